This is an optimization exercise on Yosys and OpenROAD, whose aim is small area, a short achievable clock period and few clock cycles, not a production implementation.
RTL that was checked went through simulation tests only; none was proved equivalent to the original.
Runs are listed by start time; runs that overlapped did not see each other's results, and the first one shown may already differ from the original design.
Not every run is shown, and edits may drop behaviour that the tests do not exercise.
No functional check of the RTL was part of runs 2 to 8, 12 to 14 and 21.

### design/flow/design.v
module chillhub_rx (
    input  wire        clk,
    input  wire        rst,
    input  wire        in_valid,
    output wire        in_ready,
    input  wire [1:0]  in_op,       
    input  wire [7:0]  in_data,     
    input  wire [1:0]  in_class,    
    input  wire [15:0] in_cb,       
    output reg         ev_valid,
    output reg  [1:0]  ev_type,     
    output reg  [15:0] ev_cb,
    output reg  [1:0]  ev_class,
    output reg  [7:0]  ev_symbol,
    output reg  [2:0]  ev_kind,
    output reg  [7:0]  ev_len,
    output reg  [7:0]  ev_data,
    output reg  [2:0]  ev_code
);
    localparam P      = 64;        
    localparam SLOTS  = 10;
    localparam [7:0] STX = 8'hFF;
    localparam [7:0] ESC = 8'hFE;
    localparam [7:0] MT_ALARM_NOTIFY  = 8'h05;
    localparam [7:0] MT_TIME_RESPONSE = 8'h07;
    localparam [7:0] DT_STRING = 8'h02;
    localparam [7:0] DT_U8     = 8'h03;
    localparam [7:0] DT_U16    = 8'h05;
    localparam [7:0] DT_U32    = 8'h07;
    localparam [7:0] DT_BOOL   = 8'h09;
    localparam [1:0] C_FRIDGE = 2'd0, C_ALARM = 2'd1, C_TIME = 2'd2, C_CLOUD = 2'd3;
    localparam [2:0] K_U8 = 3'd0, K_BOOL = 3'd1, K_U16 = 3'd2, K_U32 = 3'd3,
                     K_STRING = 3'd4, K_TIME4 = 3'd5;
    localparam [2:0] DG_CHECKSUM = 3'd2, DG_UNKNOWN = 3'd3, DG_FULL = 3'd4;
    localparam [1:0] OP_BYTE = 2'd0, OP_REG = 2'd1, OP_REMOVE = 2'd2;
    localparam [2:0] S_STX    = 3'd0,
                     S_LEN    = 3'd1,
                     S_PKT    = 3'd2,
                     S_VERIFY = 3'd3,
                     S_DECODE = 3'd4,
                     S_LOOKUP = 3'd5,
                     S_DATA   = 3'd6;
    reg [2:0]  state;
    reg        esc;           
    reg [7:0]  pkt_len;
    reg [7:0]  pkt_idx;
    reg [7:0]  pkt [0:P-1];
    reg [15:0] sum;           
    reg [15:0] rx_cs;         
    reg [1:0]  m_class;
    reg [7:0]  m_symbol;
    reg [2:0]  m_kind;
    reg [7:0]  m_len;         
    reg [7:0]  rd_idx;        
    reg [7:0]  rd_left;
    reg              slot_used [0:SLOTS-1];
    reg [7:0]        slot_sym  [0:SLOTS-1];
    reg [1:0]        slot_cls  [0:SLOTS-1];
    reg [15:0]       slot_cb   [0:SLOTS-1];
    wire receiving = (state == S_STX) || (state == S_LEN) || (state == S_PKT);
    assign in_ready = receiving;
    wire take = in_valid && in_ready;
    wire lit_ok = !(in_data == ESC && !esc);
    wire [7:0] key_sym = (state == S_LOOKUP) ? m_symbol : in_data;
    wire [1:0] key_cls = (state == S_LOOKUP) ? m_class  : in_class;
    reg [SLOTS-1:0] hit;
    reg [SLOTS-1:0] free;
    integer i;
    always @(*) begin
        for (i = 0; i < SLOTS; i = i + 1) begin
            hit[i]  = slot_used[i] && slot_sym[i] == key_sym && slot_cls[i] == key_cls;
            free[i] = !slot_used[i];
        end
    end
    reg        any_hit;
    reg [3:0]  hit_idx;
    reg        any_free;
    reg [3:0]  free_idx;
    always @(*) begin
        any_hit  = 1'b0;
        hit_idx  = 4'd0;
        any_free = 1'b0;
        free_idx = 4'd0;
        for (i = SLOTS - 1; i >= 0; i = i - 1) begin
            if (hit[i]) begin
                any_hit = 1'b1;
                hit_idx = i[3:0];
            end
            if (free[i]) begin
                any_free = 1'b1;
                free_idx = i[3:0];
            end
        end
    end
    wire [7:0] L  = pkt_len;
    wire [7:0] mt = pkt[1];
    wire [7:0] dt = pkt[2];
    wire [7:0] n  = pkt_len - 8'd3;
    reg        d_drop;
    reg [1:0]  d_class;
    reg [7:0]  d_symbol;
    reg [2:0]  d_kind;
    reg [7:0]  d_len;
    reg [7:0]  d_start;
    always @(*) begin
        d_drop   = 1'b0;
        d_class  = C_FRIDGE;
        d_symbol = mt;
        d_kind   = K_U8;
        d_len    = 8'd1;
        d_start  = 8'd3;
        if (L < 8'd3) begin
            d_drop = 1'b1;
        end else if (mt == MT_ALARM_NOTIFY) begin
            d_class  = C_ALARM;
            d_symbol = pkt[3];
            d_kind   = K_TIME4;
            d_len    = 8'd4;
            d_start  = 8'd4;
            d_drop   = (L < 8'd8);
        end else if (mt == MT_TIME_RESPONSE) begin
            d_class  = C_TIME;
            d_symbol = 8'd0;
            d_kind   = K_TIME4;
            d_len    = 8'd4;
            d_drop   = (L < 8'd7);
        end else begin
            d_class = (mt <= 8'h4F) ? C_FRIDGE : C_CLOUD;
            case (dt)
                DT_U8:     begin d_kind = K_U8;     d_len = 8'd1; d_drop = (n < 8'd1); end
                DT_BOOL:   begin d_kind = K_BOOL;   d_len = 8'd1; d_drop = (n < 8'd1); end
                DT_U16:    begin d_kind = K_U16;    d_len = 8'd2; d_drop = (n < 8'd2); end
                DT_U32:    begin d_kind = K_U32;    d_len = 8'd4; d_drop = (n < 8'd4); end
                DT_STRING: begin d_kind = K_STRING; d_len = n; end
                default:   d_drop = 1'b1;
            endcase
        end
    end
    always @(posedge clk) begin
        if (rst) begin
            state    <= S_STX;
            esc      <= 1'b0;
            ev_valid <= 1'b0;
            for (i = 0; i < SLOTS; i = i + 1)
                slot_used[i] <= 1'b0;
        end else begin
            ev_valid <= 1'b0;
            case (state)
                S_STX, S_LEN, S_PKT: begin
                    if (take) begin
                        if (in_op == OP_REG) begin
                            if (any_hit) begin
                                slot_cb[hit_idx] <= in_cb;
                            end else if (any_free) begin
                                slot_used[free_idx] <= 1'b1;
                                slot_sym[free_idx]  <= in_data;
                                slot_cls[free_idx]  <= in_class;
                                slot_cb[free_idx]   <= in_cb;
                            end else begin
                                ev_valid <= 1'b1;
                                ev_type  <= 2'd2;
                                ev_code  <= DG_FULL;
                            end
                        end else if (in_op == OP_REMOVE) begin
                            if (any_hit)
                                slot_used[hit_idx] <= 1'b0;
                        end else if (in_op == OP_BYTE) begin
                            if (state == S_STX) begin
                                if (in_data == STX) begin
                                    state <= S_LEN;
                                    esc   <= 1'b0;
                                end
                            end else if (!lit_ok) begin
                                esc <= 1'b1;
                            end else begin
                                esc <= 1'b0;
                                if (state == S_LEN) begin
                                    pkt_len <= in_data;
                                    pkt_idx <= 8'd0;
                                    sum     <= 16'd42;
                                    if ({1'b0, in_data} + 9'd2 > P)
                                        state <= S_STX;
                                    else
                                        state <= S_PKT;
                                end else begin
                                    pkt[pkt_idx[5:0]] <= in_data;
                                    if (pkt_idx < pkt_len)
                                        sum <= sum + {8'd0, in_data};
                                    else if (pkt_idx == pkt_len)
                                        rx_cs[15:8] <= in_data;
                                    else
                                        rx_cs[7:0] <= in_data;
                                    pkt_idx <= pkt_idx + 8'd1;
                                    if (pkt_idx + 8'd1 == pkt_len + 8'd2)
                                        state <= S_VERIFY;
                                end
                            end
                        end
                    end
                end
                S_VERIFY: begin
                    if (sum == rx_cs) begin
                        state <= S_DECODE;
                    end else begin
                        ev_valid <= 1'b1;
                        ev_type  <= 2'd2;
                        ev_code  <= DG_CHECKSUM;
                        state    <= S_STX;
                    end
                end
                S_DECODE: begin
                    if (d_drop) begin
                        ev_valid <= 1'b1;
                        ev_type  <= 2'd2;
                        ev_code  <= DG_UNKNOWN;
                        state    <= S_STX;
                    end else begin
                        m_class  <= d_class;
                        m_symbol <= d_symbol;
                        m_kind   <= d_kind;
                        m_len    <= d_len;
                        rd_idx   <= d_start;
                        rd_left  <= d_len;
                        state    <= S_LOOKUP;
                    end
                end
                S_LOOKUP: begin
                    if (any_hit) begin
                        ev_valid  <= 1'b1;
                        ev_type   <= 2'd0;
                        ev_cb     <= slot_cb[hit_idx];
                        ev_class  <= m_class;
                        ev_symbol <= m_symbol;
                        ev_kind   <= m_kind;
                        ev_len    <= m_len;
                        if (m_class == C_TIME)
                            slot_used[hit_idx] <= 1'b0;
                        state <= (m_len == 8'd0) ? S_STX : S_DATA;
                    end else begin
                        state <= S_STX;
                    end
                end
                S_DATA: begin
                    ev_valid <= 1'b1;
                    ev_type  <= 2'd1;
                    ev_data  <= pkt[rd_idx[5:0]];
                    rd_idx   <= rd_idx + 8'd1;
                    rd_left  <= rd_left - 8'd1;
                    if (rd_left == 8'd1)
                        state <= S_STX;
                end
                default: state <= S_STX;
            endcase
        end
    end
endmodule
### design/flow/run.sh
#!/bin/bash
# synth_recipe.tcl (not shown) runs the flow's synth.tcl, then flattens the netlist and writes it again
# the make line also repeats each setting of config.mk as NAME=value (left out here)
make -C /OpenROAD-flow-scripts/flow DESIGN_CONFIG=/design/flow/config.mk WORK_HOME=/design/flow/orfs CLKGATE_MAP_FILE= SYNTH_SCRIPT=/design/flow/synth_recipe.tcl finish
### design/flow/config.mk
export PLATFORM = sky130hd
export DESIGN_NAME = chillhub_rx
export DESIGN_NICKNAME = chillhub_rx
export VERILOG_FILES = /design/flow/design.v
export SDC_FILE = /design/flow/constraint.sdc
export NUM_CORES = 4
export LEC_CHECK = 0
export CAP_MARGIN = 20
export CORE_MARGIN = 2
export CORE_UTILIZATION = 40
export PLACE_DENSITY = 0.6
export SLEW_MARGIN = 20
### design/flow/constraint.sdc
create_clock -name core_clock -period 5.0 [get_ports {clk}]
set_input_delay 1.0000 -clock core_clock [delete_from_list [all_inputs] [get_ports {clk}]]
set_output_delay 1.0000 -clock core_clock [all_outputs]
set_load 0.01 [all_outputs]
==> flow_metrics.py, run 1 <==
metrics = {
    "setup_path": {
        "cp_top_family": "simple AND/OR/NAND/NOR gates",
        "r2r_end": "slot_cb[0][12]$_DFFE_PP_",
        "rrSetupSlack_ns": 0.56,
        "crit_arrival_ns": 4.80,
        "slowest_delay_ns": 0.57,
        "cp_cell_sequence": "and3b_2 -> buf_4 -> mux2i_2 -> xnor2_1 -> or3_1 -> nor3_1 -> o2111ai_2 -> a31o_2 -> a211o_1 -> nor2_1 -> buf_4",
        "cp-start-kind": "register",
        "path_buf_inv": 2,
        "r2r_cells": 11,
        "worstSetupStartpoint": "state[1]$_SDFFE_PP0P_",
        "r2r_start": "state[1]$_SDFFE_PP0P_",
        "required_ns": 5.36,
        "path_common_cell": "buf_4",
        "crit_fanout": 17,
        "cp_num_cells": 11,
        "critPathCaptureType": "register",
        "path_class": "reg -> reg",
        "endpoint": "slot_cb[0][12]$_DFFE_PP_",
        "crit_slowest_cell": "and3b_2",
    },
    "timing": {
        "maxSlewViolCount": 0,
        "fin_setup_tns_ns": 0,
        "setup_violations": 0,
        "tightest_slew_ns": 1.108,
        "rsz0062_at_grt": "false",
        "timing.final.ws_setup_ns": 0.5604,
        "fmax_ghz": 0.2252,
        "hold_ws_ns": 0.4238,
        "relSlewSlack_pct": 25.83,
        "fin_skew_ns": 0.04605,
        "min_period_ns": 4.440,
        "hold_viol_final": 0,
        "period_share_pct": 88.79,
    },
    "clock_network": {
        "clk_pin_slew_worst_paths_ns": 0.06,
        "hold_buffers": 0,
        "cts_max_level": 3,
        "cts_setup_buffers": 0,
        "cts_root_buf": "clkbuf_16",
        "clkLatencyLatePin_ns": 0.69,
        "cts-resized-gates": 0,
        "cts_tree": "built",
        "cts_made_buffers": 98,
        "cts_buffer_depth": 3,
        "cts_sinks": 920,
    },
    "layout": {
        "final.fill_count": 8291,
        "multi_input_area_sq_um": 11490,
        "nNetsFinal": 2643,
        "drive_gt1_share_pct": 18.06,
        "regArea_sq_um": 27580,
        "largest_reg_flops": 512,
        "num_antenna_cells": 0,
        "syn2layout_area_growth_pct": 14.84,
    },
    "place": {
        "dpl_worst_slack_ns": 0.1611,
        "dp_hpwl_um": 65740,
        "port_buffers": 82,
        "routabilityCongestion": 0.9231,
    },
    "floorplanning": {
        "io_pins": 83,
        "die_w_um": 319.5,
        "core-area_sq_um": 98560,
        "die_y_um": 319.5,
        "initial_core_util_pct": 40.40,
        "num_rows": 115,
        "dieArea_sq_um": 102100,
    },
    "status": {
        "run_status": "complete, no violations",
    },
    "logic_synthesis": {
        "ys_ff_latch": 920,
        "ys_seq_area_share_pct": 69.26,
        "synth_edf_count": 915,
        "syn_avg_cell_area_sq_um": 16.43,
        "syn_inst": 2424,
        "yosysWarningCount": 1,
        "yosys-mux-area-fraction_pct": 11.50,
        "synth_comb_area_leader": "multiplexers",
        "synth_ff_type": "edfxtp_1",
        "async_flop_share_pct": 0,
        "ys_types": 85,
        "synth_simple_gate_area_share_pct": 7.507,
        "synthTopCellsByArea": "edfxtp_1 (69%), mux4_2 (9.5%), xnor2_1 (2.0%), nor2_1 (1.7%), xor2_1 (1.6%)",
        "synth_xor_area_share_pct": 3.541,
        "synthAdderAreaFrac_pct": 0.8987,
        "synth_largest_area_cell": "edfxtp_1",
        "yosysTopAreaCellShare_pct": 69.00,
        "synth_compound_area_share_pct": 5.323,
        "synth_common_cells": "edfxtp_1 (915), nor2_1 (182), mux4_2 (168)",
        "synth_most_common_cell": "edfxtp_1",
        "netlist_area_sq_um": 39820,
    },
    "grt": {
        "grt_pass1_vias": 23175,
        "grt_overflow_total": 0,
        "grt_max_degree": 123,
        "grt_antenna_before_repair": 5,
        "track_usage_pct": 19.45,
        "grt_first_pass_wirelength_um": 149400,
    },
    "detailed_routing": {
        "wl_per_cell_um": 25.18,
        "drt-total-wl_um": 99480,
        "remaining_drc_errors": 0,
        "vias": 22552,
        "via_per_inst": 5.709,
        "drtIter0Drc": 2300,
        "ant_nets": 0,
        "firstDrtPassIters": 8,
    },
    "run": {
        "maxCapViolations": 0,
    },
    "worst_hold_path": {
        "min_path_type": "reg -> reg",
    },
}
[cells in the final DEF, fill, tap and decap left out, types with 27 or more instances in the layout]
master and n:
xnor2_1 89, nand2_1 95, nor3_1 37, inv_1 71, nand2b_1 35, nor2b_1 30, edfxtp_1 915, nand4_1 27
nor2_1 180, mux4_2 168, mux2_2 40, a21oi_1 56, o21ai_0 47, xor2_1 72, nor4_1 36, buf_4 100
nand3_1 53, clkbuf_16 99, clkdlybuf4s50_1 74, ha_1 27
[final cells by class]
type / count / share of cell area, %
multi-input combinational: 1314 / 25.13
timing repair buffer: 179 / 3.481
clock buffer: 121 / 5.598
inverter: 71 / 0.5828
tap: 1287 / 3.522
clock inverter: 58 / 1.382
sequential: 920 / 60.31
[worst reg2reg max path, stage by stage (launching register included)]
cell and delay (ns):
dfxtp_1 0.34, and3b_2 0.57, buf_4 0.30, mux2i_2 0.57, xnor2_1 0.14, or3_1 0.32, nor3_1 0.32, o2111ai_2 0.26
a31o_2 0.43, a211o_1 0.31, nor2_1 0.30, buf_4 0.30
[worst min path at each step]
stage	startpoint	to	depth (start not counted)	slack [ns]
floorplan	m_kind[0]$_SDFFCE_PP0P_	ev_kind[0]$_DFFE_PP_	0	0.40
global placement	m_kind[0]$_SDFFCE_PP0P_	ev_kind[0]$_DFFE_PP_	0	0.41
detailed placement	m_kind[1]$_SDFFCE_PP0P_	ev_kind[1]$_DFFE_PP_	0	0.42
CTS	m_len[4]$_DFFE_PP_	ev_len[4]$_DFFE_PP_	0	0.43
global route	m_len[4]$_DFFE_PP_	ev_len[4]$_DFFE_PP_	0	0.45
finish	m_kind[1]$_SDFFCE_PP0P_	ev_kind[1]$_DFFE_PP_	0	0.42
[per-stage QoR]
stage               utilization (%)  instance area, sq um  cells
floorplan                         -                 39820   2424
global placement              43.14                 42520   3771
detailed placement            43.14                 42520   3771
CTS                           46.38                 45720   3950
global route                  46.39                 45730   3950
finish                        46.39                 45730   3950
[cell families (layout without fill, tap and decap cells)]
family | count (synthesis) | in the layout
simple gates | 588 | 588
compound gates | 298 | 298
flops | 920 | 920
buf+inv | 190 | 429
xor+xnor | 161 | 161
mux | 239 | 239
fa+ha+maj | 28 | 28
[routing by layer]
metal / vias to the layer above / track usage [%] / share of wire, %
li1: 9918 / - / -
met4: 2 / 6.048 / 2.8
met2: 879 / 31.79 / 48
met5: - / 0 / 0.013
met3: 169 / 3.407 / 6.7
met1: 11584 / 26.60 / 43
Testbench counts, summed over its fixed seeds: cycles 19,183.
Power of run 1 is not shown: the default activity estimate is doubtful for this run.
==> inputs of run 2 (changes only) <==
==> design/flow/design.v (replaced) <==
module chillhub_rx (
    input  wire        clk,
    input  wire        rst,
    input  wire        in_valid,
    output wire        in_ready,
    input  wire [1:0]  in_op,       
    input  wire [7:0]  in_data,     
    input  wire [1:0]  in_class,    
    input  wire [15:0] in_cb,       
    output reg         ev_valid,
    output reg  [1:0]  ev_type,     
    output reg  [15:0] ev_cb,
    output reg  [1:0]  ev_class,
    output reg  [7:0]  ev_symbol,
    output reg  [2:0]  ev_kind,
    output reg  [7:0]  ev_len,
    output reg  [7:0]  ev_data,
    output reg  [2:0]  ev_code
);
    localparam SLOTS  = 10;
    localparam [7:0] STX = 8'hFF;
    localparam [7:0] ESC = 8'hFE;
    localparam [1:0] C_FRIDGE = 2'd0, C_ALARM = 2'd1, C_TIME = 2'd2, C_CLOUD = 2'd3;
    localparam [2:0] K_U8 = 3'd0, K_BOOL = 3'd1, K_U16 = 3'd2, K_U32 = 3'd3,
                     K_STRING = 3'd4, K_TIME4 = 3'd5;
    localparam [2:0] DG_CHECKSUM = 3'd2, DG_UNKNOWN = 3'd3, DG_FULL = 3'd4;
    localparam [1:0] OP_BYTE = 2'd0, OP_REG = 2'd1, OP_REMOVE = 2'd2;
    localparam [1:0] S_STX = 2'd0, S_LEN = 2'd1, S_PKT = 2'd2;
    integer i;
    reg        q_v;
    reg [1:0]  q_op;
    reg [7:0]  q_d;
    reg [1:0]  q_c;
    reg [15:0] q_cb;
    reg [1:0]  rx;
    reg        esc;
    reg [5:0]  plen;          
    reg [5:0]  k;             
    reg [13:0] sum;           
    reg        hi_ok;         
    reg [7:0]  pbuf [3:61];   
    reg        m_alarm;       
    reg        m_time;        
    reg [1:0]  m_cls;
    reg [7:0]  m_sym;
    reg [2:0]  m_kind;
    reg        m_dt_bad;      
    reg [2:0]  m_need;        
    reg [5:0]  rd;
    reg [5:0]  left;
    wire busy = (left != 6'd0);
    reg              slot_used [0:SLOTS-1];
    reg [7:0]        slot_sym  [0:SLOTS-1];
    reg [1:0]        slot_cls  [0:SLOTS-1];
    reg [15:0]       slot_cb   [0:SLOTS-1];
    reg full;
    always @(*) begin
        full = 1'b1;
        for (i = 0; i < SLOTS; i = i + 1)
            full = full & slot_used[i];
    end
    wire fin_state = (rx == S_PKT) && (k == plen + 6'd1);
    wire stall = busy && ((q_op == OP_BYTE && fin_state) || (q_op == OP_REG && full));
    wire go = q_v && !stall;
    assign in_ready = !q_v || !stall;
    always @(posedge clk) begin
        if (rst)
            q_v <= 1'b0;
        else if (in_ready)
            q_v <= in_valid;
        if (in_ready) begin
            q_op <= in_op;
            q_d  <= in_data;
            q_c  <= in_class;
            q_cb <= in_cb;
        end
    end
    wire [7:0] key_sym = (q_op == OP_BYTE) ? m_sym : q_d;
    wire [1:0] key_cls = (q_op == OP_BYTE) ? m_cls : q_c;
    reg [SLOTS-1:0] hit;
    reg [SLOTS-1:0] first_free;
    reg             any_hit;
    reg             seen_free;
    reg [15:0]      hit_cb;
    always @(*) begin
        any_hit   = 1'b0;
        seen_free = 1'b0;
        hit_cb    = 16'd0;
        for (i = 0; i < SLOTS; i = i + 1) begin
            hit[i]        = slot_used[i] && slot_sym[i] == key_sym && slot_cls[i] == key_cls;
            any_hit       = any_hit | hit[i];
            hit_cb        = hit_cb | (slot_cb[i] & {16{hit[i]}});
            first_free[i] = !slot_used[i] && !seen_free;
            seen_free     = seen_free | !slot_used[i];
        end
    end
    wire is_byte  = go && q_op == OP_BYTE;
    wire is_esc   = (q_d == ESC) && !esc;
    wire lit      = is_byte && rx != S_STX && !is_esc;
    wire in_pay   = (k < plen);
    wire pay_lit  = lit && rx == S_PKT && in_pay;
    wire fin_lit  = lit && fin_state;
    wire [5:0] n = plen - 6'd3;
    wire cs_ok = hi_ok && (q_d == sum[7:0]);
    reg       d_drop;
    reg [5:0] d_len;
    always @(*) begin
        d_len  = {3'd0, m_need};
        if (plen < 6'd3)
            d_drop = 1'b1;
        else if (m_alarm)
            d_drop = plen < 6'd8;
        else if (m_time)
            d_drop = plen < 6'd7;
        else if (m_kind == K_STRING) begin
            d_drop = 1'b0;
            d_len  = n;
        end else
            d_drop = m_dt_bad || (n < {3'd0, m_need});
    end
    always @(posedge clk) begin
        if (rst) begin
            rx       <= S_STX;
            esc      <= 1'b0;
            ev_valid <= 1'b0;
            left     <= 6'd0;
            for (i = 0; i < SLOTS; i = i + 1)
                slot_used[i] <= 1'b0;
        end else begin
            ev_valid <= 1'b0;
            if (busy) begin
                ev_valid <= 1'b1;
                ev_type  <= 2'd1;
                ev_data  <= pbuf[rd];
                rd       <= rd + 6'd1;
                left     <= left - 6'd1;
            end
            if (go && q_op == OP_REG) begin
                if (any_hit) begin
                    for (i = 0; i < SLOTS; i = i + 1)
                        if (hit[i]) slot_cb[i] <= q_cb;
                end else if (!full) begin
                    for (i = 0; i < SLOTS; i = i + 1)
                        if (first_free[i]) begin
                            slot_used[i] <= 1'b1;
                            slot_sym[i]  <= q_d;
                            slot_cls[i]  <= q_c;
                            slot_cb[i]   <= q_cb;
                        end
                end else begin
                    ev_valid <= 1'b1;
                    ev_type  <= 2'd2;
                    ev_code  <= DG_FULL;
                end
            end
            if (go && q_op == OP_REMOVE) begin
                for (i = 0; i < SLOTS; i = i + 1)
                    if (hit[i]) slot_used[i] <= 1'b0;
            end
            if (is_byte) begin
                if (rx == S_STX) begin
                    if (q_d == STX) begin
                        rx  <= S_LEN;
                        esc <= 1'b0;
                    end
                end else if (is_esc) begin
                    esc <= 1'b1;
                end else begin
                    esc <= 1'b0;
                end
            end
            if (lit && rx == S_LEN) begin
                plen <= q_d[5:0];
                k    <= 6'd0;
                sum  <= 14'd42;
                if (q_d > 8'd62)
                    rx <= S_STX;
                else
                    rx <= S_PKT;
            end
            if (lit && rx == S_PKT) begin
                k <= k + 6'd1;
                if (in_pay)
                    sum <= sum + {6'd0, q_d};
                if (k == plen)
                    hi_ok <= (q_d == {2'b00, sum[13:8]});
            end
            if (pay_lit) begin
                if (k == 6'd1) begin
                    m_alarm <= (q_d == 8'h05);
                    m_time  <= (q_d == 8'h07);
                    m_cls   <= (q_d == 8'h05) ? C_ALARM :
                               (q_d == 8'h07) ? C_TIME  :
                               (q_d <= 8'h4F) ? C_FRIDGE : C_CLOUD;
                    m_sym   <= (q_d == 8'h07) ? 8'h00 : q_d;
                end
                if (k == 6'd2) begin
                    m_dt_bad <= 1'b0;
                    case (q_d)
                        8'h03:   begin m_kind <= K_U8;     m_need <= 3'd1; end
                        8'h09:   begin m_kind <= K_BOOL;   m_need <= 3'd1; end
                        8'h05:   begin m_kind <= K_U16;    m_need <= 3'd2; end
                        8'h07:   begin m_kind <= K_U32;    m_need <= 3'd4; end
                        8'h02:   begin m_kind <= K_STRING; m_need <= 3'd0; end
                        default: begin m_kind <= K_U8;     m_need <= 3'd1; m_dt_bad <= 1'b1; end
                    endcase
                    if (m_alarm || m_time) begin
                        m_kind <= K_TIME4;
                        m_need <= 3'd4;
                    end
                end
                if (k == 6'd3 && m_alarm)
                    m_sym <= q_d;
                if (k >= 6'd3)
                    pbuf[k] <= q_d;
            end
            if (fin_lit) begin
                rx <= S_STX;
                if (!cs_ok) begin
                    ev_valid <= 1'b1;
                    ev_type  <= 2'd2;
                    ev_code  <= DG_CHECKSUM;
                end else if (d_drop) begin
                    ev_valid <= 1'b1;
                    ev_type  <= 2'd2;
                    ev_code  <= DG_UNKNOWN;
                end else if (any_hit) begin
                    ev_valid  <= 1'b1;
                    ev_type   <= 2'd0;
                    ev_cb     <= hit_cb;
                    ev_class  <= m_cls;
                    ev_symbol <= m_sym;
                    ev_kind   <= m_kind;
                    ev_len    <= {2'b00, d_len};
                    left      <= d_len;
                    rd        <= m_alarm ? 6'd4 : 6'd3;
                    if (m_time)
                        for (i = 0; i < SLOTS; i = i + 1)
                            if (hit[i]) slot_used[i] <= 1'b0;
                end
            end
        end
    end
endmodule
==> run 2 against run 1 <==
Still clean. Final area shrank 7.0%. Clock-buffer cell count down 12. Non-clock buffer count rose by 23. Clock skew is 0.0053 ns lower. Area after synthesis is 7.7% lower. Setup slack worse by 0.29 ns. Die area shrank 7.6%. Core utilization is 0.16 points higher. Synthesized cell count decreased by 10%. First-iteration DRC count up 12%. Worst hold slack better by 0.094 ns. Sequential share of layout area is 1.4 points higher.
==> flow_metrics.py, run 2 <==
metrics = {
    "setup_path": {
        "r2r_end": "slot_cb[4][10]$_DFFE_PP_",
        "path_class": "reg -> out",
        "r2r_start": "q_op[0]$_DFFE_PP_",
        "crit_arrival_ns": 3.73,
        "cp-start-kind": "register",
        "r2r_cells": 10,
        "crit_fanout": 5,
        "rrSetupSlack_ns": 0.41,
        "required_ns": 4.00,
        "critPathCaptureType": "primary output",
    },
    "logic_synthesis": {
        "synth_largest_area_cell": "edfxtp_1",
        "ys_types": 91,
        "synth_edf_count": 860,
        "synth_ff_type": "edfxtp_1",
        "yosysTopAreaCellShare_pct": 70.24,
        "syn_avg_cell_area_sq_um": 16.94,
        "synth_common_cells": "edfxtp_1 (860), mux4_2 (151), nor2_1 (137)",
        "ys_seq_area_share_pct": 71.38,
        "synth_most_common_cell": "edfxtp_1",
        "netlist_area_sq_um": 36770,
        "ys_ff_latch": 881,
        "async_flop_share_pct": 0,
        "synthTopCellsByArea": "edfxtp_1 (70%), mux4_2 (9.2%), xnor2_1 (2.0%), nor2_1 (1.4%), a222oi_1 (1.4%)",
        "syn_inst": 2170,
        "yosysWarningCount": 5,
    },
    "worst_hold_path": {
        "min_path_cells": 0,
        "hold_start": "m_kind[1]$_SDFFCE_PP0P_",
        "min_path_type": "reg -> reg",
        "hold_end": "ev_kind[1]$_DFFE_PP_",
    },
    "clock_network": {
        "cts_tree": "built",
        "cts_buffer_depth": 3,
        "cts_root_buf": "clkbuf_16",
        "clk_pin_slew_worst_paths_ns": 0.06,
        "cts-resized-gates": 0,
        "cts_max_level": 3,
        "cts_setup_buffers": 0,
        "cts_made_buffers": 93,
        "hold_buffers": 0,
        "cts_sinks": 881,
        "clkLatencyLatePin_ns": 0.67,
    },
    "floorplanning": {
        "core-area_sq_um": 91390,
        "num_rows": 111,
        "die_w_um": 307.2,
        "die_y_um": 307.2,
        "initial_core_util_pct": 40.24,
        "dieArea_sq_um": 94360,
        "io_pins": 83,
    },
    "grt": {
        "grt_overflow_total": 0,
        "grt_antenna_before_repair": 2,
        "grt_pass1_vias": 20855,
        "track_usage_pct": 20.12,
        "grt_max_degree": 82,
        "grt_first_pass_wirelength_um": 140200,
    },
    "detailed_routing": {
        "met2WireLength_um": 46330,
        "remaining_drc_errors": 0,
        "vias": 20893,
        "firstDrtPassIters": 7,
        "drt-met1-wl_um": 40420,
        "ant_nets": 0,
        "via_per_inst": 5.799,
        "wl_per_cell_um": 26.40,
        "drt-total-wl_um": 95120,
        "top_layer_used": "met4",
        "drtIter0Drc": 2577,
        "routed-wl-met3_um": 5942,
    },
    "timing": {
        "min_period_ns": 4.730,
        "hold_ws_ns": 0.5182,
        "tightest_slew_ns": 1.076,
        "period_share_pct": 94.61,
        "hold_viol_final": 0,
        "maxSlewViolCount": 0,
        "rsz0062_at_grt": "false",
        "relSlewSlack_pct": 27.53,
        "setup_violations": 0,
        "fmax_ghz": 0.2114,
        "fin_setup_tns_ns": 0,
        "fin_skew_ns": 0.04077,
    },
    "layout": {
        "multi_input_area_sq_um": 9844,
        "regArea_sq_um": 26250,
        "nNetsFinal": 2393,
        "drive_gt1_share_pct": 18.34,
        "syn2layout_area_growth_pct": 15.71,
        "final_common_cell": "edfxtp_1",
        "final.fill_count": 7715,
        "largest_reg_flops": 472,
        "design_area_sq_um": 42540,
        "final_cell_mix": "edfxtp_1 (860), mux4_2 (151), nor2_1 (136)",
    },
    "place": {
        "placed_cell_area_sq_um": 39520,
        "routabilityCongestion": 0.8880,
        "port_buffers": 80,
        "dp_hpwl_um": 62270,
    },
    "status": {
        "run_status": "complete, no violations",
    },
    "run": {
        "maxCapViolations": 0,
    },
}
-- run 2: metrics by stage --
stage          setup slack [ns]  utilization, %  std cells
2_1_floorplan           0.02038               -       2171
3_3_place_gp             0.5137           43.24       3430
3_5_place_dp             0.5000           43.24       3430
4_1_cts                  0.2202           46.55       3601
5_1_grt                 0.08754           46.55       3601
6_report                 0.2697           46.56       3603
-- run 2: logic make-up (layout without fill, tap and decap cells) --
family,count (synthesis),in the layout,share of synthesized area (%)
AOI/OAI and AO/OA,280,280,5.506
buffers and inverters,180,424,2.008
and+or+nand+nor,503,503,7.258
muxes,173,173,9.964
other,1,4,0.01020
adders and majority gates,23,23,0.8031
DFF,881,881,71.38
xor gates and xnor gates,129,129,3.073
-- run 2: layout make-up --
cell class / instances / share of cell area [%]
sequential: 881 / 61.69
inverter: 51 / 0.4500
multi-input combinational: 1110 / 23.14
clock buffer: 109 / 5.761
timing repair buffer: 202 / 4.123
clock inverter: 62 / 1.338
antenna: 2 / 0.01176
tap: 1186 / 3.488
-- run 2: worst max-delay path, stage by stage (launching register included) --
cell             delay (ns)
edfxtp_1               0.48
ha_1                   0.38
xor2_1                 0.15
or3_1                  0.34
or4_1                  0.66
o21ai_0                0.26
nand3_2                0.22
clkdlybuf4s50_1        0.57
-- run 2: how the worst max path moves through the flow --
stage / slack (ns) / from / cells after the start / endpoint
floorplan: 0.02 / q_d[5]$_DFFE_PP_ / 12 / ev_cb[0]$_DFFE_PP_
global placement: 0.51 / q_op[0]$_DFFE_PP_ / 10 / slot_cb[4][12]$_DFFE_PP_
detailed placement: 0.50 / q_op[0]$_DFFE_PP_ / 10 / slot_cb[4][10]$_DFFE_PP_
CTS: 0.22 / plen[0]$_DFFE_PP_ / 7 / in_ready
global route: 0.09 / plen[0]$_DFFE_PP_ / 8 / in_ready
finish: 0.27 / plen[0]$_DFFE_PP_ / 7 / in_ready
-- run 2: routing by layer --
| metal | vias up | track usage (%) |
|---|---|---|
| li1 | 9056 | - |
| met1 | 10896 | 27.98 |
| met2 | 789 | 33.10 |
| met3 | 152 | 2.966 |
| met4 | 0 | 5.695 |
| met5 | - | 0 |
Power of run 2 is not shown: the default activity estimate is doubtful for this run.
==> inputs of run 3 (changes only) <==
==> design/flow/design.v (replaced) <==
module chillhub_rx (
    input  wire        clk,
    input  wire        rst,
    input  wire        in_valid,
    output wire        in_ready,
    input  wire [1:0]  in_op,       
    input  wire [7:0]  in_data,     
    input  wire [1:0]  in_class,    
    input  wire [15:0] in_cb,       
    output reg         ev_valid,
    output reg  [1:0]  ev_type,     
    output reg  [15:0] ev_cb,
    output wire [1:0]  ev_class,
    output wire [7:0]  ev_symbol,
    output wire [2:0]  ev_kind,
    output wire [7:0]  ev_len,
    output reg  [7:0]  ev_data,
    output reg  [2:0]  ev_code
);
    localparam SLOTS  = 10;
    localparam [7:0] STX = 8'hFF;
    localparam [7:0] ESC = 8'hFE;
    localparam [1:0] C_FRIDGE = 2'd0, C_ALARM = 2'd1, C_TIME = 2'd2, C_CLOUD = 2'd3;
    localparam [2:0] K_U8 = 3'd0, K_BOOL = 3'd1, K_U16 = 3'd2, K_U32 = 3'd3,
                     K_STRING = 3'd4, K_TIME4 = 3'd5;
    localparam [2:0] DG_CHECKSUM = 3'd2, DG_UNKNOWN = 3'd3, DG_FULL = 3'd4;
    localparam [1:0] OP_BYTE = 2'd0, OP_REG = 2'd1, OP_REMOVE = 2'd2;
    localparam [1:0] S_STX = 2'd0, S_LEN = 2'd1, S_PKT = 2'd2;
    integer i;
    reg        q_v;
    reg [1:0]  q_op;
    reg [7:0]  q_d;
    reg [1:0]  q_c;
    reg [15:0] q_cb;
    reg [1:0]  rx;
    reg        esc;
    reg [5:0]  k;             
    reg [5:0]  rem;           
    reg [13:0] sum;           
    reg        hi_ok;         
    reg [7:0]  pbuf [3:61];   
    reg        m_alarm;       
    reg        m_time;        
    reg [1:0]  m_cls;
    reg [7:0]  m_sym;
    reg [2:0]  m_kind;
    reg        m_dt_bad;      
    reg [2:0]  m_need;        
    reg [5:0]  rd;
    reg [5:0]  left;
    reg        busy;          
    reg              slot_used [0:SLOTS-1];
    reg [7:0]        slot_sym  [0:SLOTS-1];
    reg [1:0]        slot_cls  [0:SLOTS-1];
    reg [15:0]       slot_cb   [0:SLOTS-1];
    reg [SLOTS-1:0]  mhit;        
    reg              tbl_chg;     
    reg full;
    always @(*) begin
        full = 1'b1;
        for (i = 0; i < SLOTS; i = i + 1)
            full = full & slot_used[i];
    end
    wire fin_state = (rx == S_PKT) && (rem == 6'd0);
    wire stall = ((q_op == OP_BYTE) && fin_state && (busy || tbl_chg)) ||
                 ((q_op == OP_REG) && full && busy);
    wire go = q_v && !stall;
    assign in_ready = !q_v || !stall;
    always @(posedge clk) begin
        if (rst)
            q_v <= 1'b0;
        else if (in_ready)
            q_v <= in_valid;
        if (in_ready) begin
            q_op <= in_op;
            q_d  <= in_data;
            q_c  <= in_class;
            q_cb <= in_cb;
        end
    end
    reg [SLOTS-1:0] hit;          
    reg [SLOTS-1:0] mhit_n;       
    reg [SLOTS-1:0] first_free;
    reg             any_hit;
    reg             seen_free;
    reg             any_mhit;
    reg [15:0]      hit_cb;
    always @(*) begin
        any_hit   = 1'b0;
        any_mhit  = 1'b0;
        seen_free = 1'b0;
        hit_cb    = 16'd0;
        for (i = 0; i < SLOTS; i = i + 1) begin
            hit[i]        = slot_used[i] && slot_sym[i] == q_d && slot_cls[i] == q_c;
            mhit_n[i]     = slot_used[i] && slot_sym[i] == m_sym && slot_cls[i] == m_cls;
            any_hit       = any_hit | hit[i];
            any_mhit      = any_mhit | mhit[i];
            hit_cb        = hit_cb | (slot_cb[i] & {16{mhit[i]}});
            first_free[i] = !slot_used[i] && !seen_free;
            seen_free     = seen_free | !slot_used[i];
        end
    end
    wire is_byte  = go && q_op == OP_BYTE;
    wire is_reg   = go && q_op == OP_REG;
    wire is_rem   = go && q_op == OP_REMOVE;
    wire is_esc   = (q_d == ESC) && !esc;
    wire lit      = is_byte && rx != S_STX && !is_esc;
    wire pkt_lit  = lit && rx == S_PKT;
    wire pay_lit  = pkt_lit && rem[5:1] != 5'd0;
    wire fin_lit  = pkt_lit && rem == 6'd0;
    wire [5:0] n = k - 6'd4;
    wire cs_ok = hi_ok && (q_d == sum[7:0]);
    reg       d_drop;
    reg [5:0] d_len;
    always @(*) begin
        d_len  = {3'd0, m_need};
        if (k < 6'd4)
            d_drop = 1'b1;
        else if (m_alarm)
            d_drop = k < 6'd9;
        else if (m_time)
            d_drop = k < 6'd8;
        else if (m_kind == K_STRING) begin
            d_drop = 1'b0;
            d_len  = n;
        end else
            d_drop = m_dt_bad || (n < {3'd0, m_need});
    end
    wire dispatch = fin_lit && cs_ok && !d_drop && any_mhit;
    reg [5:0] hdr_len;
    assign ev_class  = m_cls;
    assign ev_symbol = m_sym;
    assign ev_kind   = m_kind;
    assign ev_len    = {2'b00, hdr_len};
    always @(posedge clk) begin
        ev_cb   <= hit_cb;
        hdr_len <= d_len;
        ev_data <= pbuf[rd];
        ev_type <= busy ? 2'd1 : dispatch ? 2'd0 : 2'd2;
        ev_code <= !fin_lit ? DG_FULL : cs_ok ? DG_UNKNOWN : DG_CHECKSUM;
        mhit    <= mhit_n;
        tbl_chg <= is_reg || is_rem;
    end
    always @(posedge clk) begin
        if (rst) begin
            rx       <= S_STX;
            esc      <= 1'b0;
            ev_valid <= 1'b0;
            busy     <= 1'b0;
            for (i = 0; i < SLOTS; i = i + 1)
                slot_used[i] <= 1'b0;
        end else begin
            ev_valid <= busy || (is_reg && full && !any_hit) ||
                        (fin_lit && !(cs_ok && !d_drop && !any_mhit));
            if (busy) begin
                rd   <= rd + 6'd1;
                left <= left - 6'd1;
                busy <= (left != 6'd1);
            end
            for (i = 0; i < SLOTS; i = i + 1) begin
                if (is_reg && first_free[i]) begin
                    slot_sym[i] <= q_d;
                    slot_cls[i] <= q_c;
                    if (!any_hit)
                        slot_used[i] <= 1'b1;
                end
                if (is_reg && (hit[i] || first_free[i]))
                    slot_cb[i] <= q_cb;
                if (is_rem && hit[i])
                    slot_used[i] <= 1'b0;
                if (dispatch && m_time && mhit[i])
                    slot_used[i] <= 1'b0;
            end
            if (is_byte) begin
                if (rx == S_STX) begin
                    if (q_d == STX) begin
                        rx  <= S_LEN;
                        esc <= 1'b0;
                    end
                end else if (is_esc) begin
                    esc <= 1'b1;
                end else begin
                    esc <= 1'b0;
                end
            end
            if (lit && rx == S_LEN) begin
                k    <= 6'd0;
                rem  <= q_d[5:0] + 6'd1;
                sum  <= 14'd42;
                if (q_d > 8'd62)
                    rx <= S_STX;
                else
                    rx <= S_PKT;
            end
            if (pkt_lit) begin
                k   <= k + 6'd1;
                rem <= rem - 6'd1;
                if (rem == 6'd1)
                    hi_ok <= (q_d == {2'b00, sum[13:8]});
            end
            if (pay_lit) begin
                sum <= sum + {6'd0, q_d};
                if (k == 6'd1) begin
                    m_alarm <= (q_d == 8'h05);
                    m_time  <= (q_d == 8'h07);
                    m_cls   <= (q_d == 8'h05) ? C_ALARM :
                               (q_d == 8'h07) ? C_TIME  :
                               (q_d <= 8'h4F) ? C_FRIDGE : C_CLOUD;
                    m_sym   <= (q_d == 8'h07) ? 8'h00 : q_d;
                end
                if (k == 6'd2) begin
                    m_dt_bad <= 1'b0;
                    case (q_d)
                        8'h03:   begin m_kind <= K_U8;     m_need <= 3'd1; end
                        8'h09:   begin m_kind <= K_BOOL;   m_need <= 3'd1; end
                        8'h05:   begin m_kind <= K_U16;    m_need <= 3'd2; end
                        8'h07:   begin m_kind <= K_U32;    m_need <= 3'd4; end
                        8'h02:   begin m_kind <= K_STRING; m_need <= 3'd0; end
                        default: begin m_kind <= K_U8;     m_need <= 3'd1; m_dt_bad <= 1'b1; end
                    endcase
                    if (m_alarm || m_time) begin
                        m_kind <= K_TIME4;
                        m_need <= 3'd4;
                    end
                end
                if (k == 6'd3 && m_alarm)
                    m_sym <= q_d;
                if (k >= 6'd3)
                    pbuf[k] <= q_d;
            end
            if (fin_lit) begin
                rx <= S_STX;
                if (dispatch) begin
                    left <= d_len;
                    busy <= (d_len != 6'd0);
                    rd   <= m_alarm ? 6'd4 : 6'd3;
                end
            end
        end
    end
endmodule
==> run 3 against run 2 <==
Clock-buffer cell count grew 15. Die area shrank 1.8%. Global-route usage shrank 1.0 points. Synthesized cell count shrank 4.3%. Via count shrank 7.8%. Non-clock buffer count shrank 67. Area after synthesis shrank 1.9%.
==> flow_metrics.py, run 3 <==
metrics = {
    "logic_synthesis": {
        "yosysTopAreaCellShare_pct": 68.08,
        "ys_seq_area_share_pct": 71.52,
        "syn_avg_cell_area_sq_um": 17.37,
        "ys_types": 71,
        "synthTopCellsByArea": "edfxtp_1 (68%), mux4_2 (9.5%), xnor2_1 (5.5%), dfxtp_1 (3.4%), nand4_1 (1.6%)",
        "synth_comb_area_leader": "multiplexers",
        "yosys-mux-area-fraction_pct": 9.876,
        "yosysWarningCount": 5,
        "synth_edf_count": 818,
        "synth_most_common_cell": "edfxtp_1",
        "syn_inst": 2077,
        "synth_xor_area_share_pct": 5.826,
        "synth_ff_type": "edfxtp_1",
        "synthAdderAreaFrac_pct": 0.9571,
        "netlist_area_sq_um": 36080,
        "synth_largest_area_cell": "edfxtp_1",
        "synth_simple_gate_area_share_pct": 6.162,
        "ys_ff_latch": 880,
        "async_flop_share_pct": 0,
        "synth_compound_area_share_pct": 3.752,
        "synth_common_cells": "edfxtp_1 (818), xnor2_1 (226), mux4_2 (152)",
    },
    "layout": {
        "post-route-util_pct": 46.11,
        "syn2layout_area_growth_pct": 14.68,
        "drive_gt1_share_pct": 17.15,
        "largest_reg_flops": 472,
        "nNetsFinal": 2242,
        "num_antenna_cells": 0,
        "final_cell_mix": "edfxtp_1 (818), xnor2_1 (226), mux4_2 (152)",
        "design_area_sq_um": 41380,
        "final.fill_count": 7547,
        "final_common_cell": "edfxtp_1",
    },
    "timing": {
        "fin_skew_ns": 0.02812,
        "fin_setup_tns_ns": 0,
        "tightest_slew_ns": 1.164,
        "setup_violations": 0,
        "min_period_ns": 4.069,
        "period_share_pct": 81.37,
        "relSlewSlack_pct": 22.39,
        "fmax_ghz": 0.2458,
        "hold_viol_final": 0,
        "rsz0062_at_grt": "false",
        "maxSlewViolCount": 0,
    },
    "place": {
        "port_buffers": 80,
        "routabilityCongestion": 0.8281,
        "placed_cell_area_sq_um": 38290,
        "dp_hpwl_um": 55050,
    },
    "detailed_routing": {
        "via_per_inst": 5.609,
        "drtIter0Drc": 1974,
        "firstDrtPassIters": 5,
        "remaining_drc_errors": 0,
        "vias": 19256,
        "drt-total-wl_um": 88830,
        "wl_per_cell_um": 25.88,
        "ant_nets": 0,
    },
    "grt": {
        "grt_overflow_total": 0,
        "met3_usage_pct": 3.155,
        "grt_antenna_before_repair": 1,
        "grt_max_degree": 79,
        "met1_usage_pct": 26.37,
        "grt_pass1_vias": 19681,
        "grt_first_pass_wirelength_um": 131900,
        "track_usage_pct": 19.10,
        "use_met2_pct": 31.44,
        "busiest_layer": "met2",
    },
    "setup_path": {
        "slowest_delay_ns": 0.58,
        "required_ns": 4.00,
        "critPathCaptureType": "primary output",
        "path_class": "reg -> out",
        "crit_slowest_cell": "dfxtp_1",
        "path_buf_inv": 2,
        "crit_fanout": 30,
        "cp_top_family": "buffers and inverters",
        "crit_arrival_ns": 3.07,
        "cp_cell_sequence": "and3_1 -> nand3_4 -> o31ai_1 -> nand2_1 -> buf_4 -> clkdlybuf4s50_1",
        "cp-start-kind": "register",
    },
    "floorplanning": {
        "io_pins": 83,
        "num_rows": 110,
        "die_w_um": 304.3,
        "dieArea_sq_um": 92620,
        "core-area_sq_um": 89740,
        "die_y_um": 304.3,
        "initial_core_util_pct": 40.21,
    },
    "clock_network": {
        "clk_pin_slew_worst_paths_ns": 0.06,
        "hold_buffers": 0,
        "cts_tree": "built",
        "cts-resized-gates": 0,
        "cts_made_buffers": 92,
        "cts_max_level": 3,
        "clkLatencyLatePin_ns": 0.65,
        "cts_sinks": 880,
        "cts_setup_buffers": 0,
        "cts_root_buf": "clkbuf_16",
        "cts_buffer_depth": 3,
    },
    "status": {
        "run_status": "complete, no violations",
    },
    "worst_hold_path": {
        "min_path_type": "reg -> reg",
    },
    "run": {
        "maxCapViolations": 0,
    },
}
## run 3: worst paths after layout
path | startpoint | end | slack, ns | depth (start not counted)
max | slot_used[0]$_SDFFE_PP0P_ | in_ready | 0.93 | 6
min | slot_cb[7][7]$_DFFE_PP_ | ev_cb[7]$_DFF_P_ | 0.48 | 2
max reg2reg | rem[0]$_DFFE_PP_ | pbuf[11][4]$_DFFE_PP_ | 1.17 | 9
min reg2reg | slot_cb[7][7]$_DFFE_PP_ | ev_cb[7]$_DFF_P_ | 0.48 | 2
## run 3: kinds of logic (layout without fill, tap and decap cells)
family                   Yosys count  count (layout)
XOR/XNOR                         240             240
adder cells (fa/ha/maj)           27              27
buffers and inverters            154             333
AND/OR/NAND/NOR                  436             436
other                              1               2
flip-flops                       880             880
AO/OA/AOI/OAI                    174             174
multiplexers                     165             165
## run 3: tightest hold or removal path, stage by stage (launching register included)
cell and delay (ns):
edfxtp_1 0.32, a221oi_1 0.07, nand4_1 0.06
## run 3: routing by layer
layer / share of wire (%) / wire length, um / vias up
met1: 43 / 38440 / 10001
met4: 2.5 / 2261 / 0
met3: 5.7 / 5034 / 156
met2: 49 / 43100 / 713
met5: 0 / 0 / -
li1: - / - / 8386
## run 3: final cells by class
class | count | area, sq um | share of cell area [%]
Timing Repair Buffer | 135 | 1264 | 3.054
Multi-Input combinational cell | 1044 | 9632 | 23.28
Sequential cell | 880 | 25800 | 62.36
Inverter | 31 | 116.4 | 0.2812
Tap cell | 1176 | 1471 | 3.556
Clock buffer | 124 | 2628 | 6.350
Clock inverter | 43 | 462.9 | 1.119
## run 3: per-stage QoR
step | instances | worst slack (ns) | hold WS (ns)
final | 3433 | 0.9313 | 0.4803
after global routing | 3433 | 0.7471 | 0.5073
after CTS | 3433 | 0.9199 | 0.4855
after detailed placement | 3266 | 1.137 | 0.4643
after global placement | 3266 | 1.247 | 0.4686
after floorplan | 2078 | 0.6722 | 0.4152
Power of run 3 is not shown: the default activity estimate is doubtful for this run.
==> inputs of run 4 (changes only) <==
--- a/design/flow/config.mk
+++ b/design/flow/config.mk
@@ -9,4 +9,5 @@
 export CORE_MARGIN = 2
 export CORE_UTILIZATION = 40
 export PLACE_DENSITY = 0.6
+export SETUP_SLACK_MARGIN = 2.3
 export SLEW_MARGIN = 20
==> run 4 against run 3 <==
Still clean on timing, DRC and antenna. Register-to-register slack gained 0.80 ns. Core utilization grew 3.8 points. Via count grew 5.1%. Highest routed layer unchanged.
==> flow_metrics.py, run 4 <==
metrics = {
    "status": {
        "run_status": "complete, no violations",
    },
    "floorplanning": {
        "initial_core_util_pct": 40.21,
        "core-area_sq_um": 89740,
        "num_rows": 110,
        "die_y_um": 304.3,
        "dieArea_sq_um": 92620,
        "die_w_um": 304.3,
        "io_pins": 83,
    },
    "clock_network": {
        "hold_buffers": 0,
        "cts_max_level": 3,
        "cts_root_buf": "clkbuf_16",
        "clkLatencyLatePin_ns": 0.66,
        "clk_pin_slew_worst_paths_ns": 0.07,
        "cts_made_buffers": 91,
        "cts_buffer_depth": 3,
        "cts_sinks": 880,
        "cts_tree": "built",
    },
    "timing": {
        "maxSlewViolCount": 0,
        "fin_skew_ns": 0.02726,
        "setup_violations": 0,
        "min_period_ns": 3.154,
        "hold_viol_final": 0,
        "relSlewSlack_pct": 22.21,
        "rsz0062_at_grt": "true",
        "fin_setup_tns_ns": 0,
        "period_share_pct": 63.09,
        "fmax_ghz": 0.3170,
        "tightest_slew_ns": 1.165,
    },
    "logic_synthesis": {
        "synth_common_cells": "edfxtp_1 (818), xnor2_1 (226), mux4_2 (152)",
        "ys_seq_area_share_pct": 71.52,
        "yosysWarningCount": 5,
        "synth_ff_type": "edfxtp_1",
        "yosysTopAreaCellShare_pct": 68.08,
        "ys_ff_latch": 880,
        "netlist_area_sq_um": 36080,
        "synth_most_common_cell": "edfxtp_1",
        "ys_types": 71,
        "synth_largest_area_cell": "edfxtp_1",
        "async_flop_share_pct": 0,
        "synth_edf_count": 818,
        "syn_avg_cell_area_sq_um": 17.37,
        "syn_inst": 2077,
        "synthTopCellsByArea": "edfxtp_1 (68%), mux4_2 (9.5%), xnor2_1 (5.5%), dfxtp_1 (3.4%), nand4_1 (1.6%)",
    },
    "run": {
        "maxCapViolations": 0,
    },
    "grt": {
        "grt_overflow_total": 0,
        "grt_pass1_vias": 20322,
        "grt_max_degree": 68,
        "grt_first_pass_wirelength_um": 139300,
        "busiest_layer": "met2",
        "met1_usage_pct": 27.67,
        "track_usage_pct": 20.42,
        "use_met2_pct": 34.26,
        "met3_usage_pct": 3.085,
        "grt_antenna_before_repair": 0,
    },
    "layout": {
        "final_common_cell": "edfxtp_1",
        "post-route-util_pct": 49.94,
        "final.fill_count": 7192,
        "final_cell_mix": "edfxtp_1 (818), xnor2_1 (225), mux4_2 (152)",
        "largest_reg_flops": 472,
        "syn2layout_area_growth_pct": 24.20,
        "nNetsFinal": 2387,
        "regArea_sq_um": 25810,
        "multi_input_area_sq_um": 10750,
        "num_antenna_cells": 0,
        "drive_gt1_share_pct": 28.17,
    },
    "place": {
        "port_buffers": 80,
        "routabilityCongestion": 0.8465,
        "dp_hpwl_um": 55110,
    },
    "detailed_routing": {
        "wl_per_cell_um": 27.09,
        "via_per_inst": 5.650,
        "ant_nets": 0,
        "vias": 20245,
        "drtIter0Drc": 2141,
        "firstDrtPassIters": 7,
        "drt-total-wl_um": 97060,
        "remaining_drc_errors": 0,
    },
    "setup_path": {
        "r2r_cells": 10,
        "crit_arrival_ns": 2.15,
        "crit_fanout": 16,
        "cp-start-kind": "register",
        "required_ns": 4.00,
        "critPathCaptureType": "primary output",
        "path_class": "reg -> out",
    },
    "worst_hold_path": {
        "min_path_cells": 2,
        "min_path_type": "reg -> reg",
    },
}
## run 4: cell types whose count changed in the layout (fill, tap and decap cells not counted), sizes merged
cell | previous run | this run
and3 | 5 | 7
buf | 55 | 188
bufbuf | 0 | 8
bufinv | 8 | 12
clkinv | 24 | 33
clkinvlp | 7 | 1
inv | 35 | 34
clkdlybuf4s50 | 80 | 77
dlygate4sd2 | 0 | 2
clkbuf | 124 | 126
## run 4: per-layer routing
metal	wire length [um]	vias to the layer above
li1	-	8718
met1	39490	10544
met2	48270	822
met3	6568	161
met4	2730	0
met5	0	-
## run 4: through the flow
stage	hold slack, ns	area [sq um]	cells	setup slack [ns]
2_1_floorplan	0.4152	36670	2078	1.210
3_3_place_gp	0.4523	38660	3256	1.303
3_5_place_dp	0.4660	38660	3256	1.213
4_1_cts	0.4818	44060	3536	1.540
5_1_grt	0.4971	44810	3583	1.796
6_report	0.4786	44810	3583	1.846
## run 4: kinds of logic (layout without fill, tap and decap cells)
logic type      after synthesis  in the layout  synth area share [%]
flops                       880            880                 71.52
simple gates                436            438                 6.162
xor+xnor                    240            240                 5.826
compound gates              174            174                 3.752
mux                         165            165                 9.876
buf+inv                     154            481                 1.900
fa+ha+maj                    27             27                0.9571
other cells                   1              2               0.01039
## run 4: worst paths after layout
kind                                         endpoint               startpoint  slack, ns
worst min-delay path                 ev_cb[9]$_DFF_P_  slot_cb[7][9]$_DFFE_PP_       0.48
worst max-delay path                         in_ready          busy$_SDFF_PP0_       1.85
worst min register to register       ev_cb[9]$_DFF_P_  slot_cb[7][9]$_DFFE_PP_       0.48
worst max register to register  pbuf[33][2]$_DFFE_PP_         q_d[7]$_DFFE_PP_       1.97
## run 4: area by class of cell
cell class / count / share of cell area, %
Tap cell: 1176 / 3.283
Multi-Input combinational cell: 1046 / 23.98
Clock buffer: 122 / 5.523
Timing Repair Buffer: 279 / 7.960
Clock inverter: 49 / 1.388
Inverter: 31 / 0.2652
Sequential cell: 880 / 57.60
## run 4: repair_timing
action	CTS	global route
resized for setup	188	65
setup buffers	96	42
cloned	13	5
pin swaps	55	38
setup endpoints to repair	831	717
## run 4: worst max-delay path: stages (launching register included)
cell and delay [ns]:
dfxtp_1 0.42, buf_8 0.22, nand4_1 0.21, o31ai_4 0.34, nand2_4 0.14, buf_6 0.16
Power of run 4 is not shown: the default activity estimate is doubtful for this run.
==> inputs of run 5 (changes only) <==
==> design/flow/design.v (replaced) <==
module chillhub_rx (
    input  wire        clk,
    input  wire        rst,
    input  wire        in_valid,
    output wire        in_ready,
    input  wire [1:0]  in_op,       
    input  wire [7:0]  in_data,     
    input  wire [1:0]  in_class,    
    input  wire [15:0] in_cb,       
    output reg         ev_valid,
    output reg  [1:0]  ev_type,     
    output reg  [15:0] ev_cb,
    output wire [1:0]  ev_class,
    output wire [7:0]  ev_symbol,
    output wire [2:0]  ev_kind,
    output wire [7:0]  ev_len,
    output reg  [7:0]  ev_data,
    output reg  [2:0]  ev_code
);
    localparam SLOTS  = 10;
    localparam [7:0] STX = 8'hFF;
    localparam [7:0] ESC = 8'hFE;
    localparam [1:0] C_FRIDGE = 2'd0, C_ALARM = 2'd1, C_TIME = 2'd2, C_CLOUD = 2'd3;
    localparam [2:0] K_U8 = 3'd0, K_BOOL = 3'd1, K_U16 = 3'd2, K_U32 = 3'd3,
                     K_STRING = 3'd4, K_TIME4 = 3'd5;
    localparam [2:0] DG_CHECKSUM = 3'd2, DG_UNKNOWN = 3'd3, DG_FULL = 3'd4;
    localparam [1:0] OP_BYTE = 2'd0, OP_REG = 2'd1, OP_REMOVE = 2'd2;
    localparam [1:0] S_STX = 2'd0, S_LEN = 2'd1, S_PKT = 2'd2;
    integer i;
    reg             q_v;
    reg [1:0]       q_op;
    reg [7:0]       q_d;
    reg [1:0]       q_c;
    reg [15:0]      q_cb;
    reg             q_esc;        
    reg             q_stx;        
    reg             q_lo;         
    reg [SLOTS-1:0] q_hit;        
    reg             rdy;          
    reg [1:0]  rx;
    reg        esc;
    reg [5:0]  k;             
    reg [5:0]  rem;           
    reg [13:0] sum;           
    reg        hi_ok;         
    reg [7:0]  pbuf [3:61];   
    reg        m_alarm;       
    reg        m_time;        
    reg [1:0]  m_cls;
    reg [7:0]  m_sym;
    reg [2:0]  m_kind;
    reg        m_dt_bad;      
    reg [2:0]  m_need;        
    reg        m_drop;        
    reg [5:0]  m_len;         
    reg [5:0]  rd;
    reg [5:0]  left;
    reg        busy;          
    reg              slot_used [0:SLOTS-1];
    reg [7:0]        slot_sym  [0:SLOTS-1];
    reg [1:0]        slot_cls  [0:SLOTS-1];
    reg [15:0]       slot_cb   [0:SLOTS-1];
    reg full;
    reg any_hit;
    reg [SLOTS-1:0] first_free;
    reg seen_free;
    reg [15:0] hit_cb;
    always @(*) begin
        full      = 1'b1;
        any_hit   = 1'b0;
        seen_free = 1'b0;
        hit_cb    = 16'd0;
        for (i = 0; i < SLOTS; i = i + 1) begin
            full          = full & slot_used[i];
            any_hit       = any_hit | q_hit[i];
            hit_cb        = hit_cb | (slot_cb[i] & {16{q_hit[i]}});
            first_free[i] = !slot_used[i] && !seen_free;
            seen_free     = seen_free | !slot_used[i];
        end
    end
    wire fin_state = (rx == S_PKT) && (rem == 6'd0);
    wire stall = busy && (((q_op == OP_BYTE) && fin_state) || ((q_op == OP_REG) && full));
    wire go = q_v && !stall;
    wire is_byte  = go && q_op == OP_BYTE;
    wire is_reg   = go && q_op == OP_REG;
    wire is_rem   = go && q_op == OP_REMOVE;
    wire is_esc   = q_esc && !esc;
    wire lit      = is_byte && rx != S_STX && !is_esc;
    wire len_lit  = lit && rx == S_LEN;
    wire pkt_lit  = lit && rx == S_PKT;
    wire pay_lit  = pkt_lit && rem[5:1] != 5'd0;
    wire hi_lit   = pkt_lit && rem == 6'd1;
    wire fin_lit  = pkt_lit && rem == 6'd0;
    wire dispatch = fin_lit && hi_ok && q_lo && !m_drop && any_hit;
    wire diag     = (fin_lit && !(hi_ok && q_lo && !m_drop && !any_hit)) ||
                    (is_reg && full && !any_hit);
    reg [SLOTS-1:0] set_slot, clr_slot;
    always @(*) begin
        for (i = 0; i < SLOTS; i = i + 1) begin
            set_slot[i] = is_reg && first_free[i] && !any_hit;
            clr_slot[i] = (is_rem || (dispatch && m_time)) && q_hit[i];
        end
    end
    wire       busy_n = busy ? (left != 6'd1) : (dispatch && m_len != 6'd0);
    wire [1:0] rx_n   = (is_byte && rx == S_STX && q_stx) ? S_LEN :
                        (len_lit) ? ((q_d > 8'd62) ? S_STX : S_PKT) :
                        (fin_lit) ? S_STX : rx;
    wire [5:0] rem_n  = len_lit ? q_d[5:0] + 6'd1 : pkt_lit ? rem - 6'd1 : rem;
    wire [13:0] sum_n = len_lit ? 14'd42 : pay_lit ? sum + {6'd0, q_d} : sum;
    reg full_n;
    always @(*) begin
        full_n = 1'b1;
        for (i = 0; i < SLOTS; i = i + 1)
            full_n = full_n & ((slot_used[i] & !clr_slot[i]) | set_slot[i]);
    end
    wire       take_q = rdy;
    wire       q_v_n  = rdy ? in_valid : (q_v && !go);
    wire [1:0] q_op_n = rdy ? in_op : q_op;
    wire stall_n = busy_n && (((q_op_n == OP_BYTE) && rx_n == S_PKT && rem_n == 6'd0) ||
                              ((q_op_n == OP_REG) && full_n));
    wire [7:0] in_key_sym = (in_op == OP_BYTE) ? m_sym : in_data;
    wire [1:0] in_key_cls = (in_op == OP_BYTE) ? m_cls : in_class;
    wire       key_is_q   = (in_key_sym == q_d) && (in_key_cls == q_c);
    reg [SLOTS-1:0] in_hit;
    always @(*) begin
        for (i = 0; i < SLOTS; i = i + 1)
            in_hit[i] = set_slot[i] ? key_is_q :
                        (slot_used[i] && !clr_slot[i] &&
                         slot_sym[i] == in_key_sym && slot_cls[i] == in_key_cls);
    end
    assign in_ready = rdy;
    always @(posedge clk) begin
        if (rst) begin
            q_v <= 1'b0;
            rdy <= 1'b1;
        end else begin
            q_v <= q_v_n;
            rdy <= !q_v_n || !stall_n;
        end
        if (take_q) begin
            q_op  <= in_op;
            q_d   <= in_data;
            q_c   <= in_class;
            q_cb  <= in_cb;
            q_esc <= (in_data == ESC);
            q_stx <= (in_data == STX);
            q_lo  <= (in_data == sum_n[7:0]);
            q_hit <= in_hit;
        end
    end
    assign ev_class  = m_cls;
    assign ev_symbol = m_sym;
    assign ev_kind   = m_kind;
    assign ev_len    = {2'b00, m_len};
    always @(posedge clk) begin
        ev_cb   <= hit_cb;
        ev_data <= pbuf[rd];
        ev_type <= busy ? 2'd1 : dispatch ? 2'd0 : 2'd2;
        ev_code <= !fin_lit ? DG_FULL : (hi_ok && q_lo) ? DG_UNKNOWN : DG_CHECKSUM;
        for (i = 3; i <= 61; i = i + 1)
            if (k == i)
                pbuf[i] <= q_d;
    end
    wire [5:0] n = k - 6'd3;
    always @(posedge clk) begin
        if (hi_lit) begin
            m_len  <= {3'd0, m_need};
            if (k < 6'd3)
                m_drop <= 1'b1;
            else if (m_alarm)
                m_drop <= k < 6'd8;
            else if (m_time)
                m_drop <= k < 6'd7;
            else if (m_kind == K_STRING) begin
                m_drop <= 1'b0;
                m_len  <= n;
            end else
                m_drop <= m_dt_bad || (n < {3'd0, m_need});
        end
    end
    always @(posedge clk) begin
        if (rst) begin
            rx       <= S_STX;
            esc      <= 1'b0;
            ev_valid <= 1'b0;
            busy     <= 1'b0;
            for (i = 0; i < SLOTS; i = i + 1)
                slot_used[i] <= 1'b0;
        end else begin
            ev_valid <= busy || diag;
            busy     <= busy_n;
            rx       <= rx_n;
            rem      <= rem_n;
            sum      <= sum_n;
            if (busy) begin
                rd   <= rd + 6'd1;
                left <= left - 6'd1;
            end
            for (i = 0; i < SLOTS; i = i + 1) begin
                if (is_reg && first_free[i]) begin
                    slot_sym[i] <= q_d;
                    slot_cls[i] <= q_c;
                end
                if (is_reg && (q_hit[i] || first_free[i]))
                    slot_cb[i] <= q_cb;
                if (set_slot[i])
                    slot_used[i] <= 1'b1;
                if (clr_slot[i])
                    slot_used[i] <= 1'b0;
            end
            if (is_byte) begin
                if (rx == S_STX) begin
                    if (q_stx)
                        esc <= 1'b0;
                end else begin
                    esc <= is_esc;
                end
            end
            if (len_lit)
                k <= 6'd0;
            if (pkt_lit) begin
                k <= k + 6'd1;
                if (hi_lit)
                    hi_ok <= (q_d == {2'b00, sum[13:8]});
            end
            if (pay_lit) begin
                if (k == 6'd1) begin
                    m_alarm <= (q_d == 8'h05);
                    m_time  <= (q_d == 8'h07);
                    m_cls   <= (q_d == 8'h05) ? C_ALARM :
                               (q_d == 8'h07) ? C_TIME  :
                               (q_d <= 8'h4F) ? C_FRIDGE : C_CLOUD;
                    m_sym   <= (q_d == 8'h07) ? 8'h00 : q_d;
                end
                if (k == 6'd2) begin
                    m_dt_bad <= 1'b0;
                    case (q_d)
                        8'h03:   begin m_kind <= K_U8;     m_need <= 3'd1; end
                        8'h09:   begin m_kind <= K_BOOL;   m_need <= 3'd1; end
                        8'h05:   begin m_kind <= K_U16;    m_need <= 3'd2; end
                        8'h07:   begin m_kind <= K_U32;    m_need <= 3'd4; end
                        8'h02:   begin m_kind <= K_STRING; m_need <= 3'd0; end
                        default: begin m_kind <= K_U8;     m_need <= 3'd1; m_dt_bad <= 1'b1; end
                    endcase
                    if (m_alarm || m_time) begin
                        m_kind <= K_TIME4;
                        m_need <= 3'd4;
                    end
                end
                if (k == 6'd3 && m_alarm)
                    m_sym <= q_d;
            end
            if (dispatch) begin
                left <= m_len;
                rd   <= m_alarm ? 6'd4 : 6'd3;
            end
        end
    end
endmodule
--- a/design/flow/config.mk
+++ b/design/flow/config.mk
@@ -9,5 +9,5 @@
 export CORE_MARGIN = 2
 export CORE_UTILIZATION = 40
 export PLACE_DENSITY = 0.6
-export SETUP_SLACK_MARGIN = 2.3
+export SETUP_SLACK_MARGIN = 2.7
 export SLEW_MARGIN = 20
==> run 5 against run 4 <==
Die area fell by 2.5%. Non-clock buffer count rose by 140. Register-to-register slack improved by 0.11 ns. Setup slack improved by 0.24 ns. Global-route usage rose by 6.0 points. Sequential cell count rose by 4. Largest cell class unchanged. Fmax rose by 8.2%.
==> flow_metrics.py, run 5 <==
metrics = {
    "layout": {
        "num_antenna_cells": 0,
        "drive_gt1_share_pct": 30.10,
        "final.fill_count": 7026,
        "syn2layout_area_growth_pct": 29.86,
        "nNetsFinal": 2795,
        "post-route-util_pct": 52.50,
        "final_cell_mix": "edfxtp_1 (836), a22oi_1 (247), buf_4 (206)",
        "regArea_sq_um": 26100,
        "final_common_cell": "edfxtp_1",
        "multi_input_area_sq_um": 10410,
        "largest_reg_flops": 472,
    },
    "floorplanning": {
        "num_rows": 108,
        "initial_core_util_pct": 40.43,
        "die_y_um": 300.6,
        "io_pins": 83,
        "core-area_sq_um": 87020,
        "dieArea_sq_um": 90350,
        "die_w_um": 300.6,
    },
    "detailed_routing": {
        "ant_nets": 0,
        "firstDrtPassIters": 7,
        "wl_per_cell_um": 30.88,
        "drt-total-wl_um": 122400,
        "via_per_inst": 6.138,
        "drtIter0Drc": 3437,
        "vias": 24319,
        "remaining_drc_errors": 0,
    },
    "timing": {
        "fin_setup_tns_ns": 0,
        "relSlewSlack_pct": 25.98,
        "rsz0062_at_grt": "true",
        "fmax_ghz": 0.3429,
        "fin_skew_ns": 0.06008,
        "maxSlewViolCount": 0,
        "tightest_slew_ns": 1.102,
        "period_share_pct": 58.32,
        "timing.final.ws_setup_ns": 2.084,
        "setup_violations": 0,
        "hold_viol_final": 0,
        "min_period_ns": 2.916,
    },
    "logic_synthesis": {
        "synth_largest_area_cell": "edfxtp_1",
        "yosys-mux-area-fraction_pct": 0.9851,
        "synthAdderAreaFrac_pct": 0.9460,
        "synth_common_cells": "edfxtp_1 (836), a22oi_1 (273), nor2_1 (196)",
        "synth_most_common_cell": "edfxtp_1",
        "syn_avg_cell_area_sq_um": 15.19,
        "synth_xor_area_share_pct": 3.734,
        "ys_ff_latch": 884,
        "synth_compound_area_share_pct": 9.997,
        "ys_seq_area_share_pct": 74.09,
        "synthTopCellsByArea": "edfxtp_1 (71%), a22oi_1 (5.8%), xor2_1 (2.7%), dfxtp_1 (2.7%), nor2_1 (2.1%)",
        "syn_inst": 2316,
        "ys_types": 88,
        "synth_edf_count": 836,
        "netlist_area_sq_um": 35180,
        "yosysWarningCount": 30,
        "synth_ff_type": "edfxtp_1",
        "async_flop_share_pct": 0,
        "synth_comb_area_leader": "compound AO/OA/AOI/OAI gates",
        "synth_simple_gate_area_share_pct": 8.692,
        "yosysTopAreaCellShare_pct": 71.35,
    },
    "setup_path": {
        "path_class": "reg -> reg",
        "critPathCaptureType": "register",
        "crit_arrival_ns": 3.48,
        "cp-start-kind": "register",
        "rrSetupSlack_ns": 2.08,
        "crit_fanout": 8,
        "required_ns": 5.57,
    },
    "clock_network": {
        "cts_max_level": 3,
        "cts_buffer_depth": 3,
        "clk_pin_slew_worst_paths_ns": 0.06,
        "clkLatencyLatePin_ns": 0.68,
        "cts_made_buffers": 91,
        "cts_root_buf": "clkbuf_16",
        "cts_sinks": 884,
        "cts_tree": "built",
    },
    "place": {
        "routabilityCongestion": 0.9896,
        "dpl_worst_slack_ns": 0.9408,
        "port_buffers": 80,
        "dp_hpwl_um": 73440,
    },
    "grt": {
        "grt_pass1_vias": 23488,
        "grt_overflow_total": 0,
        "track_usage_pct": 26.42,
        "grt_max_degree": 75,
        "grt_antenna_before_repair": 3,
        "grt_first_pass_wirelength_um": 170500,
    },
    "status": {
        "run_status": "complete, no violations",
    },
    "run": {
        "maxCapViolations": 0,
    },
    "worst_hold_path": {
        "min_path_type": "reg -> reg",
    },
}
run 5: area by class of cell:
class | count | share of cell area (%)
clock buffer | 117 | 5.378
clock inverter | 45 | 1.224
inverter | 39 | 0.3368
multi-input combinational | 1303 | 22.78
sequential | 884 | 57.12
tap | 1155 | 3.163
timing repair buffer | 419 | 10.00
run 5: metal layers:
layer	up-vias	track usage, %	share of wire, %
met3	372	6.400	11
met4	4	11.41	5.3
met2	1640	41.36	46
li1	10023	-	-
met5	-	0	0.022
met1	12280	35.21	38
run 5: kinds of logic after synthesis:
| kind of cell | after synthesis |
|---|---|
| mux | 32 |
| flops | 884 |
| xor+xnor | 150 |
| compound gates | 474 |
| buf+inv | 137 |
| other cells | 1 |
| fa+ha+maj | 26 |
| simple gates | 612 |
run 5: per-stage QoR:
stage                     hold WS, ns  area [sq um]  cells
after global routing           0.4810         45690   3962
final                          0.4716         45690   3962
after global placement         0.4622         38140   3547
after detailed placement       0.4594         38190   3549
after floorplan                0.4009         35690   2317
after CTS                      0.4739         44560   3901
run 5: final timing paths:
check,start,cells past startpoint,endpoint
worst max-delay path,rd[0]$_DFFE_PP_,10,ev_data[7]$_DFF_P_
worst min-delay path,pbuf[3][2]$_DFFE_PP_,1,ev_data[2]$_DFF_P_
worst max register to register,rd[0]$_DFFE_PP_,10,ev_data[7]$_DFF_P_
worst min register to register,pbuf[3][2]$_DFFE_PP_,1,ev_data[2]$_DFF_P_
run 5: worst max-delay path, stage by stage, from the launching register on:
cell and delay [ns]:
edfxtp_1 0.51, inv_2 0.12, ha_4 0.21, nand3b_1 0.17, nor2_1 0.11, buf_4 0.23
a222oi_1 0.35, nand3_1 0.21, nor4_2 0.31, nand3_2 0.26, mux2_2 0.34
run 5: what timing repair did:
item	CTS	global route
hold buffers	0	0
setup buffers	162	57
gates resized for setup	422	134
hold endpoints to repair	0	0
pin swaps	98	65
setup endpoints to repair	741	646
gates cloned	28	4
Power of run 5 is not shown: the default activity estimate is doubtful for this run.
==> inputs of run 6 (changes only) <==
--- a/design/flow/config.mk
+++ b/design/flow/config.mk
@@ -9,5 +9,5 @@
 export CORE_MARGIN = 2
 export CORE_UTILIZATION = 40
 export PLACE_DENSITY = 0.6
-export SETUP_SLACK_MARGIN = 2.7
+export SETUP_SLACK_MARGIN = 2.4
 export SLEW_MARGIN = 20
==> run 6 against run 5 <==
Still clean. Global-route usage decreased by 0.92 points. Setup slack got worse by 0.028 ns. Synthesized cell count stayed put. Register-to-register slack lost 0.03 ns. Sequential cell count did not move. Critical endpoint is now ev_data[5]$_DFF_P_. Largest cell class unchanged.
==> flow_metrics.py, run 6 <==
metrics = {
    "status": {
        "run_status": "complete, no violations",
    },
    "setup_path": {
        "crit_fanout": 8,
        "required_ns": 5.55,
        "critPathCaptureType": "register",
        "cp-start-kind": "register",
        "crit_arrival_ns": 3.50,
        "path_class": "reg -> reg",
    },
    "detailed_routing": {
        "drt-total-wl_um": 117600,
        "via_per_inst": 6.084,
        "drtIter0Drc": 3266,
        "firstDrtPassIters": 9,
        "wl_per_cell_um": 30.29,
        "remaining_drc_errors": 0,
        "ant_nets": 0,
        "vias": 23611,
    },
    "logic_synthesis": {
        "syn_avg_cell_area_sq_um": 15.19,
        "async_flop_share_pct": 0,
        "synthTopCellsByArea": "edfxtp_1 (71%), a22oi_1 (5.8%), xor2_1 (2.7%), dfxtp_1 (2.7%), nor2_1 (2.1%)",
        "ys_ff_latch": 884,
        "ys_seq_area_share_pct": 74.09,
        "synth_largest_area_cell": "edfxtp_1",
        "synth_edf_count": 836,
        "synth_ff_type": "edfxtp_1",
        "syn_inst": 2316,
        "yosysWarningCount": 30,
        "synth_common_cells": "edfxtp_1 (836), a22oi_1 (273), nor2_1 (196)",
        "yosysTopAreaCellShare_pct": 71.35,
        "ys_types": 88,
        "netlist_area_sq_um": 35180,
        "synth_most_common_cell": "edfxtp_1",
    },
    "grt": {
        "grt_antenna_before_repair": 4,
        "grt_pass1_vias": 22661,
        "grt_max_degree": 78,
        "grt_first_pass_wirelength_um": 165400,
        "grt_overflow_total": 0,
        "track_usage_pct": 25.50,
    },
    "timing": {
        "fin_skew_ns": 0.06428,
        "fmax_ghz": 0.3397,
        "rsz0062_at_grt": "true",
        "period_share_pct": 58.87,
        "maxSlewViolCount": 0,
        "fin_setup_tns_ns": 0,
        "relSlewSlack_pct": 25.05,
        "tightest_slew_ns": 1.124,
        "hold_viol_final": 0,
        "setup_violations": 0,
        "min_period_ns": 2.944,
    },
    "clock_network": {
        "clkLatencyLatePin_ns": 0.66,
        "cts_tree": "built",
        "cts_buffer_depth": 3,
        "cts_root_buf": "clkbuf_16",
        "cts_sinks": 884,
        "cts_made_buffers": 91,
        "cts_max_level": 3,
        "clk_pin_slew_worst_paths_ns": 0.06,
    },
    "layout": {
        "largest_reg_flops": 472,
        "nNetsFinal": 2707,
        "syn2layout_area_growth_pct": 25.25,
        "final_cell_mix": "edfxtp_1 (836), a22oi_1 (231), buf_4 (193)",
        "final_common_cell": "edfxtp_1",
        "drive_gt1_share_pct": 25.41,
        "final.fill_count": 7182,
    },
    "floorplanning": {
        "io_pins": 83,
        "core-area_sq_um": 87020,
        "num_rows": 108,
        "initial_core_util_pct": 40.43,
        "die_w_um": 300.6,
        "dieArea_sq_um": 90350,
        "die_y_um": 300.6,
    },
    "place": {
        "port_buffers": 80,
        "routabilityCongestion": 0.9856,
        "dp_hpwl_um": 73410,
    },
    "worst_hold_path": {
        "min_path_type": "reg -> reg",
    },
    "run": {
        "maxCapViolations": 0,
    },
}
==> run 6: cell counts after synthesis <==
No cell type changed its count.
==> run 6: per-stage QoR <==
step           cell area [sq um]  setup slack [ns]  std cells  util [%]  hold WS [ns]
2_1_floorplan              35400             1.788       2317         -        0.3909
3_3_place_gp               37990             1.122       3549     43.66        0.4626
3_5_place_dp               38030             1.097       3549     43.70        0.4586
4_1_cts                    43180             2.218       3834     49.62        0.4761
5_1_grt                    44060             2.054       3879     50.63        0.4851
6_report                   44070             2.056       3881     50.64        0.4699
==> run 6: final timing paths <==
check / endpoint / depth (start not counted) / from / slack, ns
worst max-delay path: ev_data[5]$_DFF_P_ / 11 / rd[1]$_DFFE_PP_ / 2.06
worst min register to register: ev_data[2]$_DFF_P_ / 1 / pbuf[3][2]$_DFFE_PP_ / 0.47
worst min-delay path: ev_data[2]$_DFF_P_ / 1 / pbuf[3][2]$_DFFE_PP_ / 0.47
worst max register to register: ev_data[5]$_DFF_P_ / 11 / rd[1]$_DFFE_PP_ / 2.06
==> run 6: repair_timing <==
item / CTS / global route
endpoints found under the setup margin: 443 / 435
resized for setup: 228 / 125
endpoints found under the hold margin: 0 / 0
pin swaps: 93 / 58
cloned: 1 / 3
hold buffers: 0 / 0
setup buffers: 118 / 41
==> run 6: kinds of logic after synthesis <==
kind of cell | share of synthesized area (%)
DFF | 74.09
and+or+nand+nor | 8.692
AOI/OAI and AO/OA | 9.997
xor gates and xnor gates | 3.734
buffers and inverters | 1.551
muxes | 0.9851
adders and majority gates | 0.9460
other | 0.01066
==> run 6: cell type report <==
class	instances	area [sq um]	share of cell area (%)
Sequential cell	884	26080	59.17
Clock buffer	109	2397	5.440
Clock inverter	57	720.7	1.635
Tap cell	1155	1445	3.279
Timing Repair Buffer	334	3154	7.158
Antenna cell	3	7.507	0.01704
Multi-Input combinational cell	1300	10110	22.94
Inverter	39	160.2	0.3634
==> run 6: worst max-delay path, cell delays in order, from the launching register on <==
cell and delay, ns:
edfxtp_1 0.49, buf_6 0.15, inv_6 0.04, ha_4 0.19, nand3b_1 0.26, buf_4 0.19
nor2_4 0.09, a22oi_2 0.23, nand4_1 0.30, nor4_4 0.47, nand3_1 0.14, mux2_2 0.27
==> run 6: layer usage <==
metal | wire (um) | GRT usage, % | part of all wire, % | up-vias
li1 | - | - | - | 9823
met1 | 46260 | 35.05 | 39 | 11869
met4 | 5043 | 9.761 | 4.3 | 2
met2 | 53230 | 39.23 | 45 | 1614
met5 | 11 | 0 | 0.0094 | -
met3 | 13030 | 6.255 | 11 | 303
Power of run 6 is not shown: the default activity estimate is doubtful for this run.
==> inputs of run 7 (changes only) <==
==> design/flow/design.v (replaced) <==
module chillhub_rx (
    input  wire        clk,
    input  wire        rst,
    input  wire        in_valid,
    output wire        in_ready,
    input  wire [1:0]  in_op,       
    input  wire [7:0]  in_data,     
    input  wire [1:0]  in_class,    
    input  wire [15:0] in_cb,       
    output reg         ev_valid,
    output reg  [1:0]  ev_type,     
    output reg  [15:0] ev_cb,
    output wire [1:0]  ev_class,
    output wire [7:0]  ev_symbol,
    output wire [2:0]  ev_kind,
    output wire [7:0]  ev_len,
    output reg  [7:0]  ev_data,
    output reg  [2:0]  ev_code
);
    localparam SLOTS  = 10;
    localparam [7:0] STX = 8'hFF;
    localparam [7:0] ESC = 8'hFE;
    localparam [1:0] C_FRIDGE = 2'd0, C_ALARM = 2'd1, C_TIME = 2'd2, C_CLOUD = 2'd3;
    localparam [2:0] K_U8 = 3'd0, K_BOOL = 3'd1, K_U16 = 3'd2, K_U32 = 3'd3,
                     K_STRING = 3'd4, K_TIME4 = 3'd5;
    localparam [2:0] DG_CHECKSUM = 3'd2, DG_UNKNOWN = 3'd3, DG_FULL = 3'd4;
    localparam [1:0] OP_BYTE = 2'd0, OP_REG = 2'd1, OP_REMOVE = 2'd2;
    integer i;
    reg             q_v;
    reg             q_byte, q_reg, q_rem;     
    reg [7:0]       q_d;
    reg [1:0]       q_c;
    reg [15:0]      q_cb;
    reg             q_esc;        
    reg             q_stx;        
    reg             q_lo;         
    reg [SLOTS-1:0] q_key;        
    reg             rdy;          
    reg        st_stx, st_len, st_pay, st_hi, st_lo;
    reg        esc;
    reg [5:0]  k;             
    reg [5:0]  rem;           
    reg [13:0] sum;           
    reg        hi_ok;         
    reg [7:0]  pbuf [3:61];   
    reg        m_alarm;       
    reg        m_time;        
    reg [1:0]  m_cls;
    reg [7:0]  m_sym;
    reg [2:0]  m_kind;
    reg        m_dt_bad;      
    reg [2:0]  m_need;        
    reg        m_drop;        
    reg [5:0]  m_len;         
    reg [7:0]  rd_row;
    reg [7:0]  rd_col;
    reg [5:0]  left;
    reg        last;          
    reg        busy;          
    reg              slot_used [0:SLOTS-1];
    reg [7:0]        slot_sym  [0:SLOTS-1];
    reg [1:0]        slot_cls  [0:SLOTS-1];
    reg [15:0]       slot_cb   [0:SLOTS-1];
    reg [SLOTS-1:0] hit;
    reg [SLOTS-1:0] first_free;
    reg full;
    reg any_hit;
    reg seen_free;
    reg [15:0] hit_cb;
    reg [3:0]  n_used;
    always @(*) begin
        full      = 1'b1;
        any_hit   = 1'b0;
        seen_free = 1'b0;
        hit_cb    = 16'd0;
        n_used    = 4'd0;
        for (i = 0; i < SLOTS; i = i + 1) begin
            hit[i]        = q_key[i] && slot_used[i];
            full          = full & slot_used[i];
            any_hit       = any_hit | hit[i];
            hit_cb        = hit_cb | (slot_cb[i] & {16{hit[i]}});
            first_free[i] = !slot_used[i] && !seen_free;
            seen_free     = seen_free | !slot_used[i];
            n_used        = n_used + {3'd0, slot_used[i]};
        end
    end
    wire is_lit   = q_v && q_byte && !(q_esc && !esc);
    wire pay_lit  = is_lit && st_pay;
    wire hi_lit   = is_lit && st_hi;
    wire fin_lit  = is_lit && st_lo && !busy;
    wire len_lit  = is_lit && st_len;
    wire stx_byte = q_v && q_byte && st_stx && q_stx;
    wire is_reg   = q_v && q_reg && !(busy && full);
    wire is_rem   = q_v && q_rem;
    wire stall    = busy && ((q_byte && st_lo) || (q_reg && full));
    wire go       = q_v && !stall;
    wire cs_ok    = hi_ok && q_lo;
    wire dispatch = fin_lit && cs_ok && !m_drop && any_hit;
    wire diag     = (fin_lit && !(cs_ok && !m_drop && !any_hit)) ||
                    (is_reg && full && !any_hit);
    wire busy_n = busy ? !last : (dispatch && m_len != 6'd0);
    wire len_ok = (q_d <= 8'd62);
    wire [5:0] rem_n = len_lit ? q_d[5:0] + 6'd1 : (pay_lit || hi_lit) ? rem - 6'd1 : rem;
    wire st_pay_n = len_lit ? (len_ok && q_d != 8'd0) :
                    pay_lit ? (rem != 6'd2) : st_pay;
    wire st_hi_n  = len_lit ? (q_d == 8'd0) :
                    pay_lit ? (rem == 6'd2) : (hi_lit ? 1'b0 : st_hi);
    wire st_lo_n  = hi_lit ? 1'b1 : (is_lit && st_lo && !busy) ? 1'b0 : st_lo;
    wire st_len_n = stx_byte ? 1'b1 : len_lit ? 1'b0 : st_len;
    wire st_stx_n = (len_lit && !len_ok) || fin_lit ? 1'b1 : stx_byte ? 1'b0 : st_stx;
    wire [13:0] sum_n = len_lit ? 14'd42 : pay_lit ? sum + {6'd0, q_d} : sum;
    wire q_v_n    = rdy ? in_valid : (q_v && !go);
    wire q_byte_n = rdy ? (in_op == OP_BYTE) : q_byte;
    wire q_reg_n  = rdy ? (in_op == OP_REG) : q_reg;
    wire stall_n = busy_n && ((q_byte_n && st_lo_n) || (q_reg_n && n_used >= 4'd9));
    wire [7:0] in_key_sym = (in_op == OP_BYTE) ? m_sym : in_data;
    wire [1:0] in_key_cls = (in_op == OP_BYTE) ? m_cls : in_class;
    wire       key_is_q   = (in_key_sym == q_d) && (in_key_cls == q_c);
    reg [SLOTS-1:0] in_key;
    always @(*) begin
        for (i = 0; i < SLOTS; i = i + 1)
            in_key[i] = (is_reg && first_free[i]) ? key_is_q :
                        (slot_sym[i] == in_key_sym && slot_cls[i] == in_key_cls);
    end
    assign in_ready = rdy;
    always @(posedge clk) begin
        if (rst) begin
            q_v <= 1'b0;
            rdy <= 1'b1;
        end else begin
            q_v <= q_v_n;
            rdy <= !q_v_n || !stall_n;
        end
        if (rdy) begin
            q_byte <= (in_op == OP_BYTE);
            q_reg  <= (in_op == OP_REG);
            q_rem  <= (in_op == OP_REMOVE);
            q_d    <= in_data;
            q_c    <= in_class;
            q_cb   <= in_cb;
            q_esc  <= (in_data == ESC);
            q_stx  <= (in_data == STX);
            q_lo   <= (in_data == sum_n[7:0]);
            q_key  <= in_key;
        end
    end
    assign ev_class  = m_cls;
    assign ev_symbol = m_sym;
    assign ev_kind   = m_kind;
    assign ev_len    = {2'b00, m_len};
    reg [7:0] rd_byte;
    always @(*) begin
        rd_byte = 8'd0;
        for (i = 3; i <= 61; i = i + 1)
            rd_byte = rd_byte | (pbuf[i] & {8{rd_row[i / 8] & rd_col[i % 8]}});
    end
    always @(posedge clk) begin
        ev_cb   <= hit_cb;
        ev_data <= rd_byte;
        ev_type <= busy ? 2'd1 : dispatch ? 2'd0 : 2'd2;
        ev_code <= !fin_lit ? DG_FULL : cs_ok ? DG_UNKNOWN : DG_CHECKSUM;
        for (i = 3; i <= 61; i = i + 1)
            if (k == i)
                pbuf[i] <= q_d;
        if (dispatch) begin
            rd_row <= 8'b0000_0001;
            rd_col <= m_alarm ? 8'b0001_0000 : 8'b0000_1000;
        end else begin
            rd_col <= {rd_col[6:0], rd_col[7]};
            if (rd_col[7])
                rd_row <= {rd_row[6:0], rd_row[7]};
        end
    end
    wire [5:0] n = k - 6'd3;
    always @(posedge clk) begin
        if (hi_lit) begin
            m_len  <= {3'd0, m_need};
            if (k < 6'd3)
                m_drop <= 1'b1;
            else if (m_alarm)
                m_drop <= k < 6'd8;
            else if (m_time)
                m_drop <= k < 6'd7;
            else if (m_kind == K_STRING) begin
                m_drop <= 1'b0;
                m_len  <= n;
            end else
                m_drop <= m_dt_bad || (n < {3'd0, m_need});
        end
    end
    always @(posedge clk) begin
        if (rst) begin
            st_stx   <= 1'b1;
            st_len   <= 1'b0;
            st_pay   <= 1'b0;
            st_hi    <= 1'b0;
            st_lo    <= 1'b0;
            esc      <= 1'b0;
            ev_valid <= 1'b0;
            busy     <= 1'b0;
            for (i = 0; i < SLOTS; i = i + 1)
                slot_used[i] <= 1'b0;
        end else begin
            ev_valid <= busy || diag;
            busy     <= busy_n;
            st_stx   <= st_stx_n;
            st_len   <= st_len_n;
            st_pay   <= st_pay_n;
            st_hi    <= st_hi_n;
            st_lo    <= st_lo_n;
            rem      <= rem_n;
            sum      <= sum_n;
            if (dispatch) begin
                left <= m_len;
                last <= (m_len == 6'd1);
            end else if (busy) begin
                left <= left - 6'd1;
                last <= (left == 6'd2);
            end
            for (i = 0; i < SLOTS; i = i + 1) begin
                if (is_reg && first_free[i]) begin
                    slot_sym[i] <= q_d;
                    slot_cls[i] <= q_c;
                    if (!any_hit)
                        slot_used[i] <= 1'b1;
                end
                if (is_reg && (hit[i] || first_free[i]))
                    slot_cb[i] <= q_cb;
                if ((is_rem || (dispatch && m_time)) && hit[i])
                    slot_used[i] <= 1'b0;
            end
            if (q_v && q_byte && !stall) begin
                if (st_stx) begin
                    if (q_stx)
                        esc <= 1'b0;
                end else begin
                    esc <= q_esc && !esc;
                end
            end
            if (len_lit)
                k <= 6'd0;
            if (pay_lit || hi_lit || fin_lit)
                k <= k + 6'd1;
            if (hi_lit)
                hi_ok <= (q_d == {2'b00, sum[13:8]});
            if (pay_lit) begin
                if (k == 6'd1) begin
                    m_alarm <= (q_d == 8'h05);
                    m_time  <= (q_d == 8'h07);
                    m_cls   <= (q_d == 8'h05) ? C_ALARM :
                               (q_d == 8'h07) ? C_TIME  :
                               (q_d <= 8'h4F) ? C_FRIDGE : C_CLOUD;
                    m_sym   <= (q_d == 8'h07) ? 8'h00 : q_d;
                end
                if (k == 6'd2) begin
                    m_dt_bad <= 1'b0;
                    case (q_d)
                        8'h03:   begin m_kind <= K_U8;     m_need <= 3'd1; end
                        8'h09:   begin m_kind <= K_BOOL;   m_need <= 3'd1; end
                        8'h05:   begin m_kind <= K_U16;    m_need <= 3'd2; end
                        8'h07:   begin m_kind <= K_U32;    m_need <= 3'd4; end
                        8'h02:   begin m_kind <= K_STRING; m_need <= 3'd0; end
                        default: begin m_kind <= K_U8;     m_need <= 3'd1; m_dt_bad <= 1'b1; end
                    endcase
                    if (m_alarm || m_time) begin
                        m_kind <= K_TIME4;
                        m_need <= 3'd4;
                    end
                end
                if (k == 6'd3 && m_alarm)
                    m_sym <= q_d;
            end
        end
    end
endmodule
--- a/design/flow/config.mk
+++ b/design/flow/config.mk
@@ -9,5 +9,5 @@
 export CORE_MARGIN = 2
 export CORE_UTILIZATION = 40
 export PLACE_DENSITY = 0.6
-export SETUP_SLACK_MARGIN = 2.4
+export SETUP_SLACK_MARGIN = 2.5
 export SLEW_MARGIN = 20
==> run 7 against run 6 <==
Setup slack got worse by 0.30 ns. Final area fell by 3.0%. Highest routed layer unchanged. Via count fell by 5.5%. Fmax fell by 9.1%. Area after synthesis rose by 1.0%. First-iteration DRC count fell by 11%. Sequential share of layout area rose by 2.5 points. Core utilization fell by 2.2 points. Worst hold slack improved by 0.0045 ns. Clock skew rose by 0.0088 ns.
==> flow_metrics.py, run 7 <==
metrics = {
    "status": {
        "run_status": "complete, no violations",
    },
    "layout": {
        "multi_input_area_sq_um": 9056,
        "syn2layout_area_growth_pct": 20.20,
        "post-route-util_pct": 48.42,
        "num_antenna_cells": 0,
        "final_cell_mix": "edfxtp_1 (832), a22oi_1 (167), buf_4 (128)",
        "design_area_sq_um": 42730,
        "final.fill_count": 7382,
        "largest_reg_flops": 472,
        "final_common_cell": "edfxtp_1",
        "regArea_sq_um": 26360,
        "drive_gt1_share_pct": 18.74,
        "nNetsFinal": 2591,
    },
    "clock_network": {
        "clkLatencyLatePin_ns": 0.68,
        "cts_root_buf": "clkbuf_16",
        "cts_sinks": 899,
        "hold_buffers": 0,
        "cts_made_buffers": 93,
        "cts_tree": "built",
        "cts_max_level": 3,
        "clk_pin_slew_worst_paths_ns": 0.06,
        "cts_buffer_depth": 3,
    },
    "logic_synthesis": {
        "ys_types": 80,
        "synthTopCellsByArea": "edfxtp_1 (70%), dfxtp_1 (3.8%), a22oi_1 (3.6%), xnor2_1 (2.6%), nor2_1 (1.7%)",
        "ys_seq_area_share_pct": 74.06,
        "yosysTopAreaCellShare_pct": 70.28,
        "syn_inst": 2318,
        "syn_avg_cell_area_sq_um": 15.34,
        "synth_ff_type": "edfxtp_1",
        "yosysWarningCount": 6,
        "synth_edf_count": 832,
        "synth_most_common_cell": "edfxtp_1",
        "netlist_area_sq_um": 35550,
        "synth_common_cells": "edfxtp_1 (832), a22oi_1 (169), nor2_1 (162)",
        "async_flop_share_pct": 0,
        "synth_largest_area_cell": "edfxtp_1",
        "ys_ff_latch": 899,
    },
    "setup_path": {
        "cp-start-kind": "register",
        "cp_cell_sequence": "fa_1 -> inv_1 -> fa_1 -> fa_1 -> inv_1 -> ha_2 -> fa_1 -> nor3b_2 -> nor2_1 -> a32o_1 -> nand3b_1",
        "path_buf_inv": 2,
        "path_common_cell": "fa_1",
        "required_ns": 5.52,
        "slowest_delay_ns": 0.53,
        "path_class": "reg -> reg",
        "crit_arrival_ns": 3.76,
        "crit_fanout": 2,
        "crit_slowest_cell": "fa_1",
        "cp_top_family": "adder cells",
        "critPathCaptureType": "register",
    },
    "run": {
        "maxCapViolations": 0,
    },
    "grt": {
        "grt_pass1_vias": 21804,
        "grt_max_degree": 78,
        "grt_first_pass_wirelength_um": 151800,
        "grt_overflow_total": 0,
        "track_usage_pct": 23.04,
        "grt_antenna_before_repair": 2,
    },
    "worst_hold_path": {
        "min_path_type": "reg -> reg",
    },
    "floorplanning": {
        "initial_core_util_pct": 40.29,
        "die_y_um": 302.1,
        "num_rows": 109,
        "io_pins": 83,
        "dieArea_sq_um": 91270,
        "die_w_um": 302.1,
        "core-area_sq_um": 88240,
    },
    "detailed_routing": {
        "drt-total-wl_um": 106000,
        "via_per_inst": 5.920,
        "vias": 22313,
        "firstDrtPassIters": 6,
        "drtIter0Drc": 2921,
        "wl_per_cell_um": 28.11,
        "remaining_drc_errors": 0,
        "ant_nets": 0,
    },
    "timing": {
        "fin_skew_ns": 0.07304,
        "fin_setup_tns_ns": 0,
        "fmax_ghz": 0.3087,
        "period_share_pct": 64.78,
        "setup_violations": 0,
        "min_period_ns": 3.239,
        "hold_viol_final": 0,
        "rsz0062_at_grt": "true",
        "relSlewSlack_pct": 27.87,
        "maxSlewViolCount": 0,
        "tightest_slew_ns": 1.078,
    },
    "place": {
        "routabilityCongestion": 0.9236,
        "port_buffers": 80,
        "dp_hpwl_um": 65720,
        "placed_cell_area_sq_um": 38070,
    },
}
-- run 7: cell count changes after synthesis, sizes merged, moves of 18 or more --
cell / previous run / this run
nor3: 53 / 24
xnor2: 40 / 107
xor2: 110 / 33
dfxtp: 48 / 67
a22o: 16 / 58
mux2i: 11 / 31
a22oi: 273 / 169
nand4: 74 / 56
nor2: 197 / 163
buf: 31 / 68
a222oi: 3 / 34
-- run 7: area by class of cell --
type / instances / area share [%]
multi-input combinational: 1221 / 21.20
sequential: 899 / 61.70
timing repair buffer: 259 / 5.857
inverter: 53 / 0.5095
clock inverter: 59 / 1.567
tap: 1165 / 3.412
clock buffer: 113 / 5.763
-- run 7: timing repair --
item                                    in CTS  in global routing
pin swaps                                   31                 24
resized for setup                          155                 60
cloned                                       1                  0
hold endpoints to repair                     0                  0
setup buffers                               75                 17
endpoints found under the setup margin     475                388
-- run 7: through the flow --
step                hold WS [ns]  cells  setup WS, ns
floorplan                 0.3290   2319         1.695
global placement          0.4594   3500        0.9905
detailed placement        0.4662   3503        0.9762
CTS                       0.4759   3751         1.768
global route              0.4896   3769         1.644
finish                    0.4745   3769         1.761
-- run 7: cells by family after synthesis --
| logic type | Yosys count | synth area share [%] |
|---|---|---|
| DFF | 899 | 74.06 |
| buffers and inverters | 199 | 2.397 |
| muxes | 35 | 0.9996 |
| other | 1 | 0.01055 |
| xor gates and xnor gates | 140 | 3.449 |
| AOI/OAI and AO/OA | 488 | 10.40 |
| and+or+nand+nor | 523 | 7.374 |
| adders and majority gates | 33 | 1.309 |
-- run 7: layer usage --
metal	global-route usage (%)	share of wire (%)
met4	9.724	4.3
met3	6.105	10
met2	36.01	46
met5	0.4141	0.062
met1	30.46	39
-- run 7: worst paths after layout --
kind                             startpoint                 to  slack, ns  cells past startpoint
setup / recovery  slot_used[5]$_SDFFE_PP0P_     rdy$_SDFF_PP1_       1.76                     11
hold / removal     slot_cb[1][12]$_DFFE_PP_  ev_cb[12]$_DFF_P_       0.47                      2
setup reg to reg  slot_used[5]$_SDFFE_PP0P_     rdy$_SDFF_PP1_       1.76                     11
hold reg to reg    slot_cb[1][12]$_DFFE_PP_  ev_cb[12]$_DFF_P_       0.47                      2
-- run 7: worst register-to-register path, cell delays in order (launching register included) --
cell and delay [ns]:
dfxtp_4 0.35, fa_1 0.53, inv_1 0.05, fa_1 0.48, fa_1 0.51, inv_1 0.04, ha_2 0.17, fa_1 0.50
nor3b_2 0.05, nor2_1 0.18, a32o_1 0.21, nand3b_1 0.08
Power of run 7 is not shown: the default activity estimate is doubtful for this run.
==> inputs of run 8 (changes only) <==
--- a/design/flow/config.mk
+++ b/design/flow/config.mk
@@ -9,5 +9,5 @@
 export CORE_MARGIN = 2
 export CORE_UTILIZATION = 40
 export PLACE_DENSITY = 0.6
-export SETUP_SLACK_MARGIN = 2.5
+export SETUP_SLACK_MARGIN = 2.8
 export SLEW_MARGIN = 20
==> run 8 against run 7 <==
Sequential share of layout area decreased by 2.1 points. Cell count increased by 1.7%. Sequential cell count unchanged. Synthesized cell count unchanged. Core utilization increased by 1.8 points. Area after synthesis unchanged. Critical path type unchanged. Highest routed layer unchanged.
==> flow_metrics.py, run 8 <==
metrics = {
    "status": {
        "run_status": "complete, no violations",
    },
    "logic_synthesis": {
        "yosysTopAreaCellShare_pct": 70.28,
        "synth_largest_area_cell": "edfxtp_1",
        "syn_inst": 2318,
        "synth_most_common_cell": "edfxtp_1",
        "syn_avg_cell_area_sq_um": 15.34,
        "synthTopCellsByArea": "edfxtp_1 (70%), dfxtp_1 (3.8%), a22oi_1 (3.6%), xnor2_1 (2.6%), nor2_1 (1.7%)",
        "ys_ff_latch": 899,
        "netlist_area_sq_um": 35550,
        "synth_edf_count": 832,
        "yosysWarningCount": 6,
        "async_flop_share_pct": 0,
        "synth_ff_type": "edfxtp_1",
        "synth_common_cells": "edfxtp_1 (832), a22oi_1 (169), nor2_1 (162)",
        "ys_types": 80,
        "ys_seq_area_share_pct": 74.06,
    },
    "grt": {
        "track_usage_pct": 23.33,
        "grt_first_pass_wirelength_um": 155000,
        "grt_pass1_vias": 22085,
        "grt_max_degree": 83,
        "grt_antenna_before_repair": 4,
        "grt_overflow_total": 0,
    },
    "setup_path": {
        "critPathCaptureType": "register",
        "cp-start-kind": "register",
        "r2r_cells": 11,
        "rrSetupSlack_ns": 1.70,
        "r2r_start": "slot_used[5]$_SDFFE_PP0P_",
        "path_class": "reg -> reg",
        "crit_fanout": 2,
        "crit_arrival_ns": 3.86,
        "r2r_end": "rdy$_SDFF_PP1_",
        "required_ns": 5.56,
    },
    "layout": {
        "final.fill_count": 7135,
        "final_common_cell": "edfxtp_1",
        "syn2layout_area_growth_pct": 24.71,
        "largest_reg_flops": 472,
        "final_cell_mix": "edfxtp_1 (832), a22oi_1 (165), buf_4 (152)",
        "fin_cells": 3833,
        "drive_gt1_share_pct": 26.22,
        "design_area_sq_um": 44330,
        "regArea_sq_um": 26400,
        "nNetsFinal": 2654,
        "multi_input_area_sq_um": 9813,
    },
    "detailed_routing": {
        "drt-total-wl_um": 110800,
        "firstDrtPassIters": 8,
        "remaining_drc_errors": 0,
        "ant_nets": 0,
        "drtIter0Drc": 3496,
        "vias": 23273,
        "via_per_inst": 6.072,
        "wl_per_cell_um": 28.91,
    },
    "timing": {
        "period_share_pct": 66.05,
        "timing.final.ws_setup_ns": 1.697,
        "relSlewSlack_pct": 37.63,
        "min_period_ns": 3.303,
        "maxSlewViolCount": 0,
        "hold_viol_final": 0,
        "fin_setup_tns_ns": 0,
        "tightest_slew_ns": 0.9356,
        "setup_violations": 0,
        "rsz0062_at_grt": "true",
        "fin_skew_ns": 0.03586,
        "fmax_ghz": 0.3028,
    },
    "floorplanning": {
        "die_y_um": 302.1,
        "core-area_sq_um": 88240,
        "initial_core_util_pct": 40.29,
        "num_rows": 109,
        "dieArea_sq_um": 91270,
        "die_w_um": 302.1,
        "io_pins": 83,
    },
    "clock_network": {
        "cts_sinks": 899,
        "cts_tree": "built",
        "hold_buffers": 0,
        "cts_buffer_depth": 3,
        "cts_max_level": 3,
        "clkLatencyLatePin_ns": 0.66,
        "cts_made_buffers": 89,
        "cts_root_buf": "clkbuf_16",
        "clk_pin_slew_worst_paths_ns": 0.06,
    },
    "worst_hold_path": {
        "hold_start": "slot_cb[1][12]$_DFFE_PP_",
        "hold_end": "ev_cb[12]$_DFF_P_",
        "min_path_type": "reg -> reg",
        "min_path_cells": 2,
    },
    "place": {
        "dp_hpwl_um": 65390,
        "placed_cell_area_sq_um": 38040,
        "port_buffers": 80,
        "place_inst": 3493,
        "dpl_worst_slack_ns": 1.046,
        "routabilityCongestion": 0.9197,
    },
    "run": {
        "maxCapViolations": 0,
    },
}
==> run 8: cell counts after synthesis <==
No cell type changed its count.
==> run 8: stage by stage <==
stage	hold slack, ns	utilization (%)
4_1_cts	0.4763	48.93
2_1_floorplan	0.3290	-
6_report	0.4745	50.24
3_5_place_dp	0.4644	43.11
5_1_grt	0.4823	50.23
3_3_place_gp	0.4593	43.08
==> run 8: worst max-delay path by stage <==
stage                                   start               endpoint  slack [ns]  cells after the start
floorplan                    q_d[0]$_DFFE_PP_  sum[12]$_SDFFCE_PP0P_        1.69                      9
global placement                     in_op[1]     q_key[0]$_DFFE_PP_        1.08                      8
detailed placement                   in_op[0]     q_key[0]$_DFFE_PP_        1.05                      8
CTS                 slot_used[3]$_SDFFE_PP0P_         rdy$_SDFF_PP1_        1.73                     11
global route        slot_used[5]$_SDFFE_PP0P_         rdy$_SDFF_PP1_        1.56                     11
finish              slot_used[5]$_SDFFE_PP0P_         rdy$_SDFF_PP1_        1.70                     11
==> run 8: what timing repair did <==
item                                    in CTS  in global routing
resized for setup                          459                129
cloned                                       3                  5
pin swaps                                   61                 57
endpoints found under the setup margin     828                588
endpoints found under the hold margin        0                  0
setup buffers                              104                 59
==> run 8: worst max-delay path: stages, from the launching register on <==
cell	delay, ns
dfxtp_4	0.35
fa_1	0.54
inv_1	0.05
fa_1	0.48
fa_1	0.52
inv_1	0.04
ha_2	0.18
fa_1	0.46
nor3b_2	0.19
nor2_1	0.09
a32o_1	0.25
nand3b_1	0.08
==> run 8: per-layer routing <==
| metal | global-route usage [%] | part of all wire [%] |
|---|---|---|
| met5 | 0 | 0.018 |
| met4 | 7.826 | 3.5 |
| met3 | 5.056 | 11 |
| met2 | 34.91 | 45 |
| met1 | 33.82 | 40 |
==> run 8: final cells by class <==
class	count	area share [%]
antenna	2	0.01129
timing repair buffer	324	7.296
clock buffer	118	5.639
sequential	899	59.55
tap	1165	3.288
clock inverter	49	1.566
multi-input combinational	1223	22.14
inverter	53	0.5137
==> run 8: cells by family after synthesis <==
group,after synthesis,synth area share (%)
AOI/OAI and AO/OA,488,10.40
buffers and inverters,199,2.397
DFF,899,74.06
adders and majority gates,33,1.309
xor gates and xnor gates,140,3.449
other,1,0.01055
and+or+nand+nor,523,7.374
muxes,35,0.9996
Power of run 8 is not shown: the default activity estimate is doubtful for this run.
==> inputs of run 9 (changes only) <==
--- a/design/flow/design.v
+++ b/design/flow/design.v
@@ -67,21 +67,21 @@
     reg any_hit;
     reg seen_free;
     reg [15:0] hit_cb;
-    reg [3:0]  n_used;
+    reg        one_free;      
     always @(*) begin
         full      = 1'b1;
         any_hit   = 1'b0;
         seen_free = 1'b0;
         hit_cb    = 16'd0;
-        n_used    = 4'd0;
+        one_free  = 1'b0;
         for (i = 0; i < SLOTS; i = i + 1) begin
             hit[i]        = q_key[i] && slot_used[i];
             full          = full & slot_used[i];
             any_hit       = any_hit | hit[i];
             hit_cb        = hit_cb | (slot_cb[i] & {16{hit[i]}});
             first_free[i] = !slot_used[i] && !seen_free;
+            one_free      = (one_free & slot_used[i]) | first_free[i];
             seen_free     = seen_free | !slot_used[i];
-            n_used        = n_used + {3'd0, slot_used[i]};
         end
     end
     wire is_lit   = q_v && q_byte && !(q_esc && !esc);
@@ -112,7 +112,8 @@
     wire q_v_n    = rdy ? in_valid : (q_v && !go);
     wire q_byte_n = rdy ? (in_op == OP_BYTE) : q_byte;
     wire q_reg_n  = rdy ? (in_op == OP_REG) : q_reg;
-    wire stall_n = busy_n && ((q_byte_n && st_lo_n) || (q_reg_n && n_used >= 4'd9));
+    wire full_n  = (full && !(is_rem && any_hit)) || (one_free && is_reg && !any_hit);
+    wire stall_n = busy_n && ((q_byte_n && st_lo_n) || (q_reg_n && full_n));
     wire [7:0] in_key_sym = (in_op == OP_BYTE) ? m_sym : in_data;
     wire [1:0] in_key_cls = (in_op == OP_BYTE) ? m_cls : in_class;
     wire       key_is_q   = (in_key_sym == q_d) && (in_key_cls == q_c);
==> design/flow/config.mk (replaced) <==
export PLATFORM = sky130hd
export DESIGN_NAME = chillhub_rx
export DESIGN_NICKNAME = chillhub_rx
export VERILOG_FILES = /design/flow/design.v
export SDC_FILE = /design/flow/constraint.sdc
export NUM_CORES = 4
export LEC_CHECK = 0
export ABC_CLOCK_PERIOD_IN_PS = 2500
export CAP_MARGIN = 20
export CORE_MARGIN = 2
export CORE_UTILIZATION = 55
export PLACE_DENSITY = 0.7
export SETUP_SLACK_MARGIN = 2.6
export SLEW_MARGIN = 20
==> run 9 against run 8 <==
Still clean. Global-route usage rose by 7.0 points. Clock-buffer cell count up 6. Register-to-register slack better by 0.67 ns. Wire length down 8.1%. Clock skew fell by 0.016 ns. Synthesized cell count grew 0.35%. Setup slack improved by 0.67 ns. Sequential cell count is the same. Die area decreased by 27%. Final area is 5.4% lower.
==> flow_metrics.py, run 9 <==
metrics = {
    "status": {
        "run_status": "complete, no violations",
    },
    "clock_network": {
        "clk_pin_slew_worst_paths_ns": 0.06,
        "cts_max_level": 3,
        "clkLatencyLatePin_ns": 0.64,
        "cts_sinks": 899,
        "cts_root_buf": "clkbuf_16",
        "cts_made_buffers": 88,
        "cts_tree": "built",
        "cts_buffer_depth": 3,
    },
    "setup_path": {
        "crit_fanout": 16,
        "required_ns": 5.24,
        "slowest_delay_ns": 1.07,
        "cp_top_family": "simple AND/OR/NAND/NOR gates",
        "rrSetupSlack_ns": 2.37,
        "critPathCaptureType": "register",
        "path_buf_inv": 0,
        "path_class": "reg -> reg",
        "cp-start-kind": "register",
        "crit_arrival_ns": 2.87,
        "crit_slowest_cell": "nor2_1",
        "cp_cell_sequence": "nand2b_1 -> nor2_1",
    },
    "logic_synthesis": {
        "yosysWarningCount": 6,
        "synthTopCellsByArea": "edfxtp_1 (71%), dfxtp_1 (3.8%), a22oi_1 (3.8%), xnor2_1 (2.7%), nor2_1 (1.8%)",
        "syn_inst": 2326,
        "ys_ff_latch": 899,
        "synth_most_common_cell": "edfxtp_1",
        "synth_largest_area_cell": "edfxtp_1",
        "ys_types": 78,
        "async_flop_share_pct": 0,
        "yosysTopAreaCellShare_pct": 70.69,
        "synth_ff_type": "edfxtp_1",
        "synth_edf_count": 832,
        "syn_avg_cell_area_sq_um": 15.19,
        "netlist_area_sq_um": 35340,
        "ys_seq_area_share_pct": 74.49,
        "synth_common_cells": "edfxtp_1 (832), a22oi_1 (177), nor2_1 (169)",
    },
    "timing": {
        "fin_setup_tns_ns": 0,
        "fmax_ghz": 0.3797,
        "period_share_pct": 52.67,
        "setup_violations": 0,
        "min_period_ns": 2.634,
        "fin_skew_ns": 0.02018,
        "hold_viol_final": 0,
        "hold_ws_ns": 0.4858,
        "maxSlewViolCount": 0,
        "relSlewSlack_pct": 23.79,
        "tightest_slew_ns": 1.139,
        "rsz0062_at_grt": "true",
    },
    "layout": {
        "multi_input_area_sq_um": 9082,
        "final_common_cell": "edfxtp_1",
        "final_cell_mix": "edfxtp_1 (832), a22oi_1 (175), nor2_1 (109)",
        "final.fill_count": 4325,
        "regArea_sq_um": 26370,
        "largest_reg_flops": 472,
        "syn2layout_area_growth_pct": 18.63,
        "num_antenna_cells": 0,
        "nNetsFinal": 2560,
        "drive_gt1_share_pct": 18.11,
    },
    "floorplanning": {
        "core-area_sq_um": 63310,
        "dieArea_sq_um": 66300,
        "die_y_um": 257.5,
        "io_pins": 83,
        "num_rows": 92,
        "initial_core_util_pct": 55.82,
        "die_w_um": 257.5,
    },
    "detailed_routing": {
        "firstDrtPassIters": 9,
        "via_per_inst": 6.675,
        "drt-total-wl_um": 101800,
        "drtIter0Drc": 3477,
        "ant_nets": 0,
        "vias": 22854,
        "wl_per_cell_um": 29.73,
        "remaining_drc_errors": 0,
    },
    "place": {
        "port_buffers": 80,
        "routabilityCongestion": 0.9391,
        "dp_hpwl_um": 61390,
    },
    "run": {
        "maxCapViolations": 0,
    },
    "grt": {
        "grt_overflow_total": 0,
        "grt_antenna_before_repair": 2,
        "track_usage_pct": 30.28,
        "grt_first_pass_wirelength_um": 147100,
        "grt_pass1_vias": 21694,
        "grt_max_degree": 73,
    },
    "worst_hold_path": {
        "min_path_type": "reg -> reg",
    },
}
-- run 9: through the flow --
stage               cell area (sq um)  utilization (%)  instances  setup WS [ns]
global placement                37380            59.05       3169          1.213
CTS                             41290            65.22       3383          2.431
detailed placement              37420            59.10       3170          1.106
floorplan                       35700                -       2327          1.839
finish                          41930            66.22       3424          2.366
global route                    41930            66.22       3424          2.350
-- run 9: cell families after synthesis --
| family | synth area share [%] |
|---|---|
| fa+ha+maj | 0.9347 |
| simple gates | 7.785 |
| mux | 0.9488 |
| buf+inv | 2.117 |
| flops | 74.49 |
| compound gates | 10.10 |
| other cells | 0.01061 |
| xor+xnor | 3.618 |
-- run 9: worst paths after layout --
check / from / endpoint / depth (start not counted)
min: slot_cb[9][10]$_DFFE_PP_ / ev_cb[10]$_DFF_P_ / 2
min reg2reg: slot_cb[9][10]$_DFFE_PP_ / ev_cb[10]$_DFF_P_ / 2
max: k[4]$_SDFFCE_PN0P_ / pbuf[37][0]$_DFFE_PN_ / 2
max reg2reg: k[4]$_SDFFCE_PN0P_ / pbuf[37][0]$_DFFE_PN_ / 2
-- run 9: area by class of cell --
cell class	instances	area share (%)
Clock buffer	124	5.939
Clock inverter	40	1.089
Inverter	38	0.3820
Multi-Input combinational cell	1248	21.66
Sequential cell	899	62.89
Tap cell	846	2.525
Timing Repair Buffer	229	5.512
-- run 9: routing by layer --
| layer | share of wire [%] | vias up | global-route usage (%) |
|---|---|---|---|
| li1 | - | 9514 | - |
| met1 | 38 | 11395 | 43.12 |
| met2 | 46 | 1664 | 46.10 |
| met3 | 12 | 279 | 6.846 |
| met4 | 4.1 | 2 | 11.11 |
| met5 | 0.013 | - | 0 |
-- run 9: what timing repair did --
| item | 4_1_cts | 5_1_grt |
|---|---|---|
| cloned | 3 | 3 |
| setup buffers | 46 | 38 |
| gates resized for setup | 180 | 74 |
| setup endpoints to repair | 621 | 558 |
| pin swaps | 25 | 17 |
| endpoints found under the hold margin | 0 | 0 |
| hold buffers | 0 | 0 |
-- run 9: worst min-delay path: cells and delay by family (launching register included) --
family             cells  cell delay [ns]
AOI/OAI and AO/OA      1             0.06
and+or+nand+nor        1             0.07
DFF                    1             0.32
Testbench counts for the RTL of run 9, summed over its fixed seeds: cycles 14,173.
Power of run 9 is not shown: the default activity estimate is doubtful for this run.
==> inputs of run 10 (changes only) <==
--- a/design/flow/config.mk
+++ b/design/flow/config.mk
@@ -9,6 +9,9 @@
 export CAP_MARGIN = 20
 export CORE_MARGIN = 2
 export CORE_UTILIZATION = 55
+export CTS_BUF_LIST = sky130_fd_sc_hd__clkbuf_8 sky130_fd_sc_hd__clkbuf_16
+export CTS_CLUSTER_DIAMETER = 60
+export CTS_CLUSTER_SIZE = 20
 export PLACE_DENSITY = 0.7
 export SETUP_SLACK_MARGIN = 2.6
 export SLEW_MARGIN = 20
==> run 10 against run 9 <==
Clock skew up 0.0097 ns. Worst hold slack better by 0.0039 ns. Synthesized cell count unchanged. Via count down 1.7%. Core utilization down 1.9 points. Sequential cell count unchanged. First-iteration DRC count up 7.6%. Highest routed layer unchanged.
==> flow_metrics.py, run 10 <==
metrics = {
    "status": {
        "run_status": "complete, no violations",
    },
    "timing": {
        "setup_violations": 0,
        "relSlewSlack_pct": 20.88,
        "fin_setup_tns_ns": 0,
        "min_period_ns": 2.652,
        "hold_viol_final": 0,
        "timing.final.ws_setup_ns": 2.348,
        "fmax_ghz": 0.3770,
        "period_share_pct": 53.04,
        "maxSlewViolCount": 0,
        "rsz0062_at_grt": "true",
        "tightest_slew_ns": 1.182,
        "fin_skew_ns": 0.02987,
    },
    "floorplanning": {
        "initial_core_util_pct": 55.82,
        "io_pins": 83,
        "die_w_um": 257.5,
        "num_rows": 92,
        "core-area_sq_um": 63310,
        "dieArea_sq_um": 66300,
        "die_y_um": 257.5,
    },
    "clock_network": {
        "cts_max_level": 2,
        "hold_buffers": 0,
        "cts_tree": "built",
        "cts_buffer_depth": 3,
        "clk_pin_slew_worst_paths_ns": 0.08,
        "clkLatencyLatePin_ns": 0.66,
        "cts_root_buf": "clkbuf_16",
        "cts_sinks": 899,
        "cts_made_buffers": 57,
    },
    "detailed_routing": {
        "drtIter0Drc": 3741,
        "firstDrtPassIters": 9,
        "wl_per_cell_um": 30.12,
        "vias": 22473,
        "drt-total-wl_um": 101400,
        "remaining_drc_errors": 0,
        "via_per_inst": 6.676,
        "ant_nets": 0,
    },
    "place": {
        "dp_hpwl_um": 61390,
        "port_buffers": 80,
        "routabilityCongestion": 0.9391,
        "placed_cell_area_sq_um": 37420,
        "place_inst": 3170,
        "dpl_worst_slack_ns": 1.106,
    },
    "grt": {
        "grt_overflow_total": 0,
        "track_usage_pct": 29.98,
        "grt_antenna_before_repair": 2,
        "grt_max_degree": 73,
        "grt_first_pass_wirelength_um": 145800,
        "grt_pass1_vias": 21403,
    },
    "layout": {
        "largest_reg_flops": 472,
        "final.fill_count": 4463,
        "syn2layout_area_growth_pct": 15.31,
        "fin_cells": 3366,
        "drive_gt1_share_pct": 16.40,
        "nNetsFinal": 2526,
        "final_common_cell": "edfxtp_1",
        "design_area_sq_um": 40750,
        "final_cell_mix": "edfxtp_1 (832), a22oi_1 (175), nor2_1 (114)",
    },
    "logic_synthesis": {
        "yosysTopAreaCellShare_pct": 70.69,
        "synth_common_cells": "edfxtp_1 (832), a22oi_1 (177), nor2_1 (169)",
        "synth_comb_area_leader": "compound AO/OA/AOI/OAI gates",
        "async_flop_share_pct": 0,
        "ys_ff_latch": 899,
        "synth_most_common_cell": "edfxtp_1",
        "synth_ff_type": "edfxtp_1",
        "yosys-mux-area-fraction_pct": 0.9488,
        "synth_edf_count": 832,
        "netlist_area_sq_um": 35340,
        "synth_largest_area_cell": "edfxtp_1",
        "syn_avg_cell_area_sq_um": 15.19,
        "synthAdderAreaFrac_pct": 0.9346,
        "synthTopCellsByArea": "edfxtp_1 (71%), dfxtp_1 (3.8%), a22oi_1 (3.8%), xnor2_1 (2.7%), nor2_1 (1.8%)",
        "synth_simple_gate_area_share_pct": 7.785,
        "syn_inst": 2326,
        "synth_xor_area_share_pct": 3.618,
        "ys_types": 78,
        "ys_seq_area_share_pct": 74.49,
        "yosysWarningCount": 6,
        "synth_compound_area_share_pct": 10.10,
    },
    "setup_path": {
        "critPathCaptureType": "register",
        "crit_arrival_ns": 2.90,
        "worstSetupStartpoint": "k[4]$_SDFFCE_PN0P_",
        "r2r_cells": 2,
        "endpoint": "pbuf[37][7]$_DFFE_PN_",
        "cp-start-kind": "register",
        "crit_fanout": 16,
        "required_ns": 5.25,
        "path_class": "reg -> reg",
        "rrSetupSlack_ns": 2.35,
        "r2r_start": "k[4]$_SDFFCE_PN0P_",
        "r2r_end": "pbuf[37][7]$_DFFE_PN_",
    },
    "run": {
        "maxCapViolations": 0,
    },
    "worst_hold_path": {
        "min_path_type": "reg -> reg",
    },
}
[run 10: critical path, stage by stage, from the launching register on]
cell      delay (ns)
edfxtp_1        0.54
nand2b_1        0.62
nor2_1          1.10
[run 10: area by class of cell]
type                    instances  area, sq um  share of cell area [%]
repair buffers                226         2256                   5.536
multi-input cells            1248         9070                   22.26
inverters                      38        161.4                  0.3961
clock inverters                48        340.3                  0.8351
diodes                          1        2.502                0.006140
well taps                     846         1059                   2.597
flip-flops and latches        899        26370                   64.72
clock buffers                  60         1490                   3.657
[run 10: cells by family (layout without fill, tap and decap cells)]
| family | count (synthesis) | in the layout |
|---|---|---|
| AND/OR/NAND/NOR | 553 | 553 |
| XOR/XNOR | 146 | 146 |
| other | 1 | 3 |
| AO/OA/AOI/OAI | 487 | 488 |
| flip-flops | 899 | 899 |
| buffers and inverters | 181 | 372 |
| multiplexers | 33 | 33 |
| adder cells (fa/ha/maj) | 26 | 26 |
[run 10: how the worst min path moves through the flow]
stage / cells after the start / slack [ns] / from / to
final: 2 / 0.49 / slot_cb[1][11]$_DFFE_PP_ / ev_cb[11]$_DFF_P_
after global routing: 2 / 0.52 / slot_cb[1][11]$_DFFE_PP_ / ev_cb[11]$_DFF_P_
after CTS: 2 / 0.50 / slot_cb[1][11]$_DFFE_PP_ / ev_cb[11]$_DFF_P_
after detailed placement: 2 / 0.48 / slot_cb[3][11]$_DFFE_PP_ / ev_cb[11]$_DFF_P_
after global placement: 2 / 0.47 / slot_cb[3][12]$_DFFE_PP_ / ev_cb[12]$_DFF_P_
after floorplan: 0 / 0.39 / busy$_SDFF_PP0_ / ev_type[0]$_SDFF_PP1_
[run 10: timing repair]
action                     in CTS  in global routing
setup buffers                  52                 29
pin swaps                      25                 17
setup endpoints to repair     627                410
gates resized for setup       190                 69
gates cloned                    4                  2
[run 10: metal layers]
layer	global-route usage, %	share of wire, %
met1	42.87	38
met2	45.79	46
met3	6.856	12
met4	10.12	3.7
met5	0	0.018
[run 10: through the flow]
step                utilization [%]  hold slack, ns
floorplan                         -          0.3853
global placement              59.05          0.4685
detailed placement            59.10          0.4790
CTS                           63.59          0.4972
global route                  64.37          0.5192
finish                        64.37          0.4897
Power of run 10 is not shown: the default activity estimate is doubtful for this run.
==> inputs of run 11 (changes only) <==
--- a/design/flow/config.mk
+++ b/design/flow/config.mk
@@ -9,9 +9,9 @@
 export CAP_MARGIN = 20
 export CORE_MARGIN = 2
 export CORE_UTILIZATION = 55
-export CTS_BUF_LIST = sky130_fd_sc_hd__clkbuf_8 sky130_fd_sc_hd__clkbuf_16
-export CTS_CLUSTER_DIAMETER = 60
-export CTS_CLUSTER_SIZE = 20
+export CTS_BUF_LIST = sky130_fd_sc_hd__clkbuf_8
+export CTS_CLUSTER_DIAMETER = 50
+export CTS_CLUSTER_SIZE = 15
 export PLACE_DENSITY = 0.7
 export SETUP_SLACK_MARGIN = 2.6
 export SLEW_MARGIN = 20
==> run 11 against run 10 <==
Clock skew increased by 0.025 ns. Core utilization rose by 0.16 points. Critical path depth unchanged. Setup slack better by 0.018 ns. Largest cell class unchanged.
==> flow_metrics.py, run 11 <==
metrics = {
    "logic_synthesis": {
        "ys_types": 78,
        "synth_common_cells": "edfxtp_1 (832), a22oi_1 (177), nor2_1 (169)",
        "netlist_area_sq_um": 35340,
        "syn_inst": 2326,
        "async_flop_share_pct": 0,
        "ys_seq_area_share_pct": 74.49,
        "synth_ff_type": "edfxtp_1",
        "synthTopCellsByArea": "edfxtp_1 (71%), dfxtp_1 (3.8%), a22oi_1 (3.8%), xnor2_1 (2.7%), nor2_1 (1.8%)",
        "synth_most_common_cell": "edfxtp_1",
        "synth_largest_area_cell": "edfxtp_1",
        "yosysTopAreaCellShare_pct": 70.69,
        "synth_edf_count": 832,
        "ys_ff_latch": 899,
        "syn_avg_cell_area_sq_um": 15.19,
        "yosysWarningCount": 6,
    },
    "clock_network": {
        "cts_buffer_depth": 3,
        "cts_root_buf": "clkbuf_8",
        "cts_made_buffers": 86,
        "cts_max_level": 3,
        "cts_tree": "built",
        "cts_sinks": 899,
        "clk_pin_slew_worst_paths_ns": 0.09,
        "hold_buffers": 0,
        "clkLatencyLatePin_ns": 0.75,
    },
    "grt": {
        "grt_overflow_total": 0,
        "grt_antenna_before_repair": 2,
        "grt_first_pass_wirelength_um": 146800,
        "track_usage_pct": 30.25,
        "grt_max_degree": 73,
        "grt_pass1_vias": 21807,
    },
    "timing": {
        "fin_setup_tns_ns": 0,
        "hold_viol_final": 0,
        "maxSlewViolCount": 0,
        "rsz0062_at_grt": "true",
        "fin_skew_ns": 0.05455,
        "relSlewSlack_pct": 14.64,
        "period_share_pct": 52.68,
        "tightest_slew_ns": 1.280,
        "setup_violations": 0,
        "fmax_ghz": 0.3796,
        "min_period_ns": 2.634,
    },
    "setup_path": {
        "slowest_delay_ns": 1.04,
        "cp-start-kind": "register",
        "critPathCaptureType": "register",
        "path_class": "reg -> reg",
        "rrSetupSlack_ns": 2.37,
        "cp_top_family": "simple AND/OR/NAND/NOR gates",
        "required_ns": 5.32,
        "crit_fanout": 16,
        "path_buf_inv": 0,
        "crit_slowest_cell": "nor2_1",
        "cp_cell_sequence": "nand2b_1 -> nor2_1",
        "crit_arrival_ns": 2.95,
    },
    "place": {
        "dp_hpwl_um": 61390,
        "routabilityCongestion": 0.9391,
        "port_buffers": 80,
    },
    "layout": {
        "drive_gt1_share_pct": 19.34,
        "syn2layout_area_growth_pct": 15.59,
        "largest_reg_flops": 472,
        "final_cell_mix": "edfxtp_1 (832), a22oi_1 (175), buf_4 (119)",
        "final.fill_count": 4481,
        "final_common_cell": "edfxtp_1",
        "nNetsFinal": 2572,
    },
    "floorplanning": {
        "dieArea_sq_um": 66300,
        "num_rows": 92,
        "initial_core_util_pct": 55.82,
        "die_w_um": 257.5,
        "die_y_um": 257.5,
        "io_pins": 83,
        "core-area_sq_um": 63310,
    },
    "detailed_routing": {
        "drt-total-wl_um": 101500,
        "remaining_drc_errors": 0,
        "vias": 22816,
        "ant_nets": 0,
        "wl_per_cell_um": 29.57,
        "via_per_inst": 6.644,
        "drtIter0Drc": 3545,
        "firstDrtPassIters": 6,
    },
    "worst_hold_path": {
        "min_path_type": "reg -> reg",
    },
    "status": {
        "run_status": "complete, no violations",
    },
    "run": {
        "maxCapViolations": 0,
    },
}
[run 11: cell types whose count changed in the layout (fill, tap and decap cells not counted), moves of 5 or more]
cell,change
clkbuf_8,+92
clkbuf_16,-58
buf_2,+17
buf_4,+17
clkdlybuf4s15_1,-7
clkinv_8,+7
dlygate4sd2_1,-6
bufinv_16,+5
nor2_1,-5
[run 11: timing repair]
action	4_1_cts	5_1_grt
gates cloned	4	2
setup endpoints to repair	638	291
gates resized for setup	239	51
pin swaps	31	12
setup buffers	72	26
[run 11: cell type report]
cell class / count / area [sq um] / share of cell area, %
Sequential cell: 899 / 26370 / 64.56
Multi-Input combinational cell: 1249 / 9069 / 22.20
Timing Repair Buffer: 242 / 2265 / 5.544
Clock buffer: 93 / 1280 / 3.133
Tap cell: 846 / 1059 / 2.591
Clock inverter: 64 / 641.9 / 1.571
Inverter: 38 / 157.7 / 0.3859
Antenna cell: 3 / 7.507 / 0.01838
[run 11: path summary, 6_finish.rpt]
| check | end | start | cells past startpoint |
|---|---|---|---|
| worst max register to register | pbuf[37][1]$_DFFE_PN_ | k[4]$_SDFFCE_PN0P_ | 2 |
| worst min register to register | ev_cb[12]$_DFF_P_ | slot_cb[3][12]$_DFFE_PP_ | 2 |
| worst max-delay path | pbuf[37][1]$_DFFE_PN_ | k[4]$_SDFFCE_PN0P_ | 2 |
| worst min-delay path | ev_cb[12]$_DFF_P_ | slot_cb[3][12]$_DFFE_PP_ | 2 |
[run 11: kinds of logic after synthesis]
group	after synthesis	synth area share (%)
DFF	899	74.49
and+or+nand+nor	553	7.785
AOI/OAI and AO/OA	487	10.10
buffers and inverters	181	2.117
xor gates and xnor gates	146	3.618
muxes	33	0.9488
adders and majority gates	26	0.9347
other	1	0.01061
[run 11: per-stage QoR]
stage	utilization, %	hold slack (ns)	setup WS, ns	instances	instance area [sq um]
finish	64.53	0.4970	2.366	3434	40850
global route	64.52	0.5252	2.339	3433	40850
CTS	63.80	0.5048	2.387	3403	40390
detailed placement	59.10	0.4790	1.106	3170	37420
global placement	59.05	0.4685	1.213	3169	37380
floorplan	-	0.3853	1.839	2327	35700
[run 11: per-layer routing]
metal / GRT usage [%] / share of wire (%)
met4: 11.35 / 4.3
met5: 0 / 0.017
met1: 42.84 / 38
met2: 45.92 / 46
met3: 7.220 / 12
[run 11: worst register-to-register path: stages (launching register included)]
cell and delay, ns:
edfxtp_1 0.54, nand2b_1 0.64, nor2_1 1.05
Power of run 11 is not shown: the default activity estimate is doubtful for this run.
==> inputs of run 12 (changes only) <==
--- a/design/flow/design.v
+++ b/design/flow/design.v
@@ -10,9 +10,9 @@
     output reg         ev_valid,
     output reg  [1:0]  ev_type,     
     output reg  [15:0] ev_cb,
-    output wire [1:0]  ev_class,
-    output wire [7:0]  ev_symbol,
-    output wire [2:0]  ev_kind,
+    output reg  [1:0]  ev_class,
+    output reg  [7:0]  ev_symbol,
+    output reg  [2:0]  ev_kind,
     output wire [7:0]  ev_len,
     output reg  [7:0]  ev_data,
     output reg  [2:0]  ev_code
@@ -123,6 +123,7 @@
             in_key[i] = (is_reg && first_free[i]) ? key_is_q :
                         (slot_sym[i] == in_key_sym && slot_cls[i] == in_key_cls);
     end
+    wire rdy_n = !q_v_n || !stall_n;
     assign in_ready = rdy;
     always @(posedge clk) begin
         if (rst) begin
@@ -130,7 +131,7 @@
             rdy <= 1'b1;
         end else begin
             q_v <= q_v_n;
-            rdy <= !q_v_n || !stall_n;
+            rdy <= rdy_n;
         end
         if (rdy) begin
             q_byte <= (in_op == OP_BYTE);
@@ -145,10 +146,8 @@
             q_key  <= in_key;
         end
     end
-    assign ev_class  = m_cls;
-    assign ev_symbol = m_sym;
-    assign ev_kind   = m_kind;
-    assign ev_len    = {2'b00, m_len};
+    reg [5:0] hdr_len;
+    assign ev_len = {2'b00, hdr_len};
     reg [7:0] rd_byte;
     always @(*) begin
         rd_byte = 8'd0;
@@ -156,7 +155,11 @@
             rd_byte = rd_byte | (pbuf[i] & {8{rd_row[i / 8] & rd_col[i % 8]}});
     end
     always @(posedge clk) begin
-        ev_cb   <= hit_cb;
+        ev_cb     <= hit_cb;
+        ev_class  <= m_cls;
+        ev_symbol <= m_sym;
+        ev_kind   <= m_kind;
+        hdr_len   <= m_len;
         ev_data <= rd_byte;
         ev_type <= busy ? 2'd1 : dispatch ? 2'd0 : 2'd2;
         ev_code <= !fin_lit ? DG_FULL : cs_ok ? DG_UNKNOWN : DG_CHECKSUM;
--- a/design/flow/config.mk
+++ b/design/flow/config.mk
@@ -13,5 +13,5 @@
 export CTS_CLUSTER_DIAMETER = 50
 export CTS_CLUSTER_SIZE = 15
 export PLACE_DENSITY = 0.7
-export SETUP_SLACK_MARGIN = 2.6
+export SETUP_SLACK_MARGIN = 2.45
 export SLEW_MARGIN = 20
==> run 12 against run 11 <==
Register-to-register slack lost 0.02 ns. Critical path depth grew 3. Highest routed layer unchanged. Die area grew 0.42%. Area after synthesis grew 0.43%. Wire length grew 1.1%. Via count shrank 0.51%. Cell count is essentially flat. Clock skew grew 0.021 ns. Clock-buffer cell count shrank 1. Global-route usage grew 0.32 points. Fmax shrank 0.75%. Synthesized cell count shrank 0.47%.
==> flow_metrics.py, run 12 <==
metrics = {
    "layout": {
        "nNetsFinal": 2557,
        "multi_input_area_sq_um": 8728,
        "drive_gt1_share_pct": 17.54,
        "design_area_sq_um": 40910,
        "largest_reg_flops": 472,
        "fin_cells": 3433,
        "final_common_cell": "edfxtp_1",
        "syn2layout_area_growth_pct": 15.26,
        "final.fill_count": 4492,
        "regArea_sq_um": 26740,
        "final_cell_mix": "edfxtp_1 (832), a22oi_1 (174), buf_4 (106)",
    },
    "floorplanning": {
        "io_pins": 83,
        "dieArea_sq_um": 66580,
        "die_w_um": 258.0,
        "core-area_sq_um": 64120,
        "initial_core_util_pct": 55.36,
        "num_rows": 93,
        "die_y_um": 258.0,
    },
    "timing": {
        "hold_viol_final": 0,
        "fin_setup_tns_ns": 0,
        "timing.final.ws_setup_ns": 2.346,
        "fmax_ghz": 0.3768,
        "maxSlewViolCount": 0,
        "relSlewSlack_pct": 21.15,
        "period_share_pct": 53.08,
        "fin_skew_ns": 0.07519,
        "tightest_slew_ns": 1.178,
        "setup_violations": 0,
        "rsz0062_at_grt": "true",
        "min_period_ns": 2.654,
    },
    "grt": {
        "grt_overflow_total": 0,
        "grt_max_degree": 75,
        "track_usage_pct": 30.57,
        "grt_antenna_before_repair": 5,
        "grt_pass1_vias": 21329,
        "grt_first_pass_wirelength_um": 147800,
    },
    "setup_path": {
        "worstSetupStartpoint": "rd_col[3]$_DFF_P_",
        "crit_slowest_cell": "a222oi_1",
        "cp_cell_sequence": "buf_4 -> a222oi_1 -> o22ai_1 -> nor4_2 -> nand4_1",
        "r2r_cells": 5,
        "slowest_delay_ns": 0.94,
        "path_class": "reg -> reg",
        "cp-start-kind": "register",
        "rrSetupSlack_ns": 2.35,
        "required_ns": 5.51,
        "endpoint": "ev_data[2]$_DFF_P_",
        "r2r_start": "rd_col[3]$_DFF_P_",
        "critPathCaptureType": "register",
        "r2r_end": "ev_data[2]$_DFF_P_",
        "crit_fanout": 13,
        "crit_arrival_ns": 3.17,
    },
    "clock_network": {
        "cts_buffer_depth": 3,
        "cts_max_level": 3,
        "cts_root_buf": "clkbuf_8",
        "clk_pin_slew_worst_paths_ns": 0.09,
        "cts_tree": "built",
        "cts_made_buffers": 88,
        "clkLatencyLatePin_ns": 0.77,
        "cts_sinks": 918,
    },
    "logic_synthesis": {
        "yosysTopAreaCellShare_pct": 70.39,
        "ys_seq_area_share_pct": 75.24,
        "syn_avg_cell_area_sq_um": 15.33,
        "synth_ff_type": "edfxtp_1",
        "synth_compound_area_share_pct": 10.03,
        "ys_ff_latch": 918,
        "synth_xor_area_share_pct": 3.800,
        "yosys-mux-area-fraction_pct": 0.7156,
        "synth_comb_area_leader": "compound AO/OA/AOI/OAI gates",
        "synthTopCellsByArea": "edfxtp_1 (70%), dfxtp_1 (4.9%), a22oi_1 (3.7%), xor2_1 (2.0%), xnor2_1 (1.8%)",
        "synth_common_cells": "edfxtp_1 (832), a22oi_1 (174), nor2_1 (153)",
        "synth_simple_gate_area_share_pct": 7.209,
        "syn_inst": 2315,
        "synth_edf_count": 832,
        "netlist_area_sq_um": 35490,
        "yosysWarningCount": 6,
        "ys_types": 76,
        "synth_largest_area_cell": "edfxtp_1",
        "async_flop_share_pct": 0,
        "synthAdderAreaFrac_pct": 0.9024,
        "synth_most_common_cell": "edfxtp_1",
    },
    "place": {
        "routabilityCongestion": 0.9301,
        "place_inst": 3179,
        "placed_cell_area_sq_um": 37590,
        "dp_hpwl_um": 62710,
        "port_buffers": 80,
        "dpl_worst_slack_ns": 1.026,
    },
    "detailed_routing": {
        "firstDrtPassIters": 7,
        "via_per_inst": 6.612,
        "drtIter0Drc": 3686,
        "vias": 22699,
        "wl_per_cell_um": 29.91,
        "remaining_drc_errors": 0,
        "drt-total-wl_um": 102700,
        "ant_nets": 0,
    },
    "run": {
        "maxCapViolations": 0,
    },
    "status": {
        "run_status": "complete, no violations",
    },
    "worst_hold_path": {
        "min_path_type": "reg -> reg",
    },
}
==> run 12: cell type report <==
| cell class | instances | share of cell area [%] |
|---|---|---|
| clock buffer | 92 | 3.095 |
| tap | 855 | 2.615 |
| inverter | 48 | 0.5169 |
| clock inverter | 74 | 1.664 |
| multi-input combinational | 1215 | 21.33 |
| sequential | 918 | 65.36 |
| antenna | 1 | 0.006117 |
| timing repair buffer | 230 | 5.413 |
==> run 12: metal layers <==
metal | GRT usage, % | part of all wire [%] | wire length [um]
met1 | 44.49 | 38 | 38890
met4 | 10.61 | 3.8 | 3912
met2 | 45.48 | 45 | 45790
met3 | 7.440 | 14 | 14080
met5 | 0 | 0.0088 | 9
==> run 12: cells by family (layout without fill, tap and decap cells) <==
group,after synthesis,count (layout)
compound gates,488,488
flops,918,918
simple gates,517,521
buf+inv,187,444
xor+xnor,154,154
fa+ha+maj,25,25
other cells,1,3
mux,25,25
==> run 12: worst min path at each step <==
stage	start	to	slack (ns)	cells past startpoint
3_3_place_gp	m_sym[2]$_DFFE_PP_	ev_symbol[2]$_DFF_P_	0.40	0
5_1_grt	m_sym[3]$_DFFE_PP_	ev_symbol[3]$_DFF_P_	0.42	0
3_5_place_dp	m_sym[3]$_DFFE_PP_	ev_symbol[3]$_DFF_P_	0.40	0
6_report	m_len[2]$_DFFE_PP_	hdr_len[2]$_DFF_P_	0.42	0
4_1_cts	m_sym[3]$_DFFE_PP_	ev_symbol[3]$_DFF_P_	0.42	0
2_1_floorplan	m_cls[1]$_SDFFCE_PP0P_	ev_class[1]$_DFF_P_	0.35	0
==> run 12: worst max-delay path, delay by kind of cell (launching register included) <==
family / cells / cell delay, ns
simple gates: 2 / 0.61
buf+inv: 1 / 0.24
compound gates: 2 / 1.15
flops: 1 / 0.43
==> run 12: timing repair <==
action,CTS,global route
pin swaps,20,16
resized for setup,147,50
setup endpoints to repair,544,445
setup buffers,61,21
hold buffers,0,0
gates cloned,4,1
==> run 12: metrics by stage <==
stage | hold WS [ns] | util (%)
6_report | 0.4154 | 63.81
4_1_cts | 0.4177 | 63.23
3_5_place_dp | 0.3963 | 58.64
5_1_grt | 0.4190 | 63.81
3_3_place_gp | 0.4025 | 58.59
2_1_floorplan | 0.3478 | -
Power of run 12 is not shown: the default activity estimate is doubtful for this run.
==> inputs of run 13 (changes only) <==
--- a/design/flow/design.v
+++ b/design/flow/design.v
@@ -35,6 +35,7 @@
     reg             q_stx;        
     reg             q_lo;         
     reg [SLOTS-1:0] q_key;        
+    reg [SLOTS-1:0] m_key;        
     reg             rdy;          
     reg        st_stx, st_len, st_pay, st_hi, st_lo;
     reg        esc;
@@ -61,24 +62,29 @@
     reg [7:0]        slot_sym  [0:SLOTS-1];
     reg [1:0]        slot_cls  [0:SLOTS-1];
     reg [15:0]       slot_cb   [0:SLOTS-1];
-    reg [SLOTS-1:0] hit;
+    reg [SLOTS-1:0] hit;          
+    reg [SLOTS-1:0] mhit;         
     reg [SLOTS-1:0] first_free;
     reg full;
     reg any_hit;
+    reg any_mhit;
     reg seen_free;
     reg [15:0] hit_cb;
     reg        one_free;      
     always @(*) begin
         full      = 1'b1;
         any_hit   = 1'b0;
+        any_mhit  = 1'b0;
         seen_free = 1'b0;
         hit_cb    = 16'd0;
         one_free  = 1'b0;
         for (i = 0; i < SLOTS; i = i + 1) begin
             hit[i]        = q_key[i] && slot_used[i];
+            mhit[i]       = m_key[i] && slot_used[i];
             full          = full & slot_used[i];
             any_hit       = any_hit | hit[i];
-            hit_cb        = hit_cb | (slot_cb[i] & {16{hit[i]}});
+            any_mhit      = any_mhit | mhit[i];
+            hit_cb        = hit_cb | (slot_cb[i] & {16{mhit[i]}});
             first_free[i] = !slot_used[i] && !seen_free;
             one_free      = (one_free & slot_used[i]) | first_free[i];
             seen_free     = seen_free | !slot_used[i];
@@ -95,8 +101,8 @@
     wire stall    = busy && ((q_byte && st_lo) || (q_reg && full));
     wire go       = q_v && !stall;
     wire cs_ok    = hi_ok && q_lo;
-    wire dispatch = fin_lit && cs_ok && !m_drop && any_hit;
-    wire diag     = (fin_lit && !(cs_ok && !m_drop && !any_hit)) ||
+    wire dispatch = fin_lit && cs_ok && !m_drop && any_mhit;
+    wire diag     = (fin_lit && !(cs_ok && !m_drop && !any_mhit)) ||
                     (is_reg && full && !any_hit);
     wire busy_n = busy ? !last : (dispatch && m_len != 6'd0);
     wire len_ok = (q_d <= 8'd62);
@@ -114,14 +120,16 @@
     wire q_reg_n  = rdy ? (in_op == OP_REG) : q_reg;
     wire full_n  = (full && !(is_rem && any_hit)) || (one_free && is_reg && !any_hit);
     wire stall_n = busy_n && ((q_byte_n && st_lo_n) || (q_reg_n && full_n));
-    wire [7:0] in_key_sym = (in_op == OP_BYTE) ? m_sym : in_data;
-    wire [1:0] in_key_cls = (in_op == OP_BYTE) ? m_cls : in_class;
-    wire       key_is_q   = (in_key_sym == q_d) && (in_key_cls == q_c);
-    reg [SLOTS-1:0] in_key;
+    wire in_is_q = (in_data == q_d) && (in_class == q_c);
+    wire m_is_q  = (m_sym == q_d) && (m_cls == q_c);
+    reg [SLOTS-1:0] in_key, m_key_n;
     always @(*) begin
-        for (i = 0; i < SLOTS; i = i + 1)
-            in_key[i] = (is_reg && first_free[i]) ? key_is_q :
-                        (slot_sym[i] == in_key_sym && slot_cls[i] == in_key_cls);
+        for (i = 0; i < SLOTS; i = i + 1) begin
+            in_key[i]  = (is_reg && first_free[i]) ? in_is_q :
+                         (slot_sym[i] == in_data && slot_cls[i] == in_class);
+            m_key_n[i] = (is_reg && first_free[i]) ? m_is_q :
+                         (slot_sym[i] == m_sym && slot_cls[i] == m_cls);
+        end
     end
     wire rdy_n = !q_v_n || !stall_n;
     assign in_ready = rdy;
@@ -156,6 +164,7 @@
     end
     always @(posedge clk) begin
         ev_cb     <= hit_cb;
+        m_key     <= m_key_n;
         ev_class  <= m_cls;
         ev_symbol <= m_sym;
         ev_kind   <= m_kind;
@@ -230,7 +239,7 @@
                 end
                 if (is_reg && (hit[i] || first_free[i]))
                     slot_cb[i] <= q_cb;
-                if ((is_rem || (dispatch && m_time)) && hit[i])
+                if ((is_rem && hit[i]) || (dispatch && m_time && mhit[i]))
                     slot_used[i] <= 1'b0;
             end
             if (q_v && q_byte && !stall) begin
--- a/design/flow/config.mk
+++ b/design/flow/config.mk
@@ -5,7 +5,7 @@
 export SDC_FILE = /design/flow/constraint.sdc
 export NUM_CORES = 4
 export LEC_CHECK = 0
-export ABC_CLOCK_PERIOD_IN_PS = 2500
+export ABC_AREA = 1
 export CAP_MARGIN = 20
 export CORE_MARGIN = 2
 export CORE_UTILIZATION = 55
@@ -13,5 +13,5 @@
 export CTS_CLUSTER_DIAMETER = 50
 export CTS_CLUSTER_SIZE = 15
 export PLACE_DENSITY = 0.7
-export SETUP_SLACK_MARGIN = 2.45
+export SETUP_SLACK_MARGIN = 2.5
 export SLEW_MARGIN = 20
==> run 13 against run 12 <==
Fmax increased by 1.5%. Worst hold slack got worse by 0.012 ns. Register-to-register slack improved by 0.04 ns. Final area grew 3.7%. Non-clock buffer count shrank 42. Critical endpoint is now ev_data[6]$_DFF_P_. Critical path depth grew 1. Global-route usage grew 3.2 points. Setup slack better by 0.040 ns. Still clean. Core utilization fell by 0.73 points. Area after synthesis rose by 5.4%. Clock-buffer cell count grew 8.
==> flow_metrics.py, run 13 <==
metrics = {
    "setup_path": {
        "cp-start-kind": "register",
        "required_ns": 5.58,
        "crit_fanout": 8,
        "path_class": "reg -> reg",
        "crit_arrival_ns": 3.20,
        "critPathCaptureType": "register",
    },
    "floorplanning": {
        "dieArea_sq_um": 70120,
        "num_rows": 95,
        "die_w_um": 264.8,
        "core-area_sq_um": 67280,
        "initial_core_util_pct": 55.60,
        "io_pins": 83,
        "die_y_um": 264.8,
    },
    "layout": {
        "final_cell_mix": "edfxtp_1 (832), nand2_1 (787), inv_1 (254)",
        "nNetsFinal": 3315,
        "drive_gt1_share_pct": 11.54,
        "largest_reg_flops": 472,
        "final_common_cell": "edfxtp_1",
        "design_area_sq_um": 42440,
        "final.fill_count": 5169,
        "post-route-util_pct": 63.08,
        "syn2layout_area_growth_pct": 13.45,
    },
    "detailed_routing": {
        "drt-total-wl_um": 119100,
        "via_per_inst": 6.212,
        "wl_per_cell_um": 28.25,
        "firstDrtPassIters": 9,
        "drtIter0Drc": 4070,
        "remaining_drc_errors": 0,
        "ant_nets": 0,
        "vias": 26183,
    },
    "clock_network": {
        "cts_root_buf": "clkbuf_8",
        "cts_tree": "built",
        "cts_max_level": 3,
        "cts_sinks": 928,
        "cts_made_buffers": 93,
        "clkLatencyLatePin_ns": 0.77,
        "hold_buffers": 0,
        "cts_buffer_depth": 3,
        "clk_pin_slew_worst_paths_ns": 0.10,
    },
    "timing": {
        "period_share_pct": 52.28,
        "fin_setup_tns_ns": 0,
        "tightest_slew_ns": 1.125,
        "setup_violations": 0,
        "rsz0062_at_grt": "true",
        "fmax_ghz": 0.3825,
        "fin_skew_ns": 0.06437,
        "min_period_ns": 2.614,
        "maxSlewViolCount": 0,
        "hold_viol_final": 0,
        "relSlewSlack_pct": 24.74,
    },
    "logic_synthesis": {
        "async_flop_share_pct": 0,
        "yosys-mux-area-fraction_pct": 0,
        "synth_compound_area_share_pct": 5.372,
        "synth_largest_area_cell": "edfxtp_1",
        "synth_ff_type": "edfxtp_1",
        "synth_xor_area_share_pct": 3.161,
        "ys_seq_area_share_pct": 71.92,
        "synth_most_common_cell": "edfxtp_1",
        "synthTopCellsByArea": "edfxtp_1 (67%), nand2_1 (7.9%), dfxtp_1 (5.1%), inv_1 (2.4%), nand4_1 (2.2%)",
        "ys_ff_latch": 928,
        "synth_edf_count": 832,
        "synth_comb_area_leader": "simple AND/OR/NAND/NOR gates",
        "yosysTopAreaCellShare_pct": 66.79,
        "synth_common_cells": "edfxtp_1 (832), nand2_1 (787), inv_1 (244)",
        "synth_simple_gate_area_share_pct": 15.16,
        "netlist_area_sq_um": 37410,
        "synthAdderAreaFrac_pct": 0.8562,
        "syn_avg_cell_area_sq_um": 12.28,
        "syn_inst": 3046,
        "ys_types": 55,
        "yosysWarningCount": 6,
    },
    "status": {
        "run_status": "complete, no violations",
    },
    "place": {
        "dp_hpwl_um": 78700,
        "routabilityCongestion": 0.9716,
        "port_buffers": 80,
        "placed_cell_area_sq_um": 39570,
    },
    "worst_hold_path": {
        "min_path_type": "reg -> reg",
    },
    "grt": {
        "grt_first_pass_wirelength_um": 169700,
        "grt_pass1_vias": 24847,
        "grt_max_degree": 68,
        "grt_antenna_before_repair": 3,
        "track_usage_pct": 33.74,
        "grt_overflow_total": 0,
    },
    "run": {
        "maxCapViolations": 0,
    },
}
[run 13: area by class of cell]
type / instances / area, sq um / area share [%]
repair inverters: 1 / 7.507 / 0.01769
repair buffers: 188 / 1724 / 4.063
flip-flops and latches: 928 / 26910 / 63.42
well taps: 873 / 1092 / 2.574
inverters: 270 / 1049 / 2.471
diodes: 5 / 12.51 / 0.02948
clock buffers: 100 / 1376 / 3.243
clock inverters: 73 / 650.6 / 1.533
multi-input cells: 1777 / 9612 / 22.65
[run 13: layer usage]
metal / track usage (%) / part of all wire [%] / vias to the layer above
met2: 52.10 / 45 / 1837
met4: 14.84 / 4.7 / 0
met5: 0 / 0 / -
met1: 45.52 / 38 / 12776
li1: - / - / 11241
met3: 8.806 / 12 / 329
[run 13: timing repair]
item | 4_1_cts | 5_1_grt
setup buffers | 28 | 15
gates cloned | 1 | 1
endpoints found under the setup margin | 414 | 305
gates resized for setup | 108 | 60
pin swaps | 5 | 2
[run 13: logic make-up after synthesis]
family | after synthesis
other cells | 1
xor+xnor | 135
compound gates | 296
flops | 928
simple gates | 1319
fa+ha+maj | 25
buf+inv | 342
[run 13: worst paths after layout]
check | startpoint | endpoint | slack (ns) | cells after the start
min | m_kind[0]$_SDFFCE_PP1P_ | ev_kind[0]$_DFF_P_ | 0.40 | 0
max reg2reg | rd_col[2]$_SDFF_PP0_ | ev_data[6]$_DFF_P_ | 2.39 | 6
max | rd_col[2]$_SDFF_PP0_ | ev_data[6]$_DFF_P_ | 2.39 | 6
min reg2reg | m_kind[0]$_SDFFCE_PP1P_ | ev_kind[0]$_DFF_P_ | 0.40 | 0
[run 13: metrics by stage]
step,setup slack [ns],hold WS [ns],std cells
after floorplan,1.914,0.3427,3047
after global placement,1.370,0.3958,3990
after detailed placement,1.295,0.3944,3992
after CTS,2.463,0.4128,4194
after global routing,2.479,0.4327,4211
final,2.386,0.4036,4215
[run 13: worst max-delay path, stage by stage, from the launching register on]
cell and delay [ns]:
dfxtp_1 0.47, nand2_1 0.25, inv_1 0.31, a22o_1 0.30, a221oi_1 0.65, and3_1 0.31
nand4_1 0.13
Power of run 13 is not shown: the default activity estimate is doubtful for this run.
==> inputs of run 14 (changes only) <==
--- a/design/flow/config.mk
+++ b/design/flow/config.mk
@@ -5,7 +5,7 @@
 export SDC_FILE = /design/flow/constraint.sdc
 export NUM_CORES = 4
 export LEC_CHECK = 0
-export ABC_AREA = 1
+export ABC_CLOCK_PERIOD_IN_PS = 2500
 export CAP_MARGIN = 20
 export CORE_MARGIN = 2
 export CORE_UTILIZATION = 55
==> run 14 against run 13 <==
Still clean. First-iteration DRC count down 10%. Final area down 0.49%. Sequential cell count unchanged. Cell count down 14%. Clock skew down 0.017 ns. Core utilization down 0.31 points. Via count down 6.9%. Global-route usage down 2.7 points. Non-clock buffer count up 11. Die area about the same. Worst hold slack worse by 0.016 ns. Wire length down 8.0%. Critical path type unchanged.
==> flow_metrics.py, run 14 <==
metrics = {
    "detailed_routing": {
        "drt-total-wl_um": 109600,
        "remaining_drc_errors": 0,
        "drtIter0Drc": 3645,
        "via_per_inst": 6.705,
        "wl_per_cell_um": 30.16,
        "firstDrtPassIters": 6,
        "vias": 24365,
        "ant_nets": 0,
    },
    "clock_network": {
        "clk_pin_slew_worst_paths_ns": 0.10,
        "cts_made_buffers": 88,
        "cts_tree": "built",
        "cts_sinks": 928,
        "hold_buffers": 0,
        "clkLatencyLatePin_ns": 0.73,
        "cts_root_buf": "clkbuf_8",
        "cts_buffer_depth": 3,
        "cts_max_level": 3,
    },
    "setup_path": {
        "cp-start-kind": "register",
        "cp_cell_sequence": "nand2b_1 -> nor2_1",
        "required_ns": 5.32,
        "crit_fanout": 16,
        "r2r_cells": 2,
        "crit_slowest_cell": "nor2_1",
        "endpoint": "pbuf[44][1]$_DFFE_PN_",
        "r2r_end": "pbuf[44][1]$_DFFE_PN_",
        "slowest_delay_ns": 1.08,
        "rrSetupSlack_ns": 2.30,
        "critPathCaptureType": "register",
        "crit_arrival_ns": 3.01,
        "r2r_start": "k[4]$_SDFFCE_PN0P_",
        "path_class": "reg -> reg",
        "worstSetupStartpoint": "k[4]$_SDFFCE_PN0P_",
    },
    "logic_synthesis": {
        "ys_types": 81,
        "synth_edf_count": 832,
        "ys_ff_latch": 928,
        "syn_inst": 2564,
        "syn_avg_cell_area_sq_um": 14.60,
        "synth_largest_area_cell": "edfxtp_1",
        "synth_ff_type": "edfxtp_1",
        "async_flop_share_pct": 0,
        "synth_most_common_cell": "edfxtp_1",
        "ys_seq_area_share_pct": 71.88,
        "netlist_area_sq_um": 37430,
        "synth_common_cells": "edfxtp_1 (832), a22oi_1 (181), xor2_1 (165)",
        "yosysWarningCount": 6,
        "synthTopCellsByArea": "edfxtp_1 (67%), dfxtp_1 (5.1%), xor2_1 (3.9%), a22oi_1 (3.6%), xnor2_1 (2.0%)",
        "yosysTopAreaCellShare_pct": 66.74,
    },
    "timing": {
        "fin_skew_ns": 0.04715,
        "hold_viol_final": 0,
        "relSlewSlack_pct": 22.50,
        "maxSlewViolCount": 0,
        "rsz0062_at_grt": "true",
        "fmax_ghz": 0.3710,
        "fin_setup_tns_ns": 0,
        "period_share_pct": 53.91,
        "min_period_ns": 2.696,
        "tightest_slew_ns": 1.158,
        "setup_violations": 0,
    },
    "grt": {
        "track_usage_pct": 31.06,
        "busiest_layer": "met2",
        "met1_usage_pct": 44.84,
        "grt_antenna_before_repair": 4,
        "use_met2_pct": 45.22,
        "met3_usage_pct": 8.788,
        "grt_first_pass_wirelength_um": 158900,
        "grt_overflow_total": 0,
        "grt_pass1_vias": 23650,
        "grt_max_degree": 82,
    },
    "layout": {
        "final_cell_mix": "edfxtp_1 (832), a22oi_1 (179), xor2_1 (165)",
        "syn2layout_area_growth_pct": 12.82,
        "final_common_cell": "edfxtp_1",
        "drive_gt1_share_pct": 14.82,
        "final.fill_count": 4910,
        "largest_reg_flops": 472,
        "nNetsFinal": 2747,
    },
    "floorplanning": {
        "io_pins": 83,
        "num_rows": 95,
        "dieArea_sq_um": 70160,
        "die_y_um": 264.9,
        "core-area_sq_um": 67280,
        "die_w_um": 264.9,
        "initial_core_util_pct": 55.64,
    },
    "run": {
        "maxCapViolations": 0,
    },
    "place": {
        "port_buffers": 80,
        "routabilityCongestion": 0.9621,
        "dp_hpwl_um": 68080,
    },
    "status": {
        "run_status": "complete, no violations",
    },
    "worst_hold_path": {
        "min_path_type": "reg -> reg",
    },
}
## run 14: cell count changes in the layout (fill, tap and decap cells not counted), sizes merged, moves of 64 or more
cell,previous run,this run
nand4,134,70
nand2,796,128
a22oi,1,181
nor2,232,148
xor2,93,165
inv,292,83
## run 14: kinds of logic after synthesis
group,count (synthesis),share of synthesized area [%]
adder cells (fa/ha/maj),25,0.8557
multiplexers,18,0.4980
flip-flops,928,71.88
buffers and inverters,213,2.313
AND/OR/NAND/NOR,598,8.086
XOR/XNOR,252,5.896
AO/OA/AOI/OAI,529,10.46
other,1,0.01002
## run 14: timing repair
item | CTS | global route
resized for setup | 109 | 49
pin swaps | 4 | 7
endpoints found under the setup margin | 571 | 416
setup buffers | 26 | 7
## run 14: per-layer routing
metal  wire length [um]  vias up
met3              15060      269
met2              47620     1809
li1                   -    10175
met5                 13        -
met1              43130    12110
met4               3780        2
## run 14: critical path, delay by kind of cell (launching register included)
family        cells  cell delay [ns]
simple gates      2             1.71
flops             1             0.56
## run 14: how the worst min path moves through the flow
stage,start,end,cells past startpoint
2_1_floorplan,m_kind[1]$_SDFFCE_PP0P_,ev_kind[1]$_DFF_P_,0
4_1_cts,m_kind[1]$_SDFFCE_PP0P_,ev_kind[1]$_DFF_P_,0
3_5_place_dp,m_kind[1]$_SDFFCE_PP0P_,ev_kind[1]$_DFF_P_,0
6_report,m_kind[1]$_SDFFCE_PP0P_,ev_kind[1]$_DFF_P_,0
5_1_grt,m_kind[1]$_SDFFCE_PP0P_,ev_kind[1]$_DFF_P_,0
3_3_place_gp,m_kind[1]$_SDFFCE_PP0P_,ev_kind[1]$_DFF_P_,0
## run 14: per-stage QoR
stage | cells | utilization, % | cell area (sq um) | hold slack [ns] | setup WS (ns)
after floorplan | 2565 | - | 37660 | 0.3487 | 1.845
after global placement | 3438 | 58.72 | 39510 | 0.3643 | 1.627
after detailed placement | 3441 | 58.82 | 39570 | 0.3663 | 1.560
after CTS | 3626 | 62.38 | 41970 | 0.3891 | 2.362
after global routing | 3634 | 62.77 | 42230 | 0.3975 | 2.307
final | 3634 | 62.77 | 42230 | 0.3880 | 2.305
## run 14: cell type report
type                    count  area (sq um)  area share [%]
diodes                      1         2.502        0.005926
clock buffers              93          1280           3.031
clock inverters            66         660.6           1.564
inverters                  50         190.2          0.4503
multi-input cells        1424         10270           24.31
flip-flops and latches    928         26920           63.76
well taps                 873          1092           2.587
repair buffers            199          1813           4.293
Power of run 14 is not shown: the default activity estimate is doubtful for this run.
==> inputs of run 15 (changes only) <==
--- a/design/flow/design.v
+++ b/design/flow/design.v
@@ -10,9 +10,9 @@
     output reg         ev_valid,
     output reg  [1:0]  ev_type,     
     output reg  [15:0] ev_cb,
-    output reg  [1:0]  ev_class,
-    output reg  [7:0]  ev_symbol,
-    output reg  [2:0]  ev_kind,
+    output wire [1:0]  ev_class,
+    output wire [7:0]  ev_symbol,
+    output wire [2:0]  ev_kind,
     output wire [7:0]  ev_len,
     output reg  [7:0]  ev_data,
     output reg  [2:0]  ev_code
@@ -154,8 +154,10 @@
             q_key  <= in_key;
         end
     end
-    reg [5:0] hdr_len;
-    assign ev_len = {2'b00, hdr_len};
+    assign ev_class  = m_cls;
+    assign ev_symbol = m_sym;
+    assign ev_kind   = m_kind;
+    assign ev_len    = {2'b00, m_len};
     reg [7:0] rd_byte;
     always @(*) begin
         rd_byte = 8'd0;
@@ -165,10 +167,6 @@
     always @(posedge clk) begin
         ev_cb     <= hit_cb;
         m_key     <= m_key_n;
-        ev_class  <= m_cls;
-        ev_symbol <= m_sym;
-        ev_kind   <= m_kind;
-        hdr_len   <= m_len;
         ev_data <= rd_byte;
         ev_type <= busy ? 2'd1 : dispatch ? 2'd0 : 2'd2;
         ev_code <= !fin_lit ? DG_FULL : cs_ok ? DG_UNKNOWN : DG_CHECKSUM;
--- a/design/flow/config.mk
+++ b/design/flow/config.mk
@@ -6,7 +6,7 @@
 export NUM_CORES = 4
 export LEC_CHECK = 0
 export ABC_CLOCK_PERIOD_IN_PS = 2500
-export CAP_MARGIN = 20
+export CAP_MARGIN = 40
 export CORE_MARGIN = 2
 export CORE_UTILIZATION = 55
 export CTS_BUF_LIST = sky130_fd_sc_hd__clkbuf_8
@@ -14,4 +14,4 @@
 export CTS_CLUSTER_SIZE = 15
 export PLACE_DENSITY = 0.7
 export SETUP_SLACK_MARGIN = 2.5
-export SLEW_MARGIN = 20
+export SLEW_MARGIN = 65
==> run 15 against run 14 <==
Die area is 1.3% lower. Critical path depth is 5 higher. Cell count hardly changed. Clock skew is 0.0026 ns lower. First-iteration DRC count is 8.9% higher. Clock-buffer cell count is 2 lower. Critical endpoint is now ev_data[3]$_DFF_P_. Largest cell class unchanged. Highest routed layer unchanged.
==> flow_metrics.py, run 15 <==
metrics = {
    "timing": {
        "fin_skew_ns": 0.04459,
        "setup_violations": 0,
        "relSlewSlack_pct": 62.33,
        "fmax_ghz": 0.3886,
        "tightest_slew_ns": 0.5616,
        "period_share_pct": 51.46,
        "min_period_ns": 2.573,
        "hold_viol_final": 0,
        "rsz0062_at_grt": "true",
        "timing.final.ws_setup_ns": 2.427,
        "maxSlewViolCount": 0,
        "fin_setup_tns_ns": 0,
    },
    "logic_synthesis": {
        "synthTopCellsByArea": "edfxtp_1 (68%), xor2_1 (4.3%), dfxtp_1 (4.2%), a22oi_1 (3.5%), xnor2_1 (1.8%)",
        "ys_ff_latch": 909,
        "yosysTopAreaCellShare_pct": 67.66,
        "synth_edf_count": 832,
        "synth_ff_type": "edfxtp_1",
        "yosysWarningCount": 6,
        "async_flop_share_pct": 0,
        "netlist_area_sq_um": 36930,
        "syn_inst": 2523,
        "syn_avg_cell_area_sq_um": 14.64,
        "synth_common_cells": "edfxtp_1 (832), xor2_1 (183), a22oi_1 (171)",
        "ys_types": 83,
        "synth_most_common_cell": "edfxtp_1",
        "synth_largest_area_cell": "edfxtp_1",
        "ys_seq_area_share_pct": 71.84,
    },
    "grt": {
        "grt_first_pass_wirelength_um": 157200,
        "grt_overflow_total": 0,
        "grt_max_degree": 65,
        "grt_pass1_vias": 23088,
        "track_usage_pct": 30.99,
        "grt_antenna_before_repair": 6,
    },
    "layout": {
        "fin_cells": 3633,
        "final_cell_mix": "edfxtp_1 (832), xor2_1 (182), a22oi_1 (171)",
        "largest_reg_flops": 472,
        "drive_gt1_share_pct": 17.99,
        "nNetsFinal": 2756,
        "syn2layout_area_growth_pct": 14.62,
        "final_common_cell": "edfxtp_1",
    },
    "setup_path": {
        "crit_arrival_ns": 3.14,
        "worstSetupStartpoint": "rd_col[6]$_SDFF_PP0_",
        "cp-start-kind": "register",
        "path_class": "reg -> reg",
        "crit_fanout": 18,
        "r2r_cells": 7,
        "critPathCaptureType": "register",
        "required_ns": 5.56,
        "r2r_start": "rd_col[6]$_SDFF_PP0_",
    },
    "clock_network": {
        "clk_pin_slew_worst_paths_ns": 0.09,
        "cts_tree": "built",
        "cts_sinks": 909,
        "cts_made_buffers": 83,
        "hold_buffers": 0,
        "cts_root_buf": "clkbuf_8",
        "cts_buffer_depth": 3,
        "cts_max_level": 3,
        "clkLatencyLatePin_ns": 0.72,
    },
    "floorplanning": {
        "die_y_um": 263.1,
        "die_w_um": 263.1,
        "num_rows": 94,
        "core-area_sq_um": 66100,
        "dieArea_sq_um": 69230,
        "initial_core_util_pct": 55.86,
        "io_pins": 83,
    },
    "place": {
        "port_buffers": 80,
        "routabilityCongestion": 0.9403,
        "place_inst": 3422,
        "dpl_worst_slack_ns": 1.613,
        "dp_hpwl_um": 70150,
    },
    "detailed_routing": {
        "wl_per_cell_um": 30.16,
        "firstDrtPassIters": 7,
        "ant_nets": 0,
        "vias": 24470,
        "drtIter0Drc": 3970,
        "via_per_inst": 6.735,
        "drt-total-wl_um": 109600,
        "remaining_drc_errors": 0,
    },
    "worst_hold_path": {
        "min_path_cells": 2,
        "hold_start": "slot_cb[4][0]$_DFFE_PP_",
        "min_path_type": "reg -> reg",
    },
    "run": {
        "maxCapViolations": 0,
    },
    "status": {
        "run_status": "complete, no violations",
    },
}
run 15: worst paths after layout:
kind,endpoint,slack (ns)
max,ev_data[3]$_DFF_P_,2.43
min,ev_cb[0]$_DFF_P_,0.49
max reg2reg,ev_data[3]$_DFF_P_,2.43
min reg2reg,ev_cb[0]$_DFF_P_,0.49
run 15: logic make-up after synthesis:
kind of cell / after synthesis / synth area share (%)
buffers and inverters: 210 / 2.369
flip-flops: 909 / 71.84
XOR/XNOR: 260 / 6.204
adder cells (fa/ha/maj): 25 / 0.8675
AND/OR/NAND/NOR: 579 / 7.936
other: 1 / 0.01016
AO/OA/AOI/OAI: 525 / 10.39
multiplexers: 14 / 0.3897
run 15: final cells by class:
type | count | area (sq um)
inverters | 43 | 163.9
repair buffers | 258 | 2295
diodes | 1 | 2.502
clock buffers | 91 | 1252
clock inverters | 62 | 456.7
fillers | 4739 | 23780
multi-input cells | 1405 | 10500
flip-flops and latches | 909 | 26570
well taps | 864 | 1081
run 15: repair_timing:
item                                    in CTS  in global routing
resized for setup                          141                 22
setup buffers                               29                 20
pin swaps                                   16                 12
endpoints found under the setup margin     335                 74
cloned                                       0                  0
run 15: through the flow:
step / util [%] / area, sq um / hold slack (ns)
3_5_place_dp: 60.32 / 39870 / 0.4722
6_report: 64.03 / 42320 / 0.4862
5_1_grt: 64.03 / 42320 / 0.5168
4_1_cts: 63.47 / 41950 / 0.4914
3_3_place_gp: 58.93 / 38950 / 0.4601
2_1_floorplan: - / 37200 / 0.4168
run 15: worst max-delay path, stage by stage, from the launching register on:
cell and delay (ns):
dfxtp_4 0.41, buf_4 0.17, buf_4 0.24, a31oi_1 0.21
nand4_1 0.17, a311oi_2 0.40, o2111ai_2 0.24, or4_4 0.58
run 15: per-layer routing:
metal	part of all wire (%)	wire [um]	track usage [%]
met5	0.028	31	0
met4	3.4	3699	10.41
met3	14	15540	9.298
met2	43	47550	45.60
met1	39	42740	44.33
Testbench counts for the RTL of run 15, summed over its fixed seeds: cycles 14,173.
Power of run 15 is not shown: the default activity estimate is doubtful for this run.
==> inputs of run 16 (changes only) <==
--- a/design/flow/design.v
+++ b/design/flow/design.v
@@ -40,6 +40,8 @@
     reg        st_stx, st_len, st_pay, st_hi, st_lo;
     reg        esc;
     reg [5:0]  k;             
+    reg [7:0]  k_row;         
+    reg [7:0]  k_col;         
     reg [5:0]  rem;           
     reg [13:0] sum;           
     reg        hi_ok;         
@@ -171,7 +173,7 @@
         ev_type <= busy ? 2'd1 : dispatch ? 2'd0 : 2'd2;
         ev_code <= !fin_lit ? DG_FULL : cs_ok ? DG_UNKNOWN : DG_CHECKSUM;
         for (i = 3; i <= 61; i = i + 1)
-            if (k == i)
+            if (k_row[i / 8] && k_col[i % 8])
                 pbuf[i] <= q_d;
         if (dispatch) begin
             rd_row <= 8'b0000_0001;
@@ -248,14 +250,21 @@
                     esc <= q_esc && !esc;
                 end
             end
-            if (len_lit)
-                k <= 6'd0;
-            if (pay_lit || hi_lit || fin_lit)
-                k <= k + 6'd1;
+            if (len_lit) begin
+                k     <= 6'd0;
+                k_row <= 8'd1;
+                k_col <= 8'd1;
+            end
+            if (pay_lit || hi_lit || fin_lit) begin
+                k     <= k + 6'd1;
+                k_col <= {k_col[6:0], k_col[7]};
+                if (k_col[7])
+                    k_row <= {k_row[6:0], k_row[7]};
+            end
             if (hi_lit)
                 hi_ok <= (q_d == {2'b00, sum[13:8]});
             if (pay_lit) begin
-                if (k == 6'd1) begin
+                if (k_row[0] && k_col[1]) begin
                     m_alarm <= (q_d == 8'h05);
                     m_time  <= (q_d == 8'h07);
                     m_cls   <= (q_d == 8'h05) ? C_ALARM :
@@ -263,7 +272,7 @@
                                (q_d <= 8'h4F) ? C_FRIDGE : C_CLOUD;
                     m_sym   <= (q_d == 8'h07) ? 8'h00 : q_d;
                 end
-                if (k == 6'd2) begin
+                if (k_row[0] && k_col[2]) begin
                     m_dt_bad <= 1'b0;
                     case (q_d)
                         8'h03:   begin m_kind <= K_U8;     m_need <= 3'd1; end
@@ -278,7 +287,7 @@
                         m_need <= 3'd4;
                     end
                 end
-                if (k == 6'd3 && m_alarm)
+                if (k_row[0] && k_col[3] && m_alarm)
                     m_sym <= q_d;
             end
         end
--- a/design/flow/config.mk
+++ b/design/flow/config.mk
@@ -5,7 +5,7 @@
 export SDC_FILE = /design/flow/constraint.sdc
 export NUM_CORES = 4
 export LEC_CHECK = 0
-export ABC_CLOCK_PERIOD_IN_PS = 2500
+export ABC_AREA = 1
 export CAP_MARGIN = 40
 export CORE_MARGIN = 2
 export CORE_UTILIZATION = 55
==> run 16 against run 15 <==
Still clean on timing, DRC and antenna. Clock skew rose by 0.0026 ns. Die area rose by 2.4%. Setup slack improved by 0.042 ns. First-iteration DRC count rose by 1.6%. Sequential share of layout area fell by 0.23 points. Cell count rose by 18%. Critical endpoint is now ev_data[4]$_DFF_P_. Highest routed layer unchanged.
==> flow_metrics.py, run 16 <==
metrics = {
    "logic_synthesis": {
        "syn_avg_cell_area_sq_um": 12.14,
        "synth_most_common_cell": "nand2_1",
        "synth_largest_area_cell": "edfxtp_1",
        "synth_xor_area_share_pct": 3.404,
        "ys_seq_area_share_pct": 71.40,
        "ys_types": 54,
        "synth_common_cells": "nand2_1 (864), edfxtp_1 (848), inv_1 (291)",
        "synth_ff_type": "edfxtp_1",
        "synth_simple_gate_area_share_pct": 15.09,
        "synthTopCellsByArea": "edfxtp_1 (67%), nand2_1 (8.6%), dfxtp_1 (4.1%), inv_1 (2.9%), xor2_1 (2.7%)",
        "netlist_area_sq_um": 37820,
        "synth_edf_count": 848,
        "async_flop_share_pct": 0,
        "yosysWarningCount": 6,
        "yosysTopAreaCellShare_pct": 67.33,
        "synthAdderAreaFrac_pct": 0.7476,
        "synth_compound_area_share_pct": 5.194,
        "yosys-mux-area-fraction_pct": 0,
        "ys_ff_latch": 925,
        "synth_comb_area_leader": "simple AND/OR/NAND/NOR gates",
        "syn_inst": 3116,
    },
    "setup_path": {
        "cp-start-kind": "register",
        "required_ns": 5.55,
        "r2r_cells": 7,
        "r2r_end": "ev_data[4]$_DFF_P_",
        "r2r_start": "rd_row[6]$_SDFFE_PP0P_",
        "rrSetupSlack_ns": 2.47,
        "crit_fanout": 9,
        "path_class": "reg -> reg",
        "crit_arrival_ns": 3.08,
        "critPathCaptureType": "register",
    },
    "layout": {
        "largest_reg_flops": 472,
        "final_cell_mix": "nand2_1 (859), edfxtp_1 (848), inv_1 (235)",
        "final_common_cell": "nand2_1",
        "syn2layout_area_growth_pct": 14.24,
        "drive_gt1_share_pct": 14.40,
        "nNetsFinal": 3398,
    },
    "timing": {
        "tightest_slew_ns": 0.5652,
        "setup_violations": 0,
        "rsz0062_at_grt": "true",
        "fin_setup_tns_ns": 0,
        "hold_viol_final": 0,
        "fin_skew_ns": 0.04719,
        "min_period_ns": 2.532,
        "relSlewSlack_pct": 61.97,
        "fmax_ghz": 0.3950,
        "maxSlewViolCount": 0,
        "period_share_pct": 50.63,
    },
    "clock_network": {
        "cts_root_buf": "clkbuf_8",
        "cts_max_level": 3,
        "cts_tree": "built",
        "clk_pin_slew_worst_paths_ns": 0.10,
        "cts_buffer_depth": 3,
        "clkLatencyLatePin_ns": 0.73,
        "cts_made_buffers": 89,
        "cts_sinks": 925,
    },
    "worst_hold_path": {
        "hold_end": "esc$_SDFFE_PP0P_",
        "min_path_cells": 2,
        "min_path_type": "reg -> reg",
        "hold_start": "esc$_SDFFE_PP0P_",
    },
    "detailed_routing": {
        "vias": 26477,
        "wl_per_cell_um": 28.23,
        "remaining_drc_errors": 0,
        "drt-total-wl_um": 121400,
        "ant_nets": 0,
        "firstDrtPassIters": 6,
        "drtIter0Drc": 4035,
        "via_per_inst": 6.156,
    },
    "place": {
        "port_buffers": 80,
        "dp_hpwl_um": 79770,
        "routabilityCongestion": 1.018,
    },
    "grt": {
        "grt_antenna_before_repair": 5,
        "grt_overflow_total": 0,
        "grt_first_pass_wirelength_um": 170500,
        "grt_pass1_vias": 24507,
        "track_usage_pct": 33.87,
        "grt_max_degree": 68,
    },
    "floorplanning": {
        "die_y_um": 266.2,
        "io_pins": 83,
        "num_rows": 96,
        "initial_core_util_pct": 55.34,
        "die_w_um": 266.2,
        "dieArea_sq_um": 70880,
        "core-area_sq_um": 68350,
    },
    "run": {
        "maxCapViolations": 0,
    },
    "status": {
        "run_status": "complete, no violations",
    },
}
==> run 16: cell types whose count changed after synthesis, sizes merged, moves of 54 or more <==
cell | previous run | this run
nand2 | 105 | 873
inv | 40 | 300
a22oi | 171 | 1
nand4 | 64 | 136
xor2 | 183 | 115
buf | 76 | 22
==> run 16: timing repair <==
| item | CTS | global route |
|---|---|---|
| cloned | 0 | 3 |
| setup buffers | 44 | 32 |
| pin swaps | 7 | 13 |
| hold buffers | 0 | 0 |
| gates resized for setup | 112 | 57 |
| hold endpoints to repair | 0 | 0 |
| endpoints found under the setup margin | 363 | 283 |
==> run 16: layout make-up <==
| cell class | count | area [sq um] |
|---|---|---|
| Antenna cell | 3 | 7.507 |
| Clock buffer | 99 | 1363 |
| Clock inverter | 63 | 534.3 |
| Fill cell | 5123 | 25140 |
| Inverter | 323 | 1244 |
| Multi-Input combinational cell | 1782 | 9758 |
| Sequential cell | 925 | 27020 |
| Tap cell | 882 | 1104 |
| Timing Repair Buffer | 224 | 2176 |
==> run 16: stage by stage <==
stage	cells	setup WS (ns)	cell area (sq um)	utilization [%]	hold WS, ns
2_1_floorplan	3117	1.804	37890	-	0.4312
3_3_place_gp	4022	1.567	39660	58.03	0.4462
3_5_place_dp	4051	1.798	40160	58.76	0.4595
4_1_cts	4257	2.254	42550	62.26	0.4712
5_1_grt	4300	2.422	43210	63.22	0.5008
6_report	4301	2.468	43210	63.22	0.4708
==> run 16: cells by family (layout without fill, tap and decap cells) <==
group                    Yosys count  in the layout
adder cells (fa/ha/maj)           22             22
XOR/XNOR                         147            147
flip-flops                       925            925
AO/OA/AOI/OAI                    297            297
buffers and inverters            410            709
other                              1              5
AND/OR/NAND/NOR                 1314           1314
==> run 16: worst max-delay path, cell delays in order (launching register included) <==
cell and delay (ns):
dfxtp_1 0.45, nand2_1 0.11, inv_1 0.23, nand2_1 0.22, nand4_1 0.33, or4_1 0.62, nor2_2 0.22, nand4_1 0.18
==> run 16: worst max-delay path by stage <==
stage	slack, ns	cells past startpoint	end	from
6_report	2.47	7	ev_data[4]$_DFF_P_	rd_row[6]$_SDFFE_PP0P_
5_1_grt	2.42	3	ev_symbol[6]	m_sym[6]$_DFFE_PP_
4_1_cts	2.25	3	ev_symbol[6]	m_sym[6]$_DFFE_PP_
3_5_place_dp	1.80	8	q_key[6]$_DFFE_PP_	in_data[4]
3_3_place_gp	1.57	8	q_key[3]$_DFFE_PP_	in_class[0]
2_1_floorplan	1.80	15	q_lo$_DFFE_PP_	q_d[0]$_DFFE_PP_
==> run 16: per-layer routing <==
metal / part of all wire, % / up-vias / global-route usage (%)
li1: - / 11408 / -
met4: 3.5 / 4 / 11.39
met5: 0.018 / - / 0
met1: 39 / 12861 / 48.78
met3: 14 / 265 / 9.436
met2: 44 / 1939 / 49.99
Testbench counts for the RTL of run 16, summed over its fixed seeds: cycles 14,173.
Power of run 16 is not shown: the default activity estimate is doubtful for this run.
==> inputs of run 17 (changes only) <==
==> design/flow/config.mk (replaced) <==
export PLATFORM = sky130hd
export DESIGN_NAME = chillhub_rx
export DESIGN_NICKNAME = chillhub_rx
export VERILOG_FILES = /design/flow/design.v
export SDC_FILE = /design/flow/constraint.sdc
export NUM_CORES = 4
export LEC_CHECK = 0
export ABC_AREA = 1
export CAP_MARGIN = 20
export CORE_MARGIN = 2
export CORE_UTILIZATION = 70
export CTS_BUF_LIST = sky130_fd_sc_hd__clkbuf_8
export CTS_CLUSTER_DIAMETER = 50
export CTS_CLUSTER_SIZE = 15
export PLACE_DENSITY = 0.82
export SETUP_SLACK_MARGIN = 2.5
export SLEW_MARGIN = 20
==> run 17 against run 16 <==
Still clean on timing, DRC and antenna. Wire length down 1.3%. Final area down 2.2%. Global-route usage up 8.5 points. Synthesized cell count unchanged. Worst hold slack worse by 0.0031 ns. Clock skew up 0.0020 ns. Register-to-register slack worse by 0.08 ns. Critical endpoint is now ev_data[7]$_DFF_P_.
==> flow_metrics.py, run 17 <==
metrics = {
    "layout": {
        "final.fill_count": 3203,
        "final_common_cell": "nand2_1",
        "nNetsFinal": 3345,
        "drive_gt1_share_pct": 10.15,
        "syn2layout_area_growth_pct": 11.72,
        "largest_reg_flops": 472,
        "final_cell_mix": "nand2_1 (853), edfxtp_1 (848), inv_1 (314)",
    },
    "status": {
        "run_status": "complete, no violations",
    },
    "place": {
        "dp_hpwl_um": 77220,
        "routabilityCongestion": 1.025,
        "port_buffers": 80,
    },
    "grt": {
        "grt_pass1_vias": 25658,
        "grt_overflow_total": 0,
        "grt_first_pass_wirelength_um": 168300,
        "track_usage_pct": 42.39,
        "grt_max_degree": 76,
        "grt_antenna_before_repair": 2,
    },
    "clock_network": {
        "cts_sinks": 925,
        "cts_tree": "built",
        "clk_pin_slew_worst_paths_ns": 0.09,
        "cts_made_buffers": 82,
        "cts_max_level": 3,
        "cts_buffer_depth": 3,
        "clkLatencyLatePin_ns": 0.72,
        "cts_root_buf": "clkbuf_8",
    },
    "logic_synthesis": {
        "ys_types": 54,
        "ys_ff_latch": 925,
        "synth_ff_type": "edfxtp_1",
        "syn_inst": 3116,
        "yosysTopAreaCellShare_pct": 67.33,
        "synth_edf_count": 848,
        "ys_seq_area_share_pct": 71.40,
        "synth_largest_area_cell": "edfxtp_1",
        "syn_avg_cell_area_sq_um": 12.14,
        "async_flop_share_pct": 0,
        "yosysWarningCount": 6,
        "netlist_area_sq_um": 37820,
        "synthTopCellsByArea": "edfxtp_1 (67%), nand2_1 (8.6%), dfxtp_1 (4.1%), inv_1 (2.9%), xor2_1 (2.7%)",
        "synth_most_common_cell": "nand2_1",
        "synth_common_cells": "nand2_1 (864), edfxtp_1 (848), inv_1 (291)",
    },
    "floorplanning": {
        "die_w_um": 236.5,
        "initial_core_util_pct": 70.56,
        "core-area_sq_um": 53600,
        "dieArea_sq_um": 55910,
        "num_rows": 85,
        "die_y_um": 236.5,
        "io_pins": 83,
    },
    "setup_path": {
        "path_class": "reg -> reg",
        "critPathCaptureType": "register",
        "required_ns": 5.52,
        "cp-start-kind": "register",
        "crit_arrival_ns": 3.14,
        "crit_fanout": 9,
    },
    "detailed_routing": {
        "vias": 27079,
        "via_per_inst": 6.673,
        "firstDrtPassIters": 14,
        "drtIter0Drc": 4824,
        "wl_per_cell_um": 29.52,
        "drt-total-wl_um": 119800,
        "remaining_drc_errors": 0,
        "ant_nets": 0,
    },
    "timing": {
        "setup_violations": 0,
        "fin_setup_tns_ns": 0,
        "fmax_ghz": 0.3822,
        "rsz0062_at_grt": "true",
        "hold_viol_final": 0,
        "fin_skew_ns": 0.04922,
        "period_share_pct": 52.33,
        "tightest_slew_ns": 1.131,
        "maxSlewViolCount": 0,
        "min_period_ns": 2.616,
        "relSlewSlack_pct": 23.93,
    },
    "worst_hold_path": {
        "min_path_type": "reg -> reg",
    },
    "run": {
        "maxCapViolations": 0,
    },
}
-- run 17: what timing repair did --
action	CTS	global route
pin swaps	6	17
setup buffers	38	26
endpoints found under the setup margin	410	315
endpoints found under the hold margin	0	0
gates resized for setup	132	61
hold buffers	0	0
gates cloned	0	1
-- run 17: cell type report --
class | instances | area (sq um) | area share (%)
Sequential cell | 925 | 27020 | 63.94
Inverter | 323 | 1252 | 2.964
Multi-Input combinational cell | 1782 | 9659 | 22.86
Antenna cell | 2 | 5.005 | 0.01184
Timing Repair Buffer | 178 | 1778 | 4.208
Clock buffer | 89 | 1225 | 2.899
Tap cell | 696 | 870.8 | 2.061
Clock inverter | 63 | 447.9 | 1.060
-- run 17: through the flow --
stage          hold WS, ns  cells  area (sq um)  utilization, %  worst slack [ns]
6_report            0.4677   4058         42260           78.83             2.384
5_1_grt             0.4964   4057         42250           78.83             2.408
4_1_cts             0.4675   4029         41790           77.96             2.353
3_5_place_dp        0.4553   3839         39450           73.60             1.705
3_3_place_gp        0.4449   3839         39450           73.60             1.734
2_1_floorplan       0.4312   3117         37890               -             1.804
-- run 17: layer usage --
metal / vias to the layer above / part of all wire [%] / GRT usage, %
li1: 11306 / - / -
met1: 12814 / 34 / 57.15
met2: 2527 / 45 / 64.56
met3: 430 / 16 / 13.32
met4: 2 / 5.1 / 18.41
met5: - / 0.013 / 0
-- run 17: critical path, stage by stage, from the launching register on --
cell,delay (ns)
dfxtp_1,0.51
nand2_1,0.17
inv_1,0.26
nand2_1,0.16
nand4_1,0.10
nor4_1,0.96
nand4_1,0.27
-- run 17: logic make-up after synthesis --
logic type | Yosys count | share of synthesized area, %
AOI/OAI and AO/OA | 297 | 5.194
xor gates and xnor gates | 147 | 3.404
adders and majority gates | 22 | 0.7476
buffers and inverters | 410 | 4.148
DFF | 925 | 71.40
other | 1 | 0.009915
and+or+nand+nor | 1314 | 15.09
-- run 17: final timing paths --
check	to	start	cells after the start	slack, ns
worst min register to register	esc$_SDFFE_PP0P_	esc$_SDFFE_PP0P_	2	0.47
worst max-delay path	ev_data[7]$_DFF_P_	rd_col[4]$_DFF_P_	6	2.38
worst min-delay path	esc$_SDFFE_PP0P_	esc$_SDFFE_PP0P_	2	0.47
worst max register to register	ev_data[7]$_DFF_P_	rd_col[4]$_DFF_P_	6	2.38
Power of run 17 is not shown: the default activity estimate is doubtful for this run.
==> inputs of run 18 (changes only) <==
--- a/design/flow/design.v
+++ b/design/flow/design.v
@@ -40,8 +40,6 @@
     reg        st_stx, st_len, st_pay, st_hi, st_lo;
     reg        esc;
     reg [5:0]  k;             
-    reg [7:0]  k_row;         
-    reg [7:0]  k_col;         
     reg [5:0]  rem;           
     reg [13:0] sum;           
     reg        hi_ok;         
@@ -173,7 +171,7 @@
         ev_type <= busy ? 2'd1 : dispatch ? 2'd0 : 2'd2;
         ev_code <= !fin_lit ? DG_FULL : cs_ok ? DG_UNKNOWN : DG_CHECKSUM;
         for (i = 3; i <= 61; i = i + 1)
-            if (k_row[i / 8] && k_col[i % 8])
+            if (k == i)
                 pbuf[i] <= q_d;
         if (dispatch) begin
             rd_row <= 8'b0000_0001;
@@ -250,21 +248,14 @@
                     esc <= q_esc && !esc;
                 end
             end
-            if (len_lit) begin
-                k     <= 6'd0;
-                k_row <= 8'd1;
-                k_col <= 8'd1;
-            end
-            if (pay_lit || hi_lit || fin_lit) begin
-                k     <= k + 6'd1;
-                k_col <= {k_col[6:0], k_col[7]};
-                if (k_col[7])
-                    k_row <= {k_row[6:0], k_row[7]};
-            end
+            if (len_lit)
+                k <= 6'd0;
+            if (pay_lit || hi_lit || fin_lit)
+                k <= k + 6'd1;
             if (hi_lit)
                 hi_ok <= (q_d == {2'b00, sum[13:8]});
             if (pay_lit) begin
-                if (k_row[0] && k_col[1]) begin
+                if (k == 6'd1) begin
                     m_alarm <= (q_d == 8'h05);
                     m_time  <= (q_d == 8'h07);
                     m_cls   <= (q_d == 8'h05) ? C_ALARM :
@@ -272,7 +263,7 @@
                                (q_d <= 8'h4F) ? C_FRIDGE : C_CLOUD;
                     m_sym   <= (q_d == 8'h07) ? 8'h00 : q_d;
                 end
-                if (k_row[0] && k_col[2]) begin
+                if (k == 6'd2) begin
                     m_dt_bad <= 1'b0;
                     case (q_d)
                         8'h03:   begin m_kind <= K_U8;     m_need <= 3'd1; end
@@ -287,7 +278,7 @@
                         m_need <= 3'd4;
                     end
                 end
-                if (k_row[0] && k_col[3] && m_alarm)
+                if (k == 6'd3 && m_alarm)
                     m_sym <= q_d;
             end
         end
==> run 18 against run 17 <==
Register-to-register slack gained 0.04 ns. Cell count fell by 2.2%. Largest cell class unchanged. Still clean. Final area down 1.4%.
==> flow_metrics.py, run 18 <==
metrics = {
    "timing": {
        "maxSlewViolCount": 0,
        "fin_skew_ns": 0.03483,
        "period_share_pct": 51.56,
        "setup_violations": 0,
        "tightest_slew_ns": 1.159,
        "min_period_ns": 2.578,
        "relSlewSlack_pct": 22.45,
        "hold_viol_final": 0,
        "fmax_ghz": 0.3879,
        "rsz0062_at_grt": "true",
        "fin_setup_tns_ns": 0,
    },
    "clock_network": {
        "clkLatencyLatePin_ns": 0.72,
        "cts_root_buf": "clkbuf_8",
        "cts_made_buffers": 80,
        "cts_max_level": 3,
        "cts_buffer_depth": 3,
        "cts_tree": "built",
        "hold_buffers": 0,
        "cts_sinks": 909,
        "clk_pin_slew_worst_paths_ns": 0.10,
    },
    "floorplanning": {
        "die_y_um": 234.0,
        "io_pins": 83,
        "core-area_sq_um": 52450,
        "die_w_um": 234.0,
        "num_rows": 84,
        "initial_core_util_pct": 70.58,
        "dieArea_sq_um": 54740,
    },
    "logic_synthesis": {
        "synth_common_cells": "edfxtp_1 (832), nand2_1 (783), inv_1 (230)",
        "ys_seq_area_share_pct": 71.66,
        "synth_ff_type": "edfxtp_1",
        "ys_types": 56,
        "async_flop_share_pct": 0,
        "syn_inst": 3000,
        "synth_most_common_cell": "edfxtp_1",
        "syn_avg_cell_area_sq_um": 12.34,
        "netlist_area_sq_um": 37020,
        "yosysTopAreaCellShare_pct": 67.49,
        "synth_edf_count": 832,
        "synthTopCellsByArea": "edfxtp_1 (67%), nand2_1 (7.9%), dfxtp_1 (4.2%), xor2_1 (2.6%), inv_1 (2.3%)",
        "ys_ff_latch": 909,
        "yosysWarningCount": 6,
        "synth_largest_area_cell": "edfxtp_1",
    },
    "place": {
        "routabilityCongestion": 1.036,
        "placed_cell_area_sq_um": 38810,
        "dp_hpwl_um": 76240,
        "port_buffers": 80,
    },
    "layout": {
        "design_area_sq_um": 41660,
        "final.fill_count": 2997,
        "final_cell_mix": "edfxtp_1 (832), nand2_1 (778), inv_1 (259)",
        "drive_gt1_share_pct": 11.47,
        "largest_reg_flops": 472,
        "final_common_cell": "edfxtp_1",
        "post-route-util_pct": 79.44,
        "nNetsFinal": 3271,
        "syn2layout_area_growth_pct": 12.55,
    },
    "run": {
        "maxCapViolations": 0,
    },
    "detailed_routing": {
        "remaining_drc_errors": 0,
        "via_per_inst": 6.775,
        "firstDrtPassIters": 7,
        "wl_per_cell_um": 29.83,
        "drt-total-wl_um": 118400,
        "vias": 26891,
        "ant_nets": 0,
        "drtIter0Drc": 4997,
    },
    "grt": {
        "grt_overflow_total": 0,
        "grt_antenna_before_repair": 2,
        "track_usage_pct": 43.23,
        "grt_pass1_vias": 25160,
        "grt_first_pass_wirelength_um": 166300,
        "grt_max_degree": 79,
    },
    "setup_path": {
        "required_ns": 5.48,
        "crit_fanout": 8,
        "path_class": "reg -> reg",
        "crit_arrival_ns": 3.06,
        "cp-start-kind": "register",
        "critPathCaptureType": "register",
    },
    "status": {
        "run_status": "complete, no violations",
    },
    "worst_hold_path": {
        "min_path_type": "reg -> reg",
    },
}
run 18: cell types whose count changed after synthesis, moves of 6 or more:
cell	previous run	this run
buf_1	7	1
a21oi_1	70	46
edfxtp_1	848	832
nor2_1	129	202
buf_2	12	19
o2111ai_1	10	1
a2111oi_0	3	9
inv_1	291	230
clkbuf_1	65	49
o211ai_1	2	11
nand2_1	864	783
run 18: stage by stage:
| stage | hold WS (ns) | setup WS, ns | cells |
|---|---|---|---|
| after global placement | 0.4449 | 1.400 | 3744 |
| final | 0.4711 | 2.422 | 3969 |
| after detailed placement | 0.4526 | 1.378 | 3744 |
| after floorplan | 0.4086 | 1.827 | 3001 |
| after CTS | 0.4678 | 2.424 | 3937 |
| after global routing | 0.4778 | 2.342 | 3968 |
run 18: repair_timing:
action | in CTS | in global routing
gates cloned | 0 | 3
pin swaps | 3 | 4
hold endpoints to repair | 0 | 0
resized for setup | 158 | 69
setup buffers | 47 | 25
setup endpoints to repair | 429 | 442
run 18: layer usage:
metal	up-vias	routed length, um	GRT usage, %	share of wire, %
li1	11107	-	-	-
met1	12734	40120	58.39	34
met2	2556	51320	63.55	43
met3	492	20140	15.32	17
met4	2	6791	20.19	5.7
met5	-	13	0	0.011
run 18: cell families (layout without fill, tap and decap cells):
group,after synthesis,count (layout),synth area share [%]
flops,909,909,71.66
mux,1,1,0.02704
simple gates,1300,1301,15.20
xor+xnor,147,147,3.478
other cells,1,4,0.01013
compound gates,288,288,5.297
buf+inv,329,606,3.461
fa+ha+maj,25,25,0.8653
run 18: final timing paths:
check	from	end	slack, ns	cells after the start
setup reg to reg	rd_col[0]$_SDFF_PP0_	ev_data[1]$_DFF_P_	2.42	6
setup / recovery	rd_col[0]$_SDFF_PP0_	ev_data[1]$_DFF_P_	2.42	6
hold reg to reg	slot_cb[3][10]$_DFFE_PP_	ev_cb[10]$_DFF_P_	0.47	2
hold / removal	slot_cb[3][10]$_DFFE_PP_	ev_cb[10]$_DFF_P_	0.47	2
run 18: area by class of cell:
class	count	area, sq um	area share (%)
clock buffer	83	1142	2.742
multi-input combinational	1764	9672	23.21
timing repair buffer	203	2019	4.847
antenna	2	5.005	0.01201
sequential	909	26530	63.68
tap	688	860.8	2.066
clock inverter	63	425.4	1.021
inverter	257	1006	2.415
run 18: worst max-delay path: stages, from the launching register on:
cell and delay [ns]:
dfxtp_1 0.48, nand2_1 0.13, inv_1 0.19, nand2_1 0.31
nand4_1 0.28, nor4_2 0.61, nand4_1 0.35
Testbench counts for the RTL of run 18, summed over its fixed seeds: cycles 14,173.
Power of run 18 is not shown: the default activity estimate is doubtful for this run.
==> inputs of run 19 (changes only) <==
--- a/design/flow/design.v
+++ b/design/flow/design.v
@@ -40,6 +40,8 @@
     reg        st_stx, st_len, st_pay, st_hi, st_lo;
     reg        esc;
     reg [5:0]  k;             
+    reg [7:0]  k_row;         
+    reg [7:0]  k_col;         
     reg [5:0]  rem;           
     reg [13:0] sum;           
     reg        hi_ok;         
@@ -171,7 +173,7 @@
         ev_type <= busy ? 2'd1 : dispatch ? 2'd0 : 2'd2;
         ev_code <= !fin_lit ? DG_FULL : cs_ok ? DG_UNKNOWN : DG_CHECKSUM;
         for (i = 3; i <= 61; i = i + 1)
-            if (k == i)
+            if (k_row[i / 8] && k_col[i % 8])
                 pbuf[i] <= q_d;
         if (dispatch) begin
             rd_row <= 8'b0000_0001;
@@ -248,14 +250,21 @@
                     esc <= q_esc && !esc;
                 end
             end
-            if (len_lit)
-                k <= 6'd0;
-            if (pay_lit || hi_lit || fin_lit)
-                k <= k + 6'd1;
+            if (len_lit) begin
+                k     <= 6'd0;
+                k_row <= 8'd1;
+                k_col <= 8'd1;
+            end
+            if (pay_lit || hi_lit || fin_lit) begin
+                k     <= k + 6'd1;
+                k_col <= {k_col[6:0], k_col[7]};
+                if (k_col[7])
+                    k_row <= {k_row[6:0], k_row[7]};
+            end
             if (hi_lit)
                 hi_ok <= (q_d == {2'b00, sum[13:8]});
             if (pay_lit) begin
-                if (k == 6'd1) begin
+                if (k_row[0] && k_col[1]) begin
                     m_alarm <= (q_d == 8'h05);
                     m_time  <= (q_d == 8'h07);
                     m_cls   <= (q_d == 8'h05) ? C_ALARM :
@@ -263,7 +272,7 @@
                                (q_d <= 8'h4F) ? C_FRIDGE : C_CLOUD;
                     m_sym   <= (q_d == 8'h07) ? 8'h00 : q_d;
                 end
-                if (k == 6'd2) begin
+                if (k_row[0] && k_col[2]) begin
                     m_dt_bad <= 1'b0;
                     case (q_d)
                         8'h03:   begin m_kind <= K_U8;     m_need <= 3'd1; end
@@ -278,7 +287,7 @@
                         m_need <= 3'd4;
                     end
                 end
-                if (k == 6'd3 && m_alarm)
+                if (k_row[0] && k_col[3] && m_alarm)
                     m_sym <= q_d;
             end
         end
--- a/design/flow/config.mk
+++ b/design/flow/config.mk
@@ -8,10 +8,10 @@
 export ABC_AREA = 1
 export CAP_MARGIN = 20
 export CORE_MARGIN = 2
-export CORE_UTILIZATION = 70
+export CORE_UTILIZATION = 55
 export CTS_BUF_LIST = sky130_fd_sc_hd__clkbuf_8
 export CTS_CLUSTER_DIAMETER = 50
 export CTS_CLUSTER_SIZE = 15
-export PLACE_DENSITY = 0.82
+export PLACE_DENSITY = 0.7
 export SETUP_SLACK_MARGIN = 2.5
 export SLEW_MARGIN = 20
==> run 19 against run 18 <==
Area after synthesis rose by 2.2%. Still clean. Largest cell class unchanged. Wire length rose by 2.8%. Clock-buffer cell count rose by 13.
==> flow_metrics.py, run 19 <==
metrics = {
    "logic_synthesis": {
        "synth_ff_type": "edfxtp_1",
        "async_flop_share_pct": 0,
        "syn_inst": 3116,
        "synth_largest_area_cell": "edfxtp_1",
        "syn_avg_cell_area_sq_um": 12.14,
        "ys_seq_area_share_pct": 71.40,
        "synth_edf_count": 848,
        "synth_common_cells": "nand2_1 (864), edfxtp_1 (848), inv_1 (291)",
        "netlist_area_sq_um": 37820,
        "yosysTopAreaCellShare_pct": 67.33,
        "ys_types": 54,
        "ys_ff_latch": 925,
        "synth_most_common_cell": "nand2_1",
        "synthTopCellsByArea": "edfxtp_1 (67%), nand2_1 (8.6%), dfxtp_1 (4.1%), inv_1 (2.9%), xor2_1 (2.7%)",
        "yosysWarningCount": 6,
    },
    "clock_network": {
        "cts_sinks": 925,
        "cts_root_buf": "clkbuf_8",
        "clk_pin_slew_worst_paths_ns": 0.10,
        "clkLatencyLatePin_ns": 0.73,
        "cts_max_level": 3,
        "cts_buffer_depth": 3,
        "hold_buffers": 0,
        "cts_tree": "built",
        "cts_made_buffers": 91,
    },
    "detailed_routing": {
        "remaining_drc_errors": 0,
        "wl_per_cell_um": 28.61,
        "firstDrtPassIters": 8,
        "vias": 26562,
        "via_per_inst": 6.244,
        "drt-total-wl_um": 121700,
        "drtIter0Drc": 4492,
        "ant_nets": 0,
    },
    "setup_path": {
        "endpoint": "ev_data[4]$_DFF_P_",
        "r2r_cells": 7,
        "critPathCaptureType": "register",
        "r2r_start": "rd_row[6]$_SDFFE_PP0P_",
        "rrSetupSlack_ns": 2.46,
        "crit_fanout": 9,
        "crit_arrival_ns": 3.08,
        "path_class": "reg -> reg",
        "worstSetupStartpoint": "rd_row[6]$_SDFFE_PP0P_",
        "required_ns": 5.55,
        "cp-start-kind": "register",
        "r2r_end": "ev_data[4]$_DFF_P_",
    },
    "place": {
        "port_buffers": 80,
        "routabilityCongestion": 1.018,
        "dp_hpwl_um": 78490,
    },
    "layout": {
        "syn2layout_area_growth_pct": 12.83,
        "largest_reg_flops": 472,
        "final_common_cell": "nand2_1",
        "final_cell_mix": "nand2_1 (863), edfxtp_1 (848), inv_1 (305)",
        "drive_gt1_share_pct": 10.45,
        "nNetsFinal": 3349,
    },
    "floorplanning": {
        "die_w_um": 266.2,
        "io_pins": 83,
        "initial_core_util_pct": 55.34,
        "core-area_sq_um": 68350,
        "num_rows": 96,
        "die_y_um": 266.2,
        "dieArea_sq_um": 70880,
    },
    "grt": {
        "grt_pass1_vias": 24502,
        "grt_first_pass_wirelength_um": 171400,
        "grt_overflow_total": 0,
        "track_usage_pct": 34.19,
        "grt_antenna_before_repair": 5,
        "grt_max_degree": 68,
    },
    "timing": {
        "min_period_ns": 2.535,
        "hold_viol_final": 0,
        "fmax_ghz": 0.3945,
        "period_share_pct": 50.70,
        "fin_skew_ns": 0.05290,
        "rsz0062_at_grt": "true",
        "tightest_slew_ns": 0.9562,
        "relSlewSlack_pct": 36.25,
        "maxSlewViolCount": 0,
        "setup_violations": 0,
        "fin_setup_tns_ns": 0,
    },
    "worst_hold_path": {
        "min_path_type": "reg -> reg",
    },
    "status": {
        "run_status": "complete, no violations",
    },
    "run": {
        "maxCapViolations": 0,
    },
}
## run 19: cell count changes in the layout (fill, tap and decap cells not counted), moves of 13 or more
cell,before,now
nor2_1,162,112
a21oi_1,35,58
nor2_2,30,4
clkbuf_8,83,96
edfxtp_1,832,848
buf_4,87,65
nand2_1,778,863
inv_1,259,305
## run 19: through the flow
step           hold slack (ns)  setup slack [ns]  utilization [%]  instances  area (sq um)
2_1_floorplan           0.4312             1.804                -       3117         37890
3_3_place_gp            0.4462             1.567            58.03       4022         39660
3_5_place_dp            0.4570             1.547            58.03       4022         39660
4_1_cts                 0.4716             2.339            61.95       4235         42340
5_1_grt                 0.5033             2.467            62.43       4253         42670
6_report                0.4721             2.465            62.44       4254         42670
## run 19: per-layer routing
layer	global-route usage, %	up-vias	share of wire, %
met5	0	-	0.022
met4	12.19	4	3.9
met3	8.124	314	13
met2	50.26	1865	44
met1	50.07	13065	40
li1	-	11314	-
## run 19: worst max-delay path: stages, from the launching register on
cell     delay [ns]
dfxtp_1        0.44
nand2_1        0.11
inv_1          0.23
nand2_1        0.22
nand4_1        0.35
or4_1          0.63
nor2_2         0.21
nand4_1        0.18
## run 19: worst min path at each step
stage,from,end,slack [ns],cells past startpoint
2_1_floorplan,slot_cb[4][6]$_DFFE_PP_,ev_cb[6]$_DFF_P_,0.43,2
3_3_place_gp,esc$_SDFFE_PP0P_,esc$_SDFFE_PP0P_,0.45,2
3_5_place_dp,slot_cb[5][13]$_DFFE_PP_,ev_cb[13]$_DFF_P_,0.46,2
4_1_cts,esc$_SDFFE_PP0P_,esc$_SDFFE_PP0P_,0.47,2
5_1_grt,slot_cb[5][13]$_DFFE_PP_,ev_cb[13]$_DFF_P_,0.50,2
6_report,esc$_SDFFE_PP0P_,esc$_SDFFE_PP0P_,0.47,2
## run 19: final cells by class
class	instances	area (sq um)
Sequential cell	925	27020
Fill cell	5160	25670
Multi-Input combinational cell	1784	9662
Timing Repair Buffer	171	1682
Clock buffer	96	1321
Inverter	323	1246
Tap cell	882	1104
Clock inverter	70	631.9
Antenna cell	3	7.507
## run 19: what timing repair did
item / 4_1_cts / 5_1_grt
hold endpoints to repair: 0 / 0
endpoints found under the setup margin: 415 / 338
gates cloned: 1 / 1
pin swaps: 5 / 10
setup buffers: 46 / 15
gates resized for setup: 146 / 52
## run 19: logic make-up (layout without fill, tap and decap cells)
kind of cell / after synthesis / in the layout / synth area share [%]
simple gates: 1314 / 1316 / 15.09
flops: 925 / 925 / 71.40
buf+inv: 410 / 660 / 4.148
compound gates: 297 / 297 / 5.194
xor+xnor: 147 / 147 / 3.404
fa+ha+maj: 22 / 22 / 0.7476
other cells: 1 / 5 / 0.009915
Testbench counts for the RTL of run 19, summed over its fixed seeds: cycles 14,173.
Power of run 19 is not shown: the default activity estimate is doubtful for this run.
==> inputs of run 20 (changes only) <==
--- a/design/flow/design.v
+++ b/design/flow/design.v
@@ -40,8 +40,6 @@
     reg        st_stx, st_len, st_pay, st_hi, st_lo;
     reg        esc;
     reg [5:0]  k;             
-    reg [7:0]  k_row;         
-    reg [7:0]  k_col;         
     reg [5:0]  rem;           
     reg [13:0] sum;           
     reg        hi_ok;         
@@ -173,7 +171,7 @@
         ev_type <= busy ? 2'd1 : dispatch ? 2'd0 : 2'd2;
         ev_code <= !fin_lit ? DG_FULL : cs_ok ? DG_UNKNOWN : DG_CHECKSUM;
         for (i = 3; i <= 61; i = i + 1)
-            if (k_row[i / 8] && k_col[i % 8])
+            if (k == i)
                 pbuf[i] <= q_d;
         if (dispatch) begin
             rd_row <= 8'b0000_0001;
@@ -250,21 +248,14 @@
                     esc <= q_esc && !esc;
                 end
             end
-            if (len_lit) begin
-                k     <= 6'd0;
-                k_row <= 8'd1;
-                k_col <= 8'd1;
-            end
-            if (pay_lit || hi_lit || fin_lit) begin
-                k     <= k + 6'd1;
-                k_col <= {k_col[6:0], k_col[7]};
-                if (k_col[7])
-                    k_row <= {k_row[6:0], k_row[7]};
-            end
+            if (len_lit)
+                k <= 6'd0;
+            if (pay_lit || hi_lit || fin_lit)
+                k <= k + 6'd1;
             if (hi_lit)
                 hi_ok <= (q_d == {2'b00, sum[13:8]});
             if (pay_lit) begin
-                if (k_row[0] && k_col[1]) begin
+                if (k == 6'd1) begin
                     m_alarm <= (q_d == 8'h05);
                     m_time  <= (q_d == 8'h07);
                     m_cls   <= (q_d == 8'h05) ? C_ALARM :
@@ -272,7 +263,7 @@
                                (q_d <= 8'h4F) ? C_FRIDGE : C_CLOUD;
                     m_sym   <= (q_d == 8'h07) ? 8'h00 : q_d;
                 end
-                if (k_row[0] && k_col[2]) begin
+                if (k == 6'd2) begin
                     m_dt_bad <= 1'b0;
                     case (q_d)
                         8'h03:   begin m_kind <= K_U8;     m_need <= 3'd1; end
@@ -287,7 +278,7 @@
                         m_need <= 3'd4;
                     end
                 end
-                if (k_row[0] && k_col[3] && m_alarm)
+                if (k == 6'd3 && m_alarm)
                     m_sym <= q_d;
             end
         end
--- a/design/flow/config.mk
+++ b/design/flow/config.mk
@@ -6,7 +6,7 @@
 export NUM_CORES = 4
 export LEC_CHECK = 0
 export ABC_AREA = 1
-export CAP_MARGIN = 20
+export CAP_MARGIN = 40
 export CORE_MARGIN = 2
 export CORE_UTILIZATION = 55
 export CTS_BUF_LIST = sky130_fd_sc_hd__clkbuf_8
@@ -14,4 +14,4 @@
 export CTS_CLUSTER_SIZE = 15
 export PLACE_DENSITY = 0.7
 export SETUP_SLACK_MARGIN = 2.5
-export SLEW_MARGIN = 20
+export SLEW_MARGIN = 65
==> run 20 against run 19 <==
Register-to-register slack barely moved. Area after synthesis down 2.1%. Setup slack barely moved. Global-route usage is 0.85 points lower. Wire length down 3.8%. Sequential cell count down 16. Synthesized cell count fell by 3.7%. Clock skew shrank 0.0012 ns. Via count decreased by 3.1%. Core utilization grew 0.93 points. Non-clock buffer count is 48 higher. Clock-buffer cell count decreased by 6.
==> flow_metrics.py, run 20 <==
metrics = {
    "setup_path": {
        "path_class": "reg -> out",
        "cp-start-kind": "register",
        "crit_fanout": 2,
        "critPathCaptureType": "primary output",
        "crit_arrival_ns": 1.54,
        "required_ns": 4.00,
    },
    "logic_synthesis": {
        "async_flop_share_pct": 0,
        "synth_most_common_cell": "edfxtp_1",
        "synth_edf_count": 832,
        "ys_seq_area_share_pct": 71.66,
        "yosysWarningCount": 6,
        "ys_ff_latch": 909,
        "netlist_area_sq_um": 37020,
        "yosysTopAreaCellShare_pct": 67.49,
        "synth_ff_type": "edfxtp_1",
        "syn_inst": 3000,
        "synthTopCellsByArea": "edfxtp_1 (67%), nand2_1 (7.9%), dfxtp_1 (4.2%), xor2_1 (2.6%), inv_1 (2.3%)",
        "synth_common_cells": "edfxtp_1 (832), nand2_1 (783), inv_1 (230)",
        "syn_avg_cell_area_sq_um": 12.34,
        "synth_largest_area_cell": "edfxtp_1",
        "ys_types": 56,
    },
    "layout": {
        "syn2layout_area_growth_pct": 14.56,
        "drive_gt1_share_pct": 14.33,
        "nNetsFinal": 3295,
        "largest_reg_flops": 472,
        "final_common_cell": "edfxtp_1",
        "final.fill_count": 5001,
        "final_cell_mix": "edfxtp_1 (832), nand2_1 (777), inv_1 (228)",
    },
    "clock_network": {
        "clkLatencyLatePin_ns": 0.73,
        "cts_buffer_depth": 3,
        "hold_buffers": 0,
        "cts_made_buffers": 85,
        "cts_sinks": 909,
        "clk_pin_slew_worst_paths_ns": 0.10,
        "cts_tree": "built",
        "cts_root_buf": "clkbuf_8",
        "cts_max_level": 3,
    },
    "detailed_routing": {
        "drt-total-wl_um": 117100,
        "remaining_drc_errors": 0,
        "via_per_inst": 6.154,
        "drtIter0Drc": 3859,
        "wl_per_cell_um": 28.00,
        "ant_nets": 0,
        "vias": 25729,
        "firstDrtPassIters": 5,
    },
    "timing": {
        "hold_viol_final": 0,
        "tightest_slew_ns": 0.5683,
        "period_share_pct": 50.71,
        "maxSlewViolCount": 0,
        "fin_setup_tns_ns": 0,
        "min_period_ns": 2.535,
        "rsz0062_at_grt": "true",
        "setup_violations": 0,
        "fmax_ghz": 0.3944,
        "relSlewSlack_pct": 62.07,
        "fin_skew_ns": 0.05166,
    },
    "run": {
        "maxCapViolations": 0,
    },
    "floorplanning": {
        "initial_core_util_pct": 55.31,
        "io_pins": 83,
        "die_w_um": 263.4,
        "core-area_sq_um": 66920,
        "die_y_um": 263.4,
        "dieArea_sq_um": 69400,
        "num_rows": 95,
    },
    "grt": {
        "grt_overflow_total": 0,
        "grt_pass1_vias": 24559,
        "track_usage_pct": 33.34,
        "grt_max_degree": 65,
        "grt_first_pass_wirelength_um": 166100,
        "grt_antenna_before_repair": 3,
    },
    "place": {
        "dp_hpwl_um": 77550,
        "routabilityCongestion": 0.9815,
        "port_buffers": 80,
    },
    "status": {
        "run_status": "complete, no violations",
    },
    "worst_hold_path": {
        "min_path_type": "reg -> reg",
    },
}
-- run 20: cell types whose count changed after synthesis, moves of 16 or more --
cell / previous run / this run
nand2_1: 864 / 783
clkbuf_1: 65 / 49
inv_1: 291 / 230
a21oi_1: 70 / 46
edfxtp_1: 848 / 832
nor2_1: 129 / 202
-- run 20: per-stage QoR --
step           area [sq um]  util (%)  setup WS (ns)  std cells  hold WS (ns)
5_1_grt               42410     63.37          2.370       4181        0.5050
6_report              42410     63.37          2.465       4181        0.4844
3_3_place_gp          39150     58.50          1.436       3945        0.4601
2_1_floorplan         37090         -          1.827       3001        0.4086
3_5_place_dp          39910     59.64          1.643       3975        0.4668
4_1_cts               42130     62.96          2.298       4162        0.4857
-- run 20: path summary, 6_finish.rpt --
check	startpoint	end	slack (ns)	depth (start not counted)
hold / removal	slot_cb[3][5]$_DFFE_PP_	ev_cb[5]$_DFF_P_	0.48	2
setup reg to reg	q_d[5]$_DFFE_PP_	sum[13]$_SDFFCE_PP0P_	2.47	16
setup / recovery	m_cls[1]$_SDFFCE_PP0P_	ev_class[1]	2.46	2
hold reg to reg	slot_cb[3][5]$_DFFE_PP_	ev_cb[5]$_DFF_P_	0.48	2
-- run 20: cell type report --
class | count | area (sq um) | share of cell area [%]
sequential | 909 | 26540 | 62.57
multi-input combinational | 1766 | 9973 | 23.52
timing repair buffer | 219 | 1993 | 4.700
clock buffer | 90 | 1239 | 2.921
tap | 873 | 1092 | 2.576
inverter | 257 | 1002 | 2.363
clock inverter | 65 | 561.8 | 1.325
timing repair inverter | 1 | 7.507 | 0.01770
antenna | 1 | 2.502 | 0.005901
-- run 20: layer usage --
layer | GRT usage [%] | share of wire, %
met1 | 45.63 | 38
met2 | 51.13 | 45
met3 | 9.307 | 13
met4 | 12.59 | 3.9
met5 | 0.2772 | 0.011
-- run 20: cell families (layout without fill, tap and decap cells) --
group | Yosys count | count (layout) | share of synthesized area (%)
AND/OR/NAND/NOR | 1300 | 1303 | 15.20
XOR/XNOR | 147 | 147 | 3.478
AO/OA/AOI/OAI | 288 | 288 | 5.297
buffers and inverters | 329 | 632 | 3.461
flip-flops | 909 | 909 | 71.66
adder cells (fa/ha/maj) | 25 | 25 | 0.8653
other | 1 | 3 | 0.01013
multiplexers | 1 | 1 | 0.02704
-- run 20: what timing repair did --
| action | 4_1_cts | 5_1_grt |
|---|---|---|
| pin swaps | 4 | 8 |
| setup endpoints to repair | 340 | 200 |
| cloned | 3 | 1 |
| setup buffers | 29 | 14 |
| gates resized for setup | 131 | 34 |
-- run 20: critical path, cell delays in order (launching register included) --
cell and delay, ns:
edfxtp_1 0.51, buf_12 0.18, buf_6 0.11
Testbench counts for the RTL of run 20, summed over its fixed seeds: cycles 14,173.
Power of run 20 is not shown: the default activity estimate is doubtful for this run.
==> inputs of run 21 (changes only) <==
--- a/design/flow/design.v
+++ b/design/flow/design.v
@@ -10,9 +10,9 @@
     output reg         ev_valid,
     output reg  [1:0]  ev_type,     
     output reg  [15:0] ev_cb,
-    output wire [1:0]  ev_class,
-    output wire [7:0]  ev_symbol,
-    output wire [2:0]  ev_kind,
+    output reg  [1:0]  ev_class,
+    output reg  [7:0]  ev_symbol,
+    output reg  [2:0]  ev_kind,
     output wire [7:0]  ev_len,
     output reg  [7:0]  ev_data,
     output reg  [2:0]  ev_code
@@ -40,6 +40,8 @@
     reg        st_stx, st_len, st_pay, st_hi, st_lo;
     reg        esc;
     reg [5:0]  k;             
+    reg [7:0]  k_row;         
+    reg [7:0]  k_col;         
     reg [5:0]  rem;           
     reg [13:0] sum;           
     reg        hi_ok;         
@@ -154,10 +156,8 @@
             q_key  <= in_key;
         end
     end
-    assign ev_class  = m_cls;
-    assign ev_symbol = m_sym;
-    assign ev_kind   = m_kind;
-    assign ev_len    = {2'b00, m_len};
+    reg [5:0] hdr_len;
+    assign ev_len = {2'b00, hdr_len};
     reg [7:0] rd_byte;
     always @(*) begin
         rd_byte = 8'd0;
@@ -166,12 +166,16 @@
     end
     always @(posedge clk) begin
         ev_cb     <= hit_cb;
+        ev_class  <= m_cls;
+        ev_symbol <= m_sym;
+        ev_kind   <= m_kind;
+        hdr_len   <= m_len;
         m_key     <= m_key_n;
         ev_data <= rd_byte;
         ev_type <= busy ? 2'd1 : dispatch ? 2'd0 : 2'd2;
         ev_code <= !fin_lit ? DG_FULL : cs_ok ? DG_UNKNOWN : DG_CHECKSUM;
         for (i = 3; i <= 61; i = i + 1)
-            if (k == i)
+            if (k_row[i / 8] && k_col[i % 8])
                 pbuf[i] <= q_d;
         if (dispatch) begin
             rd_row <= 8'b0000_0001;
@@ -248,14 +252,21 @@
                     esc <= q_esc && !esc;
                 end
             end
-            if (len_lit)
-                k <= 6'd0;
-            if (pay_lit || hi_lit || fin_lit)
-                k <= k + 6'd1;
+            if (len_lit) begin
+                k     <= 6'd0;
+                k_row <= 8'd1;
+                k_col <= 8'd1;
+            end
+            if (pay_lit || hi_lit || fin_lit) begin
+                k     <= k + 6'd1;
+                k_col <= {k_col[6:0], k_col[7]};
+                if (k_col[7])
+                    k_row <= {k_row[6:0], k_row[7]};
+            end
             if (hi_lit)
                 hi_ok <= (q_d == {2'b00, sum[13:8]});
             if (pay_lit) begin
-                if (k == 6'd1) begin
+                if (k_row[0] && k_col[1]) begin
                     m_alarm <= (q_d == 8'h05);
                     m_time  <= (q_d == 8'h07);
                     m_cls   <= (q_d == 8'h05) ? C_ALARM :
@@ -263,7 +274,7 @@
                                (q_d <= 8'h4F) ? C_FRIDGE : C_CLOUD;
                     m_sym   <= (q_d == 8'h07) ? 8'h00 : q_d;
                 end
-                if (k == 6'd2) begin
+                if (k_row[0] && k_col[2]) begin
                     m_dt_bad <= 1'b0;
                     case (q_d)
                         8'h03:   begin m_kind <= K_U8;     m_need <= 3'd1; end
@@ -278,7 +289,7 @@
                         m_need <= 3'd4;
                     end
                 end
-                if (k == 6'd3 && m_alarm)
+                if (k_row[0] && k_col[3] && m_alarm)
                     m_sym <= q_d;
             end
         end
--- a/design/flow/config.mk
+++ b/design/flow/config.mk
@@ -6,12 +6,12 @@
 export NUM_CORES = 4
 export LEC_CHECK = 0
 export ABC_AREA = 1
-export CAP_MARGIN = 40
+export CAP_MARGIN = 20
 export CORE_MARGIN = 2
 export CORE_UTILIZATION = 55
 export CTS_BUF_LIST = sky130_fd_sc_hd__clkbuf_8
 export CTS_CLUSTER_DIAMETER = 50
 export CTS_CLUSTER_SIZE = 15
 export PLACE_DENSITY = 0.7
-export SETUP_SLACK_MARGIN = 2.5
-export SLEW_MARGIN = 65
+export SETUP_SLACK_MARGIN = 2.6
+export SLEW_MARGIN = 20
==> run 21 against run 20 <==
Sequential cell count increased by 35. Area after synthesis rose by 3.7%. Clock skew shrank 0.0082 ns.
==> flow_metrics.py, run 21 <==
metrics = {
    "layout": {
        "syn2layout_area_growth_pct": 13.74,
        "nNetsFinal": 3394,
        "design_area_sq_um": 43650,
        "final.fill_count": 5169,
        "largest_reg_flops": 472,
        "post-route-util_pct": 63.43,
        "final_common_cell": "nand2_1",
        "drive_gt1_share_pct": 11.16,
        "final_cell_mix": "nand2_1 (863), edfxtp_1 (848), inv_1 (301)",
    },
    "setup_path": {
        "required_ns": 5.54,
        "path_class": "reg -> reg",
        "r2r_cells": 6,
        "critPathCaptureType": "register",
        "crit_arrival_ns": 3.08,
        "cp-start-kind": "register",
        "crit_fanout": 8,
    },
    "detailed_routing": {
        "ant_nets": 0,
        "drtIter0Drc": 4050,
        "wl_per_cell_um": 27.22,
        "remaining_drc_errors": 0,
        "drt-total-wl_um": 118500,
        "firstDrtPassIters": 7,
        "vias": 26461,
        "via_per_inst": 6.077,
    },
    "timing": {
        "fin_setup_tns_ns": 0,
        "relSlewSlack_pct": 31.36,
        "hold_viol_final": 0,
        "setup_violations": 0,
        "period_share_pct": 50.88,
        "fin_skew_ns": 0.04349,
        "maxSlewViolCount": 0,
        "tightest_slew_ns": 1.030,
        "hold_ws_ns": 0.3736,
        "fmax_ghz": 0.3931,
        "rsz0062_at_grt": "true",
        "min_period_ns": 2.544,
    },
    "clock_network": {
        "cts_sinks": 944,
        "cts_made_buffers": 90,
        "cts_buffer_depth": 3,
        "cts_max_level": 3,
        "cts_tree": "built",
        "clkLatencyLatePin_ns": 0.74,
        "clk_pin_slew_worst_paths_ns": 0.10,
        "cts_root_buf": "clkbuf_8",
    },
    "grt": {
        "grt_first_pass_wirelength_um": 166500,
        "track_usage_pct": 32.66,
        "grt_max_degree": 73,
        "grt_overflow_total": 0,
        "use_met2_pct": 50.56,
        "grt_pass1_vias": 24694,
        "met1_usage_pct": 44.64,
        "busiest_layer": "met2",
        "grt_antenna_before_repair": 6,
        "met3_usage_pct": 7.377,
    },
    "floorplanning": {
        "die_y_um": 268.2,
        "num_rows": 96,
        "initial_core_util_pct": 55.76,
        "core-area_sq_um": 68830,
        "dieArea_sq_um": 71910,
        "die_w_um": 268.2,
        "io_pins": 83,
    },
    "run": {
        "maxCapViolations": 0,
    },
    "logic_synthesis": {
        "synth_largest_area_cell": "edfxtp_1",
        "ys_seq_area_share_pct": 71.36,
        "synth_ff_type": "edfxtp_1",
        "syn_avg_cell_area_sq_um": 12.21,
        "synth_edf_count": 848,
        "synthTopCellsByArea": "edfxtp_1 (66%), nand2_1 (8.5%), dfxtp_1 (5.0%), inv_1 (2.9%), xor2_1 (2.4%)",
        "synth_common_cells": "nand2_1 (869), edfxtp_1 (848), inv_1 (296)",
        "async_flop_share_pct": 0,
        "synth_most_common_cell": "nand2_1",
        "ys_types": 58,
        "yosysTopAreaCellShare_pct": 66.35,
        "ys_ff_latch": 944,
        "syn_inst": 3143,
        "netlist_area_sq_um": 38380,
        "yosysWarningCount": 6,
    },
    "place": {
        "port_buffers": 80,
        "routabilityCongestion": 0.9889,
        "placed_cell_area_sq_um": 40270,
        "dp_hpwl_um": 75510,
    },
    "worst_hold_path": {
        "min_path_cells": 0,
        "min_path_type": "reg -> reg",
    },
    "status": {
        "run_status": "complete, no violations",
    },
}
-- run 21: changes by cell type after synthesis, moves of 9 or more --
cell / delta
a21oi_1: +21
clkbuf_1: +9
dfxtp_1: +19
edfxtp_1: +16
inv_1: +66
nand2_1: +86
nor2_1: -70
nor2_4: +13
nor3_1: -9
o211ai_1: -9
-- run 21: final cells by class --
cell class / instances / area [sq um] / area share [%]
Antenna cell: 8 / 20.02 / 0.04586
Clock inverter: 68 / 726.9 / 1.665
Clock buffer: 98 / 1349 / 3.090
Sequential cell: 944 / 27400 / 62.77
Timing Repair Buffer: 187 / 1994 / 4.569
Tap cell: 931 / 1165 / 2.668
Inverter: 323 / 1246 / 2.855
Multi-Input combinational cell: 1795 / 9752 / 22.34
-- run 21: what timing repair did --
action / CTS / global route
pin swaps: 8 / 14
cloned: 3 / 5
gates resized for setup: 106 / 66
endpoints found under the setup margin: 423 / 333
hold buffers: 0 / 0
endpoints found under the hold margin: 0 / 0
setup buffers: 50 / 22
-- run 21: per-stage QoR --
stage / setup slack (ns) / cells
final: 2.456 / 4354
after global routing: 2.456 / 4351
after CTS: 2.411 / 4319
after detailed placement: 1.270 / 4100
after global placement: 1.357 / 4100
after floorplan: 1.763 / 3144
-- run 21: worst paths after layout --
kind	startpoint	to	slack [ns]
max	rd_col[0]$_SDFF_PP0_	ev_data[3]$_DFF_P_	2.46
min	m_len[4]$_SDFFCE_PP0P_	hdr_len[4]$_DFF_P_	0.37
max reg2reg	rd_col[0]$_SDFF_PP0_	ev_data[3]$_DFF_P_	2.46
min reg2reg	m_len[4]$_SDFFCE_PP0P_	hdr_len[4]$_DFF_P_	0.37
-- run 21: layer usage --
| layer | wire [um] | vias to the layer above | part of all wire, % |
|---|---|---|---|
| met5 | 32 | - | 0.027 |
| met4 | 5775 | 4 | 4.9 |
| met3 | 13900 | 325 | 12 |
| met2 | 53910 | 1792 | 45 |
| met1 | 44930 | 12920 | 38 |
| li1 | - | 11420 | - |
-- run 21: worst max-delay path: stages, from the launching register on --
cell and delay [ns]:
dfxtp_1 0.41, nand2_1 0.11, inv_1 0.33, nand2_1 0.18, nand4_1 0.31, nor4_1 0.63, nand4_1 0.36
-- run 21: cell families (layout without fill, tap and decap cells) --
kind of cell	Yosys count	after routing	synth area share, %
compound gates	292	292	5.047
xor+xnor	145	145	3.309
fa+ha+maj	22	22	0.7368
buf+inv	405	676	4.092
flops	944	944	71.36
other cells	1	10	0.009771
simple gates	1334	1334	15.45
Power of run 21 is not shown: the default activity estimate is doubtful for this run.
==> inputs of run 22 (changes only) <==
--- a/design/flow/design.v
+++ b/design/flow/design.v
@@ -10,9 +10,9 @@
     output reg         ev_valid,
     output reg  [1:0]  ev_type,     
     output reg  [15:0] ev_cb,
-    output reg  [1:0]  ev_class,
-    output reg  [7:0]  ev_symbol,
-    output reg  [2:0]  ev_kind,
+    output wire [1:0]  ev_class,
+    output wire [7:0]  ev_symbol,
+    output wire [2:0]  ev_kind,
     output wire [7:0]  ev_len,
     output reg  [7:0]  ev_data,
     output reg  [2:0]  ev_code
@@ -156,8 +156,10 @@
             q_key  <= in_key;
         end
     end
-    reg [5:0] hdr_len;
-    assign ev_len = {2'b00, hdr_len};
+    assign ev_class  = m_cls;
+    assign ev_symbol = m_sym;
+    assign ev_kind   = m_kind;
+    assign ev_len    = {2'b00, m_len};
     reg [7:0] rd_byte;
     always @(*) begin
         rd_byte = 8'd0;
@@ -166,10 +168,6 @@
     end
     always @(posedge clk) begin
         ev_cb     <= hit_cb;
-        ev_class  <= m_cls;
-        ev_symbol <= m_sym;
-        ev_kind   <= m_kind;
-        hdr_len   <= m_len;
         m_key     <= m_key_n;
         ev_data <= rd_byte;
         ev_type <= busy ? 2'd1 : dispatch ? 2'd0 : 2'd2;
==> run 22 against run 21 <==
Still clean on timing, DRC and antenna. Non-clock buffer count up 34. Core utilization up 0.38 points. Via count up 0.53%. Fmax up 3.5%. First-iteration DRC count up 7.1%. Clock-buffer cell count down 1. Wire length up 2.6%. Critical path depth up 11. Area after synthesis down 1.4%. Critical path type unchanged. Largest cell class unchanged. Highest routed layer is now met4.
==> flow_metrics.py, run 22 <==
metrics = {
    "detailed_routing": {
        "drtIter0Drc": 4336,
        "firstDrtPassIters": 6,
        "wl_per_cell_um": 28.21,
        "drt-total-wl_um": 121700,
        "remaining_drc_errors": 0,
        "via_per_inst": 6.169,
        "vias": 26601,
        "ant_nets": 0,
    },
    "setup_path": {
        "crit_fanout": 4,
        "r2r_cells": 17,
        "crit_arrival_ns": 2.95,
        "r2r_end": "q_lo$_DFFE_PP_",
        "worstSetupStartpoint": "q_d[0]$_DFFE_PP_",
        "rrSetupSlack_ns": 2.54,
        "path_class": "reg -> reg",
        "cp-start-kind": "register",
        "required_ns": 5.49,
        "r2r_start": "q_d[0]$_DFFE_PP_",
        "critPathCaptureType": "register",
        "endpoint": "q_lo$_DFFE_PP_",
    },
    "layout": {
        "largest_reg_flops": 472,
        "syn2layout_area_growth_pct": 15.29,
        "final_common_cell": "nand2_1",
        "drive_gt1_share_pct": 13.71,
        "final_cell_mix": "nand2_1 (851), edfxtp_1 (848), inv_1 (300)",
        "design_area_sq_um": 43610,
        "nNetsFinal": 3404,
    },
    "grt": {
        "grt_antenna_before_repair": 4,
        "grt_overflow_total": 0,
        "grt_first_pass_wirelength_um": 170200,
        "grt_pass1_vias": 25415,
        "track_usage_pct": 33.64,
        "grt_max_degree": 78,
    },
    "clock_network": {
        "cts_made_buffers": 91,
        "clkLatencyLatePin_ns": 0.75,
        "cts_buffer_depth": 3,
        "clk_pin_slew_worst_paths_ns": 0.10,
        "cts_tree": "built",
        "cts_root_buf": "clkbuf_8",
        "cts_max_level": 3,
        "cts_sinks": 925,
    },
    "logic_synthesis": {
        "yosysTopAreaCellShare_pct": 67.33,
        "ys_types": 54,
        "synth_edf_count": 848,
        "synthTopCellsByArea": "edfxtp_1 (67%), nand2_1 (8.6%), dfxtp_1 (4.1%), inv_1 (2.9%), xor2_1 (2.7%)",
        "syn_avg_cell_area_sq_um": 12.14,
        "synth_common_cells": "nand2_1 (864), edfxtp_1 (848), inv_1 (291)",
        "ys_ff_latch": 925,
        "synth_ff_type": "edfxtp_1",
        "netlist_area_sq_um": 37820,
        "synth_largest_area_cell": "edfxtp_1",
        "ys_seq_area_share_pct": 71.40,
        "async_flop_share_pct": 0,
        "yosysWarningCount": 6,
        "synth_most_common_cell": "nand2_1",
        "syn_inst": 3116,
    },
    "timing": {
        "setup_violations": 0,
        "maxSlewViolCount": 0,
        "relSlewSlack_pct": 32.79,
        "fmax_ghz": 0.4066,
        "min_period_ns": 2.459,
        "hold_viol_final": 0,
        "fin_skew_ns": 0.05747,
        "rsz0062_at_grt": "true",
        "tightest_slew_ns": 1.008,
        "period_share_pct": 49.18,
        "fin_setup_tns_ns": 0,
    },
    "run": {
        "maxCapViolations": 0,
    },
    "floorplanning": {
        "num_rows": 96,
        "io_pins": 83,
        "die_y_um": 266.2,
        "dieArea_sq_um": 70880,
        "initial_core_util_pct": 55.34,
        "core-area_sq_um": 68350,
        "die_w_um": 266.2,
    },
    "place": {
        "dp_hpwl_um": 76500,
        "port_buffers": 80,
        "routabilityCongestion": 0.9723,
        "placed_cell_area_sq_um": 39690,
    },
    "worst_hold_path": {
        "min_path_type": "reg -> reg",
    },
    "status": {
        "run_status": "complete, no violations",
    },
}
==> run 22: cell types whose count changed in the layout (fill, tap and decap cells not counted), moves of 7 or more <==
cell           change
buf_4             +31
nor2_1            -19
dfxtp_1           -18
dlygate4sd2_1     -17
buf_2             +16
nand2_1           -12
o21ai_0            -9
o21ai_1            +8
xor2_1             +8
buf_12             +7
==> run 22: what timing repair did <==
action	CTS	global route
setup buffers	56	51
pin swaps	14	22
gates resized for setup	197	115
setup endpoints to repair	408	344
hold buffers	0	0
cloned	4	9
==> run 22: area by class of cell <==
cell class / instances / area, sq um
well taps: 882 / 1104
clock buffers: 97 / 1335
diodes: 2 / 5.005
fillers: 5095 / 24740
inverters: 323 / 1289
multi-input cells: 1789 / 9928
flip-flops and latches: 925 / 27020
repair buffers: 221 / 2208
clock inverters: 73 / 720.7
==> run 22: per-layer routing <==
metal / global-route usage, % / wire length (um) / up-vias / part of all wire [%]
met3: 8.688 / 16970 / 318 / 14
met1: 47.20 / 45620 / 12857 / 38
met2: 50.61 / 53780 / 1992 / 44
met5: 0 / 0 / - / 0
li1: - / - / 11434 / -
met4: 13.26 / 5278 / 0 / 4.3
==> run 22: through the flow <==
step	hold WS [ns]	util (%)	cells	setup WS, ns
6_report	0.4802	63.80	4312	2.541
2_1_floorplan	0.4312	-	3117	1.804
5_1_grt	0.4906	63.80	4311	2.451
3_5_place_dp	0.4630	58.07	4020	1.570
4_1_cts	0.4769	62.41	4250	2.412
3_3_place_gp	0.4453	58.07	4020	1.561
==> run 22: how the worst min path moves through the flow <==
stage                       startpoint            endpoint  slack [ns]  cells after the start
3_3_place_gp          esc$_SDFFE_PP0P_    esc$_SDFFE_PP0P_        0.45                      2
2_1_floorplan  slot_cb[4][6]$_DFFE_PP_    ev_cb[6]$_DFF_P_        0.43                      2
6_report              esc$_SDFFE_PP0P_    esc$_SDFFE_PP0P_        0.48                      2
4_1_cts             st_hi$_SDFFE_PP0N_  st_hi$_SDFFE_PP0N_        0.48                      2
5_1_grt             st_hi$_SDFFE_PP0N_  st_hi$_SDFFE_PP0N_        0.49                      2
3_5_place_dp        st_hi$_SDFFE_PP0N_  st_hi$_SDFFE_PP0N_        0.46                      2
==> run 22: worst max-delay path: stages (launching register included) <==
cell      delay [ns]
edfxtp_1        0.44
buf_6           0.13
buf_12          0.09
ha_4            0.13
inv_2           0.04
fa_2            0.34
nand3b_1        0.17
nand2_2         0.11
nand2_2         0.07
nand2_2         0.06
a21oi_2         0.06
or2_4           0.24
nand3_4         0.07
o21ai_2         0.06
nand2_1         0.05
nand2_1         0.05
nand2_1         0.05
nor3_1          0.04
==> run 22: kinds of logic (layout without fill, tap and decap cells) <==
kind of cell | count (synthesis) | in the layout | synth area share, %
xor gates and xnor gates | 147 | 147 | 3.404
and+or+nand+nor | 1314 | 1321 | 15.09
adders and majority gates | 22 | 22 | 0.7476
buffers and inverters | 410 | 714 | 4.148
other | 1 | 4 | 0.009915
AOI/OAI and AO/OA | 297 | 297 | 5.194
DFF | 925 | 925 | 71.40
Testbench counts for the RTL of run 22, summed over its fixed seeds: cycles 14,173.
Power of run 22 is not shown: the default activity estimate is doubtful for this run.

==> re-timing with driven ports <==
The results above use ideal ports. As a check the final layouts listed here were re-extracted and re-timed, cells and wires unchanged. Step 1, drivers: a clkbuf_16 drives clk and a buf_2 each remaining input, both assumed. Step 2 also shifts input and output timing later by t, the mid clock arrival at the registers, as if the neighbouring blocks saw the same clock. a / b / c = ideal / step 1 / step 2; a / b = the first two.
run | t, ns | slack for setup (ns) | hold slack, ns | slew at the worst register clock pin (ns) | pins driven straight from the clock port
run 1 | 0.736 | 0.560 / 0.560 / 0.064 | 0.424 / 0.424 / 0.424 | 0.06 / 0.06 | 1
run 2 | 0.712 | 0.270 / 0.205 / 0.407 | 0.518 / 0.518 / 0.518 | 0.06 / 0.06 | 1
run 3 | 0.699 | 0.931 / 0.867 / 1.140 | 0.480 / 0.480 / 0.480 | 0.07 / 0.07 | 1
run 4 | 0.710 | 1.846 / 1.780 / 1.876 | 0.479 / 0.479 / 0.479 | 0.07 / 0.07 | 1
run 5 | 0.724 | 2.084 / 2.084 / 1.615 | 0.472 / 0.472 / 0.472 | 0.07 / 0.07 | 1
run 6 | 0.691 | 2.056 / 2.056 / 1.797 | 0.470 / 0.470 / 0.470 | 0.07 / 0.07 | 1
run 7 | 0.709 | 1.761 / 1.761 / 1.761 | 0.474 / 0.474 / 0.474 | 0.07 / 0.07 | 1
run 8 | 0.710 | 1.697 / 1.697 / 1.697 | 0.475 / 0.475 / 0.475 | 0.07 / 0.07 | 1
run 9 | 0.695 | 2.366 / 2.366 / 1.866 | 0.486 / 0.486 / 0.486 | 0.07 / 0.07 | 1
run 10 | 0.705 | 2.348 / 2.348 / 1.879 | 0.490 / 0.490 / 0.490 | 0.09 / 0.09 | 1
run 11 | 0.773 | 2.366 / 2.366 / 1.902 | 0.497 / 0.497 / 0.497 | 0.11 / 0.11 | 1
run 12 | 0.792 | 2.346 / 2.346 / 1.686 | 0.415 / 0.415 / 0.415 | 0.10 / 0.10 | 1
run 13 | 0.795 | 2.386 / 2.386 / 1.802 | 0.404 / 0.404 / 0.404 | 0.10 / 0.10 | 1
run 14 | 0.768 | 2.305 / 2.305 / 1.876 | 0.388 / 0.388 / 0.388 | 0.10 / 0.10 | 1
run 15 | 0.762 | 2.427 / 2.427 / 1.943 | 0.486 / 0.486 / 0.486 | 0.11 / 0.11 | 1
run 16 | 0.767 | 2.468 / 2.418 / 1.972 | 0.471 / 0.471 / 0.471 | 0.10 / 0.10 | 1
run 17 | 0.760 | 2.384 / 2.384 / 1.843 | 0.468 / 0.468 / 0.468 | 0.10 / 0.10 | 1
run 18 | 0.761 | 2.422 / 2.422 / 1.816 | 0.471 / 0.471 / 0.471 | 0.10 / 0.10 | 1
run 19 | 0.769 | 2.465 / 2.465 / 1.829 | 0.472 / 0.472 / 0.472 | 0.10 / 0.10 | 1
run 20 | 0.770 | 2.465 / 2.406 / 1.914 | 0.484 / 0.484 / 0.484 | 0.10 / 0.10 | 1
run 21 | 0.781 | 2.456 / 2.456 / 1.918 | 0.374 / 0.374 / 0.374 | 0.10 / 0.10 | 1
run 22 | 0.781 | 2.541 / 2.516 / 1.822 | 0.480 / 0.480 / 0.480 | 0.10 / 0.10 | 1
After both steps setup and hold are still met in every run listed. For run 22, which loses most, drivers alone change the setup slack by -0.025 ns; drivers and shift together by -0.719 ns.
